Context: an optimization exercise on an open-source flow, tuned for small area, a short achievable clock period and few clock cycles per item. The choices shown serve that exercise and are no tape-out recipe.
Where RTL was checked, it was by simulation tests only, not by an equivalence proof against the original.
Order is by start time. A run may have started before the one above it ended, and the first run may already hold edits.
Some runs may be left out. An edit can pass the tests and still lose a function that they never use.
For runs 5 and 6, only the layout was checked, not whether the RTL still works.

`flow/run.sh`:
```
#!/bin/bash
# synth_recipe.tcl (not shown) runs the flow's synth.tcl, then flattens the netlist and writes it again
# the make line also repeats each setting of config.mk as NAME=value (left out here)
make -C /OpenROAD-flow-scripts/flow DESIGN_CONFIG=/design/flow/config.mk WORK_HOME=/design/flow/orfs CLKGATE_MAP_FILE= SYNTH_SCRIPT=/design/flow/synth_recipe.tcl finish
```
`flow/config.mk`:
```
export PLATFORM = sky130hd
export DESIGN_NAME = civ_engine
export DESIGN_NICKNAME = civ_engine
export VERILOG_FILES = /design/flow/design.v
export SDC_FILE = /design/flow/constraint.sdc
export NUM_CORES = 4
export LEC_CHECK = 0
export CAP_MARGIN = 20
export CORE_MARGIN = 2
export CORE_UTILIZATION = 40
export SLEW_MARGIN = 20
```
`flow/constraint.sdc`:
```
create_clock -name core_clock -period 40.0 [get_ports {clk}]
set_input_delay 8.0000 -clock core_clock [delete_from_list [all_inputs] [get_ports {clk}]]
set_output_delay 8.0000 -clock core_clock [all_outputs]
set_load 0.01 [all_outputs]
```
`flow/design.v`:
```
module civ_freq_enc (
    input  wire [31:0] bin,
    output wire [31:0] bcd       
);
    reg [39:0] acc;              
    integer i, d;
    always @(*) begin
        acc = 40'd0;
        for (i = 31; i >= 0; i = i - 1) begin
            for (d = 0; d < 10; d = d + 1)
                if (acc[4*d +: 4] >= 4'd5)
                    acc[4*d +: 4] = acc[4*d +: 4] + 4'd3;
            acc = {acc[38:0], bin[i]};
        end
    end
    assign bcd = acc[31:0];
endmodule
module civ_freq_dec (
    input  wire [7:0]  q0,       
    input  wire [7:0]  q1,       
    input  wire [7:0]  q2,       
    input  wire [7:0]  q3,       
    output wire [31:0] bin
);
    assign bin = q0[3:0] * 32'd1
               + q0[7:4] * 32'd10
               + q1[3:0] * 32'd100
               + q1[7:4] * 32'd1000
               + q2[3:0] * 32'd10000
               + q2[7:4] * 32'd100000
               + q3[3:0] * 32'd1000000
               + q3[7:4] * 32'd10000000;
endmodule
module civ_smeter_enc (
    input  wire [3:0] level,     
    output wire [7:0] m0,        
    output wire [7:0] m1         
);
    reg [7:0] v;
    always @(*) begin
        case (level)
            4'd0:  v = 8'd0;
            4'd1:  v = 8'd13;
            4'd2:  v = 8'd27;
            4'd3:  v = 8'd40;
            4'd4:  v = 8'd53;
            4'd5:  v = 8'd67;
            4'd6:  v = 8'd80;
            4'd7:  v = 8'd93;
            4'd8:  v = 8'd107;
            4'd9:  v = 8'd120;
            4'd10: v = 8'd140;
            4'd11: v = 8'd160;
            4'd12: v = 8'd180;
            4'd13: v = 8'd200;
            4'd14: v = 8'd220;
            default: v = 8'd241;
        endcase
    end
    wire [7:0] hund = v / 8'd100;
    wire [7:0] rest = v % 8'd100;
    wire [7:0] tens = rest / 8'd10;
    wire [7:0] ones = rest % 8'd10;
    assign m0 = hund;
    assign m1 = {tens[3:0], ones[3:0]};
endmodule
module civ_engine (
    input  wire        clk,
    input  wire        rst,          
    input  wire        en,           
    input  wire [10:0] bound,        
    input  wire        rx_valid,
    input  wire [7:0]  rx_data,
    output wire        rx_ready,
    output wire        tx_valid,
    output wire [7:0]  tx_data,
    input  wire        tx_ready,
    output wire        cb_req,
    output wire [3:0]  cb_slot,
    output wire [31:0] cb_arg,
    input  wire        cb_ack,
    input  wire [31:0] cb_rdata
);
    localparam [7:0] PREAMBLE   = 8'hFE;
    localparam [7:0] TERMINATOR = 8'hFD;
    localparam [7:0] ACK        = 8'hFB;
    localparam [7:0] NAK        = 8'hFA;
    localparam [7:0] RIG_ADDR   = 8'h56;
    localparam [7:0] CTRL_ADDR  = 8'hE0;
    localparam [7:0] RIG_ID     = 8'h56;
    localparam       BUF_CAP    = 16;
    localparam [7:0] OP_READ_FREQ   = 8'h03;
    localparam [7:0] OP_READ_MODE   = 8'h04;
    localparam [7:0] OP_SET_FREQ    = 8'h05;
    localparam [7:0] OP_SET_MODE    = 8'h06;
    localparam [7:0] OP_SET_VFO     = 8'h07;
    localparam [7:0] OP_READ_OFFSET = 8'h0C;
    localparam [7:0] OP_SPLIT       = 8'h0F;
    localparam [7:0] OP_TUNE_STEP   = 8'h10;
    localparam [7:0] OP_ATT         = 8'h11;
    localparam [7:0] OP_ANT         = 8'h12;
    localparam [7:0] OP_LEVELS      = 8'h14;
    localparam [7:0] OP_SMETER      = 8'h15;
    localparam [7:0] OP_FUNC        = 8'h16;
    localparam [7:0] OP_READ_ID     = 8'h19;
    localparam [7:0] OP_MISC        = 8'h1A;
    localparam [7:0] OP_PTT         = 8'h1C;
    localparam [7:0] VFO_A      = 8'h00;
    localparam [7:0] VFO_B      = 8'h01;
    localparam [7:0] VFO_A_TO_B = 8'hA0;
    localparam [7:0] VFO_SWAP   = 8'hB0;
    localparam [7:0] SPLIT_OFF  = 8'h00;
    localparam [7:0] SPLIT_ON   = 8'h01;
    localparam [7:0] MODE_LSB   = 8'h00;
    localparam [7:0] MODE_USB   = 8'h01;
    localparam [7:0] MODE_TAIL  = 8'h01;
    localparam [7:0] SUB_SMETER = 8'h02;
    localparam [7:0] PTT_ON     = 8'h01;
    localparam [3:0] CB_GET_FREQ   = 4'd0;
    localparam [3:0] CB_SET_FREQ   = 4'd1;
    localparam [3:0] CB_GET_MODE   = 4'd2;
    localparam [3:0] CB_SET_MODE   = 4'd3;
    localparam [3:0] CB_GET_PTT    = 4'd4;
    localparam [3:0] CB_SET_PTT    = 4'd5;
    localparam [3:0] CB_SET_SPLIT  = 4'd6;
    localparam [3:0] CB_SELECT_VFO = 4'd7;
    localparam [3:0] CB_VFO_A_TO_B = 4'd8;
    localparam [3:0] CB_VFO_SWAP   = 4'd9;
    localparam [3:0] CB_GET_SMETER = 4'd10;
    localparam [1:0] RS_IDLE = 2'd0;
    localparam [1:0] RS_SAW  = 2'd1;
    localparam [1:0] RS_ACC  = 2'd2;
    localparam [2:0] ST_RX     = 3'd0;   
    localparam [2:0] ST_ERR    = 3'd1;   
    localparam [2:0] ST_ECHO   = 3'd2;   
    localparam [2:0] ST_CALL   = 3'd3;   
    localparam [2:0] ST_REPLY  = 3'd4;   
    reg [2:0]  state;
    reg [1:0]  rs;
    reg [4:0]  n;                        
    reg [7:0]  buf_q [0:BUF_CAP-1];
    reg [4:0]  tx_idx;                   
    reg [31:0] res;                      
    assign rx_ready = (state == ST_RX) && en;
    wire rx_fire = rx_valid && rx_ready;
    wire [7:0] f0 = buf_q[0];
    wire [7:0] f1 = buf_q[1];
    wire [7:0] op = buf_q[2];
    wire [7:0] f3 = buf_q[3];
    wire [7:0] f4 = buf_q[4];
    wire [4:0] L  = n;
    wire [7:0] sub0 = (L >= 5'd4) ? f3 : 8'h00;
    wire [7:0] dst = (L >= 5'd2) ? f1 : CTRL_ADDR;
    wire [7:0] src = (L >= 5'd2) ? f0 : RIG_ADDR;
    wire [31:0] set_freq_val;
    civ_freq_dec u_dec (
        .q0(buf_q[3]), .q1(buf_q[4]), .q2(buf_q[5]), .q3(buf_q[6]),
        .bin(set_freq_val)
    );
    reg        need_call;
    reg [3:0]  call_slot;
    reg [31:0] call_arg;
    always @(*) begin
        need_call = 1'b0;
        call_slot = 4'd0;
        call_arg  = 32'd0;
        if (L >= 5'd3) begin
            case (op)
                OP_READ_FREQ: begin
                    need_call = bound[CB_GET_FREQ];
                    call_slot = CB_GET_FREQ;
                end
                OP_READ_MODE: begin
                    need_call = bound[CB_GET_MODE];
                    call_slot = CB_GET_MODE;
                end
                OP_SET_FREQ: begin
                    need_call = (L >= 5'd7) && bound[CB_SET_FREQ];
                    call_slot = CB_SET_FREQ;
                    call_arg  = set_freq_val;
                end
                OP_SET_MODE: begin
                    need_call = (L >= 5'd4) && (f3 == MODE_LSB || f3 == MODE_USB)
                                && bound[CB_SET_MODE];
                    call_slot = CB_SET_MODE;
                    call_arg  = {31'd0, f3 == MODE_USB};
                end
                OP_SET_VFO: begin
                    if (L >= 5'd4) begin
                        case (f3)
                            VFO_A: begin
                                need_call = bound[CB_SELECT_VFO];
                                call_slot = CB_SELECT_VFO;
                            end
                            VFO_B: begin
                                need_call = bound[CB_SELECT_VFO];
                                call_slot = CB_SELECT_VFO;
                                call_arg  = 32'd1;
                            end
                            VFO_A_TO_B: begin
                                need_call = bound[CB_VFO_A_TO_B];
                                call_slot = CB_VFO_A_TO_B;
                            end
                            VFO_SWAP: begin
                                need_call = bound[CB_VFO_SWAP];
                                call_slot = CB_VFO_SWAP;
                            end
                            default: ;
                        endcase
                    end
                end
                OP_SPLIT: begin
                    need_call = (L >= 5'd4) && (f3 == SPLIT_ON || f3 == SPLIT_OFF)
                                && bound[CB_SET_SPLIT];
                    call_slot = CB_SET_SPLIT;
                    call_arg  = {31'd0, f3 == SPLIT_ON};
                end
                OP_SMETER: begin
                    need_call = (L >= 5'd4) && (f3 == SUB_SMETER) && bound[CB_GET_SMETER];
                    call_slot = CB_GET_SMETER;
                end
                OP_PTT: begin
                    if (L <= 5'd4) begin
                        need_call = bound[CB_GET_PTT];
                        call_slot = CB_GET_PTT;
                    end else begin
                        need_call = bound[CB_SET_PTT];
                        call_slot = CB_SET_PTT;
                        call_arg  = {31'd0, f4 == PTT_ON};
                    end
                end
                default: ;
            endcase
        end
    end
    wire [31:0] freq_bcd;
    civ_freq_enc u_enc (.bin(res), .bcd(freq_bcd));
    wire [7:0] sm0, sm1;
    civ_smeter_enc u_sm (.level(res[3:0]), .m0(sm0), .m1(sm1));
    reg [7:0] rep [0:10];
    reg [3:0] rep_len;
    integer k;
    always @(*) begin
        for (k = 0; k < 11; k = k + 1)
            rep[k] = 8'h00;
        rep[0]  = dst;
        rep[1]  = src;
        rep[2]  = NAK;
        rep_len = 4'd3;
        if (L >= 5'd3) begin
            case (op)
                OP_READ_FREQ: begin
                    rep[2] = op;
                    rep[3] = freq_bcd[7:0];
                    rep[4] = freq_bcd[15:8];
                    rep[5] = freq_bcd[23:16];
                    rep[6] = freq_bcd[31:24];
                    rep[7] = 8'h00;
                    rep_len = 4'd8;
                end
                OP_READ_MODE: begin
                    rep[2] = op;
                    rep[3] = res[0] ? MODE_USB : MODE_LSB;
                    rep[4] = MODE_TAIL;
                    rep_len = 4'd5;
                end
                OP_SET_FREQ, OP_SET_MODE, OP_SET_VFO, OP_SPLIT:
                    rep[2] = ACK;
                OP_SMETER: begin
                    if (L >= 5'd4 && f3 == SUB_SMETER) begin
                        rep[2] = op;
                        rep[3] = SUB_SMETER;
                        rep[4] = sm0;
                        rep[5] = sm1;
                        rep_len = 4'd6;
                    end
                end
                OP_PTT: begin
                    if (L <= 5'd4) begin
                        rep[2] = op;
                        rep[3] = sub0;
                        rep[4] = {7'd0, res[0]};
                        rep_len = 4'd5;
                    end else
                        rep[2] = ACK;
                end
                OP_READ_ID: begin
                    rep[2] = op;
                    rep[3] = sub0;
                    rep[4] = RIG_ID;
                    rep_len = 4'd5;
                end
                OP_READ_OFFSET: begin
                    if (L == 5'd3) begin
                        rep[2] = op;
                        rep_len = 4'd6;
                    end else
                        rep[2] = ACK;
                end
                OP_TUNE_STEP, OP_ATT, OP_ANT: begin
                    if (L == 5'd3) begin
                        rep[2] = op;
                        rep_len = 4'd4;
                    end else
                        rep[2] = ACK;
                end
                OP_LEVELS: begin
                    if (L <= 5'd4) begin
                        rep[2] = op;
                        rep[3] = sub0;
                        rep_len = 4'd6;
                    end else
                        rep[2] = ACK;
                end
                OP_FUNC, OP_MISC: begin
                    if (L <= 5'd4) begin
                        rep[2] = op;
                        rep[3] = sub0;
                        rep_len = 4'd5;
                    end else
                        rep[2] = ACK;
                end
                default: ;
            endcase
        end
    end
    wire [4:0] pay_idx = tx_idx - 5'd2;   
    reg  [4:0] pay_len;
    reg  [7:0] pay_byte;
    always @(*) begin
        case (state)
            ST_ERR: begin
                pay_len = 5'd3;
                case (tx_idx)
                    5'd2:    pay_byte = CTRL_ADDR;
                    5'd3:    pay_byte = RIG_ADDR;
                    default: pay_byte = NAK;
                endcase
            end
            ST_ECHO: begin
                pay_len  = n;
                pay_byte = buf_q[pay_idx[3:0]];
            end
            default: begin
                pay_len  = {1'b0, rep_len};
                pay_byte = rep[pay_idx[3:0]];
            end
        endcase
    end
    wire sending = (state == ST_ERR) || (state == ST_ECHO) || (state == ST_REPLY);
    wire last_byte = (tx_idx == pay_len + 5'd2);
    assign tx_valid = sending;
    assign tx_data  = (tx_idx < 5'd2) ? PREAMBLE :
                      last_byte        ? TERMINATOR : pay_byte;
    wire tx_fire = tx_valid && tx_ready;
    assign cb_req  = (state == ST_CALL);
    assign cb_slot = call_slot;
    assign cb_arg  = call_arg;
    always @(posedge clk) begin
        if (rst) begin
            state  <= ST_RX;
            rs     <= RS_IDLE;
            n      <= 5'd0;
            tx_idx <= 5'd0;
            res    <= 32'd0;
        end else begin
            case (state)
                ST_RX: begin
                    if (rx_fire) begin
                        case (rs)
                            RS_IDLE: begin
                                if (rx_data == PREAMBLE)
                                    rs <= RS_SAW;
                            end
                            RS_SAW: begin
                                if (rx_data == PREAMBLE) begin
                                    rs <= RS_ACC;
                                    n  <= 5'd0;
                                end else begin
                                    rs    <= RS_IDLE;        
                                    state <= ST_ERR;
                                end
                            end
                            default: begin
                                if (rx_data == TERMINATOR) begin
                                    rs    <= RS_IDLE;        
                                    state <= ST_ECHO;
                                end else if (n == BUF_CAP) begin
                                    rs    <= RS_IDLE;        
                                    n     <= 5'd0;
                                    state <= ST_ERR;
                                end else begin
                                    buf_q[n[3:0]] <= rx_data;
                                    n <= n + 5'd1;
                                end
                            end
                        endcase
                    end
                end
                ST_ERR: begin
                    if (tx_fire) begin
                        if (last_byte) begin
                            tx_idx <= 5'd0;
                            state  <= ST_RX;
                        end else
                            tx_idx <= tx_idx + 5'd1;
                    end
                end
                ST_ECHO: begin
                    if (tx_fire) begin
                        if (last_byte) begin
                            tx_idx <= 5'd0;
                            res    <= 32'd0;
                            state  <= need_call ? ST_CALL : ST_REPLY;
                        end else
                            tx_idx <= tx_idx + 5'd1;
                    end
                end
                ST_CALL: begin
                    if (cb_ack) begin
                        res   <= cb_rdata;
                        state <= ST_REPLY;
                    end
                end
                default: begin   
                    if (tx_fire) begin
                        if (last_byte) begin
                            tx_idx <= 5'd0;
                            n      <= 5'd0;
                            state  <= ST_RX;
                        end else
                            tx_idx <= tx_idx + 5'd1;
                    end
                end
            endcase
        end
    end
endmodule
```
==> results of run 1 <==
[stage by stage]
stage	util, %	cells	cell area [µm²]	setup TNS (ps)
after floorplan	-	4743	37300	0
after global placement	42.5	5973	39500	0
after detailed placement	42.5	5973	39500	0
after CTS	43.2	6005	40100	0
after global routing	43.7	6022	40600	-371
final	43.7	6022	40600	0
[metal layers]
layer / up-vias / wire length, µm / part of all wire [%] / track usage [%]
met5: - / 0 / 0 / 0
met4: 0 / 2740 / 2.7 / 6.13
met3: 133 / 3200 / 3.2 / 1.37
met2: 754 / 49700 / 49 / 37.3
met1: 16900 / 45300 / 45 / 26.0
li1: 18000 / - / - / -
[final cells by class]
class	instances	area, µm²	area share (%)
Sequential cell	183	4950	12.2
Inverter	410	1550	3.81
Tap cell	1254	1570	3.87
Timing Repair Buffer	152	1390	3.42
Clock inverter	14	165	0.407
Multi-Input combinational cell	3991	30500	75.2
Clock buffer	18	429	1.06
[final timing paths]
path,depth (start not counted),to
worst max-delay path,144,tx_data[6]
worst min-delay path,2,rs[0]$_SDFFE_PP0P_
worst min register to register,2,rs[0]$_SDFFE_PP0P_
worst max register to register,24,u_sm.v[0]$_DFF_P_
[cell families after synthesis]
logic type	Yosys count
flops	183
buf+inv	569
xor+xnor	186
simple gates	1523
other cells	1
compound gates	1658
fa+ha+maj	420
mux	201
[worst max-delay path, delay by kind of cell, from the launching register on]
kind	cells	cell delay, ps
xor+xnor	9	2260
simple gates	44	8730
buf+inv	16	1950
mux	1	290
fa+ha+maj	27	6120
compound gates	47	9340
flops	1	440
[synthesized netlist by cell type (82+ instances only)]
master / n / area, µm²
a211oi_1: 88 / 661
a21o_1: 84 / 631
a21oi_1: 290 / 1450
and2_1: 82 / 513
clkbuf_1: 116 / 435
edfxtp_1: 128 / 3840
ha_1: 349 / 4370
inv_1: 358 / 1340
mux2i_1: 94 / 941
nand2_1: 316 / 1190
nand3_1: 132 / 661
nor2_1: 406 / 1520
nor3_1: 151 / 756
o211ai_1: 100 / 751
o21ai_0: 223 / 1120
xnor2_1: 123 / 1080
[registers in the layout, summed over array words and instances (netlist names)]
signal	flops
buf_q	128
n	5
res	32
rs	2
state	3
tx_idx	5
u_sm.v	8
[what timing repair did]
| item | CTS | global route |
|---|---|---|
| pin swaps | 0 | 17 |
| setup buffers | 0 | 17 |
| setup endpoints to repair | 3 | 7 |
| endpoints found under the hold margin | 0 | 0 |
| resized for setup | 2 | 61 |
==> results.txt, run 1 <==
status finished clean; clock net sink count 183; fin worst setup slack 2310 ps; grt ovf 0; initial antenna violation count 0; synthesized area 37,300 µm²; largest net degree at the start of global routing 49; Worst setup EP type output port; layout cell share with drive strength beyond 1 10.7%; synthesized area per cell 7.87 µm²; setup violators final 0; fin. max-slew vios 0; mux cell area share after synthesis under 10%; Compound-Gate Fraction of Synth Area about a third; first-pass GRT wire length 167,000 µm; buffers added on ports 100; Hold Buf Count CTS 0; Max clock buf depth 2; post-synthesis simple-gate area fraction 20.5%; GRT Resource Usage Total 20.6%; P&R area growth vs syn 8.68%; hpwl dp 79,100 µm; largest family of logic cells by synthesized area compound AO/OA/AOI/OAI gates; NumNets Final 5,231; WHS 537 ps; crit-path max FO 10; r2r setup slk about 34,000 ps; vias in the first global route between 30,000 and 40,000; top-level port count 104; CP max-delay cell or4_1; DR DRC count 0; Post-synth EDFFs 128; fraction of registers with async set/reset 0%; hold path startpoint rs[0]$_SDFFE_PP0P_; reg2reg start buf_q[2][4]$_DFFE_PP_; CP startpoint res[30]$_SDFFE_PP0P_; #FFs+latches synth around 180; final hold violations 0; GP Congestion between 0.9 and 1; worst min path class flop to flop; clock transition at the registers of the reported paths 80 ps; DRT iter0 DRCs approximately 2,500; count of cell types in the netlist 159; final wirelength 101,000 µm; synthesized-area fraction occupied by adder cells 15.5%; Starting Density approximately 40%; Gate Count Post-Synth 4,741; Clock Skew 15.9 ps; YS warnings 5; CTS tree built; Die Wd 310 µm; Post-Place Worst Slack 339 ps; Arr. time, crit path 29,690 ps; critical path required time 32,000 ps; Fmax 0.0265 GHz; Antenna Nets Post-Route 0; DIE AREA 95,800 µm²; XOR/XNOR Fraction of Synth Area under 10%; Antenna Cells 0; Most common cell on crit path ha_1; Routed WL per cell between 15 and 20 µm; fill count 9,459; # rows 112; clock latency on the worst-skew pair around 470 ps; via/cell ratio between 5 and 6; Root Buffer clkbuf_16; via count 35,800; CP Launch Type flop; most common cell after layout, fill and taps aside nor2_1; router iterations before antenna repair 6; CP max stage delay approximately 530 ps; Min Clock Period, post-route around 38,000 ps; core area just over 90,000 µm²; Slew @ Worst Pin 1080 ps; Tcrit/Tclk final 94.2%; Rel. slew slack 27.0%; ys flop type edfxtp_1; TritonCTS buffer count 17; most frequent cells in the layout nor2_1 (406), inv_1 (358), ha_1 (344); H-tree depth 4; Die Y 310 µm; MaxCap Viol Count 0; CP Class flop to output port; sequential fraction of the synthesis area 13.2%
Testbench counts, summed over its fixed seeds: cycles 18,573, frames 768.
Power of run 1 is not shown: the default activity estimate is doubtful for this run.
==> inputs of run 2 (changes only) <==
==> flow/design.v (replaced) <==
module civ_dabble_step #(
    parameter BPC = 4
) (
    input  wire [31:0]    bcd_in,
    input  wire [BPC-1:0] bits,
    output reg  [31:0]    bcd_out
);
    integer i, d;
    reg [3:0] t;
    reg c, co;
    always @(*) begin
        bcd_out = bcd_in;
        for (i = BPC - 1; i >= 0; i = i - 1) begin
            c = bits[i];
            for (d = 0; d < 8; d = d + 1) begin
                t = bcd_out[4*d +: 4];
                co = t[3] | (t[2] & (t[1] | t[0]));
                bcd_out[4*d +: 4] = {(t[2] & ~t[1] & ~t[0]) | (t[3] & t[0]),
                                     co ? ((t[1] & t[0]) | (t[3] & ~t[0])) : t[1],
                                     t[0] ^ co, c};
                c = co;
            end
        end
    end
endmodule
module civ_smeter_enc (
    input  wire [3:0] level,     
    output reg  [7:0] m0,        
    output reg  [7:0] m1         
);
    always @(*) begin
        m0 = 8'h00;
        case (level)
            4'd0:  m1 = 8'h00;
            4'd1:  m1 = 8'h13;
            4'd2:  m1 = 8'h27;
            4'd3:  m1 = 8'h40;
            4'd4:  m1 = 8'h53;
            4'd5:  m1 = 8'h67;
            4'd6:  m1 = 8'h80;
            4'd7:  m1 = 8'h93;
            4'd8:  begin m0 = 8'h01; m1 = 8'h07; end
            4'd9:  begin m0 = 8'h01; m1 = 8'h20; end
            4'd10: begin m0 = 8'h01; m1 = 8'h40; end
            4'd11: begin m0 = 8'h01; m1 = 8'h60; end
            4'd12: begin m0 = 8'h01; m1 = 8'h80; end
            4'd13: begin m0 = 8'h02; m1 = 8'h00; end
            4'd14: begin m0 = 8'h02; m1 = 8'h20; end
            default: begin m0 = 8'h02; m1 = 8'h41; end
        endcase
    end
endmodule
module civ_engine (
    input  wire        clk,
    input  wire        rst,          
    input  wire        en,           
    input  wire [10:0] bound,        
    input  wire        rx_valid,
    input  wire [7:0]  rx_data,
    output wire        rx_ready,
    output wire        tx_valid,
    output reg  [7:0]  tx_data,
    input  wire        tx_ready,
    output wire        cb_req,
    output wire [3:0]  cb_slot,
    output wire [31:0] cb_arg,
    input  wire        cb_ack,
    input  wire [31:0] cb_rdata
);
    localparam [7:0] PREAMBLE   = 8'hFE;
    localparam [7:0] TERMINATOR = 8'hFD;
    localparam [7:0] ACK        = 8'hFB;
    localparam [7:0] NAK        = 8'hFA;
    localparam [7:0] RIG_ADDR   = 8'h56;
    localparam [7:0] CTRL_ADDR  = 8'hE0;
    localparam [7:0] RIG_ID     = 8'h56;
    localparam BPC = 4;
    localparam NST = (32 + BPC - 1) / BPC;
    localparam W   = BPC * NST;
    localparam [1:0] RS_IDLE = 2'd0;
    localparam [1:0] RS_SAW  = 2'd1;
    localparam [1:0] RS_ACC  = 2'd2;
    localparam [1:0] P_IDLE  = 2'd0;
    localparam [1:0] P_ECHO  = 2'd1;
    localparam [1:0] P_CALL  = 2'd2;
    localparam [1:0] P_REPLY = 2'd3;
    localparam [3:0] T_NAK  = 4'd0;
    localparam [3:0] T_ACK  = 4'd1;
    localparam [3:0] T_FREQ = 4'd2;
    localparam [3:0] T_MODE = 4'd3;
    localparam [3:0] T_SM   = 4'd4;
    localparam [3:0] T_PTT  = 4'd5;
    localparam [3:0] T_ID   = 4'd6;
    localparam [3:0] T_0C   = 4'd7;
    localparam [3:0] T_10   = 4'd8;
    localparam [3:0] T_11   = 4'd9;
    localparam [3:0] T_12   = 4'd10;
    localparam [3:0] T_14   = 4'd11;
    localparam [3:0] T_16   = 4'd12;
    localparam [3:0] T_1A   = 4'd13;
    reg [1:0]  rs;
    reg [4:0]  n;
    reg [7:0]  buf_q [0:15];
    reg        pend;                     
    reg        pend_frm;                 
    reg [1:0]  ph;
    reg [4:0]  tc;                       
    reg [4:0]  elast;                    
    reg [7:0]  dst, src, sub0;
    reg [3:0]  rtype;
    reg        need_call;
    reg [3:0]  slot;
    reg        dec;                      
    reg [31:0] res;                      
    reg [31:0] bcd;
    reg [2:0]  cv;                       
    wire wr_ok = (ph != P_ECHO) || ((tc > n + 5'd2) && (!dec || tc[4:3] != 2'b00));
    assign rx_ready = en && !pend && (rs != RS_ACC || wr_ok);
    wire rx_fire = rx_valid && rx_ready;
    wire rx_fe = (rx_data == PREAMBLE);
    wire rx_fd = (rx_data == TERMINATOR);
    wire item_frm = rx_fire && (rs == RS_ACC) && rx_fd;
    wire item_rej = rx_fire && (((rs == RS_SAW) && !rx_fe) ||
                                ((rs == RS_ACC) && !rx_fd && n[4]));
    always @(posedge clk) begin
        if (rst) begin
            rs <= RS_IDLE;
            n  <= 5'd0;
        end else if (rx_fire) begin
            case (rs)
                RS_IDLE: if (rx_fe) rs <= RS_SAW;
                RS_SAW: begin
                    if (rx_fe) begin
                        rs <= RS_ACC;
                        n  <= 5'd0;
                    end else
                        rs <= RS_IDLE;
                end
                default: begin
                    if (rx_fd || n[4])
                        rs <= RS_IDLE;
                    else
                        n <= n + 5'd1;
                end
            endcase
        end
    end
    always @(posedge clk)
        if (rx_fire && rs == RS_ACC && !rx_fd && !n[4])
            buf_q[n[3:0]] <= rx_data;
    wire [7:0] op = buf_q[2];
    wire [7:0] f3 = buf_q[3];
    wire [7:0] f4 = buf_q[4];
    wire L3  = (n >= 5'd3);
    wire L4  = (n >= 5'd4);
    wire L5  = (n >= 5'd5);
    wire L7  = (n >= 5'd7);
    wire f3_01 = (f3[7:1] == 7'd0);
    reg        d_call;
    reg [3:0]  d_slot;
    reg        d_arg;
    reg [3:0]  d_type;
    always @(*) begin
        d_call = 1'b0;
        d_slot = 4'd0;
        d_arg  = 1'b0;
        d_type = T_NAK;
        if (L3) begin
            case (op)
                8'h03: begin d_call = bound[0]; d_slot = 4'd0; d_type = T_FREQ; end
                8'h04: begin d_call = bound[2]; d_slot = 4'd2; d_type = T_MODE; end
                8'h05: begin d_call = L7 && bound[1]; d_slot = 4'd1; d_type = T_ACK; end
                8'h06: begin
                    d_call = L4 && f3_01 && bound[3]; d_slot = 4'd3;
                    d_arg = f3[0]; d_type = T_ACK;
                end
                8'h07: begin
                    d_type = T_ACK;
                    if (L4) begin
                        if (f3_01) begin
                            d_call = bound[7]; d_slot = 4'd7; d_arg = f3[0];
                        end else if (f3 == 8'hA0) begin
                            d_call = bound[8]; d_slot = 4'd8;
                        end else if (f3 == 8'hB0) begin
                            d_call = bound[9]; d_slot = 4'd9;
                        end
                    end
                end
                8'h0F: begin
                    d_call = L4 && f3_01 && bound[6]; d_slot = 4'd6;
                    d_arg = f3[0]; d_type = T_ACK;
                end
                8'h15: begin
                    if (L4 && f3 == 8'h02) begin
                        d_call = bound[10]; d_slot = 4'd10; d_type = T_SM;
                    end
                end
                8'h1C: begin
                    if (!L5) begin
                        d_call = bound[4]; d_slot = 4'd4; d_type = T_PTT;
                    end else begin
                        d_call = bound[5]; d_slot = 4'd5;
                        d_arg = (f4 == 8'h01); d_type = T_ACK;
                    end
                end
                8'h19: d_type = T_ID;
                8'h0C: d_type = L4 ? T_ACK : T_0C;
                8'h10: d_type = L4 ? T_ACK : T_10;
                8'h11: d_type = L4 ? T_ACK : T_11;
                8'h12: d_type = L4 ? T_ACK : T_12;
                8'h14: d_type = L5 ? T_ACK : T_14;
                8'h16: d_type = L5 ? T_ACK : T_16;
                8'h1A: d_type = L5 ? T_ACK : T_1A;
                default: ;
            endcase
        end
    end
    wire d_dec = L7 && (op == 8'h05);
    reg [4:0] rlen;                      
    reg [7:0] code;
    always @(*) begin
        case (rtype)
            T_FREQ:             rlen = 5'd10;
            T_SM, T_0C, T_14:   rlen = 5'd8;
            T_MODE, T_PTT, T_ID, T_16, T_1A: rlen = 5'd7;
            T_10, T_11, T_12:   rlen = 5'd6;
            default:            rlen = 5'd5;
        endcase
        case (rtype)
            T_NAK:  code = NAK;
            T_ACK:  code = ACK;
            T_FREQ: code = 8'h03;
            T_MODE: code = 8'h04;
            T_SM:   code = 8'h15;
            T_PTT:  code = 8'h1C;
            T_ID:   code = 8'h19;
            T_0C:   code = 8'h0C;
            T_10:   code = 8'h10;
            T_11:   code = 8'h11;
            T_12:   code = 8'h12;
            T_14:   code = 8'h14;
            T_16:   code = 8'h16;
            default: code = 8'h1A;
        endcase
    end
    wire [7:0] sm0, sm1;
    civ_smeter_enc u_sm (.level(res[3:0]), .m0(sm0), .m1(sm1));
    reg [7:0] rdata;                     
    always @(*) begin
        rdata = 8'h00;
        case (rtype)
            T_FREQ: case (tc[2:0])
                3'd5: rdata = bcd[7:0];
                3'd6: rdata = bcd[15:8];
                3'd7: rdata = bcd[23:16];
                3'd0: rdata = bcd[31:24];
                default: ;
            endcase
            T_MODE: rdata = (tc[0]) ? {7'd0, res[0]} : 8'h01;
            T_SM: case (tc[1:0])
                2'd1: rdata = 8'h02;
                2'd2: rdata = sm0;
                default: rdata = sm1;
            endcase
            T_PTT: rdata = (tc[0]) ? sub0 : {7'd0, res[0]};
            T_ID:  rdata = (tc[0]) ? sub0 : RIG_ID;
            T_14, T_16, T_1A: rdata = (tc == 5'd5) ? sub0 : 8'h00;
            default: ;
        endcase
    end
    wire echo  = (ph == P_ECHO);
    wire reply = (ph == P_REPLY);
    wire tx_last = echo ? (tc == elast) : (tc == rlen);
    wire cv_wait = (cv != 3'd0) && (tc == 5'd5);
    assign tx_valid = echo || (reply && !cv_wait);
    wire tx_fire = tx_valid && tx_ready;
    wire [3:0] eidx = tc[3:0] - 4'd2;
    always @(*) begin
        if (tc < 5'd2)
            tx_data = PREAMBLE;
        else if (tx_last)
            tx_data = TERMINATOR;
        else if (echo)
            tx_data = buf_q[eidx];
        else case (tc)
            5'd2:    tx_data = dst;
            5'd3:    tx_data = src;
            5'd4:    tx_data = code;
            default: tx_data = rdata;
        endcase
    end
    assign cb_req  = (ph == P_CALL);
    assign cb_slot = slot;
    assign cb_arg  = res;
    wire [7:0] dbyte = buf_q[3'd6 - {1'b0, tc[2:1]}];
    wire [3:0] digit = tc[0] ? dbyte[3:0] : dbyte[7:4];
    reg [27:0] hx;
    reg [31:0] horner;
    reg        hc;
    integer hi;
    always @(*) begin
        hc = 1'b0;
        for (hi = 0; hi < 28; hi = hi + 1) begin
            hx[hi] = res[hi] ^ (hi >= 2 ? res[hi-2] : 1'b0) ^ hc;
            hc = (res[hi] & (hi >= 2 ? res[hi-2] : 1'b0)) |
                 (hc & (res[hi] ^ (hi >= 2 ? res[hi-2] : 1'b0)));
        end
        horner[0] = digit[0];
        hc = 1'b0;
        for (hi = 1; hi < 29; hi = hi + 1) begin
            horner[hi] = hx[hi-1] ^ (hi < 4 ? digit[hi] : 1'b0) ^ hc;
            hc = (hx[hi-1] & (hi < 4 ? digit[hi] : 1'b0)) |
                 (hc & (hx[hi-1] ^ (hi < 4 ? digit[hi] : 1'b0)));
        end
        horner[31:29] = 3'b000;
    end
    wire [W-1:0] ext = cb_rdata;
    wire ack_freq = (ph == P_CALL) && (rtype == T_FREQ);
    wire [31:0] dab_in = ack_freq ? 32'd0 : bcd;
    wire [BPC-1:0] dab_bits = ack_freq ? ext[W-1 -: BPC] : res[31 -: BPC];
    wire [31:0] dab_out;
    civ_dabble_step #(.BPC(BPC)) u_dab (.bcd_in(dab_in), .bits(dab_bits), .bcd_out(dab_out));
    wire [31:0] rest_al = {ext[W-BPC-1:0], {(32-(W-BPC)){1'b0}}};
    wire fin = (ph == P_IDLE) || (reply && tx_fire && tx_last);
    wire have_item = pend || item_frm || item_rej;
    wire go_frm = pend ? pend_frm : item_frm;
    always @(posedge clk) begin
        if (rst) begin
            ph   <= P_IDLE;
            pend <= 1'b0;
            tc   <= 5'd0;
            cv   <= 3'd0;
            dec  <= 1'b0;
        end else begin
            if (fin) begin
                if (have_item) begin
                    pend <= 1'b0;
                    tc   <= 5'd0;
                    cv   <= 3'd0;
                    bcd  <= 32'd0;
                    if (go_frm) begin
                        ph        <= P_ECHO;
                        elast     <= n + 5'd2;
                        dst       <= (n >= 5'd2) ? buf_q[1] : CTRL_ADDR;
                        src       <= (n >= 5'd2) ? buf_q[0] : RIG_ADDR;
                        sub0      <= L4 ? f3 : 8'h00;
                        rtype     <= d_type;
                        need_call <= d_call;
                        slot      <= d_slot;
                        dec       <= d_dec;
                        res       <= {31'd0, d_arg};
                    end else begin
                        ph        <= P_REPLY;
                        dst       <= CTRL_ADDR;
                        src       <= RIG_ADDR;
                        rtype     <= T_NAK;
                        need_call <= 1'b0;
                        dec       <= 1'b0;
                    end
                end else
                    ph <= P_IDLE;
            end else begin
                if (item_frm || item_rej) begin
                    pend     <= 1'b1;
                    pend_frm <= item_frm;
                end
                case (ph)
                    P_ECHO: begin
                        if (tx_fire) begin
                            if (dec && tc[4:3] == 2'b00)
                                res <= horner;
                            if (tx_last) begin
                                tc <= 5'd0;
                                dec <= 1'b0;
                                ph <= need_call ? P_CALL : P_REPLY;
                            end else
                                tc <= tc + 5'd1;
                        end
                    end
                    P_CALL: begin
                        if (cb_ack) begin
                            ph <= P_REPLY;
                            if (rtype == T_FREQ) begin
                                res <= rest_al;
                                bcd <= dab_out;
                                cv  <= NST - 1;
                            end else
                                res <= cb_rdata;
                        end
                    end
                    default: begin   
                        if (cv != 3'd0) begin
                            bcd <= dab_out;
                            res <= {res[31-BPC:0], {BPC{1'b0}}};
                            cv  <= cv - 3'd1;
                        end
                        if (tx_fire)
                            tc <= tc + 5'd1;
                    end
                endcase
            end
        end
    end
endmodule
--- a/flow/config.mk
+++ b/flow/config.mk
@@ -5,6 +5,7 @@
 export SDC_FILE = /design/flow/constraint.sdc
 export NUM_CORES = 4
 export LEC_CHECK = 0
+export ABC_AREA = 1
 export CAP_MARGIN = 20
 export CORE_MARGIN = 2
 export CORE_UTILIZATION = 40
==> run 2 against run 1 <==
Global-route usage increased by 1.3 points. Critical path type is now input pin to output port. Core utilization rose by 2.8 points. Still clean on timing, DRC and antenna. Die area decreased by 53%. Clock-buffer cell count rose by 22. Clock skew rose by 3.2 ps.
==> results.txt, run 2 <==
status finished clean; via/cell ratio 5.37; P&R area growth vs syn 14.9%; Antenna Cells 0; sequential fraction of the synthesis area 44.1%; Worst setup EP type output port; GRT Resource Usage Total around 22%; fill count around 4,200; WP buf/inv 2; Root Buffer clkbuf_16; DRT iter0 DRCs 1,112; max FFs per register 128; count of cell types in the netlist 63; #FFs+latches synth between 200 and 300; initial antenna violation count 0; Yosys top cell by area edfxtp_1; CP Class input pin to output port; Post-Place Worst Slack 22,630 ps; reg2reg start res[2]$_DFFE_PP_; final wirelength 50,000 µm; Min Clock Period, post-route roughly 17,000 ps; Routed WL per cell 17.7 µm; routed wl met3 3070 µm; Max clock buf depth 3; worst-path cell chain clkdlybuf4s50_1 -> nand2_1 -> a21oi_2 -> clkdlybuf4s50_1; CP Capture Point rx_ready; layout cell share with drive strength beyond 1 under 10%; CTS tree built; Setup TNS 0 ps; post-synth top area share 39.8%; DR DRC count 0; most common cell after layout, fill and taps aside nand2_1; clock latency on the worst-skew pair 580 ps; setup violators final 0; via count 15,200; DIE AREA 45,300 µm²; clock transition at the registers of the reported paths 60 ps; synthesized area per cell around 8.1 µm²; reg2reg end res[28]$_SDFFCE_PN0P_; final hold violations 0; reg2reg path depth 44; CP Depth 4; r2r setup slk 29,690 ps; top post-synthesis cells by count nand2_1 (478), inv_1 (261), edfxtp_1 (231); first-pass GRT wire length slightly below 80,000 µm; YS warnings 3; largest net degree at the start of global routing 83; metal2 WL 22,900 µm; Die Wd 213 µm; NumNets Final around 2,400; Clock Skew 19.1 ps; critical path required time 32,000 ps; # rows between 70 and 80; max layer used met4; Cell Count, Final, Fillers Out 2,831; GP Congestion approximately 0.93; Hold Buf Count CTS 0; cts repair resizes 0; vias in the first global route about 14,000; top cells by area, synth edfxtp_1 (40%), nand2_1 (10%), inv_1 (5.6%); Worst path top cell family by delay buffers and inverters; Slew @ Worst Pin 949 ps; Arr. time, crit path 9320 ps; grt ovf 0; clock net sink count between 200 and 300; Gate Count Post-Synth ~2,100; Most common cell on crit path clkdlybuf4s50_1; Antenna Nets Post-Route 0; CP Launch Type input pin; fraction of registers with async set/reset 0%; Rel. slew slack 36.5%; Post-Place Cells 2,777; Die Y approximately 210 µm; Fmax slightly below 0.06 GHz; Tcrit/Tclk final 43.3%; CP max-delay cell clkdlybuf4s50_1; ys flop type edfxtp_1; router iterations before antenna repair 7; Post-synth EDFFs 231; cell area after layout 20,000 µm²; top-level port count 104; fin. max-slew vios 0; RSZ-0062 raised after global routing false; buffers added on ports between 100 and 150; crit-path max FO 4; worst min path class flop to flop; core area 43,100 µm²; count leader, synth nand2_1; hpwl dp 36,000 µm; synthesized area about 17,000 µm²; TritonCTS buffer count 30; CP startpoint en; Post-DP Area 19,100 µm²; CP max stage delay 580 ps; Starting Density approximately two fifths; H-tree depth 1; wl on met1 ~22,000 µm; postcts setup bufs 0; fin worst setup slack roughly 23,000 ps; most frequent cells in the layout nand2_1 (478), inv_1 (261), edfxtp_1 (231); MaxCap Viol Count 0
## run 2: cell type report
| class | instances | area (µm²) | area share (%) |
|---|---|---|---|
| inverters | 300 | 1130 | 5.62 |
| flip-flops and latches | 269 | 7700 | 38.4 |
| multi-input cells | 1500 | 8310 | 41.5 |
| clock buffers | 40 | 840 | 4.19 |
| clock inverters | 13 | 126 | 0.631 |
| well taps | 585 | 732 | 3.65 |
| repair buffers | 124 | 1200 | 5.97 |
## run 2: worst register-to-register path: cells and delay by family (launching register included)
family	cells	cell delay, ps
adders and majority gates	26	8110
buffers and inverters	12	790
DFF	1	480
AOI/OAI and AO/OA	4	430
xor gates and xnor gates	1	180
and+or+nand+nor	1	50
## run 2: logic make-up after synthesis
family	synth area share, %
compound gates	16.6
mux	0.0574
fa+ha+maj	7.65
xor+xnor	0.452
buf+inv	8.26
flops	44.1
simple gates	22.9
## run 2: how the worst min path moves through the flow
stage | slack, ps | from | cells past startpoint | end
after detailed placement | 460 | cv[0]$_SDFFE_PP0P_ | 2 | cv[0]$_SDFFE_PP0P_
after global placement | 450 | cv[1]$_SDFFE_PP0P_ | 2 | cv[1]$_SDFFE_PP0P_
after floorplan | 440 | dec$_SDFFE_PP0P_ | 2 | dec$_SDFFE_PP0P_
after CTS | 470 | cv[0]$_SDFFE_PP0P_ | 2 | cv[0]$_SDFFE_PP0P_
final | 470 | cv[0]$_SDFFE_PP0P_ | 2 | cv[0]$_SDFFE_PP0P_
after global routing | 480 | cv[1]$_SDFFE_PP0P_ | 2 | cv[1]$_SDFFE_PP0P_
## run 2: per-layer routing
metal / track usage (%) / vias up
li1: - / 7481
met1: 29.4 / 7144
met2: 35.5 / 478
met3: 3.60 / 104
met4: 8.49 / 0
met5: 0 / -
## run 2: stage by stage
step | utilization (%) | hold WS (ps)
detailed placement | 44.2 | 458
finish | 46.5 | 469
floorplan | - | 440
global route | 46.5 | 484
global placement | 44.2 | 451
CTS | 46.5 | 467
Testbench counts for the RTL of run 2, summed over its fixed seeds: cycles 13,572, frames 768.
Power of run 2 is not shown: the default activity estimate is doubtful for this run.
==> inputs of run 3 (changes only) <==
--- a/flow/config.mk
+++ b/flow/config.mk
@@ -9,4 +9,5 @@
 export CAP_MARGIN = 20
 export CORE_MARGIN = 2
 export CORE_UTILIZATION = 40
+export CTS_BUF_LIST = sky130_fd_sc_hd__clkbuf_4
 export SLEW_MARGIN = 20
==> run 3 against run 2 <==
Die area is the same. Via count is 2.2% higher. First-iteration DRC count rose by 9.3%. Fmax is essentially flat. Cell area up 0.14%. Critical path depth unchanged. Sequential cell count is the same. Non-clock buffer count is the same. Clock-buffer cell count rose by 72. Hold slack about the same. Largest cell class unchanged. Highest routed layer unchanged.
==> results.txt, run 3 <==
P&R area growth vs syn 15.0%; top cells by area, synth edfxtp_1 (40%), nand2_1 (10%), inv_1 (5.6%); synthesized-area fraction occupied by adder cells under 10%; first-pass GRT wire length roughly 79,000 µm; r2r setup slk 29,680 ps; post-synth top area share 39.8%; Yosys top cell by area edfxtp_1; crit-path max FO 4; top-level port count 104; Fmax 0.0577 GHz; final hold violations 0; final wirelength 50,500 µm; XOR/XNOR Fraction of Synth Area less than 1%; reg2reg path depth 44; count leader, synth nand2_1; largest family of logic cells by synthesized area simple AND/OR/NAND/NOR gates; mux cell area share after synthesis 0.0574%; Arr. time, crit path ~9300 ps; Slew @ Worst Pin approximately 920 ps; Starting Density ~40%; clock latency on the worst-skew pair 780 ps; grt ovf 0; Post-synth EDFFs about 230; Max clock buf depth 3; count of cell types in the netlist 63; reg2reg end res[28]$_SDFFCE_PN0P_; NumNets Final 2,419; Clock Skew ~76 ps; Routed WL per cell 17.4 µm; CTS tree built; #FFs+latches synth roughly 270; postcts setup bufs 0; Die Y about 210 µm; CP Class input pin to output port; GRT Resource Usage Total 22.4%; largest net degree at the start of global routing 83; GP Congestion 0.927; synthesized area per cell 8.15 µm²; H-tree depth 3; status finished clean; MaxCap Viol Count 0; CP Launch Type input pin; Die Wd 213 µm; Compound-Gate Fraction of Synth Area 16.6%; critical path required time between 30,000 and 40,000 ps; top post-synthesis cells by count nand2_1 (478), inv_1 (261), edfxtp_1 (231); router iterations before antenna repair 5; Hold Buf Count CTS 0; most frequent cells in the layout nand2_1 (478), inv_1 (261), edfxtp_1 (231); clock net sink count roughly 270; cts repair resizes 0; worst min path class flop to flop; hpwl dp 36,000 µm; fraction of registers with async set/reset 0%; Rel. slew slack 38.7%; post-synthesis simple-gate area fraction 22.9%; clock transition at the registers of the reported paths 50 ps; reg2reg start res[2]$_DFFE_PP_; Hold EP cv[1]$_SDFFE_PP0P_; fin. max-slew vios 0; DR DRC count 0; YS warnings 3; layout cell share with drive strength beyond 1 around 11%; Tcrit/Tclk final 43.3%; max FFs per register 128; initial antenna violation count 1; hold path startpoint cv[1]$_SDFFE_PP0P_; fill count 4,228; buffers added on ports roughly 100; DIE AREA 45,300 µm²; ys flop type edfxtp_1; Worst setup EP type output port; via count 15,500; RSZ-0062 raised after global routing false; Root Buffer clkbuf_4; Setup TNS 0 ps; DRT iter0 DRCs roughly 1,200; Gate Count Post-Synth ~2,100; Antenna Nets Post-Route 0; synthesized area 17,400 µm²; most common cell after layout, fill and taps aside nand2_1; # rows 76; vias in the first global route 14,600; core area 43,100 µm²; Min Clock Period, post-route 17,320 ps; via/cell ratio about 5.3; setup violators final 0; TritonCTS buffer count 76; Worst Hold Depth 2; sequential fraction of the synthesis area 44.1%
## run 3: cell counts after synthesis
Identical to the previous run, type by type.
## run 3: how the worst max path moves through the flow
stage | from | to | slack (ps) | cells past startpoint
4_1_cts | en | rx_ready | 22630 | 4
3_3_place_gp | en | rx_ready | 22650 | 4
3_5_place_dp | en | rx_ready | 22630 | 4
6_report | en | rx_ready | 22680 | 4
5_1_grt | en | rx_ready | 22600 | 4
2_1_floorplan | en | rx_ready | 23750 | 2
## run 3: kinds of logic (layout without fill, tap and decap cells)
family                   Yosys count  after routing
flip-flops                       269            269
multiplexers                       1              1
buffers and inverters            371            555
AO/OA/AOI/OAI                    494            494
XOR/XNOR                           9              9
AND/OR/NAND/NOR                  905            905
adder cells (fa/ha/maj)           91             91
other                              0              1
## run 3: through the flow
stage | hold slack (ps) | setup slack [ps] | area [µm²] | utilization, % | std cells
after floorplan | 440 | 23750 | 17400 | - | 2140
after global placement | 451 | 22650 | 19100 | 44.2 | 2777
after detailed placement | 458 | 22630 | 19100 | 44.2 | 2777
after CTS | 468 | 22630 | 20000 | 46.5 | 2908
after global routing | 484 | 22600 | 20100 | 46.6 | 2910
final | 469 | 22680 | 20100 | 46.6 | 2910
## run 3: routing by layer
layer / track usage [%] / wire length, µm
met4: 10.9 / 1850
met1: 29.4 / 21900
met3: 4.53 / 3390
met5: 0 / 0
met2: 35.5 / 23400
## run 3: critical path, cell delays in order
cell,delay [ps]
clkdlybuf4s50_1,460
nand2_1,70
a21oi_2,210
clkdlybuf4s50_1,580
## run 3: final cells by class
class	count	area, µm²	share of cell area (%)
Antenna cell	1	2.50	0.0125
Clock buffer	112	841	4.19
Clock inverter	19	151	0.755
Inverter	300	1130	5.61
Multi-Input combinational cell	1500	8310	41.4
Sequential cell	269	7700	38.4
Tap cell	585	732	3.65
Timing Repair Buffer	124	1200	5.96
Power of run 3 is not shown: the default activity estimate is doubtful for this run.
==> inputs of run 4 (changes only) <==
--- a/flow/config.mk
+++ b/flow/config.mk
@@ -8,6 +8,6 @@
 export ABC_AREA = 1
 export CAP_MARGIN = 20
 export CORE_MARGIN = 2
-export CORE_UTILIZATION = 40
-export CTS_BUF_LIST = sky130_fd_sc_hd__clkbuf_4
+export CORE_UTILIZATION = 65
+export CTS_BUF_LIST = sky130_fd_sc_hd__clkbuf_2 sky130_fd_sc_hd__clkbuf_4
 export SLEW_MARGIN = 20
==> run 4 against run 3 <==
Clock skew rose by 3.0 ps. Area after synthesis did not move. Routed wire length fell by 5.3%. Hold slack got worse by 7.5 ps. Global-route usage rose by 12 points. Via count rose by 2.1%. Final cell count fell by 9.0%. Die area fell by 38%. Core utilization rose by 28 points. First-iteration DRC count rose by 48%. Highest routed layer unchanged.
==> results.txt, run 4 <==
layout cell share with drive strength beyond 1 10.9%; synthesized area per cell 8.15 µm²; Die Y roughly 170 µm; Post-synth EDFFs 231; Setup TNS 0 ps; DIE AREA 28,200 µm²; most frequent cells in the layout nand2_1 (478), inv_1 (261), edfxtp_1 (231); Starting Density 66.6%; Hold Buf Count CTS 0; Most common cell on crit path clkdlybuf4s50_1; reg2reg start res[0]$_DFFE_PP_; Worst setup EP type output port; via/cell ratio 5.99; Rel. slew slack 26.2%; cts repair resizes 0; Min Clock Period, post-route 17,310 ps; fill count ~2,000; buffers added on ports 103; CP max stage delay 560 ps; worst min path class flop to flop; top cells by area, synth edfxtp_1 (40%), nand2_1 (10%), inv_1 (5.6%); Antenna Nets Post-Route 0; final hold violations 0; most common cell after layout, fill and taps aside nand2_1; Fmax approximately 0.058 GHz; CP max-delay cell clkdlybuf4s50_1; Tcrit/Tclk final about 43%; fin worst setup slack between 20,000 and 25,000 ps; DRT iter0 DRCs 1,796; TritonCTS buffer count 71; setup violators final 0; clock latency on the worst-skew pair 760 ps; initial antenna violation count 1; via count ~16,000; Post-Place Worst Slack 22,700 ps; Die Wd 168 µm; # rows 59; GRT Resource Usage Total 34.2%; postcts setup bufs 0; Slew @ Worst Pin 1110 ps; r2r setup slk 29,640 ps; hpwl dp 34,000 µm; Worst Hold Depth 2; vias in the first global route 15,300; fin. max-slew vios 0; clock transition at the registers of the reported paths ~70 ps; worst-path cell chain clkdlybuf4s50_1 -> nand2_1 -> a21oi_2 -> clkdlybuf4s50_1; router iterations before antenna repair 6; top post-synthesis cells by count nand2_1 (478), inv_1 (261), edfxtp_1 (231); MaxCap Viol Count 0; ys flop type edfxtp_1; grt ovf 0; hold path startpoint cv[1]$_SDFFE_PP0P_; Root Buffer clkbuf_4; YS warnings 3; final wirelength 47,900 µm; Max clock buf depth 3; max FFs per register 128; cell area after layout between 15,000 and 20,000 µm²; crit-path max FO 4; reg2reg path depth between 40 and 50; Hold EP cv[1]$_SDFFE_PP0P_; largest net degree at the start of global routing 82; post-synth top area share 39.8%; CP Class input pin to output port; Arr. time, crit path 9310 ps; sequential fraction of the synthesis area 44.1%; reg2reg end res[28]$_SDFFCE_PN0P_; Yosys top cell by area edfxtp_1; Routed WL per cell around 18 µm; #FFs+latches synth 269; GP Congestion ~1; Post-DP Area 18,700 µm²; critical path required time 32,000 ps; status finished clean; fraction of registers with async set/reset 0%; P&R area growth vs syn 12.5%; first-pass GRT wire length 76,500 µm; H-tree depth 3; synthesized area between 15,000 and 20,000 µm²; CP Launch Type input pin; RSZ-0062 raised after global routing false; WHS 461 ps; DR DRC count 0; core area approximately 26,000 µm²; top-level port count 104; clock net sink count 269; NumNets Final 2,407; CTS tree built; Clock Skew 79.0 ps; count leader, synth nand2_1; Gate Count Post-Synth 2,140; count of cell types in the netlist 63
-- run 4: cell count changes in the layout (fill, tap and decap cells not counted), moves of 2 or more --
cell       previous run  this run
clkbuf_4            112       107
clkinv_1             18        15
clkinv_2              1         3
bufinv_16             3         0
inv_6                 0         4
buf_4                20        14
inv_2                36        34
-- run 4: routing by layer --
layer / routed length [µm] / track usage, % / share of wire, %
met1: 18800 / 43.1 / 39
met5: 0 / 0 / 0
met2: 23100 / 58.5 / 48
met4: 2020 / 15.4 / 4.2
met3: 3920 / 5.59 / 8.2
-- run 4: metrics by stage --
stage | utilization, % | std cells
after floorplan | - | 2140
after global placement | 71.3 | 2521
after detailed placement | 71.3 | 2521
after CTS | 74.8 | 2648
after global routing | 74.9 | 2649
final | 74.9 | 2649
-- run 4: cell type report --
cell class	instances	area [µm²]	share of cell area, %
clock inverters	20	115	0.587
well taps	335	419	2.14
inverters	300	1130	5.74
clock buffers	107	803	4.09
repair buffers	117	1140	5.79
diodes	1	2.50	0.0128
multi-input cells	1500	8310	42.4
flip-flops and latches	269	7700	39.3
-- run 4: cells by family (layout without fill, tap and decap cells) --
| kind of cell | Yosys count | after routing | share of synthesized area [%] |
|---|---|---|---|
| AOI/OAI and AO/OA | 494 | 494 | 16.6 |
| xor gates and xnor gates | 9 | 9 | 0.452 |
| adders and majority gates | 91 | 91 | 7.65 |
| buffers and inverters | 371 | 544 | 8.26 |
| DFF | 269 | 269 | 44.1 |
| muxes | 1 | 1 | 0.0574 |
| other | 0 | 1 | 0 |
| and+or+nand+nor | 905 | 905 | 22.9 |
-- run 4: how the worst max path moves through the flow --
stage | slack (ps) | start | endpoint | depth (start not counted)
2_1_floorplan | 23750 | en | rx_ready | 2
3_3_place_gp | 22690 | en | rx_ready | 4
3_5_place_dp | 22700 | en | rx_ready | 4
4_1_cts | 22700 | en | rx_ready | 4
5_1_grt | 22660 | en | rx_ready | 4
6_report | 22690 | en | rx_ready | 4
-- run 4: critical path: cells and delay by family --
kind | cells | cell delay, ps
compound gates | 1 | 180
buf+inv | 2 | 1020
simple gates | 1 | 100
Power of run 4 is not shown: the default activity estimate is doubtful for this run.
==> inputs of run 5 (changes only) <==
--- a/flow/design.v
+++ b/flow/design.v
@@ -25,30 +25,20 @@
 endmodule
 module civ_smeter_enc (
     input  wire [3:0] level,     
-    output reg  [7:0] m0,        
-    output reg  [7:0] m1         
+    output wire [7:0] m0,        
+    output wire [7:0] m1         
 );
-    always @(*) begin
-        m0 = 8'h00;
-        case (level)
-            4'd0:  m1 = 8'h00;
-            4'd1:  m1 = 8'h13;
-            4'd2:  m1 = 8'h27;
-            4'd3:  m1 = 8'h40;
-            4'd4:  m1 = 8'h53;
-            4'd5:  m1 = 8'h67;
-            4'd6:  m1 = 8'h80;
-            4'd7:  m1 = 8'h93;
-            4'd8:  begin m0 = 8'h01; m1 = 8'h07; end
-            4'd9:  begin m0 = 8'h01; m1 = 8'h20; end
-            4'd10: begin m0 = 8'h01; m1 = 8'h40; end
-            4'd11: begin m0 = 8'h01; m1 = 8'h60; end
-            4'd12: begin m0 = 8'h01; m1 = 8'h80; end
-            4'd13: begin m0 = 8'h02; m1 = 8'h00; end
-            4'd14: begin m0 = 8'h02; m1 = 8'h20; end
-            default: begin m0 = 8'h02; m1 = 8'h41; end
-        endcase
-    end
+    assign m0 = {6'd0, level[3] & (level[2] & level[0] | level[2] & level[1]),
+                       level[3] & ~(level[2] & level[0] | level[2] & level[1])};
+    assign m1 =
+        (level == 4'd0)  ? 8'h00 : (level == 4'd1)  ? 8'h13 :
+        (level == 4'd2)  ? 8'h27 : (level == 4'd3)  ? 8'h40 :
+        (level == 4'd4)  ? 8'h53 : (level == 4'd5)  ? 8'h67 :
+        (level == 4'd6)  ? 8'h80 : (level == 4'd7)  ? 8'h93 :
+        (level == 4'd8)  ? 8'h07 : (level == 4'd9)  ? 8'h20 :
+        (level == 4'd10) ? 8'h40 : (level == 4'd11) ? 8'h60 :
+        (level == 4'd12) ? 8'h80 : (level == 4'd13) ? 8'h00 :
+        (level == 4'd14) ? 8'h20 : 8'h41;
 endmodule
 module civ_engine (
     input  wire        clk,
@@ -106,13 +96,13 @@
     reg [1:0]  ph;
     reg [4:0]  tc;                       
     reg [4:0]  elast;                    
-    reg [7:0]  dst, src, sub0;
+    reg [7:0]  dst, src;
     reg [3:0]  rtype;
     reg        need_call;
     reg [3:0]  slot;
     reg        dec;                      
     reg [31:0] res;                      
-    reg [31:0] bcd;
+    reg [7:0]  xb;                       
     reg [2:0]  cv;                       
     wire wr_ok = (ph != P_ECHO) || ((tc > n + 5'd2) && (!dec || tc[4:3] != 2'b00));
     assign rx_ready = en && !pend && (rs != RS_ACC || wr_ok);
@@ -216,33 +206,26 @@
         end
     end
     wire d_dec = L7 && (op == 8'h05);
-    reg [4:0] rlen;                      
-    reg [7:0] code;
-    always @(*) begin
-        case (rtype)
-            T_FREQ:             rlen = 5'd10;
-            T_SM, T_0C, T_14:   rlen = 5'd8;
-            T_MODE, T_PTT, T_ID, T_16, T_1A: rlen = 5'd7;
-            T_10, T_11, T_12:   rlen = 5'd6;
-            default:            rlen = 5'd5;
-        endcase
-        case (rtype)
-            T_NAK:  code = NAK;
-            T_ACK:  code = ACK;
-            T_FREQ: code = 8'h03;
-            T_MODE: code = 8'h04;
-            T_SM:   code = 8'h15;
-            T_PTT:  code = 8'h1C;
-            T_ID:   code = 8'h19;
-            T_0C:   code = 8'h0C;
-            T_10:   code = 8'h10;
-            T_11:   code = 8'h11;
-            T_12:   code = 8'h12;
-            T_14:   code = 8'h14;
-            T_16:   code = 8'h16;
-            default: code = 8'h1A;
-        endcase
-    end
+    wire [4:0] rlen =                    
+        (rtype == T_FREQ) ? 5'd10 :
+        (rtype == T_SM || rtype == T_0C || rtype == T_14) ? 5'd8 :
+        (rtype == T_MODE || rtype == T_PTT || rtype == T_ID ||
+         rtype == T_16 || rtype == T_1A) ? 5'd7 :
+        (rtype == T_10 || rtype == T_11 || rtype == T_12) ? 5'd6 : 5'd5;
+    wire [7:0] code =
+        (rtype == T_NAK)  ? NAK :
+        (rtype == T_ACK)  ? ACK :
+        (rtype == T_FREQ) ? 8'h03 :
+        (rtype == T_MODE) ? 8'h04 :
+        (rtype == T_SM)   ? 8'h15 :
+        (rtype == T_PTT)  ? 8'h1C :
+        (rtype == T_ID)   ? 8'h19 :
+        (rtype == T_0C)   ? 8'h0C :
+        (rtype == T_10)   ? 8'h10 :
+        (rtype == T_11)   ? 8'h11 :
+        (rtype == T_12)   ? 8'h12 :
+        (rtype == T_14)   ? 8'h14 :
+        (rtype == T_16)   ? 8'h16 : 8'h1A;
     wire [7:0] sm0, sm1;
     civ_smeter_enc u_sm (.level(res[3:0]), .m0(sm0), .m1(sm1));
     reg [7:0] rdata;                     
@@ -250,10 +233,10 @@
         rdata = 8'h00;
         case (rtype)
             T_FREQ: case (tc[2:0])
-                3'd5: rdata = bcd[7:0];
-                3'd6: rdata = bcd[15:8];
-                3'd7: rdata = bcd[23:16];
-                3'd0: rdata = bcd[31:24];
+                3'd5: rdata = xb;
+                3'd6: rdata = res[7:0];
+                3'd7: rdata = res[15:8];
+                3'd0: rdata = res[23:16];
                 default: ;
             endcase
             T_MODE: rdata = (tc[0]) ? {7'd0, res[0]} : 8'h01;
@@ -262,9 +245,9 @@
                 2'd2: rdata = sm0;
                 default: rdata = sm1;
             endcase
-            T_PTT: rdata = (tc[0]) ? sub0 : {7'd0, res[0]};
-            T_ID:  rdata = (tc[0]) ? sub0 : RIG_ID;
-            T_14, T_16, T_1A: rdata = (tc == 5'd5) ? sub0 : 8'h00;
+            T_PTT: rdata = (tc[0]) ? xb : {7'd0, res[0]};
+            T_ID:  rdata = (tc[0]) ? xb : RIG_ID;
+            T_14, T_16, T_1A: rdata = (tc == 5'd5) ? xb : 8'h00;
             default: ;
         endcase
     end
@@ -316,11 +299,28 @@
     end
     wire [W-1:0] ext = cb_rdata;
     wire ack_freq = (ph == P_CALL) && (rtype == T_FREQ);
-    wire [31:0] dab_in = ack_freq ? 32'd0 : bcd;
+    wire [5:0] nlive = {cv < 3'd3, cv < 3'd4, cv < 3'd5, cv < 3'd6, cv < 3'd7, 1'b1};
+    wire [5:0] nwrite = {cv <= 3'd3, cv <= 3'd4, cv <= 3'd5, cv <= 3'd6, 1'b1, 1'b1};
+    reg  [31:0] bcd_cur;
+    reg  [31:0] conv_res;
+    integer m;
+    always @(*) begin
+        bcd_cur[7:0] = xb;
+        for (m = 0; m < 6; m = m + 1)
+            bcd_cur[8+4*m +: 4] = res[4*m +: 4] & {4{nlive[m]}};
+    end
+    wire [31:0] dab_in = ack_freq ? 32'd0 : bcd_cur;
     wire [BPC-1:0] dab_bits = ack_freq ? ext[W-1 -: BPC] : res[31 -: BPC];
     wire [31:0] dab_out;
     civ_dabble_step #(.BPC(BPC)) u_dab (.bcd_in(dab_in), .bits(dab_bits), .bcd_out(dab_out));
     wire [31:0] rest_al = {ext[W-BPC-1:0], {(32-(W-BPC)){1'b0}}};
+    wire [31:0] res_sh = {res[31-BPC:0], {BPC{1'b0}}};
+    always @(*) begin
+        conv_res = res_sh;
+        for (m = 0; m < 6; m = m + 1)
+            if (nwrite[m])
+                conv_res[4*m +: 4] = dab_out[8+4*m +: 4];
+    end
     wire fin = (ph == P_IDLE) || (reply && tx_fire && tx_last);
     wire have_item = pend || item_frm || item_rej;
     wire go_frm = pend ? pend_frm : item_frm;
@@ -337,13 +337,12 @@
                     pend <= 1'b0;
                     tc   <= 5'd0;
                     cv   <= 3'd0;
-                    bcd  <= 32'd0;
                     if (go_frm) begin
                         ph        <= P_ECHO;
                         elast     <= n + 5'd2;
                         dst       <= (n >= 5'd2) ? buf_q[1] : CTRL_ADDR;
                         src       <= (n >= 5'd2) ? buf_q[0] : RIG_ADDR;
-                        sub0      <= L4 ? f3 : 8'h00;
+                        xb        <= (L4 && d_type != T_FREQ) ? f3 : 8'h00;
                         rtype     <= d_type;
                         need_call <= d_call;
                         slot      <= d_slot;
@@ -351,6 +350,7 @@
                         res       <= {31'd0, d_arg};
                     end else begin
                         ph        <= P_REPLY;
+                        xb        <= 8'h00;
                         dst       <= CTRL_ADDR;
                         src       <= RIG_ADDR;
                         rtype     <= T_NAK;
@@ -382,7 +382,7 @@
                             ph <= P_REPLY;
                             if (rtype == T_FREQ) begin
                                 res <= rest_al;
-                                bcd <= dab_out;
+                                xb  <= dab_out[7:0];
                                 cv  <= NST - 1;
                             end else
                                 res <= cb_rdata;
@@ -390,8 +390,8 @@
                     end
                     default: begin   
                         if (cv != 3'd0) begin
-                            bcd <= dab_out;
-                            res <= {res[31-BPC:0], {BPC{1'b0}}};
+                            xb  <= dab_out[7:0];
+                            res <= conv_res;
                             cv  <= cv - 3'd1;
                         end
                         if (tx_fire)
==> flow/flow/run.sh (new file) <==
#!/bin/bash
# Standard layout, with the port buffers made of the smallest buffer cell.
set -euo pipefail
export BUFFER_PORTS_ARGS="-buffer_cell sky130_fd_sc_hd__buf_1"
bash standard.sh > standard_flow.log 2>&1
==> flow/standard.sh (new file) <==
#!/bin/bash
# synth_recipe.tcl (not shown) runs the flow's synth.tcl, then flattens the netlist and writes it again
# the make line also repeats each setting of config.mk as NAME=value (left out here)
make -C /OpenROAD-flow-scripts/flow DESIGN_CONFIG=/design/flow/config.mk WORK_HOME=/design/flow/orfs CLKGATE_MAP_FILE= SYNTH_SCRIPT=/design/flow/synth_recipe.tcl "${@:-finish}"
--- a/flow/config.mk
+++ b/flow/config.mk
@@ -8,6 +8,5 @@
 export ABC_AREA = 1
 export CAP_MARGIN = 20
 export CORE_MARGIN = 2
-export CORE_UTILIZATION = 65
-export CTS_BUF_LIST = sky130_fd_sc_hd__clkbuf_2 sky130_fd_sc_hd__clkbuf_4
+export CORE_UTILIZATION = 40
 export SLEW_MARGIN = 20
removed: flow/run.sh
==> run 5 against run 4 <==
Fmax up 4.8%. Synthesized cell count shrank 5.0%. Area after synthesis is 8.1% lower. Final cell count decreased by 0.57%. Critical path depth unchanged. Critical path type unchanged. Sequential cell count shrank 51. Register-to-register slack got worse by 1400 ps. Core utilization shrank 31 points. Largest cell class unchanged. First-iteration DRC count decreased by 24%. Via count decreased by 8.3%. Hold slack gained 34 ps.
==> results.txt, run 5 <==
Worst setup EP type output port; fraction of registers with async set/reset 0%; cts repair resizes 0; fill count about 4,000; # rows 73; Slew @ Worst Pin 1070 ps; first-pass GRT wire length 76,800 µm; H-tree depth 1; synthesized area 16,000 µm²; clock net sink count 218; Die Wd 204 µm; count leader, synth nand2_1; most common cell after layout, fill and taps aside nand2_1; final hold violations 0; synthesized area per cell 7.88 µm²; grt ovf 0; crit-path max FO 2; Antenna Nets Post-Route 0; DIE AREA 41,700 µm²; setup violators final 0; clock latency on the worst-skew pair 570 ps; RSZ-0062 raised after global routing false; max FFs per register 128; Fmax 0.0605 GHz; initial antenna violation count 0; Hold Buf Count CTS 0; Gate Count Post-Synth 2,032; Setup TNS 0 ps; fin. max-slew vios 0; Rel. slew slack 28.4%; Routed WL per cell about 19 µm; NumNets Final 2,232; Root Buffer clkbuf_16; status finished clean; #FFs+latches synth 218; final wirelength between 40,000 and 50,000 µm; top-level port count 104; Clock Skew 19.9 ps; Starting Density 40.4%; P&R area growth vs syn 9.46%; via count roughly 15,000; worst min path class flop to flop; CP max stage delay 210 ps; Die Y 204 µm; CTS tree built; layout cell share with drive strength beyond 1 8.11%; DR DRC count 0; count of cell types in the netlist 69; Min Clock Period, post-route ~17,000 ps; CP Launch Type input pin; CP Class input pin to output port; TritonCTS buffer count 25; vias in the first global route 13,700; WP buf/inv 2; Antenna Cells 0; hpwl dp 36,800 µm; most frequent cells in the layout nand2_1 (403), inv_1 (260), edfxtp_1 (199); sequential fraction of the synthesis area 39.7%; GP Congestion 0.929; largest net degree at the start of global routing 76; YS warnings 2; DRT iter0 DRCs between 1,000 and 1,500; CP max-delay cell a31oi_1; Yosys top cell by area edfxtp_1; via/cell ratio ~5.5; MaxCap Viol Count 0; Worst path top cell family by delay buffers and inverters; critical path required time 32,000 ps; Most common cell on crit path buf_1; top cells by area, synth edfxtp_1 (37%), nand2_1 (9.4%), inv_1 (6.1%); buffers added on ports about 100; top post-synthesis cells by count nand2_1 (403), inv_1 (260), edfxtp_1 (199); clock transition at the registers of the reported paths 60 ps; ys flop type edfxtp_1; Tcrit/Tclk final 41.3%; worst-path cell chain buf_1 -> nand2_1 -> a31oi_1 -> buf_1; Max clock buf depth 3; post-synth top area share between 30% and 40%; postcts setup bufs 0; GRT Resource Usage Total 23.6%; Arr. time, crit path 8520 ps; core area 39,600 µm²; Post-synth EDFFs a little under 200; router iterations before antenna repair 5
==> run 5: cell families (layout without fill, tap and decap cells) <==
| kind of cell | Yosys count | in the layout | synth area share [%] |
|---|---|---|---|
| fa+ha+maj | 82 | 82 | 7.62 |
| buf+inv | 365 | 442 | 9.25 |
| simple gates | 866 | 866 | 24.5 |
| mux | 2 | 2 | 0.125 |
| compound gates | 486 | 486 | 18.1 |
| flops | 218 | 218 | 39.7 |
| xor+xnor | 13 | 13 | 0.758 |
==> run 5: metrics by stage <==
stage | hold WS (ps) | worst slack (ps) | std cells | utilization (%) | instance area, µm²
4_1_cts | 494 | 23480 | 2634 | 44.2 | 17500
3_3_place_gp | 480 | 23500 | 2591 | 42.3 | 16800
5_1_grt | 529 | 23410 | 2634 | 44.2 | 17500
3_5_place_dp | 485 | 23480 | 2591 | 42.3 | 16800
2_1_floorplan | 450 | 23700 | 2032 | - | 16000
6_report | 495 | 23480 | 2634 | 44.2 | 17500
==> run 5: path summary, 6_finish.rpt <==
path | startpoint | end | slack, ps | cells past startpoint
worst max-delay path | en | rx_ready | 23480 | 4
worst min register to register | rs[0]$_SDFFE_PP0P_ | rs[0]$_SDFFE_PP0P_ | 490 | 2
worst max register to register | res[3]$_SDFFCE_PN0P_ | res[28]$_SDFFCE_PN0P_ | 28260 | 33
worst min-delay path | rs[0]$_SDFFE_PP0P_ | rs[0]$_SDFFE_PP0P_ | 490 | 2
==> run 5: layer usage <==
metal / up-vias / track usage, % / wire [µm]
met5: - / 0 / 0
met3: 80 / 2.76 / 3020
li1: 7078 / - / -
met1: 6891 / 31.4 / 21500
met4: 0 / 6.60 / 1320
met2: 499 / 40.5 / 23900
==> run 5: worst register-to-register path: cells and delay by family, from the launching register on <==
family	cells	cell delay, ps
XOR/XNOR	1	150
adder cells (fa/ha/maj)	25	9860
AO/OA/AOI/OAI	4	490
flip-flops	1	600
buffers and inverters	2	370
AND/OR/NAND/NOR	1	60
==> run 5: final cells by class <==
| class | instances | area, µm² | share of cell area [%] |
|---|---|---|---|
| clock buffer | 33 | 686 | 3.91 |
| timing repair buffer | 114 | 469 | 2.68 |
| sequential | 218 | 6360 | 36.3 |
| tap | 525 | 657 | 3.75 |
| inverter | 285 | 1080 | 6.14 |
| multi-input combinational | 1449 | 8200 | 46.8 |
| clock inverter | 10 | 88.8 | 0.507 |
Power of run 5 is not shown: the default activity estimate is doubtful for this run.
==> inputs of run 6 (changes only) <==
--- a/flow/design.v
+++ b/flow/design.v
@@ -104,33 +104,37 @@
     reg [31:0] res;                      
     reg [7:0]  xb;                       
     reg [2:0]  cv;                       
-    wire wr_ok = (ph != P_ECHO) || ((tc > n + 5'd2) && (!dec || tc[4:3] != 2'b00));
-    assign rx_ready = en && !pend && (rs != RS_ACC || wr_ok);
+    reg rdy;
+    assign rx_ready = en && rdy;
     wire rx_fire = rx_valid && rx_ready;
     wire rx_fe = (rx_data == PREAMBLE);
     wire rx_fd = (rx_data == TERMINATOR);
     wire item_frm = rx_fire && (rs == RS_ACC) && rx_fd;
     wire item_rej = rx_fire && (((rs == RS_SAW) && !rx_fe) ||
                                 ((rs == RS_ACC) && !rx_fd && n[4]));
-    always @(posedge clk) begin
+    reg [1:0] rs_n;
+    reg [4:0] n_n;
+    always @(*) begin
+        rs_n = rs;
+        n_n  = n;
         if (rst) begin
-            rs <= RS_IDLE;
-            n  <= 5'd0;
+            rs_n = RS_IDLE;
+            n_n  = 5'd0;
         end else if (rx_fire) begin
             case (rs)
-                RS_IDLE: if (rx_fe) rs <= RS_SAW;
+                RS_IDLE: if (rx_fe) rs_n = RS_SAW;
                 RS_SAW: begin
                     if (rx_fe) begin
-                        rs <= RS_ACC;
-                        n  <= 5'd0;
+                        rs_n = RS_ACC;
+                        n_n  = 5'd0;
                     end else
-                        rs <= RS_IDLE;
+                        rs_n = RS_IDLE;
                 end
                 default: begin
                     if (rx_fd || n[4])
-                        rs <= RS_IDLE;
+                        rs_n = RS_IDLE;
                     else
-                        n <= n + 5'd1;
+                        n_n = n + 5'd1;
                 end
             endcase
         end
@@ -324,21 +328,65 @@
     wire fin = (ph == P_IDLE) || (reply && tx_fire && tx_last);
     wire have_item = pend || item_frm || item_rej;
     wire go_frm = pend ? pend_frm : item_frm;
+    reg [1:0] ph_n;
+    reg       pend_n, dec_n;
+    reg [4:0] tc_n;
+    always @(*) begin
+        ph_n   = ph;
+        pend_n = pend;
+        dec_n  = dec;
+        tc_n   = tc;
+        if (rst) begin
+            ph_n   = P_IDLE;
+            pend_n = 1'b0;
+            dec_n  = 1'b0;
+            tc_n   = 5'd0;
+        end else if (fin) begin
+            if (have_item) begin
+                pend_n = 1'b0;
+                tc_n   = 5'd0;
+                ph_n   = go_frm ? P_ECHO : P_REPLY;
+                dec_n  = go_frm && d_dec;
+            end else
+                ph_n = P_IDLE;
+        end else begin
+            if (item_frm || item_rej)
+                pend_n = 1'b1;
+            case (ph)
+                P_ECHO: begin
+                    if (tx_fire) begin
+                        if (tx_last) begin
+                            tc_n  = 5'd0;
+                            dec_n = 1'b0;
+                            ph_n  = need_call ? P_CALL : P_REPLY;
+                        end else
+                            tc_n = tc + 5'd1;
+                    end
+                end
+                P_CALL: if (cb_ack) ph_n = P_REPLY;
+                default: if (tx_fire) tc_n = tc + 5'd1;
+            endcase
+        end
+    end
+    wire wr_ok_n = (ph_n != P_ECHO) ||
+                   ((tc_n > n_n + 5'd2) && (!dec_n || tc_n[4:3] != 2'b00));
+    always @(posedge clk) begin
+        rs   <= rs_n;
+        n    <= n_n;
+        ph   <= ph_n;
+        pend <= pend_n;
+        dec  <= dec_n;
+        tc   <= tc_n;
+        rdy  <= !pend_n && (rs_n != RS_ACC || wr_ok_n);
+    end
     always @(posedge clk) begin
         if (rst) begin
-            ph   <= P_IDLE;
-            pend <= 1'b0;
-            tc   <= 5'd0;
             cv   <= 3'd0;
-            dec  <= 1'b0;
         end else begin
             if (fin) begin
                 if (have_item) begin
-                    pend <= 1'b0;
-                    tc   <= 5'd0;
                     cv   <= 3'd0;
                     if (go_frm) begin
-                        ph        <= P_ECHO;
                         elast     <= n + 5'd2;
                         dst       <= (n >= 5'd2) ? buf_q[1] : CTRL_ADDR;
                         src       <= (n >= 5'd2) ? buf_q[0] : RIG_ADDR;
@@ -346,22 +394,17 @@
                         rtype     <= d_type;
                         need_call <= d_call;
                         slot      <= d_slot;
-                        dec       <= d_dec;
                         res       <= {31'd0, d_arg};
                     end else begin
-                        ph        <= P_REPLY;
                         xb        <= 8'h00;
                         dst       <= CTRL_ADDR;
                         src       <= RIG_ADDR;
                         rtype     <= T_NAK;
                         need_call <= 1'b0;
-                        dec       <= 1'b0;
                     end
-                end else
-                    ph <= P_IDLE;
+                end
             end else begin
                 if (item_frm || item_rej) begin
-                    pend     <= 1'b1;
                     pend_frm <= item_frm;
                 end
                 case (ph)
@@ -369,17 +412,10 @@
                         if (tx_fire) begin
                             if (dec && tc[4:3] == 2'b00)
                                 res <= horner;
-                            if (tx_last) begin
-                                tc <= 5'd0;
-                                dec <= 1'b0;
-                                ph <= need_call ? P_CALL : P_REPLY;
-                            end else
-                                tc <= tc + 5'd1;
                         end
                     end
                     P_CALL: begin
                         if (cb_ack) begin
-                            ph <= P_REPLY;
                             if (rtype == T_FREQ) begin
                                 res <= rest_al;
                                 xb  <= dab_out[7:0];
@@ -394,8 +430,6 @@
                             res <= conv_res;
                             cv  <= cv - 3'd1;
                         end
-                        if (tx_fire)
-                            tc <= tc + 5'd1;
                     end
                 endcase
             end
==> flow/flow/run.sh (replaced) <==
#!/bin/bash
# Standard layout (standard.sh) with two changes to how it is made:
#  - synthesis maps the logic with an area-oriented ABC script (flow/abc_area.script,
#    used in place of ORFS's, selected by ABC_AREA=1); registers are mapped as usual;
#  - the port buffers are made of the smallest buffer cell.
set -euo pipefail
rm -rf scripts_area
cp -r "$FLOW_HOME/scripts" scripts_area
cp flow/abc_area.script scripts_area/abc_area.script
export SCRIPTS_DIR="$PWD/scripts_area"
export BUFFER_PORTS_ARGS="-buffer_cell sky130_fd_sc_hd__buf_1"
bash standard.sh > standard_flow.log 2>&1
==> flow/flow/abc_area.script (new file) <==
strash
dch
amap
strash
&get -n
&st
&dch
&nf -R 1000 -p
&put
strash
dch
amap
topo
dnsize -c
==> run 6 against run 5 <==
Still clean on timing, DRC and antenna. Critical path depth decreased by 1. Final cell count shrank 19%. Sequential share of layout area rose by 3.0 points. Register-to-register slack worse by 70 ps. Hold slack improved by 68 ps. Routed wire length fell by 4.1%.
==> results.txt, run 6 <==
layout cell share with drive strength beyond 1 around 4.5%; top cells by area, synth edfxtp_1 (42%), nor2_1 (6.4%), clkinv_1 (5.2%); top-level port count 104; ys flop type edfxtp_1; Arr. time, crit path 8350 ps; synthesized area about 14,000 µm²; Min Clock Period, post-route ~16,000 ps; Antenna Nets Post-Route 0; buffers added on ports 103; postcts setup bufs 0; Die Y 192 µm; sequential fraction of the synthesis area around 45%; router iterations before antenna repair 8; CP max stage delay 150 ps; crit-path max FO 2; WP buf/inv 2; Tcrit/Tclk final 40.9%; top post-synthesis cells by count nor2_1 (241), edfxtp_1 (199), clkinv_1 (197); Antenna Cells 0; clock transition at the registers of the reported paths roughly 50 ps; worst min path class flop to flop; max FFs per register 128; largest net degree at the start of global routing 89; Post-synth EDFFs around 200; Root Buffer clkbuf_16; critical path required time roughly 32,000 ps; MaxCap Viol Count 0; Gate Count Post-Synth 1,508; hpwl dp around 34,000 µm; post-synth top area share a little over two fifths; DRT iter0 DRCs 1,255; Die Wd 192 µm; initial antenna violation count 0; CP Depth 3; status finished clean; cts repair resizes 0; Slew @ Worst Pin 1110 ps; CTS tree built; Most common cell on crit path buf_1; count leader, synth nor2_1; # rows 69; final hold violations 0; worst-path cell chain buf_1 -> and2_0 -> buf_1; H-tree depth 1; Routed WL per cell around 22 µm; vias in the first global route between 10,000 and 15,000; fill count around 3,400; CP Launch Type input pin; Worst path top cell family by delay buffers and inverters; Setup TNS 0 ps; Hold Buf Count CTS 0; via count around 13,000; final wirelength 47,700 µm; first-pass GRT wire length 72,300 µm; most frequent cells in the layout nor2_1 (238), clkinv_1 (202), edfxtp_1 (199); Clock Skew 14.5 ps; CP max-delay cell buf_1; fin. max-slew vios 0; setup violators final 0; reg2reg path depth 38; Max clock buf depth 3; GRT Resource Usage Total 25.5%; Yosys top cell by area edfxtp_1; Fmax 0.0612 GHz; RSZ-0062 raised after global routing false; core area 35,300 µm²; TritonCTS buffer count 27; #FFs+latches synth ~220; Rel. slew slack 25.3%; fraction of registers with async set/reset 0%; most common cell after layout, fill and taps aside nor2_1; P&R area growth vs syn 14.2%; synthesized area per cell ~9.4 µm²; clock latency on the worst-skew pair 570 ps; via/cell ratio around 6.1; count of cell types in the netlist 52; DIE AREA 37,000 µm²; NumNets Final 1,801; clock net sink count 219; Starting Density a little over 40%; YS warnings 2; grt ovf 0; GP Congestion 0.987; Worst setup EP type output port; DR DRC count 0; CP Class input pin to output port; Worst Hold Depth 2
-- run 6: changes by cell type after synthesis, sizes merged, moves of 54 or more --
cell    previous run  this run
inv              280         0
clkbuf            54         0
clkinv             5       197
nand3            132        12
o21ai            203        77
nand2            461        93
-- run 6: cells by family (layout without fill, tap and decap cells) --
| kind of cell | after synthesis | in the layout | share of synthesized area, % |
|---|---|---|---|
| buffers and inverters | 201 | 374 | 5.42 |
| adders and majority gates | 84 | 84 | 8.77 |
| and+or+nand+nor | 475 | 475 | 14.6 |
| DFF | 219 | 219 | 44.9 |
| AOI/OAI and AO/OA | 529 | 529 | 26.3 |
-- run 6: path summary, 6_finish.rpt --
| check | startpoint | end | slack (ps) |
|---|---|---|---|
| setup / recovery | en | rx_ready | 23650 |
| hold / removal | dec$_DFF_P_ | dec$_DFF_P_ | 560 |
| setup reg to reg | res[3]$_SDFFCE_PN0P_ | res[28]$_SDFFCE_PN0P_ | 28190 |
| hold reg to reg | dec$_DFF_P_ | dec$_DFF_P_ | 560 |
-- run 6: through the flow --
| step | instances | util, % | setup slack (ps) | cell area, µm² | hold slack, ps |
|---|---|---|---|---|---|
| 2_1_floorplan | 1508 | - | 23810 | 14200 | 492 |
| 3_3_place_gp | 2091 | 43.4 | 23630 | 15300 | 535 |
| 3_5_place_dp | 2091 | 43.4 | 23650 | 15300 | 555 |
| 4_1_cts | 2141 | 45.9 | 23650 | 16200 | 562 |
| 5_1_grt | 2142 | 46.0 | 23560 | 16200 | 592 |
| 6_report | 2142 | 46.0 | 23650 | 16200 | 563 |
-- run 6: layout make-up --
cell class / instances / area (µm²) / share of cell area (%)
clock buffer: 28 / 679 / 4.19
clock inverter: 22 / 184 / 1.13
inverter: 197 / 739 / 4.56
multi-input combinational: 1088 / 7100 / 43.8
sequential: 219 / 6380 / 39.3
tap: 461 / 577 / 3.55
timing repair buffer: 127 / 572 / 3.52
-- run 6: metal layers --
layer | vias to the layer above | GRT usage [%] | part of all wire [%]
li1 | 6178 | - | -
met1 | 6318 | 34.6 | 42
met2 | 578 | 42.1 | 47
met3 | 89 | 3.64 | 7.6
met4 | 0 | 8.13 | 3.0
met5 | - | 0 | 0
-- run 6: worst min-delay path, cell delays in order (launching register included) --
cell,delay [ps]
dfxtp_1,320
nand2_1,50
a2111oi_0,120
Power of run 6 is not shown: the default activity estimate is doubtful for this run.
==> inputs of run 7 (changes only) <==
--- a/flow/design.v
+++ b/flow/design.v
@@ -74,20 +74,20 @@
     localparam [1:0] P_ECHO  = 2'd1;
     localparam [1:0] P_CALL  = 2'd2;
     localparam [1:0] P_REPLY = 2'd3;
-    localparam [3:0] T_NAK  = 4'd0;
-    localparam [3:0] T_ACK  = 4'd1;
-    localparam [3:0] T_FREQ = 4'd2;
-    localparam [3:0] T_MODE = 4'd3;
-    localparam [3:0] T_SM   = 4'd4;
-    localparam [3:0] T_PTT  = 4'd5;
-    localparam [3:0] T_ID   = 4'd6;
-    localparam [3:0] T_0C   = 4'd7;
-    localparam [3:0] T_10   = 4'd8;
-    localparam [3:0] T_11   = 4'd9;
-    localparam [3:0] T_12   = 4'd10;
-    localparam [3:0] T_14   = 4'd11;
-    localparam [3:0] T_16   = 4'd12;
-    localparam [3:0] T_1A   = 4'd13;
+    localparam [4:0] T_NAK  = 5'd0;
+    localparam [4:0] T_ACK  = 5'd1;
+    localparam [4:0] T_ID   = 5'd6;
+    localparam [4:0] T_0C   = 5'd7;
+    localparam [4:0] T_10   = 5'd8;
+    localparam [4:0] T_11   = 5'd9;
+    localparam [4:0] T_12   = 5'd10;
+    localparam [4:0] T_14   = 5'd11;
+    localparam [4:0] T_16   = 5'd12;
+    localparam [4:0] T_1A   = 5'd13;
+    localparam [4:0] T_FREQ = 5'd16;     
+    localparam [4:0] T_MODE = 5'd18;     
+    localparam [4:0] T_PTT  = 5'd20;     
+    localparam [4:0] T_SM   = 5'd26;     
     reg [1:0]  rs;
     reg [4:0]  n;
     reg [7:0]  buf_q [0:15];
@@ -97,9 +97,7 @@
     reg [4:0]  tc;                       
     reg [4:0]  elast;                    
     reg [7:0]  dst, src;
-    reg [3:0]  rtype;
-    reg        need_call;
-    reg [3:0]  slot;
+    reg [4:0]  rtype;
     reg        dec;                      
     reg [31:0] res;                      
     reg [7:0]  xb;                       
@@ -150,52 +148,37 @@
     wire L5  = (n >= 5'd5);
     wire L7  = (n >= 5'd7);
     wire f3_01 = (f3[7:1] == 7'd0);
-    reg        d_call;
-    reg [3:0]  d_slot;
     reg        d_arg;
-    reg [3:0]  d_type;
+    reg [4:0]  d_type;
     always @(*) begin
-        d_call = 1'b0;
-        d_slot = 4'd0;
         d_arg  = 1'b0;
         d_type = T_NAK;
         if (L3) begin
             case (op)
-                8'h03: begin d_call = bound[0]; d_slot = 4'd0; d_type = T_FREQ; end
-                8'h04: begin d_call = bound[2]; d_slot = 4'd2; d_type = T_MODE; end
-                8'h05: begin d_call = L7 && bound[1]; d_slot = 4'd1; d_type = T_ACK; end
+                8'h03: d_type = T_FREQ;
+                8'h04: d_type = T_MODE;
+                8'h05: d_type = L7 ? 5'd17 : T_ACK;
                 8'h06: begin
-                    d_call = L4 && f3_01 && bound[3]; d_slot = 4'd3;
-                    d_arg = f3[0]; d_type = T_ACK;
+                    d_type = (L4 && f3_01) ? 5'd19 : T_ACK;
+                    d_arg = f3[0];
                 end
                 8'h07: begin
                     d_type = T_ACK;
+                    d_arg = f3[0];
                     if (L4) begin
-                        if (f3_01) begin
-                            d_call = bound[7]; d_slot = 4'd7; d_arg = f3[0];
-                        end else if (f3 == 8'hA0) begin
-                            d_call = bound[8]; d_slot = 4'd8;
-                        end else if (f3 == 8'hB0) begin
-                            d_call = bound[9]; d_slot = 4'd9;
-                        end
+                        if (f3_01)               d_type = 5'd23;
+                        else if (f3 == 8'hA0)    d_type = 5'd24;
+                        else if (f3 == 8'hB0)    d_type = 5'd25;
                     end
                 end
                 8'h0F: begin
-                    d_call = L4 && f3_01 && bound[6]; d_slot = 4'd6;
-                    d_arg = f3[0]; d_type = T_ACK;
-                end
-                8'h15: begin
-                    if (L4 && f3 == 8'h02) begin
-                        d_call = bound[10]; d_slot = 4'd10; d_type = T_SM;
-                    end
+                    d_type = (L4 && f3_01) ? 5'd22 : T_ACK;
+                    d_arg = f3[0];
                 end
+                8'h15: d_type = (L4 && f3 == 8'h02) ? T_SM : T_NAK;
                 8'h1C: begin
-                    if (!L5) begin
-                        d_call = bound[4]; d_slot = 4'd4; d_type = T_PTT;
-                    end else begin
-                        d_call = bound[5]; d_slot = 4'd5;
-                        d_arg = (f4 == 8'h01); d_type = T_ACK;
-                    end
+                    d_type = L5 ? 5'd21 : T_PTT;
+                    d_arg = L5 && (f4 == 8'h01);
                 end
                 8'h19: d_type = T_ID;
                 8'h0C: d_type = L4 ? T_ACK : T_0C;
@@ -210,15 +193,20 @@
         end
     end
     wire d_dec = L7 && (op == 8'h05);
+    wire [15:0] bound_ext = {5'd0, bound};
     wire [4:0] rlen =                    
         (rtype == T_FREQ) ? 5'd10 :
         (rtype == T_SM || rtype == T_0C || rtype == T_14) ? 5'd8 :
         (rtype == T_MODE || rtype == T_PTT || rtype == T_ID ||
          rtype == T_16 || rtype == T_1A) ? 5'd7 :
         (rtype == T_10 || rtype == T_11 || rtype == T_12) ? 5'd6 : 5'd5;
+    wire t_data = (rtype == T_FREQ) || (rtype == T_MODE) ||
+                  (rtype == T_PTT) || (rtype == T_SM);
+    wire t_ack = (rtype == T_ACK) || (rtype[4] && !t_data);
+    wire need_call = rtype[4] && bound_ext[rtype[3:0]];
     wire [7:0] code =
         (rtype == T_NAK)  ? NAK :
-        (rtype == T_ACK)  ? ACK :
+        t_ack             ? ACK :
         (rtype == T_FREQ) ? 8'h03 :
         (rtype == T_MODE) ? 8'h04 :
         (rtype == T_SM)   ? 8'h15 :
@@ -277,7 +265,7 @@
         endcase
     end
     assign cb_req  = (ph == P_CALL);
-    assign cb_slot = slot;
+    assign cb_slot = rtype[3:0];
     assign cb_arg  = res;
     wire [7:0] dbyte = buf_q[3'd6 - {1'b0, tc[2:1]}];
     wire [3:0] digit = tc[0] ? dbyte[3:0] : dbyte[7:4];
@@ -392,15 +380,12 @@
                         src       <= (n >= 5'd2) ? buf_q[0] : RIG_ADDR;
                         xb        <= (L4 && d_type != T_FREQ) ? f3 : 8'h00;
                         rtype     <= d_type;
-                        need_call <= d_call;
-                        slot      <= d_slot;
                         res       <= {31'd0, d_arg};
                     end else begin
                         xb        <= 8'h00;
                         dst       <= CTRL_ADDR;
                         src       <= RIG_ADDR;
                         rtype     <= T_NAK;
-                        need_call <= 1'b0;
                     end
                 end
             end else begin
--- a/flow/config.mk
+++ b/flow/config.mk
@@ -8,5 +8,7 @@
 export ABC_AREA = 1
 export CAP_MARGIN = 20
 export CORE_MARGIN = 2
-export CORE_UTILIZATION = 40
+export CORE_UTILIZATION = 60
+export CTS_CLUSTER_DIAMETER = 50
+export CTS_CLUSTER_SIZE = 32
 export SLEW_MARGIN = 20
==> run 7 against run 6 <==
Area after synthesis is 0.33% lower. Cell area is 1.3% lower. Via count is 1.7% higher. First-iteration DRC count is 35% higher. Sequential cell count is 4 lower. Clock skew is 12 ps higher. Register-to-register slack better by 220 ps. Synthesized cell count is 1.3% higher. Hold slack worse by 16 ps.
==> results.txt, run 7 <==
WHS between 500 and 600 ps; Worst setup EP type output port; GRT Resource Usage Total a little over a third; vias in the first global route 12,500; YS warnings 2; cts repair resizes 0; M2 GR Usage 57.4%; most common cell after layout, fill and taps aside nor2_1; fraction of registers with async set/reset 0%; Max clock buf depth 3; Die Wd 158 µm; final hold violations 0; sequential fraction of the synthesis area between 40% and 50%; Arr. time, crit path about 8400 ps; critical path required time 32,000 ps; DR DRC count 0; TritonCTS buffer count 27; M3 GR Usage between 5 and 6%; ys flop type edfxtp_1; Antenna Nets Post-Route 0; Routed WL per cell about 22 µm; synthesized area 14,200 µm²; initial antenna violation count 0; via count 13,400; via/cell ratio 6.66; Die Y between 150 and 200 µm; Hold Buf Count CTS 0; CP max stage delay 160 ps; MaxCap Viol Count 0; max FFs per register 128; P&R area growth vs syn 13.1%; postcts setup bufs 0; setup violators final 0; clock net sink count 215; Rel. slew slack roughly 29%; Root Buffer clkbuf_16; synthesized area per cell 9.27 µm²; DIE AREA about 25,000 µm²; Post-synth EDFFs 195; Most common cell on crit path buf_1; clock transition at the registers of the reported paths 60 ps; r2r setup slk 28,410 ps; CP Launch Type input pin; GP Congestion 0.944; buffers added on ports slightly above 100; count of cell types in the netlist about 50; fin. max-slew vios 0; Clock Skew 26.5 ps; CTS tree built; first-pass GRT wire length ~68,000 µm; top post-synthesis cells by count nor2_1 (240), clkinv_1 (205), edfxtp_1 (195); fin worst setup slack ~24,000 ps; largest net degree at the start of global routing 86; Min Clock Period, post-route 16,370 ps; hpwl dp 31,900 µm; RSZ-0062 raised after global routing false; top-level port count 104; core area 23,300 µm²; Starting Density 60.7%; DRT iter0 DRCs 1,689; grt ovf 0; count leader, synth nor2_1; Worst path top cell family by delay buffers and inverters; Fmax 0.0611 GHz; Antenna Cells 0; post-synth top area share roughly 41%; WP buf/inv 2; crit-path max FO 2; # rows 56; GR Layer Usage met1 between 40% and 50%; #FFs+latches synth 215; most frequent cells in the layout nor2_1 (238), clkinv_1 (204), edfxtp_1 (195); H-tree depth 1; top cells by area, synth edfxtp_1 (41%), nor2_1 (6.4%), clkinv_1 (5.4%); Post-Place Worst Slack 23,640 ps; gr busiest metal met2; worst-path cell chain buf_1 -> and2_0 -> buf_1; clock latency on the worst-skew pair about 570 ps; router iterations before antenna repair 7; Tcrit/Tclk final 40.9%; NumNets Final 1,811; worst min path class flop to flop; CP Class input pin to output port; Setup TNS 0 ps; Slew @ Worst Pin 1060 ps; Yosys top cell by area edfxtp_1; layout cell share with drive strength beyond 1 ~4.5%; status finished clean; final wirelength 44,400 µm; CP max-delay cell buf_1; Gate Count Post-Synth around 1,500
[run 7: cell count changes after synthesis, sizes merged, moves of 8 or more]
cell     change
nor3         +8
nor4         +9
clkinv       +8
nand3       +13
a221oi      -10
a2111oi     -10
[run 7: cell type report]
cell class | count | area [µm²]
Fill cell | 1926 | 7310
Multi-Input combinational cell | 1099 | 7100
Sequential cell | 215 | 6260
Inverter | 205 | 769
Clock buffer | 27 | 676
Timing Repair Buffer | 123 | 537
Tap cell | 319 | 399
Clock inverter | 22 | 278
[run 7: cell families after synthesis]
| logic type | share of synthesized area (%) |
|---|---|
| compound gates | 25.9 |
| fa+ha+maj | 8.71 |
| buf+inv | 5.86 |
| flops | 44.2 |
| simple gates | 15.3 |
[run 7: final timing paths]
path | cells after the start | startpoint | end
hold / removal | 1 | buf_q[1][5]$_DFFE_PP_ | dst[5]$_SDFFCE_PN1P_
setup reg to reg | 37 | res[0]$_DFFE_PP_ | res[28]$_SDFFCE_PN0P_
hold reg to reg | 1 | buf_q[1][5]$_DFFE_PP_ | dst[5]$_SDFFCE_PN1P_
setup / recovery | 3 | en | rx_ready
[run 7: routing by layer]
layer  wire (µm)  share of wire (%)
met1       17100                 38
met3        4340                9.8
met4        2420                5.5
met5           0                  0
met2       20600                 46
[run 7: worst register-to-register path, delay by kind of cell, from the launching register on]
kind                     cells  cell delay [ps]
AO/OA/AOI/OAI                5              870
adder cells (fa/ha/maj)     26             9470
flip-flops                   1              670
buffers and inverters        6              410
[run 7: metrics by stage]
| stage | std cells | area (µm²) | util (%) |
|---|---|---|---|
| finish | 2010 | 16000 | 68.7 |
| global route | 2010 | 16000 | 68.7 |
| CTS | 2010 | 16000 | 68.6 |
| detailed placement | 1961 | 15100 | 64.5 |
| global placement | 1961 | 15100 | 64.5 |
| floorplan | 1527 | 14200 | - |
Testbench counts for the RTL of run 7, summed over its fixed seeds: cycles 13,572, frames 768.
Power of run 7 is not shown: the default activity estimate is doubtful for this run.
==> inputs of run 8 (changes only) <==
--- a/flow/config.mk
+++ b/flow/config.mk
@@ -9,6 +9,6 @@
 export CAP_MARGIN = 20
 export CORE_MARGIN = 2
 export CORE_UTILIZATION = 60
-export CTS_CLUSTER_DIAMETER = 50
-export CTS_CLUSTER_SIZE = 32
+export CTS_CLUSTER_DIAMETER = 60
+export CTS_CLUSTER_SIZE = 24
 export SLEW_MARGIN = 20
==> run 8 against run 7 <==
Worst setup slack gained 9.5 ps. First-iteration DRC count fell by 2.5%. Core utilization fell by 1.1 points. Register-to-register slack barely moved. Cell area fell by 1.6%. Die area unchanged. Synthesized cell count stayed put. Largest cell class unchanged. Highest routed layer unchanged.
==> results.txt, run 8 <==
status finished clean; Worst setup EP type output port; Post-DP Area 15,100 µm²; Max clock buf depth 3; layout cell share with drive strength beyond 1 3.64%; GP Congestion 0.944; Clock Skew about 48 ps; DRT iter0 DRCs between 1,500 and 2,000; grt ovf 0; fraction of registers with async set/reset 0%; top cells by area, synth edfxtp_1 (41%), nor2_1 (6.4%), clkinv_1 (5.4%); cts repair resizes 0; final wirelength 44,200 µm; initial antenna violation count 0; buffers added on ports 103; Rel. slew slack 28.4%; H-tree depth 1; Starting Density 60.7%; synthesized area ~14,000 µm²; post-synth top area share 41.3%; sequential fraction of the synthesis area 44.2%; Routed WL per cell 22.1 µm; critical path required time 32,000 ps; CTS tree built; Slew @ Worst Pin 1070 ps; first-pass GRT wire length 68,100 µm; #FFs+latches synth ~220; final hold violations 0; clock net sink count 215; Post-Place Cells just under 2,000; Setup TNS 0 ps; Arr. time, crit path 8360 ps; cell area after layout around 16,000 µm²; Die Y 158 µm; Post-Place Worst Slack between 20,000 and 25,000 ps; Tcrit/Tclk final 40.9%; Die Wd 158 µm; count leader, synth nor2_1; router iterations before antenna repair 9; DIE AREA 24,800 µm²; Antenna Cells 0; fin. max-slew vios 0; worst min path class flop to flop; hpwl dp 31,900 µm; Cell Count, Final, Fillers Out 1,997; clock latency on the worst-skew pair 550 ps; TritonCTS buffer count 20; count of cell types in the netlist around 50; CP Launch Type input pin; largest net degree at the start of global routing between 80 and 90; # rows 56; P&R area growth vs syn 11.4%; synthesized area per cell slightly above 9 µm²; Antenna Nets Post-Route 0; DR DRC count 0; clock transition at the registers of the reported paths 70 ps; vias in the first global route around 12,000; Yosys top cell by area edfxtp_1; via count 13,300; max FFs per register approximately 130; GRT Resource Usage Total 35.6%; via/cell ratio between 6 and 7; MaxCap Viol Count 0; NumNets Final 1,804; fin worst setup slack 23,640 ps; crit-path max FO 2; postcts setup bufs 0; YS warnings 2; Gate Count Post-Synth 1,527; setup violators final 0; top-level port count about 100; CP Class input pin to output port; Fmax 0.0611 GHz; core area 23,300 µm²; RSZ-0062 raised after global routing false; Root Buffer clkbuf_16; Min Clock Period, post-route 16,360 ps; Post-synth EDFFs 195; most frequent cells in the layout nor2_1 (238), clkinv_1 (204), edfxtp_1 (195); ys flop type edfxtp_1; Hold Buf Count CTS 0; most common cell after layout, fill and taps aside nor2_1; top post-synthesis cells by count nor2_1 (240), clkinv_1 (205), edfxtp_1 (195)
==> run 8: cell counts after synthesis <==
No cell type changed its count.
==> run 8: routing by layer <==
layer | vias up | global-route usage, % | share of wire, %
met5 | - | 0 | 0
met4 | 0 | 18.8 | 5.6
met3 | 142 | 5.80 | 10
met2 | 807 | 57.2 | 46
met1 | 6152 | 46.6 | 38
li1 | 6177 | - | -
==> run 8: final timing paths <==
| check | start | end | slack (ps) | cells past startpoint |
|---|---|---|---|---|
| worst max-delay path | en | rx_ready | 23640 | 3 |
| worst min-delay path | cv[1]$_SDFFE_PP0P_ | cv[1]$_SDFFE_PP0P_ | 550 | 2 |
| worst max register to register | res[0]$_DFFE_PP_ | res[28]$_SDFFCE_PN0P_ | 28410 | 37 |
| worst min register to register | cv[1]$_SDFFE_PP0P_ | cv[1]$_SDFFE_PP0P_ | 550 | 2 |
==> run 8: critical path, stage by stage <==
cell and delay, ps:
buf_1 60, and2_0 140, buf_1 160
==> run 8: cells by family after synthesis <==
logic type                 count (synthesis)  synth area share (%)
adders and majority gates                 83                  8.71
AOI/OAI and AO/OA                        520                  25.9
and+or+nand+nor                          496                  15.3
buffers and inverters                    213                  5.86
DFF                                      215                  44.2
==> run 8: layout make-up <==
class	count	area, µm²
sequential	215	6260
clock buffer	22	508
timing repair buffer	123	537
multi-input combinational	1099	7100
inverter	205	769
clock inverter	14	195
tap	319	399
fill	1930	7560
==> run 8: stage by stage <==
step	hold slack, ps	utilization (%)
after floorplan	495	-
after global placement	535	64.5
after detailed placement	535	64.5
after CTS	547	67.6
after global routing	578	67.6
final	548	67.6
Power of run 8 is not shown: the default activity estimate is doubtful for this run.
==> inputs of run 9 (changes only) <==
--- a/flow/config.mk
+++ b/flow/config.mk
@@ -6,9 +6,9 @@
 export NUM_CORES = 4
 export LEC_CHECK = 0
 export ABC_AREA = 1
-export CAP_MARGIN = 20
+export CAP_MARGIN = 0
 export CORE_MARGIN = 2
 export CORE_UTILIZATION = 60
 export CTS_CLUSTER_DIAMETER = 60
 export CTS_CLUSTER_SIZE = 24
-export SLEW_MARGIN = 20
+export SLEW_MARGIN = 0
==> run 9 against run 8 <==
Still clean. Hold slack worse by 2.5 ps. Via count up 0.16%. Clock-buffer cell count down 1. Register-to-register slack better by 20 ps. Clock skew up 11 ps. Fmax about the same. Routed wire length about the same. Critical endpoint unchanged.
==> results.txt, run 9 <==
synthesized area per cell a little over 9 µm²; Die Y approximately 160 µm; Min Clock Period, post-route approximately 16,000 ps; vias in the first global route ~12,000; layout cell share with drive strength beyond 1 between 3 and 4%; status finished clean; top post-synthesis cells by count nor2_1 (240), clkinv_1 (205), edfxtp_1 (195); CTS tree built; Cell Count, Final, Fillers Out around 2,000; fin. max-slew vios 0; post-synth top area share about two fifths; Fmax 0.0611 GHz; CP Depth 3; Clock Skew 59.1 ps; largest net degree at the start of global routing 86; crit-path max FO 2; Post-Place Cells a little under 2,000; Die Wd 158 µm; most common cell after layout, fill and taps aside nor2_1; fraction of registers with async set/reset 0%; Post-DP Area 15,100 µm²; Rel. slew slack 15.7%; cts repair resizes 0; Root Buffer clkbuf_16; reg2reg end res[28]$_SDFFCE_PN0P_; DIE AREA 24,800 µm²; Worst setup EP type output port; Arr. time, crit path 8370 ps; synthesized area 14,200 µm²; YS warnings 2; clock latency on the worst-skew pair 550 ps; hold path startpoint cv[1]$_SDFFE_PP0P_; H-tree depth 1; top cells by area, synth edfxtp_1 (41%), nor2_1 (6.4%), clkinv_1 (5.4%); ys flop type edfxtp_1; final hold violations 0; reg2reg start res[0]$_DFFE_PP_; WP buf/inv 2; DRT iter0 DRCs 1,552; GRT Resource Usage Total a little over a third; initial antenna violation count 0; max FFs per register 128; Worst Hold Depth 2; Post-synth EDFFs around 200; Yosys top cell by area edfxtp_1; worst min path class flop to flop; Gate Count Post-Synth 1,527; most frequent cells in the layout nor2_1 (238), clkinv_1 (205), edfxtp_1 (195); Routed WL per cell 22.1 µm; reg2reg path depth 37; NumNets Final roughly 1,800; count leader, synth nor2_1; core area 23,300 µm²; Starting Density 60.7%; CP Class input pin to output port; # rows between 50 and 60; r2r setup slk 28,430 ps; final wirelength about 44,000 µm; count of cell types in the netlist 51; MaxCap Viol Count 0; first-pass GRT wire length ~68,000 µm; CP max stage delay 160 ps; sequential fraction of the synthesis area 44.2%; Hold EP cv[1]$_SDFFE_PP0P_; Most common cell on crit path buf_1; TritonCTS buffer count 20; DR DRC count 0; setup violators final 0; critical path required time 32,000 ps; Slew @ Worst Pin 1260 ps; CP max-delay cell buf_1; Max clock buf depth 3; clock net sink count between 200 and 250; cell area after layout 15,700 µm²; router iterations before antenna repair 8; buffers added on ports between 100 and 150; GP Congestion 0.944; Antenna Nets Post-Route 0; grt ovf 0; RSZ-0062 raised after global routing false; #FFs+latches synth ~220; Setup TNS 0 ps; clock transition at the registers of the reported paths 60 ps; Hold Buf Count CTS 0; Tcrit/Tclk final approximately 41%; via/cell ratio 6.66; worst-path cell chain buf_1 -> and2_0 -> buf_1; P&R area growth vs syn 11.1%; CP Launch Type input pin; Worst path top cell family by delay buffers and inverters; postcts setup bufs 0; via count 13,300; top-level port count ~100; Antenna Cells 0; hpwl dp 31,800 µm
## run 9: layout make-up
| class | instances | area, µm² |
|---|---|---|
| repair buffers | 123 | 537 |
| clock buffers | 21 | 504 |
| clock inverters | 15 | 180 |
| multi-input cells | 1099 | 7090 |
| inverters | 205 | 769 |
| flip-flops and latches | 215 | 6260 |
| well taps | 319 | 399 |
| fillers | 1903 | 7590 |
## run 9: metal layers
layer / part of all wire, % / track usage, % / vias to the layer above
met5: 0 / 0 / -
met4: 5.3 / 18.7 / 0
met3: 9.6 / 5.47 / 135
met2: 46 / 56.0 / 771
met1: 39 / 47.3 / 6216
li1: - / - / 6177
## run 9: how the worst max path moves through the flow
stage,from,endpoint,slack [ps]
after global placement,en,rx_ready,23640
after floorplan,en,rx_ready,23810
final,en,rx_ready,23630
after global routing,en,rx_ready,23560
after detailed placement,en,rx_ready,23640
after CTS,en,rx_ready,23630
## run 9: logic make-up (layout without fill, tap and decap cells)
| logic type | count (synthesis) | count (layout) | share of synthesized area [%] |
|---|---|---|---|
| AND/OR/NAND/NOR | 496 | 496 | 15.3 |
| adder cells (fa/ha/maj) | 83 | 83 | 8.71 |
| buffers and inverters | 213 | 364 | 5.86 |
| flip-flops | 215 | 215 | 44.2 |
| AO/OA/AOI/OAI | 520 | 520 | 25.9 |
## run 9: worst reg2reg max path, delay by kind of cell, from the launching register on
family,cells,cell delay [ps]
AO/OA/AOI/OAI,5,850
adder cells (fa/ha/maj),26,9490
buffers and inverters,6,420
flip-flops,1,680
## run 9: stage by stage
stage	setup slack, ps	utilization (%)	hold WS, ps
global placement	23640	64.5	535
finish	23630	67.5	546
detailed placement	23640	64.5	539
global route	23560	67.5	601
CTS	23630	67.5	548
floorplan	23810	-	495
Power of run 9 is not shown: the default activity estimate is doubtful for this run.
==> inputs of run 10 (changes only) <==
--- a/flow/config.mk
+++ b/flow/config.mk
@@ -6,9 +6,9 @@
 export NUM_CORES = 4
 export LEC_CHECK = 0
 export ABC_AREA = 1
-export CAP_MARGIN = 0
+export CAP_MARGIN = 20
 export CORE_MARGIN = 2
 export CORE_UTILIZATION = 60
-export CTS_CLUSTER_DIAMETER = 60
-export CTS_CLUSTER_SIZE = 24
-export SLEW_MARGIN = 0
+export CTS_CLUSTER_DIAMETER = 80
+export CTS_CLUSTER_SIZE = 30
+export SLEW_MARGIN = 20
==> run 10 against run 9 <==
Synthesized cell count is the same. Clock-buffer cell count is 6 lower. Final cell count down 0.65%. First-iteration DRC count rose by 7.5%. Die area unchanged. Highest routed layer unchanged. Global-route usage shrank 0.054 points. Routed wire length down 0.14%. Sequential share of layout area grew 0.42 points. Non-clock buffer count is the same.
==> results.txt, run 10 <==
status finished clean; DR DRC count 0; Rel. slew slack 25.2%; top cells by area, synth edfxtp_1 (41%), nor2_1 (6.4%), clkinv_1 (5.4%); Most common cell on crit path buf_1; worst min path class flop to flop; r2r setup slk 28,360 ps; via count roughly 13,000; fraction of registers with async set/reset 0%; Antenna Cells 0; Die Wd between 150 and 200 µm; Hold EP cv[1]$_SDFFE_PP0P_; reg2reg end res[28]$_SDFFCE_PN0P_; first-pass GRT wire length 67,500 µm; synthesized area 14,200 µm²; Tcrit/Tclk final 40.9%; reg2reg start res[0]$_DFFE_PP_; router iterations before antenna repair 6; ys flop type edfxtp_1; Gate Count Post-Synth 1,527; H-tree depth 1; GP Congestion 0.944; CP Class input pin to output port; P&R area growth vs syn 9.97%; Antenna Nets Post-Route 0; Fmax 0.0611 GHz; Yosys top cell by area edfxtp_1; Min Clock Period, post-route 16,360 ps; final wirelength 44,100 µm; Starting Density 60.7%; CTS tree built; TritonCTS buffer count 15; most common cell after layout, fill and taps aside nor2_1; initial antenna violation count 0; Setup TNS 0 ps; worst-path cell chain buf_1 -> and2_0 -> buf_1; Post-synth EDFFs about 200; top post-synthesis cells by count nor2_1 (240), clkinv_1 (205), edfxtp_1 (195); Arr. time, crit path 8370 ps; wl on met1 about 17,000 µm; critical path required time between 30,000 and 40,000 ps; crit-path max FO 2; routed wl met3 3860 µm; grt ovf 0; via/cell ratio 6.75; Routed WL per cell 22.2 µm; sequential fraction of the synthesis area 44.2%; Die Y 158 µm; CP max-delay cell buf_1; top-level port count 104; fin. max-slew vios 0; most frequent cells in the layout nor2_1 (238), clkinv_1 (204), edfxtp_1 (195); # rows 56; hpwl dp 31,900 µm; postcts setup bufs 0; Slew @ Worst Pin between 1000 and 1500 ps; Clock Skew 35.5 ps; DIE AREA 24,800 µm²; count leader, synth nor2_1; DRT iter0 DRCs 1,669; hold path startpoint cv[1]$_SDFFE_PP0P_; Hold Buf Count CTS 0; cts repair resizes 0; NumNets Final ~1,800; final hold violations 0; max layer used met4; setup violators final 0; Worst setup EP type output port; clock transition at the registers of the reported paths 90 ps; vias in the first global route ~12,000; buffers added on ports around 100; CP max stage delay between 150 and 200 ps; Max clock buf depth 3; largest net degree at the start of global routing between 80 and 90; GRT Resource Usage Total 35.3%; count of cell types in the netlist 51; post-synth top area share 41.3%; metal2 WL 20,500 µm; core area about 23,000 µm²; RSZ-0062 raised after global routing false; clock latency on the worst-skew pair 510 ps; Worst Hold Depth 2; layout cell share with drive strength beyond 1 3.00%; synthesized area per cell 9.27 µm²; reg2reg path depth 37; max FFs per register 128; CP Launch Type input pin; clock net sink count 215; MaxCap Viol Count 0; YS warnings 2; Root Buffer clkbuf_16; #FFs+latches synth 215
[run 10: changes by cell type in the layout (fill, tap and decap cells not counted), sizes merged]
cell / change
clkbuf: -6
clkinv: -4
inv: -3
[run 10: worst max path at each step]
stage	from	end	slack, ps	cells after the start
2_1_floorplan	en	rx_ready	23810	1
3_3_place_gp	en	rx_ready	23640	3
3_5_place_dp	en	rx_ready	23640	3
4_1_cts	en	rx_ready	23640	3
5_1_grt	en	rx_ready	23570	3
6_report	en	rx_ready	23640	3
[run 10: cells by family (layout without fill, tap and decap cells)]
kind of cell / count (synthesis) / after routing / synth area share, %
flip-flops: 215 / 215 / 44.2
buffers and inverters: 213 / 351 / 5.86
AND/OR/NAND/NOR: 496 / 496 / 15.3
adder cells (fa/ha/maj): 83 / 83 / 8.71
AO/OA/AOI/OAI: 520 / 520 / 25.9
[run 10: worst max-delay path: cells and delay by family]
kind	cells	cell delay [ps]
and+or+nand+nor	1	140
buffers and inverters	2	220
[run 10: cell type report]
class                           count  area, µm²
Inverter                          205        769
Multi-Input combinational cell   1099       7100
Clock inverter                      8        133
Sequential cell                   215       6260
Tap cell                          319        399
Fill cell                        1969       7760
Timing Repair Buffer              123        537
Clock buffer                       15        375
[run 10: routing by layer]
layer,GRT usage (%),vias up
li1,-,6160
met1,47.1,6330
met4,17.4,0
met3,3.83,135
met2,57.8,770
met5,0,-
[run 10: metrics by stage]
| step | util, % | hold slack [ps] | setup slack (ps) | instance area [µm²] | cells |
|---|---|---|---|---|---|
| CTS | 66.7 | 549 | 23640 | 15600 | 1984 |
| global route | 66.8 | 596 | 23570 | 15600 | 1984 |
| detailed placement | 64.5 | 535 | 23640 | 15100 | 1961 |
| floorplan | - | 495 | 23810 | 14200 | 1527 |
| finish | 66.8 | 550 | 23640 | 15600 | 1984 |
| global placement | 64.5 | 535 | 23640 | 15100 | 1961 |
Power of run 10 is not shown: the default activity estimate is doubtful for this run.
==> inputs of run 11 (changes only) <==
--- a/flow/design.v
+++ b/flow/design.v
@@ -65,8 +65,6 @@
     localparam [7:0] CTRL_ADDR  = 8'hE0;
     localparam [7:0] RIG_ID     = 8'h56;
     localparam BPC = 4;
-    localparam NST = (32 + BPC - 1) / BPC;
-    localparam W   = BPC * NST;
     localparam [1:0] RS_IDLE = 2'd0;
     localparam [1:0] RS_SAW  = 2'd1;
     localparam [1:0] RS_ACC  = 2'd2;
@@ -95,7 +93,7 @@
     reg        pend_frm;                 
     reg [1:0]  ph;
     reg [4:0]  tc;                       
-    reg [4:0]  elast;                    
+    reg        efull;                    
     reg [7:0]  dst, src;
     reg [4:0]  rtype;
     reg        dec;                      
@@ -138,8 +136,8 @@
         end
     end
     always @(posedge clk)
-        if (rx_fire && rs == RS_ACC && !rx_fd && !n[4])
-            buf_q[n[3:0]] <= rx_data;
+        if (rx_fire && rs == RS_ACC && !n[4])
+            buf_q[n[3:0]] <= rx_data;    
     wire [7:0] op = buf_q[2];
     wire [7:0] f3 = buf_q[3];
     wire [7:0] f4 = buf_q[4];
@@ -243,20 +241,22 @@
             default: ;
         endcase
     end
+    wire [3:0] eidx = tc[3:0] - 4'd2;
     wire echo  = (ph == P_ECHO);
     wire reply = (ph == P_REPLY);
-    wire tx_last = echo ? (tc == elast) : (tc == rlen);
+    wire [7:0] ebyte = buf_q[eidx];
+    wire echo_last = (tc >= 5'd2) && (efull ? (tc[4] && tc[1]) : (ebyte == TERMINATOR));
+    wire tx_last = echo ? echo_last : (tc == rlen);
     wire cv_wait = (cv != 3'd0) && (tc == 5'd5);
     assign tx_valid = echo || (reply && !cv_wait);
     wire tx_fire = tx_valid && tx_ready;
-    wire [3:0] eidx = tc[3:0] - 4'd2;
     always @(*) begin
         if (tc < 5'd2)
             tx_data = PREAMBLE;
         else if (tx_last)
             tx_data = TERMINATOR;
         else if (echo)
-            tx_data = buf_q[eidx];
+            tx_data = ebyte;
         else case (tc)
             5'd2:    tx_data = dst;
             5'd3:    tx_data = src;
@@ -289,7 +289,9 @@
         end
         horner[31:29] = 3'b000;
     end
-    wire [W-1:0] ext = cb_rdata;
+    wire [3:0] top4 = cb_rdata[31:28];
+    wire       top_ge10 = top4[3] & (top4[2] | top4[1]);
+    wire [7:0] front = {3'd0, top_ge10, top_ge10 ? top4 - 4'd10 : top4};
     wire ack_freq = (ph == P_CALL) && (rtype == T_FREQ);
     wire [5:0] nlive = {cv < 3'd3, cv < 3'd4, cv < 3'd5, cv < 3'd6, cv < 3'd7, 1'b1};
     wire [5:0] nwrite = {cv <= 3'd3, cv <= 3'd4, cv <= 3'd5, cv <= 3'd6, 1'b1, 1'b1};
@@ -301,11 +303,11 @@
         for (m = 0; m < 6; m = m + 1)
             bcd_cur[8+4*m +: 4] = res[4*m +: 4] & {4{nlive[m]}};
     end
-    wire [31:0] dab_in = ack_freq ? 32'd0 : bcd_cur;
-    wire [BPC-1:0] dab_bits = ack_freq ? ext[W-1 -: BPC] : res[31 -: BPC];
+    wire [31:0] dab_in = ack_freq ? {24'd0, front} : bcd_cur;
+    wire [BPC-1:0] dab_bits = ack_freq ? cb_rdata[27:24] : res[31 -: BPC];
     wire [31:0] dab_out;
     civ_dabble_step #(.BPC(BPC)) u_dab (.bcd_in(dab_in), .bits(dab_bits), .bcd_out(dab_out));
-    wire [31:0] rest_al = {ext[W-BPC-1:0], {(32-(W-BPC)){1'b0}}};
+    wire [31:0] rest_al = {cb_rdata[23:0], dab_out[15:8]};
     wire [31:0] res_sh = {res[31-BPC:0], {BPC{1'b0}}};
     always @(*) begin
         conv_res = res_sh;
@@ -375,7 +377,7 @@
                 if (have_item) begin
                     cv   <= 3'd0;
                     if (go_frm) begin
-                        elast     <= n + 5'd2;
+                        efull     <= n[4];
                         dst       <= (n >= 5'd2) ? buf_q[1] : CTRL_ADDR;
                         src       <= (n >= 5'd2) ? buf_q[0] : RIG_ADDR;
                         xb        <= (L4 && d_type != T_FREQ) ? f3 : 8'h00;
@@ -404,7 +406,7 @@
                             if (rtype == T_FREQ) begin
                                 res <= rest_al;
                                 xb  <= dab_out[7:0];
-                                cv  <= NST - 1;
+                                cv  <= 3'd6;
                             end else
                                 res <= cb_rdata;
                         end
==> run 11 against run 10 <==
Die area fell by 0.22%. Area after synthesis fell by 0.22%. Clock-buffer cell count did not move. Sequential cell count fell by 4. Final cell count rose by 2.4%. Cell area barely moved. Register-to-register slack got worse by 360 ps. Global-route usage rose by 0.87 points. Highest routed layer unchanged.
==> results.txt, run 11 <==
Max clock buf depth 3; setup violators final 0; #FFs+latches synth between 200 and 250; most frequent cells in the layout nor2_1 (273), clkinv_1 (219), edfxtp_1 (191); Starting Density 60.7%; Die Y around 160 µm; top post-synthesis cells by count nor2_1 (274), clkinv_1 (220), edfxtp_1 (191); H-tree depth 1; r2r setup slk ~28,000 ps; RSZ-0062 raised after global routing false; fraction of registers with async set/reset 0%; DRT iter0 DRCs 1,551; most common cell after layout, fill and taps aside nor2_1; Worst Hold Depth 2; top-level port count approximately 100; post-synth top area share 40.6%; CP Launch Type input pin; GP Congestion just over 1; Min Clock Period, post-route 16,370 ps; postcts setup bufs 0; GRT Resource Usage Total 36.2%; fin worst setup slack 23,630 ps; clock latency on the worst-skew pair 510 ps; synthesized area per cell about 9 µm²; buffers added on ports 103; YS warnings 2; fin. max-slew vios 0; first-pass GRT wire length 68,200 µm; Worst setup EP type output port; DR DRC count 0; Antenna Cells 0; worst min path class flop to flop; clock net sink count 211; Setup TNS 0 ps; synthesized area 14,100 µm²; Hold Buf Count CTS 0; critical path required time 32,000 ps; grt ovf 0; reg2reg path depth 36; crit-path max FO 2; final hold violations 0; via/cell ratio 6.59; Antenna Nets Post-Route 0; hpwl dp 34,000 µm; largest net degree at the start of global routing 88; Post-synth EDFFs 191; router iterations before antenna repair 7; core area 23,300 µm²; MaxCap Viol Count 0; Clock Skew 32.2 ps; top cells by area, synth edfxtp_1 (41%), nor2_1 (7.3%), clkinv_1 (5.8%); Slew @ Worst Pin 1050 ps; via count 13,400; final wirelength approximately 45,000 µm; max FFs per register 128; WHS 569 ps; TritonCTS buffer count 14; hold path startpoint dec$_DFF_P_; Yosys top cell by area edfxtp_1; Routed WL per cell 22.3 µm; Tcrit/Tclk final around 40%; Rel. slew slack 29.6%; NumNets Final between 1,500 and 2,000; Root Buffer clkbuf_16; DIE AREA 24,800 µm²; sequential fraction of the synthesis area 43.4%; P&R area growth vs syn 10.2%; count of cell types in the netlist 53; clock transition at the registers of the reported paths 100 ps; Hold EP dec$_DFF_P_; reg2reg start res[0]$_DFFE_PP_; status finished clean; Gate Count Post-Synth 1,569; Die Wd 157 µm; CTS tree built; CP Class input pin to output port; reg2reg end res[28]$_SDFFCE_PN0P_; initial antenna violation count 0; cts repair resizes 0; Arr. time, crit path 8370 ps; Post-Place Worst Slack about 24,000 ps; count leader, synth nor2_1; layout cell share with drive strength beyond 1 3.09%; # rows 56; Fmax 0.0611 GHz; vias in the first global route ~12,000; ys flop type edfxtp_1
run 11: cell types whose count changed in the layout (fill, tap and decap cells not counted), moves of 9 or more:
cell       before  now
o22ai_1        70   60
a21oi_1        81   93
nor3_1         52   66
a211oi_1       39   30
a22oi_1        39   28
nor2_1        238  273
clkinv_1      204  219
nor2b_1        12   22
a2111oi_0       4   27
a221oi_1       23   11
a222oi_1       21    6
run 11: area by class of cell:
| class | count | area (µm²) |
|---|---|---|
| Multi-Input combinational cell | 1130 | 7120 |
| Sequential cell | 211 | 6140 |
| Clock buffer | 15 | 375 |
| Clock inverter | 8 | 135 |
| Tap cell | 319 | 399 |
| Inverter | 220 | 826 |
| Timing Repair Buffer | 129 | 582 |
| Fill cell | 1931 | 7690 |
run 11: kinds of logic after synthesis:
logic type      after synthesis  synth area share (%)
compound gates              494                  24.3
buf+inv                     228                  6.27
flops                       211                  43.4
fa+ha+maj                    82                  8.64
simple gates                554                  17.4
run 11: metrics by stage:
step                util [%]  cells  instance area (µm²)
CTS                     66.9   2032                15600
detailed placement      64.7   2009                15100
finish                  67.0   2032                15600
global route            67.0   2032                15600
floorplan                  -   1569                14100
global placement        64.7   2009                15100
run 11: critical path, stage by stage:
cell and delay [ps]:
buf_1 60, and2_0 150, buf_1 160
run 11: per-layer routing:
layer | routed length (µm) | GRT usage, % | share of wire (%)
met4 | 2560 | 18.6 | 5.6
met3 | 3450 | 2.73 | 7.6
met5 | 0 | 0 | 0
met1 | 17100 | 45.0 | 38
met2 | 22300 | 63.5 | 49
run 11: how the worst max path moves through the flow:
stage | from | endpoint | cells after the start
6_report | en | rx_ready | 3
5_1_grt | en | rx_ready | 3
4_1_cts | en | rx_ready | 3
3_5_place_dp | en | rx_ready | 3
3_3_place_gp | en | rx_ready | 3
2_1_floorplan | en | rx_ready | 1
Testbench counts for the RTL of run 11, summed over its fixed seeds: cycles 13,384, frames 768.
Power of run 11 is not shown: the default activity estimate is doubtful for this run.
==> inputs of run 12 (changes only) <==
--- a/flow/config.mk
+++ b/flow/config.mk
@@ -6,9 +6,9 @@
 export NUM_CORES = 4
 export LEC_CHECK = 0
 export ABC_AREA = 1
-export CAP_MARGIN = 20
+export CAP_MARGIN = 0
 export CORE_MARGIN = 2
 export CORE_UTILIZATION = 60
 export CTS_CLUSTER_DIAMETER = 80
 export CTS_CLUSTER_SIZE = 30
-export SLEW_MARGIN = 20
+export SLEW_MARGIN = 0
==> run 12 against run 11 <==
Hold slack gained 9.6 ps. Global-route usage unchanged. Critical path depth did not move. Final cell count unchanged. Core utilization is essentially flat. Sequential share of layout area about the same. Non-clock buffer count stayed put. Largest cell class unchanged.
==> results.txt, run 12 <==
grt ovf 0; CP startpoint en; P&R area growth vs syn 10.2%; Starting Density 60.7%; hpwl dp 34,000 µm; synthesized-area fraction occupied by adder cells under 10%; layout cell share with drive strength beyond 1 3.09%; post-synthesis simple-gate area fraction between 15 and 20%; YS warnings 2; reg2reg end res[28]$_SDFFCE_PN0P_; clock latency on the worst-skew pair 510 ps; final hold violations 0; crit-path max FO 2; synthesized area per cell 9.01 µm²; largest net degree at the start of global routing 88; Min Clock Period, post-route 16,370 ps; reg2reg start res[0]$_DFFE_PP_; Yosys top cell by area edfxtp_1; Post-synth EDFFs 191; count leader, synth nor2_1; XOR/XNOR Fraction of Synth Area 0%; Die Y between 150 and 200 µm; max FFs per register 128; first-pass GRT wire length 68,200 µm; Routed WL per cell 22.4 µm; top cells by area, synth edfxtp_1 (41%), nor2_1 (7.3%), clkinv_1 (5.8%); reg2reg path depth 36; clock net sink count 211; largest family of logic cells by synthesized area compound AO/OA/AOI/OAI gates; router iterations before antenna repair 6; final wirelength roughly 46,000 µm; CTS tree built; Gate Count Post-Synth 1,569; clock transition at the registers of the reported paths 100 ps; ys flop type edfxtp_1; top-level port count 104; Compound-Gate Fraction of Synth Area 24.3%; GP Congestion a little over 1; Tcrit/Tclk final 40.9%; Root Buffer clkbuf_16; Slew @ Worst Pin about 1100 ps; Max clock buf depth 3; Antenna Nets Post-Route 0; DRT iter0 DRCs 1,626; Arr. time, crit path roughly 8400 ps; r2r setup slk approximately 28,000 ps; Clock Skew 31.7 ps; Antenna Cells 0; area taken by multi-input logic gates 7120 µm²; sequential fraction of the synthesis area between 40% and 50%; via/cell ratio 6.56; buffers added on ports 103; CP Class input pin to output port; core area 23,300 µm²; status finished clean; top post-synthesis cells by count nor2_1 (274), clkinv_1 (220), edfxtp_1 (191); register area slightly above 6000 µm²; initial antenna violation count 0; Die Wd between 150 and 200 µm; RSZ-0062 raised after global routing false; NumNets Final ~1,800; Worst setup EP type output port; post-synth top area share 40.6%; Fmax 0.0611 GHz; fill count 1,931; DR DRC count 0; critical path required time 32,000 ps; CP Capture Point rx_ready; most common cell after layout, fill and taps aside nor2_1; MaxCap Viol Count 0; vias in the first global route 12,400; via count 13,300; H-tree depth 1; TritonCTS buffer count 14; # rows 56; cts repair resizes 0; postcts setup bufs 0; #FFs+latches synth 211; fraction of registers with async set/reset 0%; Hold Buf Count CTS 0; CP Launch Type input pin; most frequent cells in the layout nor2_1 (273), clkinv_1 (219), edfxtp_1 (191); Setup TNS 0 ps; setup violators final 0; Rel. slew slack 27.6%; mux cell area share after synthesis 0%; synthesized area 14,100 µm²; fin. max-slew vios 0; GRT Resource Usage Total a little over a third; worst min path class flop to flop; DIE AREA 24,800 µm²; count of cell types in the netlist 53
run 12: cell counts after synthesis:
No cell type changed its count.
run 12: metrics by stage:
stage	utilization [%]	setup WS [ps]	instance area [µm²]	std cells	hold WS [ps]
after detailed placement	64.7	23630	15100	2009	544
after global placement	64.7	23630	15100	2009	525
after CTS	66.9	23630	15600	2032	567
after global routing	66.9	23580	15600	2032	596
final	66.9	23630	15600	2032	579
after floorplan	-	23810	14100	1569	482
run 12: worst min path at each step:
stage                          start  slack [ps]                    to  depth (start not counted)
2_1_floorplan          rs[1]$_DFF_P_         480         rs[1]$_DFF_P_                          2
3_3_place_gp   buf_q[1][6]$_DFFE_PP_         520  dst[6]$_SDFFCE_PN1P_                          1
3_5_place_dp           rs[1]$_DFF_P_         540         rs[1]$_DFF_P_                          2
4_1_cts                rs[1]$_DFF_P_         570         rs[1]$_DFF_P_                          2
5_1_grt        buf_q[1][1]$_DFFE_PP_         600  dst[1]$_SDFFCE_PN0P_                          1
6_report                 dec$_DFF_P_         580           dec$_DFF_P_                          2
run 12: layer usage:
metal | vias up | wire, µm | track usage (%)
li1 | 6190 | - | -
met5 | - | 0 | 0
met3 | 151 | 3370 | 2.73
met4 | 0 | 2560 | 18.6
met1 | 6294 | 17300 | 45.0
met2 | 705 | 22300 | 63.5
run 12: layout make-up:
class / instances / share of cell area, %
Clock inverter: 8 / 0.868
Sequential cell: 211 / 39.4
Timing Repair Buffer: 129 / 3.74
Tap cell: 319 / 2.56
Inverter: 220 / 5.30
Clock buffer: 15 / 2.41
Multi-Input combinational cell: 1130 / 45.7
run 12: critical path, stage by stage:
cell	delay (ps)
buf_1	60
and2_0	150
buf_1	160
run 12: kinds of logic (layout without fill, tap and decap cells):
| group | Yosys count | after routing |
|---|---|---|
| AOI/OAI and AO/OA | 494 | 494 |
| buffers and inverters | 228 | 372 |
| DFF | 211 | 211 |
| and+or+nand+nor | 554 | 554 |
| adders and majority gates | 82 | 82 |
Power of run 12 is not shown: the default activity estimate is doubtful for this run.
==> inputs of run 13 (changes only) <==
--- a/flow/design.v
+++ b/flow/design.v
@@ -217,7 +217,7 @@
         (rtype == T_14)   ? 8'h14 :
         (rtype == T_16)   ? 8'h16 : 8'h1A;
     wire [7:0] sm0, sm1;
-    civ_smeter_enc u_sm (.level(res[3:0]), .m0(sm0), .m1(sm1));
+    civ_smeter_enc u_sm (.level(res[11:8]), .m0(sm0), .m1(sm1));
     reg [7:0] rdata;                     
     always @(*) begin
         rdata = 8'h00;
@@ -229,13 +229,13 @@
                 3'd0: rdata = res[23:16];
                 default: ;
             endcase
-            T_MODE: rdata = (tc[0]) ? {7'd0, res[0]} : 8'h01;
+            T_MODE: rdata = (tc[0]) ? {7'd0, res[8]} : 8'h01;
             T_SM: case (tc[1:0])
                 2'd1: rdata = 8'h02;
                 2'd2: rdata = sm0;
                 default: rdata = sm1;
             endcase
-            T_PTT: rdata = (tc[0]) ? xb : {7'd0, res[0]};
+            T_PTT: rdata = (tc[0]) ? xb : {7'd0, res[8]};
             T_ID:  rdata = (tc[0]) ? xb : RIG_ID;
             T_14, T_16, T_1A: rdata = (tc == 5'd5) ? xb : 8'h00;
             default: ;
@@ -403,12 +403,11 @@
                     end
                     P_CALL: begin
                         if (cb_ack) begin
+                            res <= rest_al;
                             if (rtype == T_FREQ) begin
-                                res <= rest_al;
                                 xb  <= dab_out[7:0];
                                 cv  <= 3'd6;
-                            end else
-                                res <= cb_rdata;
+                            end
                         end
                     end
                     default: begin   
--- a/flow/config.mk
+++ b/flow/config.mk
@@ -6,9 +6,9 @@
 export NUM_CORES = 4
 export LEC_CHECK = 0
 export ABC_AREA = 1
-export CAP_MARGIN = 0
+export CAP_MARGIN = 20
 export CORE_MARGIN = 2
 export CORE_UTILIZATION = 60
 export CTS_CLUSTER_DIAMETER = 80
 export CTS_CLUSTER_SIZE = 30
-export SLEW_MARGIN = 0
+export SLEW_MARGIN = 20
==> run 13 against run 12 <==
Sequential share of layout area up 1.2 points. Register-to-register slack better by 630 ps. Die area decreased by 2.2%. Critical path type unchanged.
==> results.txt, run 13 <==
clock transition at the registers of the reported paths around 100 ps; MaxCap Viol Count 0; Worst Hold Depth 1; GRT Resource Usage Total about 34%; fin. max-slew vios 0; P&R area growth vs syn 9.43%; top cells by area, synth edfxtp_1 (42%), nor2_1 (7.7%), clkinv_1 (5.4%); Die Y 156 µm; Hold Buf Count CTS 0; RSZ-0062 raised after global routing false; final wirelength 41,600 µm; top post-synthesis cells by count nor2_1 (284), clkinv_1 (197), edfxtp_1 (191); buffers added on ports 103; core area 22,600 µm²; area taken by multi-input logic gates 6880 µm²; grt ovf 0; Post-DP Area 14,700 µm²; status finished clean; clock latency on the worst-skew pair 520 ps; H-tree depth 1; largest net degree at the start of global routing 84; first-pass GRT wire length 64,200 µm; register area slightly above 6000 µm²; max FFs per register between 100 and 150; synthesized area 13,800 µm²; Max clock buf depth 3; Rel. slew slack 27.2%; most common cell after layout, fill and taps aside nor2_1; Worst setup EP type output port; clock net sink count roughly 210; reg2reg path depth 34; postcts setup bufs 0; Antenna Cells 0; Post-synth EDFFs 191; TritonCTS buffer count 13; critical path required time 32,000 ps; setup violators final 0; sequential fraction of the synthesis area about 44%; CP Launch Type input pin; worst min path class flop to flop; cts repair resizes 0; initial antenna violation count 0; DRT iter0 DRCs roughly 1,300; DIE AREA 24,200 µm²; count of cell types in the netlist 54; final hold violations 0; Slew @ Worst Pin 1080 ps; Fmax 0.0612 GHz; Min Clock Period, post-route 16,350 ps; vias in the first global route 11,800; Tcrit/Tclk final 40.9%; crit-path max FO 2; fraction of registers with async set/reset 0%; router iterations before antenna repair 8; # rows between 50 and 60; YS warnings 2; layout cell share with drive strength beyond 1 2.96%; Antenna Nets Post-Route 0; synthesized area per cell 9.10 µm²; hpwl dp ~31,000 µm; Root Buffer clkbuf_16; count leader, synth nor2_1; ys flop type edfxtp_1; CTS tree built; Die Wd 156 µm; top-level port count ~100; Yosys top cell by area edfxtp_1; GP Congestion 1.02; NumNets Final 1,789; most frequent cells in the layout nor2_1 (282), clkinv_1 (196), edfxtp_1 (191); via/cell ratio ~6.6; via count 12,700; Routed WL per cell 21.4 µm; cell area after layout between 15,000 and 20,000 µm²; CP Class input pin to output port; Clock Skew approximately 38 ps; Setup TNS 0 ps; post-synth top area share 41.5%; fill count around 1,900; Gate Count Post-Synth 1,517; #FFs+latches synth around 210; Arr. time, crit path roughly 8400 ps; DR DRC count 0; Starting Density 61.0%
run 13: metrics by stage:
stage / std cells / setup WS (ps) / util, % / hold WS, ps
after detailed placement: 1919 / 23640 / 64.8 / 503
after floorplan: 1517 / 23810 / - / 469
after global placement: 1919 / 23640 / 64.8 / 501
final: 1940 / 23650 / 66.7 / 512
after CTS: 1940 / 23640 / 66.7 / 517
after global routing: 1940 / 23590 / 66.7 / 532
run 13: layout make-up:
class / count / share of cell area [%]
Multi-Input combinational cell: 1101 / 45.6
Sequential cell: 211 / 40.6
Inverter: 197 / 4.89
Timing Repair Buffer: 125 / 3.65
Tap cell: 285 / 2.36
Clock buffer: 13 / 2.15
Clock inverter: 8 / 0.762
run 13: critical path: stages:
cell and delay, ps:
buf_1 60, and2_0 140, buf_1 160
run 13: metal layers:
| metal | global-route usage (%) | up-vias | share of wire [%] |
|---|---|---|---|
| li1 | - | 5993 | - |
| met1 | 42.2 | 6039 | 39 |
| met2 | 60.4 | 586 | 49 |
| met3 | 3.19 | 117 | 6.4 |
| met4 | 16.3 | 0 | 5.1 |
| met5 | 0 | - | 0 |
run 13: cells by family after synthesis:
family / after synthesis / share of synthesized area (%)
adder cells (fa/ha/maj): 83 / 8.94
AND/OR/NAND/NOR: 519 / 15.8
XOR/XNOR: 2 / 0.127
AO/OA/AOI/OAI: 497 / 24.9
flip-flops: 211 / 44.4
buffers and inverters: 205 / 5.79
run 13: worst paths after layout:
| kind | start | end | slack (ps) |
|---|---|---|---|
| worst max-delay path | en | rx_ready | 23650 |
| worst min-delay path | cv[0]$_SDFFE_PP0P_ | cv[0]$_SDFFE_PP0P_ | 510 |
| worst max register to register | res[3]$_SDFFCE_PN0P_ | res[28]$_SDFFCE_PN0P_ | 28640 |
| worst min register to register | cv[0]$_SDFFE_PP0P_ | cv[0]$_SDFFE_PP0P_ | 510 |
Testbench counts for the RTL of run 13, summed over its fixed seeds: cycles 13,384, frames 768.
Power of run 13 is not shown: the default activity estimate is doubtful for this run.
==> inputs of run 14 (changes only) <==
--- a/flow/design.v
+++ b/flow/design.v
@@ -223,7 +223,7 @@
         rdata = 8'h00;
         case (rtype)
             T_FREQ: case (tc[2:0])
-                3'd5: rdata = xb;
+                3'd5: rdata = (cv != 3'd0) ? dab_out[7:0] : xb;   
                 3'd6: rdata = res[7:0];
                 3'd7: rdata = res[15:8];
                 3'd0: rdata = res[23:16];
@@ -247,7 +247,7 @@
     wire [7:0] ebyte = buf_q[eidx];
     wire echo_last = (tc >= 5'd2) && (efull ? (tc[4] && tc[1]) : (ebyte == TERMINATOR));
     wire tx_last = echo ? echo_last : (tc == rlen);
-    wire cv_wait = (cv != 3'd0) && (tc == 5'd5);
+    wire cv_wait = (cv[2:1] != 2'b00) && (tc == 5'd5);
     assign tx_valid = echo || (reply && !cv_wait);
     wire tx_fire = tx_valid && tx_ready;
     always @(*) begin
@@ -267,25 +267,25 @@
     assign cb_req  = (ph == P_CALL);
     assign cb_slot = rtype[3:0];
     assign cb_arg  = res;
-    wire [7:0] dbyte = buf_q[3'd6 - {1'b0, tc[2:1]}];
+    wire [7:0] dbyte = buf_q[4'd6 - {2'b00, tc[2:1]}];
     wire [3:0] digit = tc[0] ? dbyte[3:0] : dbyte[7:4];
-    reg [27:0] hx;
-    reg [31:0] horner;
-    reg        hc;
+    wire [27:0] r4 = {res[25:0], 2'b00};
+    wire [27:0] dh = {25'd0, digit[3:1]};
+    reg  [27:0] hx;
+    reg  [31:0] horner;
+    reg         hc;
     integer hi;
     always @(*) begin
         hc = 1'b0;
         for (hi = 0; hi < 28; hi = hi + 1) begin
-            hx[hi] = res[hi] ^ (hi >= 2 ? res[hi-2] : 1'b0) ^ hc;
-            hc = (res[hi] & (hi >= 2 ? res[hi-2] : 1'b0)) |
-                 (hc & (res[hi] ^ (hi >= 2 ? res[hi-2] : 1'b0)));
+            hx[hi] = res[hi] ^ r4[hi] ^ hc;
+            hc = (res[hi] & r4[hi]) | (hc & (res[hi] ^ r4[hi]));
         end
         horner[0] = digit[0];
         hc = 1'b0;
-        for (hi = 1; hi < 29; hi = hi + 1) begin
-            horner[hi] = hx[hi-1] ^ (hi < 4 ? digit[hi] : 1'b0) ^ hc;
-            hc = (hx[hi-1] & (hi < 4 ? digit[hi] : 1'b0)) |
-                 (hc & (hx[hi-1] ^ (hi < 4 ? digit[hi] : 1'b0)));
+        for (hi = 0; hi < 28; hi = hi + 1) begin
+            horner[hi+1] = hx[hi] ^ dh[hi] ^ hc;
+            hc = (hx[hi] & dh[hi]) | (hc & (hx[hi] ^ dh[hi]));
         end
         horner[31:29] = 3'b000;
     end
@@ -297,7 +297,7 @@
     wire [5:0] nwrite = {cv <= 3'd3, cv <= 3'd4, cv <= 3'd5, cv <= 3'd6, 1'b1, 1'b1};
     reg  [31:0] bcd_cur;
     reg  [31:0] conv_res;
-    integer m;
+    integer m, m2;
     always @(*) begin
         bcd_cur[7:0] = xb;
         for (m = 0; m < 6; m = m + 1)
@@ -311,9 +311,9 @@
     wire [31:0] res_sh = {res[31-BPC:0], {BPC{1'b0}}};
     always @(*) begin
         conv_res = res_sh;
-        for (m = 0; m < 6; m = m + 1)
-            if (nwrite[m])
-                conv_res[4*m +: 4] = dab_out[8+4*m +: 4];
+        for (m2 = 0; m2 < 6; m2 = m2 + 1)
+            if (nwrite[m2])
+                conv_res[4*m2 +: 4] = dab_out[8+4*m2 +: 4];
     end
     wire fin = (ph == P_IDLE) || (reply && tx_fire && tx_last);
     wire have_item = pend || item_frm || item_rej;
==> run 14 against run 13 <==
Routed wire length increased by 6.2%. Register-to-register slack got worse by 160 ps. Area after synthesis grew 1.0%. Die area increased by 0.97%. Clock-buffer cell count did not move. Hold slack better by 48 ps. Highest routed layer unchanged.
==> results.txt, run 14 <==
Max clock buf depth 3; Post-Place Worst Slack 17,910 ps; Fmax between 0.04 and 0.05 GHz; H-tree depth 1; final hold violations 0; Die Wd 156 µm; initial antenna violation count 1; metal2 WL roughly 21,000 µm; YS warnings 2; count leader, synth nor2_1; setup violators final 0; top post-synthesis cells by count nor2_1 (261), clkinv_1 (193), edfxtp_1 (191); core area 22,700 µm²; Tcrit/Tclk final 55.9%; via/cell ratio between 6 and 7; P&R area growth vs syn 9.16%; Die Y 156 µm; first-pass GRT wire length 67,800 µm; synthesized area 13,900 µm²; Routed WL per cell approximately 23 µm; fin. max-slew vios 0; GP Congestion ~1; fraction of registers with async set/reset 0%; clock transition at the registers of the reported paths about 80 ps; wl on met1 16,100 µm; crit-path max FO 7; NumNets Final 1,811; top-level port count 104; TritonCTS buffer count 13; MaxCap Viol Count 0; CP Launch Type input pin; fill count roughly 1,900; critical path required time 32,000 ps; RSZ-0062 raised after global routing false; status finished clean; post-synth top area share 41.1%; fin worst setup slack 17,620 ps; largest net degree at the start of global routing 96; ys flop type edfxtp_1; Antenna Nets Post-Route 0; #FFs+latches synth 211; Rel. slew slack about 36%; DR DRC count 0; Arr. time, crit path between 10,000 and 15,000 ps; CTS tree built; Worst setup EP type output port; layout cell share with drive strength beyond 1 2.74%; clock net sink count about 210; buffers added on ports 103; Min Clock Period, post-route roughly 22,000 ps; worst min path class flop to flop; CP max-delay cell o21ai_0; # rows 55; Starting Density 61.4%; grt ovf 0; clock latency on the worst-skew pair 510 ps; Setup TNS 0 ps; max FFs per register 128; routed wl met3 approximately 3800 µm; via count 13,300; GRT Resource Usage Total 36.0%; Yosys top cell by area edfxtp_1; most common cell after layout, fill and taps aside nor2_1; top cells by area, synth edfxtp_1 (41%), nor2_1 (7.0%), clkinv_1 (5.2%); postcts setup bufs 0; CP max stage delay roughly 560 ps; Post-synth EDFFs 191; DIE AREA roughly 24,000 µm²; most frequent cells in the layout nor2_1 (259), clkinv_1 (192), edfxtp_1 (191); CP Class input pin to output port; max layer used met4; sequential fraction of the synthesis area between 40% and 50%; cts repair resizes 0; router iterations before antenna repair 7; Hold Buf Count CTS 0; vias in the first global route 12,400; final wirelength 44,200 µm; Gate Count Post-Synth 1,540; count of cell types in the netlist 48; DRT iter0 DRCs 1,179; hpwl dp 32,900 µm; Root Buffer clkbuf_16; Clock Skew between 30 and 40 ps; synthesized area per cell 9.05 µm²; Slew @ Worst Pin 965 ps
-- run 14: worst max-delay path, delay by kind of cell --
kind / cells / cell delay, ps
AOI/OAI and AO/OA: 14 / 3770
adders and majority gates: 2 / 430
buffers and inverters: 8 / 1220
and+or+nand+nor: 7 / 970
-- run 14: through the flow --
| stage | hold slack [ps] | util (%) | cell area (µm²) | std cells |
|---|---|---|---|---|
| finish | 560 | 67.0 | 15200 | 1962 |
| global route | 585 | 67.0 | 15200 | 1961 |
| CTS | 560 | 67.0 | 15200 | 1961 |
| detailed placement | 541 | 65.2 | 14800 | 1941 |
| global placement | 542 | 65.2 | 14800 | 1941 |
| floorplan | 498 | - | 13900 | 1540 |
-- run 14: kinds of logic after synthesis --
logic type,after synthesis,share of synthesized area [%]
compound gates,521,25.3
flops,211,44.0
buf+inv,201,5.63
simple gates,524,16.2
fa+ha+maj,83,8.85
-- run 14: worst paths after layout --
check	from	end	slack [ps]	cells past startpoint
max	cb_rdata[29]	tx_data[1]	17620	31
max reg2reg	res[3]$_SDFFCE_PN0P_	res[28]$_SDFFCE_PN0P_	28480	33
min reg2reg	buf_q[0][6]$_DFFE_PP_	src[6]$_SDFFCE_PN1P_	560	1
min	buf_q[0][6]$_DFFE_PP_	src[6]$_SDFFCE_PN1P_	560	1
-- run 14: layer usage --
metal	GRT usage (%)	up-vias
li1	-	6102
met1	43.4	6272
met2	62.0	715
met3	5.46	169
met4	20.2	0
met5	0	-
-- run 14: final cells by class --
class | instances | area, µm² | share of cell area, %
Inverter | 193 | 724 | 4.76
Antenna cell | 1 | 2.50 | 0.0164
Clock inverter | 7 | 85.1 | 0.559
Timing Repair Buffer | 124 | 544 | 3.58
Clock buffer | 13 | 325 | 2.14
Sequential cell | 211 | 6140 | 40.3
Multi-Input combinational cell | 1128 | 7050 | 46.3
Tap cell | 285 | 357 | 2.34
Testbench counts for the RTL of run 14, summed over its fixed seeds: cycles 13,196, frames 768.
Power of run 14 is not shown: the default activity estimate is doubtful for this run.
==> inputs of run 15 (changes only) <==
==> flow/design.v: back to that of run 13 <==
--- a/flow/config.mk
+++ b/flow/config.mk
@@ -11,4 +11,6 @@
 export CORE_UTILIZATION = 60
 export CTS_CLUSTER_DIAMETER = 80
 export CTS_CLUSTER_SIZE = 30
+export GPL_ROUTABILITY_DRIVEN = 0
+export GPL_TIMING_DRIVEN = 0
 export SLEW_MARGIN = 20
==> run 15 against run 14 <==
Cell area barely moved. Core utilization rose by 0.19 points. Clock-buffer cell count rose by 3.
==> results.txt, run 15 <==
status finished clean; sequential fraction of the synthesis area 44.4%; post-synth top area share 41.5%; critical path required time 32,000 ps; P&R area growth vs syn 10.2%; Clock Skew 61.0 ps; H-tree depth 1; first-pass GRT wire length 64,500 µm; CTS tree built; grt ovf 0; fin. max-slew vios 0; most common cell after layout, fill and taps aside nor2_1; MaxCap Viol Count 0; GRT Resource Usage Total 34.2%; Starting Density 61.0%; buffers added on ports between 100 and 150; cts repair resizes 0; hpwl dp between 30,000 and 40,000 µm; top-level port count about 100; Tcrit/Tclk final 40.9%; clock net sink count about 210; Die Wd around 160 µm; #FFs+latches synth ~210; Worst setup EP type output port; worst min path class flop to flop; synthesized area 13,800 µm²; DIE AREA 24,200 µm²; core area 22,600 µm²; largest net degree at the start of global routing 83; setup violators final 0; final wirelength 41,800 µm; ys flop type edfxtp_1; top cells by area, synth edfxtp_1 (42%), nor2_1 (7.7%), clkinv_1 (5.4%); crit-path max FO 2; Gate Count Post-Synth about 1,500; fraction of registers with async set/reset 0%; vias in the first global route 11,900; count leader, synth nor2_1; clock latency on the worst-skew pair 530 ps; YS warnings 2; most frequent cells in the layout nor2_1 (280), clkinv_1 (193), edfxtp_1 (191); Setup TNS 0 ps; max FFs per register roughly 130; CP startpoint en; initial antenna violation count 0; final hold violations 0; hold path startpoint cv[0]$_SDFFE_PP0P_; Antenna Cells 0; via count 12,900; Die Y 156 µm; Routed WL per cell 21.6 µm; postcts setup bufs 0; reg2reg start res[1]$_SDFFCE_PN0P_; synthesized area per cell around 9.1 µm²; # rows 55; Fmax around 0.06 GHz; Slew @ Worst Pin roughly 1100 ps; router iterations before antenna repair 8; Rel. slew slack 25.9%; TritonCTS buffer count 15; count of cell types in the netlist 54; Post-synth EDFFs 191; Max clock buf depth 3; via/cell ratio between 6 and 7; Arr. time, crit path 8360 ps; DRT iter0 DRCs 1,670; Hold Buf Count CTS 0; CP Class input pin to output port; Yosys top cell by area edfxtp_1; NumNets Final 1,788; Root Buffer clkbuf_16; layout cell share with drive strength beyond 1 3.44%; Antenna Nets Post-Route 0; CP Launch Type input pin; fill count 1,870; top post-synthesis cells by count nor2_1 (284), clkinv_1 (197), edfxtp_1 (191); RSZ-0062 raised after global routing false; Min Clock Period, post-route roughly 16,000 ps; DR DRC count 0; clock transition at the registers of the reported paths 60 ps
## run 15: cell count changes in the layout (fill, tap and decap cells not counted), sizes merged, moves of 8 or more
cell and change:
a22oi +8, nor2 +23, o21ai -26, o221ai +14, o22a -9, or3 -15
## run 15: logic make-up after synthesis
logic type | count (synthesis) | synth area share, %
xor+xnor | 2 | 0.127
flops | 211 | 44.4
compound gates | 497 | 24.9
fa+ha+maj | 83 | 8.94
simple gates | 519 | 15.8
buf+inv | 205 | 5.79
## run 15: worst paths after layout
check	end	slack (ps)	cells past startpoint
worst max-delay path	rx_ready	23640	3
worst min-delay path	cv[0]$_SDFFE_PP0P_	510	1
worst max register to register	res[28]$_SDFFCE_PN0P_	28630	34
worst min register to register	cv[0]$_SDFFE_PP0P_	510	1
## run 15: per-layer routing
layer	track usage, %	routed length (µm)
met2	59.1	20200
met1	43.4	16300
met4	17.2	2350
met5	0	0
met3	2.94	2970
## run 15: per-stage QoR
step           util [%]  area [µm²]  std cells  setup slack [ps]  hold WS [ps]
6_report           67.2       15200       1940             23640           507
5_1_grt            67.2       15200       1940             23590           528
4_1_cts            67.2       15200       1940             23630           509
3_5_place_dp       65.1       14700       1916             23630           500
3_3_place_gp       64.3       14600       1905             18540           490
2_1_floorplan         -       13800       1517             23810           469
## run 15: final cells by class
class	instances	area, µm²	area share (%)
multi-input combinational	1101	6910	45.4
sequential	211	6140	40.3
inverter	197	748	4.92
timing repair buffer	114	523	3.44
clock buffer	16	389	2.56
tap	285	357	2.34
clock inverter	8	90.1	0.592
buffer	8	60.1	0.395
## run 15: worst max-delay path: stages
cell	delay, ps
buf_1	60
and2_0	140
buf_1	160
Testbench counts for the RTL of run 15, summed over its fixed seeds: cycles 13,384, frames 768.
Power of run 15 is not shown: the default activity estimate is doubtful for this run.
==> inputs of run 16 (changes only) <==
--- a/flow/config.mk
+++ b/flow/config.mk
@@ -8,9 +8,7 @@
 export ABC_AREA = 1
 export CAP_MARGIN = 20
 export CORE_MARGIN = 2
-export CORE_UTILIZATION = 60
+export CORE_UTILIZATION = 70
 export CTS_CLUSTER_DIAMETER = 80
 export CTS_CLUSTER_SIZE = 30
-export GPL_ROUTABILITY_DRIVEN = 0
-export GPL_TIMING_DRIVEN = 0
 export SLEW_MARGIN = 20
==> run 16 against run 15 <==
Routed wire length increased by 6.0%. Global-route usage increased by 8.4 points. Via count increased by 4.0%. Core utilization increased by 10 points.
==> results.txt, run 16 <==
status finished clean; Fmax 0.0611 GHz; H-tree depth 1; Max clock buf depth 3; clock transition at the registers of the reported paths approximately 80 ps; Die Y 144 µm; fin worst setup slack around 24,000 ps; Most common cell on crit path buf_1; Antenna Nets Post-Route 0; Clock Skew ~30 ps; clock latency on the worst-skew pair 500 ps; hold path startpoint cv[0]$_SDFFE_PP0P_; P&R area growth vs syn 9.04%; via count around 13,000; top post-synthesis cells by count nor2_1 (284), clkinv_1 (197), edfxtp_1 (191); grt ovf 0; Root Buffer clkbuf_16; CP max-delay cell buf_1; largest net degree at the start of global routing 84; count of cell types in the netlist 54; synthesized area per cell 9.10 µm²; CP Class input pin to output port; MaxCap Viol Count 0; Yosys top cell by area edfxtp_1; ys flop type edfxtp_1; core area 19,400 µm²; Starting Density between 70% and 80%; CP max stage delay 160 ps; router iterations before antenna repair 12; buffers added on ports 103; DIE AREA approximately 21,000 µm²; CP Depth 3; synthesized area 13,800 µm²; CP Launch Type input pin; GP Congestion 1.01; cts repair resizes 0; YS warnings 2; max FFs per register about 130; Worst setup EP type output port; Post-Place Worst Slack 23,630 ps; Min Clock Period, post-route 16,380 ps; most frequent cells in the layout nor2_1 (282), clkinv_1 (196), edfxtp_1 (191); hpwl dp between 30,000 and 40,000 µm; critical path required time between 30,000 and 40,000 ps; most common cell after layout, fill and taps aside nor2_1; Hold Buf Count CTS 0; worst-path cell chain buf_1 -> and2_0 -> buf_1; CTS tree built; Worst path top cell family by delay buffers and inverters; Setup TNS 0 ps; crit-path max FO 2; reg2reg start res[3]$_SDFFCE_PN0P_; r2r setup slk 28,470 ps; via/cell ratio 6.97; initial antenna violation count 0; DRT iter0 DRCs 2,005; sequential fraction of the synthesis area roughly 44%; Tcrit/Tclk final 40.9%; #FFs+latches synth 211; Gate Count Post-Synth 1,517; count leader, synth nor2_1; final hold violations 0; final wirelength 44,400 µm; first-pass GRT wire length 67,600 µm; Post-synth EDFFs 191; clock net sink count 211; DR DRC count 0; RSZ-0062 raised after global routing false; post-layout util 77.6%; Hold EP cv[0]$_SDFFE_PP0P_; # rows between 50 and 60; NumNets Final 1,789; reg2reg end res[28]$_SDFFCE_PN0P_; reg2reg path depth 34; post-synth top area share 41.5%; TritonCTS buffer count 13; GRT Resource Usage Total 42.6%; fin. max-slew vios 0; Antenna Cells 0; Rel. slew slack 27.0%; fraction of registers with async set/reset 0%; Arr. time, crit path approximately 8400 ps; Routed WL per cell 23.1 µm; setup violators final 0; vias in the first global route 12,600; Die Wd 144 µm; top cells by area, synth edfxtp_1 (42%), nor2_1 (7.7%), clkinv_1 (5.4%); Slew @ Worst Pin 1090 ps; Worst Hold Depth 1; layout cell share with drive strength beyond 1 2.96%; postcts setup bufs 0; WP buf/inv 2; top-level port count roughly 100; worst min path class flop to flop
## run 16: cell counts after synthesis
No cell type changed its count.
## run 16: cell type report
| class | count | area (µm²) |
|---|---|---|
| Multi-Input combinational cell | 1101 | 6890 |
| Clock inverter | 6 | 75.1 |
| Sequential cell | 211 | 6140 |
| Inverter | 197 | 739 |
| Tap cell | 265 | 332 |
| Fill cell | 1273 | 4340 |
| Clock buffer | 13 | 325 |
| Timing Repair Buffer | 125 | 552 |
## run 16: worst max-delay path by stage
stage / startpoint / end / slack, ps
floorplan: en / rx_ready / 23810
global placement: en / rx_ready / 23640
detailed placement: en / rx_ready / 23630
CTS: en / rx_ready / 23620
global route: en / rx_ready / 23600
finish: en / rx_ready / 23620
## run 16: kinds of logic (layout without fill, tap and decap cells)
family,count (synthesis),in the layout,synth area share [%]
and+or+nand+nor,519,519,15.8
AOI/OAI and AO/OA,497,497,24.9
DFF,211,211,44.4
buffers and inverters,205,341,5.79
adders and majority gates,83,83,8.94
xor gates and xnor gates,2,2,0.127
## run 16: worst register-to-register path, delay by kind of cell (launching register included)
kind / cells / cell delay, ps
buffers and inverters: 4 / 440
XOR/XNOR: 1 / 150
AND/OR/NAND/NOR: 2 / 120
AO/OA/AOI/OAI: 2 / 380
flip-flops: 1 / 520
adder cells (fa/ha/maj): 25 / 9620
## run 16: metrics by stage
step | instance area (µm²) | hold WS (ps) | instances
finish | 15100 | 500 | 1918
global route | 15100 | 543 | 1918
CTS | 15000 | 500 | 1918
detailed placement | 14600 | 489 | 1899
global placement | 14600 | 490 | 1899
floorplan | 13800 | 469 | 1517
## run 16: per-layer routing
| metal | global-route usage, % | share of wire [%] | up-vias |
|---|---|---|---|
| met3 | 6.95 | 11 | 237 |
| met2 | 73.0 | 48 | 1092 |
| met1 | 51.0 | 34 | 6040 |
| met5 | 0 | 0 | - |
| met4 | 24.5 | 6.8 | 0 |
| li1 | - | - | 6007 |
Power of run 16 is not shown: the default activity estimate is doubtful for this run.
==> inputs of run 17 (changes only) <==
==> flow/flow/run.sh (replaced) <==
#!/bin/bash
# Standard layout (standard.sh) with three changes to how it is made:
#  - synthesis maps the logic with an area-oriented ABC script (flow/abc_area.script,
#    used in place of ORFS's, selected by ABC_AREA=1); registers are mapped as usual;
#  - synthesis leaves adders to ABC instead of mapping them to full/half-adder cells
#    (ADDER_MAP_FILE empty), which gives a smaller netlist for this design;
#  - the port buffers are made of the smallest buffer cell.
set -euo pipefail
rm -rf scripts_area
cp -r "$FLOW_HOME/scripts" scripts_area
cp flow/abc_area.script scripts_area/abc_area.script
export SCRIPTS_DIR="$PWD/scripts_area"
export ADDER_MAP_FILE=
export BUFFER_PORTS_ARGS="-buffer_cell sky130_fd_sc_hd__buf_1"
bash standard.sh > standard_flow.log 2>&1
--- a/flow/config.mk
+++ b/flow/config.mk
@@ -8,7 +8,7 @@
 export ABC_AREA = 1
 export CAP_MARGIN = 20
 export CORE_MARGIN = 2
-export CORE_UTILIZATION = 70
+export CORE_UTILIZATION = 60
 export CTS_CLUSTER_DIAMETER = 80
 export CTS_CLUSTER_SIZE = 30
 export SLEW_MARGIN = 20
==> run 17 against run 16 <==
Via count is 3.4% lower. Routed wire length is 4.5% lower. Final cell count about the same. Sequential share of layout area increased by 2.2 points. Sequential cell count unchanged. Die area rose by 9.2%. Non-clock buffer count decreased by 2. Critical endpoint unchanged. Largest cell class unchanged.
==> results.txt, run 17 <==
fin worst setup slack 23,640 ps; Tcrit/Tclk final 40.9%; fraction of registers with async set/reset 0%; DRT iter0 DRCs about 1,800; count leader, synth nor2_1; via count 12,900; layout cell share with drive strength beyond 1 under 10%; reg2reg path depth 56; Max clock buf depth 3; final wirelength about 42,000 µm; grt ovf 0; DIE AREA between 20,000 and 25,000 µm²; TritonCTS buffer count 14; Arr. time, crit path 8360 ps; Rel. slew slack 35.2%; Slew @ Worst Pin approximately 960 ps; post-synth top area share roughly 44%; Hold EP cv[0]$_SDFFE_PP0P_; H-tree depth 1; postcts setup bufs 0; largest net degree at the start of global routing 35; initial antenna violation count 1; crit-path max FO 2; top-level port count about 100; clock net sink count 211; critical path required time 32,000 ps; Die Y ~150 µm; first-pass GRT wire length 65,000 µm; vias in the first global route 12,000; Worst Hold Depth 1; clock transition at the registers of the reported paths 70 ps; sequential fraction of the synthesis area approximately 47%; Yosys top cell by area edfxtp_1; Worst setup EP type output port; cell area after layout around 14,000 µm²; Post-DP Area 13,800 µm²; Starting Density 61.5%; GP Congestion ~1; reg2reg start res[0]$_DFFE_PP_; WHS between 500 and 600 ps; Setup TNS 0 ps; CP Class input pin to output port; NumNets Final 1,693; Post-Place Worst Slack 23,640 ps; clock latency on the worst-skew pair between 500 and 600 ps; Post-synth EDFFs 191; Fmax 0.0611 GHz; Antenna Cells 0; cts repair resizes 0; top post-synthesis cells by count nor2_1 (262), edfxtp_1 (191), clkinv_1 (167); count of cell types in the netlist 57; status finished clean; max FFs per register 128; Clock Skew about 69 ps; hold path startpoint cv[0]$_SDFFE_PP0P_; Gate Count Post-Synth 1,505; top cells by area, synth edfxtp_1 (44%), nor2_1 (7.6%), clkinv_1 (4.8%); Antenna Nets Post-Route 0; Hold Buf Count CTS 0; final hold violations 0; core area 21,100 µm²; synthesized area per cell 8.61 µm²; Min Clock Period, post-route 16,360 ps; Routed WL per cell 22.1 µm; RSZ-0062 raised after global routing false; MaxCap Viol Count 0; router iterations before antenna repair 10; synthesized area 13,000 µm²; DR DRC count 0; worst min path class flop to flop; setup violators final 0; most common cell after layout, fill and taps aside nor2_1; r2r setup slk roughly 30,000 ps; # rows 53; via/cell ratio 6.73; ys flop type edfxtp_1; CTS tree built; CP Launch Type input pin; fin. max-slew vios 0; P&R area growth vs syn 10.2%; reg2reg end res[28]$_SDFFCE_PN0P_; YS warnings 2; buffers added on ports 103; #FFs+latches synth 211; most frequent cells in the layout nor2_1 (255), edfxtp_1 (191), clkinv_1 (167); hpwl dp between 30,000 and 40,000 µm; Root Buffer clkbuf_16; GRT Resource Usage Total ~37%; Die Wd 151 µm
==> run 17: logic make-up (layout without fill, tap and decap cells) <==
kind of cell | Yosys count | count (layout) | share of synthesized area [%]
simple gates | 574 | 574 | 19.1
compound gates | 539 | 539 | 27.8
buf+inv | 175 | 314 | 5.30
flops | 211 | 211 | 47.3
xor+xnor | 6 | 6 | 0.405
==> run 17: worst max-delay path by stage <==
| stage | from | endpoint | slack [ps] | cells after the start |
|---|---|---|---|---|
| after floorplan | en | rx_ready | 23810 | 1 |
| after global placement | en | rx_ready | 23640 | 3 |
| after detailed placement | en | rx_ready | 23640 | 3 |
| after CTS | en | rx_ready | 23640 | 3 |
| after global routing | en | rx_ready | 23570 | 3 |
| final | en | rx_ready | 23640 | 3 |
==> run 17: critical path: stages <==
cell    delay (ps)
buf_1           60
and2_0         140
buf_1          160
==> run 17: area by class of cell <==
| cell class | instances | area (µm²) |
|---|---|---|
| Clock buffer | 17 | 362 |
| Sequential cell | 211 | 6140 |
| Clock inverter | 7 | 105 |
| Inverter | 167 | 627 |
| Fill cell | 1789 | 6810 |
| Multi-Input combinational cell | 1119 | 6170 |
| Tap cell | 275 | 344 |
| Timing Repair Buffer | 123 | 537 |
==> run 17: routing by layer <==
metal  vias to the layer above  GRT usage [%]  wire length, µm  part of all wire (%)
met2                       780           60.8            19900                    47
met3                       149           5.42             4150                   9.8
met4                         2           18.0             2240                   5.3
li1                       6022              -                -                     -
met1                      5965           49.3            16000                    38
met5                         -              0               48                  0.11
==> run 17: per-stage QoR <==
step,util [%],instances
floorplan,-,1505
global placement,65.5,1895
detailed placement,65.5,1895
CTS,67.7,1919
global route,67.7,1919
finish,67.7,1919
Power of run 17 is not shown: the default activity estimate is doubtful for this run.

## separate check: timing with driven ports
The flow's constraints put no driver on any port. The routed layouts listed below were extracted and timed again, unchanged, in two steps.
Step 1, drivers: a clkbuf_16 drives clk and a buf_2 each remaining input, both assumed.
Step 2 moves the port delays by t, midway between the first and last clock arrival at a register: inputs arrive t later, outputs are due t later. That takes back most of the time a late clock gives input paths.
Three values: ideal ports, drivers, drivers and shift; two values: the first two.
run | t, ns | setup WS [ns] | pins driven straight from the clock port
run 1 | 0.526 | 2.310 / 2.247 / 2.773 | 1
run 2 | 0.623 | 22.678 / 22.647 / 22.647 | 1
run 3 | 0.790 | 22.676 / 22.645 / 22.645 | 1
run 4 | 0.764 | 22.687 / 22.663 / 22.663 | 1
run 5 | 0.611 | 23.484 / 23.457 / 23.457 | 1
run 6 | 0.615 | 23.652 / 23.629 / 23.629 | 1
run 7 | 0.611 | 23.626 / 23.599 / 23.599 | 1
run 8 | 0.572 | 23.636 / 23.608 / 23.608 | 1
run 9 | 0.569 | 23.633 / 23.608 / 23.608 | 1
run 10 | 0.538 | 23.635 / 23.607 / 23.607 | 1
run 11 | 0.544 | 23.631 / 23.608 / 23.608 | 1
run 12 | 0.546 | 23.631 / 23.608 / 23.608 | 1
run 13 | 0.547 | 23.647 / 23.620 / 23.620 | 1
run 14 | 0.542 | 17.621 / 17.598 / 17.598 | 1
run 15 | 0.549 | 23.637 / 23.614 / 23.614 | 1
run 16 | 0.536 | 23.622 / 23.593 / 23.593 | 1
run 17 | 0.550 | 23.642 / 23.616 / 23.616 | 1
After both steps every run listed still meets setup and hold.
